Background: an optimization exercise with open tools, aiming at small area. Do not read the settings as production practice. At most, simulation tests tie the RTL to the original design; equivalence was not proved. The runs stand in the order in which they began. Some may have run side by side, so a run need not build on the results above it, and the first need not be the original design. Some runs may be left out. An edit can pass the tests and still lose a function that they never use. Only the layout flow was run in runs 17 and 19; the RTL was not checked for function there. Power and IR drop assume default switching activity.

==> design.v <==
module lifi_osd #(
    parameter ADC_WIDTH       = 12,
    parameter LIGHT_THRESHOLD = 2000
) (
    input  wire [10*ADC_WIDTH-1:0] adc_raw,
    output wire                    is_on
);
    localparam SUM_WIDTH = ADC_WIDTH + 4;
    reg [SUM_WIDTH-1:0] sum;
    integer i;
    always @* begin
        sum = {SUM_WIDTH{1'b0}};
        for (i = 0; i < 10; i = i + 1)
            sum = sum + {4'b0000, adc_raw[i*ADC_WIDTH +: ADC_WIDTH]};
    end
    wire [SUM_WIDTH-1:0] avg = sum / 10;
    assign is_on = (avg > LIGHT_THRESHOLD);
endmodule
module lifi_rx (
    input  wire       clk,
    input  wire       rst,
    input  wire       is_on,      
    input  wire       adc_ok,     
    output reg  [7:0] rx_byte,
    output reg        rx_valid,
    output wire [3:0] rx_state,
    output reg  [2:0] rx_err,
    output reg        rx_fault
);
    localparam [3:0] S_WAIT_START = 4'd0,
                     S_MEAS_START = 4'd1,
                     S_IDLE_DELAY = 4'd2,
                     S_GAP1       = 4'd3,
                     S_BIT_PRE    = 4'd4,
                     S_BIT_POST   = 4'd5,
                     S_GAP2       = 4'd6,
                     S_WAIT_STOP  = 4'd7,
                     S_MEAS_STOP  = 4'd8,
                     S_HALT       = 4'd9;
    localparam [2:0] ERR_NONE          = 3'd0,
                     ERR_START_TIMEOUT = 3'd1,
                     ERR_START_WINDOW  = 3'd2,
                     ERR_STOP_TIMEOUT  = 3'd3,
                     ERR_STOP_WINDOW   = 3'd4,
                     ERR_HW_FAULT      = 3'd5;
    reg [3:0]  state;
    reg [8:0]  timer;
    reg [13:0] elapsed;
    reg [10:0] dur;
    reg [7:0]  shift;
    reg [3:0]  bitcnt;
    reg [3:0]  n_state;
    reg [8:0]  n_timer;
    reg [13:0] n_elapsed;
    reg [10:0] n_dur;
    reg [7:0]  n_shift;
    reg [3:0]  n_bitcnt;
    reg [7:0]  n_byte;
    reg        n_valid;
    reg [2:0]  n_err;
    reg        n_fault;
    reg        run;       
    integer    k;
    assign rx_state = state;
    always @* begin
        n_state   = state;
        n_timer   = timer;
        n_elapsed = elapsed;
        n_dur     = dur;
        n_shift   = shift;
        n_bitcnt  = bitcnt;
        n_byte    = rx_byte;
        n_valid   = 1'b0;
        n_err     = rx_err;
        n_fault   = rx_fault;
        run       = 1'b0;
        if (state != S_HALT) begin
            run = 1'b1;
            if (timer != 9'd0) begin
                n_timer = timer - 9'd1;
                if (n_timer != 9'd0)
                    run = 1'b0;
            end
        end
        for (k = 0; k < 4; k = k + 1) begin
            if (run) begin
                run = 1'b0;
                case (n_state)
                    S_WAIT_START: begin
                        if (n_elapsed >= 14'd10000) begin
                            n_err   = ERR_START_TIMEOUT;
                            n_state = S_IDLE_DELAY;
                            n_timer = 9'd500;
                        end else if (!adc_ok) begin
                            n_fault = 1'b1;
                            n_err   = ERR_HW_FAULT;
                            n_state = S_HALT;
                        end else if (is_on) begin
                            n_dur   = 11'd0;
                            n_state = S_MEAS_START;
                            run     = 1'b1;
                        end else begin
                            n_elapsed = n_elapsed + 14'd10;
                            n_timer   = 9'd10;
                        end
                    end
                    S_MEAS_START: begin
                        if (n_dur < 11'd2000 && !adc_ok) begin
                            n_fault = 1'b1;
                            n_err   = ERR_HW_FAULT;
                            n_state = S_HALT;
                        end else if (n_dur < 11'd2000 && is_on) begin
                            n_dur   = n_dur + 11'd10;
                            n_timer = 9'd10;
                        end else if (n_dur >= 11'd600 && n_dur <= 11'd800) begin
                            n_state = S_GAP1;
                            n_timer = 9'd100;
                        end else begin
                            n_err   = ERR_START_WINDOW;
                            n_state = S_IDLE_DELAY;
                            n_timer = 9'd500;
                        end
                    end
                    S_IDLE_DELAY: begin
                        n_elapsed = 14'd0;
                        n_state   = S_WAIT_START;
                        run       = 1'b1;
                    end
                    S_GAP1: begin
                        n_shift  = 8'd0;
                        n_bitcnt = 4'd0;
                        n_state  = S_BIT_PRE;
                        n_timer  = 9'd50;
                    end
                    S_BIT_PRE: begin
                        if (!adc_ok) begin
                            n_fault = 1'b1;
                            n_err   = ERR_HW_FAULT;
                            n_state = S_HALT;
                        end else begin
                            n_shift = {n_shift[6:0], is_on};
                            n_state = S_BIT_POST;
                            n_timer = 9'd50;
                        end
                    end
                    S_BIT_POST: begin
                        n_bitcnt = n_bitcnt + 4'd1;
                        if (n_bitcnt == 4'd8) begin
                            n_state = S_GAP2;
                            n_timer = 9'd100;
                        end else begin
                            n_state = S_BIT_PRE;
                            n_timer = 9'd50;
                        end
                    end
                    S_GAP2: begin
                        n_elapsed = 14'd0;
                        n_state   = S_WAIT_STOP;
                        run       = 1'b1;
                    end
                    S_WAIT_STOP: begin
                        if (n_elapsed >= 14'd2000) begin
                            n_err     = ERR_STOP_TIMEOUT;
                            n_elapsed = 14'd0;
                            n_state   = S_WAIT_START;
                            run       = 1'b1;
                        end else if (!adc_ok) begin
                            n_fault = 1'b1;
                            n_err   = ERR_HW_FAULT;
                            n_state = S_HALT;
                        end else if (is_on) begin
                            n_dur   = 11'd0;
                            n_state = S_MEAS_STOP;
                            run     = 1'b1;
                        end else begin
                            n_elapsed = n_elapsed + 14'd10;
                            n_timer   = 9'd10;
                        end
                    end
                    S_MEAS_STOP: begin
                        if (n_dur < 11'd2000 && !adc_ok) begin
                            n_fault = 1'b1;
                            n_err   = ERR_HW_FAULT;
                            n_state = S_HALT;
                        end else if (n_dur < 11'd2000 && is_on) begin
                            n_dur   = n_dur + 11'd10;
                            n_timer = 9'd10;
                        end else begin
                            if (n_dur >= 11'd900 && n_dur <= 11'd1100) begin
                                n_byte  = n_shift;
                                n_valid = 1'b1;
                                n_err   = ERR_NONE;
                            end else begin
                                n_err   = ERR_STOP_WINDOW;
                            end
                            n_elapsed = 14'd0;
                            n_state   = S_WAIT_START;
                            run       = 1'b1;
                        end
                    end
                    default: ;
                endcase
            end
        end
    end
    always @(posedge clk) begin
        if (rst) begin
            state    <= S_WAIT_START;
            timer    <= 9'd0;
            elapsed  <= 14'd0;
            dur      <= 11'd0;
            shift    <= 8'd0;
            bitcnt   <= 4'd0;
            rx_byte  <= 8'd0;
            rx_valid <= 1'b0;
            rx_err   <= ERR_NONE;
            rx_fault <= 1'b0;
        end else begin
            state    <= n_state;
            timer    <= n_timer;
            elapsed  <= n_elapsed;
            dur      <= n_dur;
            shift    <= n_shift;
            bitcnt   <= n_bitcnt;
            rx_byte  <= n_byte;
            rx_valid <= n_valid;
            rx_err   <= n_err;
            rx_fault <= n_fault;
        end
    end
endmodule
module lifi_tx (
    input  wire       clk,
    input  wire       rst,
    input  wire [7:0] tx_data,
    input  wire       tx_valid,
    input  wire       led_ok,
    output wire       tx_ready,
    output reg        led,
    output wire [2:0] tx_state,
    output reg        tx_fault
);
    localparam [2:0] S_WAIT_INPUT  = 3'd0,
                     S_START_ON    = 3'd1,
                     S_START_GAP   = 3'd2,
                     S_BIT         = 3'd3,
                     S_PAYLOAD_GAP = 3'd4,
                     S_STOP_ON     = 3'd5,
                     S_HALT        = 3'd6;
    reg [2:0] state;
    reg [9:0] timer;
    reg [7:0] hold;
    reg [2:0] bitidx;
    reg [2:0] n_state;
    reg [9:0] n_timer;
    reg [7:0] n_hold;
    reg [2:0] n_bitidx;
    reg       n_led;
    reg       n_fault;
    assign tx_ready = (state == S_WAIT_INPUT);
    assign tx_state = state;
    task led_write(input v);
        begin
            if (!led_ok) begin
                n_fault = 1'b1;
                n_state = S_HALT;
            end else begin
                n_led = v;
            end
        end
    endtask
    always @* begin
        n_state  = state;
        n_timer  = timer;
        n_hold   = hold;
        n_bitidx = bitidx;
        n_led    = led;
        n_fault  = tx_fault;
        if (state == S_WAIT_INPUT) begin
            if (tx_valid) begin
                n_hold  = tx_data;
                n_state = S_START_ON;
                n_timer = 10'd700;
                led_write(1'b1);
            end
        end else if (state != S_HALT) begin
            n_timer = timer - 10'd1;
            if (n_timer == 10'd0) begin
                case (state)
                    S_START_ON: begin
                        n_state = S_START_GAP;
                        n_timer = 10'd100;
                        led_write(1'b0);
                    end
                    S_START_GAP: begin
                        n_bitidx = 3'd7;
                        n_state  = S_BIT;
                        n_timer  = 10'd100;
                        led_write(hold[7]);
                    end
                    S_BIT: begin
                        if (bitidx == 3'd0) begin
                            n_state = S_PAYLOAD_GAP;
                            n_timer = 10'd100;
                            led_write(1'b0);
                        end else begin
                            n_bitidx = bitidx - 3'd1;
                            n_timer  = 10'd100;
                            led_write(hold[bitidx - 3'd1]);
                        end
                    end
                    S_PAYLOAD_GAP: begin
                        n_state = S_STOP_ON;
                        n_timer = 10'd1000;
                        led_write(1'b1);
                    end
                    S_STOP_ON: begin
                        n_state = S_WAIT_INPUT;
                        led_write(1'b0);
                    end
                    default: ;
                endcase
            end
        end
    end
    always @(posedge clk) begin
        if (rst) begin
            state    <= S_WAIT_INPUT;
            timer    <= 10'd0;
            hold     <= 8'd0;
            bitidx   <= 3'd0;
            led      <= 1'b0;
            tx_fault <= 1'b0;
        end else begin
            state    <= n_state;
            timer    <= n_timer;
            hold     <= n_hold;
            bitidx   <= n_bitidx;
            led      <= n_led;
            tx_fault <= n_fault;
        end
    end
endmodule
module lifi_link (
    input  wire         clk,
    input  wire         rst,
    input  wire [119:0] adc_raw,
    input  wire         adc_ok,
    output wire [7:0]   rx_byte,
    output wire         rx_valid,
    output wire [3:0]   rx_state,
    output wire [2:0]   rx_err,
    output wire         rx_fault,
    input  wire [7:0]   tx_data,
    input  wire         tx_valid,
    output wire         tx_ready,
    output wire         led,
    input  wire         led_ok,
    output wire [2:0]   tx_state,
    output wire         tx_fault
);
    localparam ADC_WIDTH       = 12;
    localparam LIGHT_THRESHOLD = 2000;
    wire is_on;
    lifi_osd #(
        .ADC_WIDTH      (ADC_WIDTH),
        .LIGHT_THRESHOLD(LIGHT_THRESHOLD)
    ) u_osd (
        .adc_raw(adc_raw),
        .is_on  (is_on)
    );
    lifi_rx u_rx (
        .clk     (clk),
        .rst     (rst),
        .is_on   (is_on),
        .adc_ok  (adc_ok),
        .rx_byte (rx_byte),
        .rx_valid(rx_valid),
        .rx_state(rx_state),
        .rx_err  (rx_err),
        .rx_fault(rx_fault)
    );
    lifi_tx u_tx (
        .clk     (clk),
        .rst     (rst),
        .tx_data (tx_data),
        .tx_valid(tx_valid),
        .led_ok  (led_ok),
        .tx_ready(tx_ready),
        .led     (led),
        .tx_state(tx_state),
        .tx_fault(tx_fault)
    );
endmodule
==> run.sh <==
#!/bin/bash
# synth_recipe.tcl (not shown) runs the flow's synth.tcl, then flattens the netlist and writes it again
# the make line also repeats each setting of config.mk as NAME=value (left out here)
make -C /OpenROAD-flow-scripts/flow DESIGN_CONFIG=/design/flow/config.mk WORK_HOME=/design/flow/orfs CLKGATE_MAP_FILE= SYNTH_SCRIPT=/design/flow/synth_recipe.tcl finish
==> config.mk <==
export PLATFORM = sky130hd
export DESIGN_NAME = lifi_link
export DESIGN_NICKNAME = lifi_link
export VERILOG_FILES = /design/flow/design.v
export SDC_FILE = /design/flow/constraint.sdc
export NUM_CORES = 4
export LEC_CHECK = 0
export CAP_MARGIN = 20
export CORE_MARGIN = 2
export CORE_UTILIZATION = 40
export SLEW_MARGIN = 20
==> constraint.sdc <==
create_clock -name core_clock -period 25.0 [get_ports {clk}]
set_input_delay 5.0000 -clock core_clock [delete_from_list [all_inputs] [get_ports {clk}]]
set_output_delay 5.0000 -clock core_clock [all_outputs]
set_load 0.01 [all_outputs]
==> results of run 1 <==
per-stage QoR:
step,setup WS [ns],hold WS (ns),cells,util [%]
after floorplan,7.18,0.433,1491,-
after global placement,5.07,0.443,1974,46.6
after detailed placement,4.66,0.445,1974,46.6
after CTS,4.96,0.455,1990,47.7
after global routing,3.49,0.472,1990,47.7
final,4.79,0.456,1990,47.7
cells by family after synthesis:
logic type / after synthesis
simple gates: 562
compound gates: 450
buf+inv: 191
fa+ha+maj: 130
flops: 88
xor+xnor: 44
mux: 26
registers in the layout, summed over array words and instances (netlist names):
signal,flops
u_rx.bitcnt,4
u_rx.dur,11
u_rx.elapsed,13
u_rx.rx_byte,8
u_rx.rx_err,3
u_rx.rx_fault,1
u_rx.rx_valid,1
u_rx.shift,8
u_rx.state,4
u_rx.timer,9
u_tx.bitidx,3
u_tx.hold,8
u_tx.led,1
u_tx.state,3
u_tx.timer,10
u_tx.tx_fault,1
layout by cell type, fill, tap and decap left out, types with 7 or more instances in the layout:
| cell type | n |
|---|---|
| o2111ai_1 | 9 |
| o21a_1 | 11 |
| o21ai_1 | 16 |
| dfxtp_1 | 88 |
| or3_1 | 19 |
| a21o_1 | 17 |
| nor4_1 | 11 |
| nand2b_1 | 19 |
| inv_1 | 125 |
| nand2_1 | 125 |
| or2_2 | 8 |
| o211ai_1 | 18 |
| xor2_1 | 15 |
| nor2b_1 | 13 |
| nand3_1 | 34 |
| xnor2_1 | 27 |
| clkdlybuf4s50_1 | 154 |
| a211oi_1 | 23 |
| buf_4 | 9 |
| and3_1 | 15 |
| o21bai_1 | 10 |
| ha_1 | 43 |
| mux2i_1 | 19 |
| o22ai_1 | 14 |
| nor3_1 | 57 |
| a211o_1 | 11 |
| fa_1 | 84 |
| and2_1 | 28 |
| clkbuf_16 | 9 |
| nor2_1 | 179 |
| a311oi_1 | 7 |
| nand4_1 | 8 |
| a22oi_1 | 18 |
| o21ai_0 | 62 |
| a221oi_1 | 8 |
| a21oi_1 | 94 |
| a31oi_1 | 25 |
| o31ai_1 | 14 |
synthesized netlist by cell type (all sizes together) (6+ instances only):
cell type,instances
a2111oi,7
a211o,11
a211oi,26
a21o,17
a21oi,101
a221oi,9
a22oi,19
a311oi,8
a31oi,26
a41oi,6
and2,28
and3,15
buf,22
clkbuf,43
dfxtp,88
fa,84
ha,43
inv,126
mux2i,19
nand2,127
nand2b,20
nand3,35
nand4,8
nor2,181
nor2b,13
nor3,59
nor4,12
o2111ai,10
o211ai,22
o21a,11
o21ai,81
o21bai,10
o22ai,15
o31a,6
o31ai,14
o32ai,6
or2,11
or3,19
or4,6
xnor2,28
xor2,15
metal layers:
layer / GRT usage (%) / part of all wire, % / vias to the layer above
li1: - / - / 5611
met1: 29.1 / 45 / 5494
met2: 36.9 / 48 / 344
met3: 3.27 / 5.2 / 52
met4: 5.36 / 1.9 / 0
met5: 0 / 0 / -
path summary, 6_finish.rpt:
path                                to  slack [ns]
max             u_rx.dur[2]$_SDFF_PP0_        4.79
min          u_tx.hold[1]$_SDFFE_PP0P_        0.46
max reg2reg     u_rx.dur[2]$_SDFF_PP0_       20.06
min reg2reg  u_tx.hold[1]$_SDFFE_PP0P_        0.46
area by class of cell:
cell class / count / area [um^2]
Fill cell: 2862 / 14900
Multi-Input combinational cell: 1212 / 8980
Timing Repair Buffer: 164 / 1610
Clock inverter: 7 / 78.8
Inverter: 126 / 473
Sequential cell: 88 / 1760
Clock buffer: 9 / 225
Tap cell: 384 / 480
worst max-delay path: cells and delay by family:
family | cells | cell delay [ns]
XOR/XNOR | 2 | 0.41
multiplexers | 3 | 1.09
AO/OA/AOI/OAI | 28 | 6.22
adder cells (fa/ha/maj) | 8 | 3.43
AND/OR/NAND/NOR | 14 | 3.73
buffers and inverters | 3 | 0.54
==> results.json, run 1 <==
{
  "status": "complete, no violations",
  "cp.arrival_ns": 20.46,
  "holdPathStages": 2,
  "grt_overflow_total": 0,
  "avgSynthCellArea_um2": 7.74,
  "critPathLaunchType": "input port",
  "synthAdderAreaFrac_pct": 19.5,
  "setup_viol": 0,
  "cts.sinks": 88,
  "die_area_um2": 30200,
  "grt.total_usage_pct": 21.8,
  "synth-compound-area-share_pct": 28.0,
  "synth_top_area_share_pct": 15.3,
  "r2r_cells": 19,
  "io_pins": 156,
  "drc": 0,
  "synthTopCellsByArea": "dfxtp_1 15%, fa_1 15%, nor2_1 5.8%",
  "cts.clk_slew.worst_paths_ns": 0.07,
  "cts-resized-gates": 0,
  "grt_max_degree": 72,
  "final_layout_size_suffix_gt1_share_pct": 5.79,
  "antenna_found_initial": 0,
  "critPathSlowestCell": "fa_1",
  "min_period_ns": 20.21,
  "postPlaceCellArea_um2": 13300,
  "crit_required_ns": 25.25,
  "synth_edf_count": 0,
  "worstMarginPinSlew_ns": 1.08,
  "cts_hold_buffers": 0,
  "fin_skew_ns": 0.00793,
  "ys_warn_count": 3,
  "start_util_pct": 40.4,
  "cts_post_setup_buffers_inserted": 0,
  "path_common_cell": "a21oi_1",
  "drt-pass1-iter-count": 5,
  "hpwl_mm": 25.9,
  "num_rows": 62,
  "muxShareOfSynthArea_pct": 2.59,
  "portBuffers": 155,
  "fin_nets": 1861,
  "hold_viol_final": 0,
  "cp_max_fo": 15,
  "slew_headroom_pct": 28.0,
  "reg2reg_from": "u_rx.timer[4]$_SDFF_PP0_",
  "hold_start": "u_tx.hold[1]$_SDFFE_PP0P_",
  "yosysTopAreaCell": "dfxtp_1",
  "wl_per_cell_um": 16.4,
  "fmax_ghz": 0.0495,
  "ys_seq_area_share_pct": 15.3,
  "postLayoutCellArea_um2": 13600,
  "hold_path.class": "reg -> reg",
  "synth.distinct_cells": 121,
  "critPathKind": "in -> reg",
  "syn_area_um2": 11500,
  "worstSetupEndpointType": "flop",
  "syn-num-nets": 1751,
  "cts_buffers": 9,
  "grt_pass1_vias": 11123,
  "via_per_inst": 5.78,
  "tns_ns": 0,
  "min_period_over_period_pct": 80.8,
  "grt_setup_unrepaired": "false",
  "drv_slew": 0,
  "cpPeakStageDelay_ns": 0.54,
  "synthArstFlopShare_pct": 0,
  "ant_nets": 0,
  "synth_comb_area_leader": "compound AO/OA/AOI/OAI gates",
  "cts_root_buf": "clkbuf_16",
  "cts_tree": "built",
  "drtIter0Drc": 860,
  "yosys.area_share.simple_pct": 24.3,
  "fp.dieW_um": 174,
  "die-height_um": 174,
  "drv_cap": 0,
  "ys.flop_type": "dfxtp_1",
  "h-tree-depth": 3,
  "synth-xor-area-share_pct": 3.52,
  "grt_pass1_wl_mm": 55.0,
  "ys_ff_latch": 88,
  "gp_congestion": 0.962,
  "diodes": 0,
  "postSynthCellCount": 1491,
  "coreArea_um2": 28500,
  "clock_path_buffers": 2,
  "drt-total-wl_mm": 32.6,
  "clock_latency_ns": 0.36,
  "startpoint": "adc_raw[1]",
  "syn_to_final_growth_pct": 18.0,
  "vias": 11501
}
Power of run 1 is not shown: default switching activity piles up to over one toggle a cycle in this logic, so the estimate is an artifact.
==> run 2, diff against run 1 <==
==> design.v (replaced) <==
module lifi_osd (
    input  wire [119:0] adc_raw,
    output wire         is_on
);
    wire n1, n2;
    lifi_fa u_n1 (adc_raw[0], adc_raw[108], adc_raw[12], n1, n2);
    wire n3, n4;
    lifi_fa u_n3 (adc_raw[24], adc_raw[36], adc_raw[48], n3, n4);
    wire n5, n6;
    lifi_fa u_n5 (adc_raw[60], adc_raw[72], adc_raw[84], n5, n6);
    wire n7, n8;
    lifi_fa u_n7 (adc_raw[96], n1, n3, n7, n8);
    wire n9 = n5 & n7;
    wire n10 = ~(adc_raw[109] ^ adc_raw[13]);
    wire n11 = adc_raw[109] | adc_raw[13];
    wire n12, n13;
    lifi_fa u_n12 (adc_raw[1], adc_raw[25], adc_raw[37], n12, n13);
    wire n14, n15;
    lifi_fa u_n14 (adc_raw[49], adc_raw[61], adc_raw[73], n14, n15);
    wire n16, n17;
    lifi_fa u_n16 (adc_raw[85], adc_raw[97], n10, n16, n17);
    wire n18, n19;
    lifi_fa u_n18 (n12, n14, n2, n18, n19);
    wire n20, n21;
    lifi_fa u_n20 (n4, n6, n16, n20, n21);
    wire n22, n23;
    lifi_fa u_n22 (n18, n8, n20, n22, n23);
    wire n24 = n9 & n22;
    wire n25 = ~(adc_raw[110] ^ adc_raw[14]);
    wire n26 = adc_raw[110] | adc_raw[14];
    wire n27, n28;
    lifi_fa u_n27 (adc_raw[26], adc_raw[2], adc_raw[38], n27, n28);
    wire n29, n30;
    lifi_fa u_n29 (adc_raw[50], adc_raw[62], adc_raw[74], n29, n30);
    wire n31, n32;
    lifi_fa u_n31 (adc_raw[86], adc_raw[98], n11, n31, n32);
    wire n33, n34;
    lifi_fa u_n33 (n13, n15, n25, n33, n34);
    wire n35, n36;
    lifi_fa u_n35 (n27, n29, n17, n35, n36);
    wire n37, n38;
    lifi_fa u_n37 (n19, n31, n33, n37, n38);
    wire n39, n40;
    lifi_fa u_n39 (n21, n35, n37, n39, n40);
    wire n41 = (n23 & n39) | (n23 & n24) | (n39 & n24);
    wire n42, n43;
    lifi_fa u_n42 (adc_raw[111], adc_raw[15], adc_raw[27], n42, n43);
    wire n44, n45;
    lifi_fa u_n44 (adc_raw[39], adc_raw[3], adc_raw[51], n44, n45);
    wire n46, n47;
    lifi_fa u_n46 (adc_raw[63], adc_raw[75], adc_raw[87], n46, n47);
    wire n48, n49;
    lifi_fa u_n48 (adc_raw[99], n26, n28, n48, n49);
    wire n50, n51;
    lifi_fa u_n50 (n30, n42, n44, n50, n51);
    wire n52, n53;
    lifi_fa u_n52 (n46, n32, n34, n52, n53);
    wire n54, n55;
    lifi_fa u_n54 (n48, n50, n36, n54, n55);
    wire n56, n57;
    lifi_fa u_n56 (n38, n52, n40, n56, n57);
    wire n58 = (n54 & n56) | (n54 & n41) | (n56 & n41);
    wire n59 = ~(adc_raw[100] ^ adc_raw[112]);
    wire n60 = adc_raw[100] | adc_raw[112];
    wire n61, n62;
    lifi_fa u_n61 (adc_raw[16], adc_raw[28], adc_raw[40], n61, n62);
    wire n63, n64;
    lifi_fa u_n63 (adc_raw[4], adc_raw[52], adc_raw[64], n63, n64);
    wire n65, n66;
    lifi_fa u_n65 (adc_raw[76], adc_raw[88], n43, n65, n66);
    wire n67, n68;
    lifi_fa u_n67 (n45, n47, n59, n67, n68);
    wire n69, n70;
    lifi_fa u_n69 (n61, n63, n49, n69, n70);
    wire n71, n72;
    lifi_fa u_n71 (n51, n65, n67, n71, n72);
    wire n73, n74;
    lifi_fa u_n73 (n53, n69, n71, n73, n74);
    wire n75, n76;
    lifi_fa u_n75 (n55, n73, n57, n75, n76);
    wire n77 = n75 & n58;
    wire n78, n79;
    lifi_fa u_n78 (adc_raw[101], adc_raw[113], adc_raw[17], n78, n79);
    wire n80, n81;
    lifi_fa u_n80 (adc_raw[29], adc_raw[41], adc_raw[53], n80, n81);
    wire n82, n83;
    lifi_fa u_n82 (adc_raw[5], adc_raw[65], adc_raw[77], n82, n83);
    wire n84, n85;
    lifi_fa u_n84 (adc_raw[89], n60, n62, n84, n85);
    wire n86, n87;
    lifi_fa u_n86 (n64, n78, n80, n86, n87);
    wire n88, n89;
    lifi_fa u_n88 (n82, n66, n68, n88, n89);
    wire n90, n91;
    lifi_fa u_n90 (n84, n86, n70, n90, n91);
    wire n92, n93;
    lifi_fa u_n92 (n72, n88, n74, n92, n93);
    wire n94, n95;
    lifi_fa u_n94 (n90, n92, n76, n94, n95);
    wire n96 = n94 & n77;
    wire n97 = ~(adc_raw[102] ^ adc_raw[114]);
    wire n98 = adc_raw[102] | adc_raw[114];
    wire n99, n100;
    lifi_fa u_n99 (adc_raw[18], adc_raw[30], adc_raw[42], n99, n100);
    wire n101, n102;
    lifi_fa u_n101 (adc_raw[54], adc_raw[66], adc_raw[6], n101, n102);
    wire n103, n104;
    lifi_fa u_n103 (adc_raw[78], adc_raw[90], n101, n103, n104);
    wire n105, n106;
    lifi_fa u_n105 (n79, n81, n83, n105, n106);
    wire n107, n108;
    lifi_fa u_n107 (n97, n99, n103, n107, n108);
    wire n109, n110;
    lifi_fa u_n109 (n105, n85, n87, n109, n110);
    wire n111, n112;
    lifi_fa u_n111 (n107, n109, n89, n111, n112);
    wire n113, n114;
    lifi_fa u_n113 (n111, n91, n93, n113, n114);
    wire n115 = (n113 & n95) | (n113 & n96) | (n95 & n96);
    wire n116 = ~(adc_raw[103] ^ adc_raw[115]);
    wire n117 = adc_raw[103] | adc_raw[115];
    wire n118, n119;
    lifi_fa u_n118 (adc_raw[19], adc_raw[31], adc_raw[43], n118, n119);
    wire n120, n121;
    lifi_fa u_n120 (adc_raw[55], adc_raw[67], adc_raw[79], n120, n121);
    wire n122, n123;
    lifi_fa u_n122 (adc_raw[7], adc_raw[91], n100, n122, n123);
    wire n124, n125;
    lifi_fa u_n124 (n102, n116, n118, n124, n125);
    wire n126, n127;
    lifi_fa u_n126 (n120, n98, n104, n126, n127);
    wire n128, n129;
    lifi_fa u_n128 (n106, n122, n124, n128, n129);
    wire n130, n131;
    lifi_fa u_n130 (n108, n110, n126, n130, n131);
    wire n132, n133;
    lifi_fa u_n132 (n128, n112, n130, n132, n133);
    wire n134 = (n132 & n114) | (n132 & n115) | (n114 & n115);
    wire n135 = ~(adc_raw[104] ^ adc_raw[116]);
    wire n136 = adc_raw[104] | adc_raw[116];
    wire n137, n138;
    lifi_fa u_n137 (adc_raw[20], adc_raw[32], adc_raw[44], n137, n138);
    wire n139, n140;
    lifi_fa u_n139 (adc_raw[56], adc_raw[68], adc_raw[80], n139, n140);
    wire n141, n142;
    lifi_fa u_n141 (adc_raw[8], adc_raw[92], n117, n141, n142);
    wire n143, n144;
    lifi_fa u_n143 (n119, n121, n135, n143, n144);
    wire n145, n146;
    lifi_fa u_n145 (n137, n139, n123, n145, n146);
    wire n147, n148;
    lifi_fa u_n147 (n125, n141, n143, n147, n148);
    wire n149, n150;
    lifi_fa u_n149 (n127, n129, n145, n149, n150);
    wire n151, n152;
    lifi_fa u_n151 (n147, n131, n149, n151, n152);
    wire n153 = (n133 & n151) | (n133 & n134) | (n151 & n134);
    wire n154, n155;
    lifi_fa u_n154 (adc_raw[105], adc_raw[117], adc_raw[21], n154, n155);
    wire n156, n157;
    lifi_fa u_n156 (adc_raw[33], adc_raw[45], adc_raw[57], n156, n157);
    wire n158, n159;
    lifi_fa u_n158 (adc_raw[69], adc_raw[81], adc_raw[93], n158, n159);
    wire n160, n161;
    lifi_fa u_n160 (adc_raw[9], n136, n138, n160, n161);
    wire n162, n163;
    lifi_fa u_n162 (n140, n154, n156, n162, n163);
    wire n164, n165;
    lifi_fa u_n164 (n158, n142, n144, n164, n165);
    wire n166, n167;
    lifi_fa u_n166 (n160, n162, n146, n166, n167);
    wire n168, n169;
    lifi_fa u_n168 (n148, n164, n150, n168, n169);
    wire n170, n171;
    lifi_fa u_n170 (n166, n152, n168, n170, n171);
    wire n172 = n170 & n153;
    wire n173, n174;
    lifi_fa u_n173 (adc_raw[106], adc_raw[10], adc_raw[118], n173, n174);
    wire n175, n176;
    lifi_fa u_n175 (adc_raw[22], adc_raw[34], adc_raw[46], n175, n176);
    wire n177, n178;
    lifi_fa u_n177 (adc_raw[58], adc_raw[70], adc_raw[82], n177, n178);
    wire n179, n180;
    lifi_fa u_n179 (adc_raw[94], n155, n157, n179, n180);
    wire n181, n182;
    lifi_fa u_n181 (n159, n173, n175, n181, n182);
    wire n183, n184;
    lifi_fa u_n183 (n177, n161, n163, n183, n184);
    wire n185, n186;
    lifi_fa u_n185 (n179, n181, n165, n185, n186);
    wire n187, n188;
    lifi_fa u_n187 (n183, n167, n185, n187, n188);
    wire n189, n190;
    lifi_fa u_n189 (n169, n187, n171, n189, n190);
    wire n191 = n189 & n172;
    wire n192, n193;
    lifi_fa u_n192 (adc_raw[107], adc_raw[119], adc_raw[11], n192, n193);
    wire n194, n195;
    lifi_fa u_n194 (adc_raw[23], adc_raw[35], adc_raw[47], n194, n195);
    wire n196, n197;
    lifi_fa u_n196 (adc_raw[59], adc_raw[71], adc_raw[83], n196, n197);
    wire n198, n199;
    lifi_fa u_n198 (adc_raw[95], n174, n176, n198, n199);
    wire n200, n201;
    lifi_fa u_n200 (n178, n192, n194, n200, n201);
    wire n202, n203;
    lifi_fa u_n202 (n196, n180, n182, n202, n203);
    wire n204, n205;
    lifi_fa u_n204 (n198, n200, n184, n204, n205);
    wire n206, n207;
    lifi_fa u_n206 (n202, n186, n204, n206, n207);
    wire n208, n209;
    lifi_fa u_n208 (n188, n206, n190, n208, n209);
    wire n210 = n208 & n191;
    wire n211 = ~(n193 ^ n195);
    wire n212 = n193 | n195;
    wire n213, n214;
    lifi_fa u_n213 (n197, n199, n201, n213, n214);
    wire n215, n216;
    lifi_fa u_n215 (n211, n203, n213, n215, n216);
    wire n217, n218;
    lifi_fa u_n217 (n205, n215, n207, n217, n218);
    wire n219 = (n217 & n209) | (n217 & n210) | (n209 & n210);
    wire n220 = ~(n212 ^ n214);
    wire n221 = n212 | n214;
    wire n222, n223;
    lifi_fa u_n222 (n216, n220, n218, n222, n223);
    wire n224 = n222 & n219;
    wire n225 = (n221 & n223) | (n221 & n224) | (n223 & n224);
    assign is_on = n225;
endmodule
module lifi_fa (input wire a, input wire b, input wire c, output wire s, output wire y);
    assign s = a ^ b ^ c;
    assign y = (a & b) | (a & c) | (b & c);
endmodule
module lifi_rx (
    input  wire       clk,
    input  wire       rst,
    input  wire       is_on,      
    input  wire       adc_ok,     
    output reg  [7:0] rx_byte,
    output reg        rx_valid,
    output wire [3:0] rx_state,
    output reg  [2:0] rx_err,
    output wire       rx_fault
);
    localparam [3:0] S_WAIT_START = 4'd0,
                     S_MEAS_START = 4'd1,
                     S_IDLE_DELAY = 4'd2,
                     S_GAP1       = 4'd3,
                     S_BIT_PRE    = 4'd4,
                     S_BIT_POST   = 4'd5,
                     S_GAP2       = 4'd6,
                     S_WAIT_STOP  = 4'd7,
                     S_MEAS_STOP  = 4'd8,
                     S_HALT       = 4'd9;
    localparam [2:0] ERR_NONE          = 3'd0,
                     ERR_START_TIMEOUT = 3'd1,
                     ERR_START_WINDOW  = 3'd2,
                     ERR_STOP_TIMEOUT  = 3'd3,
                     ERR_STOP_WINDOW   = 3'd4,
                     ERR_HW_FAULT      = 3'd5;
    reg [3:0] state;
    reg [3:0] pre;      
    reg [9:0] cnt;
    reg [8:0] shift;    
    reg [3:0] n_state;
    reg       n_load;   
    reg [8:0] n_shift;
    reg [7:0] n_byte;
    reg       n_valid;
    reg [2:0] n_err;
    wire act = (pre == 4'd0) && (state != S_HALT);
    assign rx_state = state;
    assign rx_fault = (state == S_HALT);
    wire in_window_start = (cnt >= 10'd60) && (cnt <= 10'd80);
    wire in_window_stop  = (cnt >= 10'd90) && (cnt <= 10'd110);
    wire meas_full       = (cnt >= 10'd200);
    always @* begin
        n_state = state;
        n_load  = 1'b0;
        n_shift = shift;
        n_byte  = rx_byte;
        n_valid = 1'b0;
        n_err   = rx_err;
        case (state)
            S_WAIT_START: begin
                if (cnt >= 10'd1000) begin
                    n_err   = ERR_START_TIMEOUT;
                    n_state = S_IDLE_DELAY;
                    n_load  = 1'b1;
                end else if (is_on) begin
                    n_state = S_MEAS_START;
                    n_load  = 1'b1;
                end
            end
            S_MEAS_START: begin
                if (meas_full || !is_on) begin
                    n_load = 1'b1;
                    if (in_window_start) begin
                        n_state = S_GAP1;
                    end else begin
                        n_err   = ERR_START_WINDOW;
                        n_state = S_IDLE_DELAY;
                    end
                end
            end
            S_GAP1: begin
                if (cnt[3:0] == 4'd10) begin
                    n_shift = 9'd1;
                    n_state = S_BIT_PRE;
                    n_load  = 1'b1;
                end
            end
            S_BIT_PRE: begin
                if (cnt[2:0] == 3'd5) begin
                    n_shift = {shift[7:0], is_on};
                    n_state = S_BIT_POST;
                    n_load  = 1'b1;
                end
            end
            S_BIT_POST: begin
                if (cnt[2:0] == 3'd5) begin
                    n_state = shift[8] ? S_GAP2 : S_BIT_PRE;
                    n_load  = 1'b1;
                end
            end
            S_WAIT_STOP: begin
                if (meas_full) begin
                    n_err   = ERR_STOP_TIMEOUT;
                    n_state = S_WAIT_START;
                end else if (is_on) begin
                    n_state = S_MEAS_STOP;
                    n_load  = 1'b1;
                end
            end
            S_MEAS_STOP: begin
                if (meas_full || !is_on) begin
                    if (in_window_stop && (meas_full || adc_ok)) begin
                        n_byte  = shift[7:0];
                        n_valid = 1'b1;
                        n_err   = ERR_NONE;
                    end else begin
                        n_err   = ERR_STOP_WINDOW;
                    end
                    n_state = S_WAIT_START;
                end
            end
            default: ;
        endcase
        if ((state == S_IDLE_DELAY && cnt[5:0] == 6'd50) ||
            (state == S_GAP2 && cnt[3:0] == 4'd10)) begin
            n_state = (state == S_GAP2) ? (is_on ? S_MEAS_STOP : S_WAIT_STOP)
                                        : (is_on ? S_MEAS_START : S_WAIT_START);
            n_load  = 1'b1;
        end else if (n_state == S_WAIT_START && state != S_WAIT_START) begin
            n_state = is_on ? S_MEAS_START : S_WAIT_START;
            n_load  = 1'b1;
        end
        if (!adc_ok && (state == S_WAIT_START ? cnt < 10'd1000 :
                        state == S_MEAS_START ? !meas_full :
                        state == S_MEAS_STOP  ? 1'b1 :
                        state == S_WAIT_STOP  ? 1'b1 :
                        state == S_BIT_PRE    ? cnt[2:0] == 3'd5 :
                        state == S_IDLE_DELAY ? cnt[5:0] == 6'd50 :
                        state == S_GAP2       ? cnt[3:0] == 4'd10 : 1'b0)) begin
            n_state = S_HALT;
            n_err   = ERR_HW_FAULT;
        end
    end
    always @(posedge clk) begin
        if (act) shift <= n_shift;
        if (rst) begin
            state    <= S_WAIT_START;
            pre      <= 4'd0;
            cnt      <= 10'd0;
            rx_byte  <= 8'd0;
            rx_valid <= 1'b0;
            rx_err   <= ERR_NONE;
        end else begin
            pre      <= (pre == 4'd9) ? 4'd0 : pre + 4'd1;
            rx_valid <= act & n_valid;
            if (act) begin
                state   <= n_state;
                cnt     <= (n_load ? 10'd0 : cnt) + 10'd1;
                rx_byte <= n_byte;
                rx_err  <= n_err;
            end
        end
    end
endmodule
module lifi_tx (
    input  wire       clk,
    input  wire       rst,
    input  wire [7:0] tx_data,
    input  wire       tx_valid,
    input  wire       led_ok,
    output wire       tx_ready,
    output reg        led,
    output wire [2:0] tx_state,
    output wire       tx_fault
);
    localparam [2:0] S_WAIT_INPUT  = 3'd0,
                     S_START_ON    = 3'd1,
                     S_START_GAP   = 3'd2,
                     S_BIT         = 3'd3,
                     S_PAYLOAD_GAP = 3'd4,
                     S_STOP_ON     = 3'd5,
                     S_HALT        = 3'd6;
    reg [2:0] state;
    reg [6:0] pre;      
    reg [3:0] unit;
    reg [7:0] hold;
    reg [2:0] n_state;
    reg [3:0] n_unit;
    reg       n_led;
    reg       write;    
    assign tx_ready = (state == S_WAIT_INPUT);
    assign tx_state = state;
    assign tx_fault = (state == S_HALT);
    wire boundary = (pre == 7'd0);
    always @* begin
        n_state = state;
        n_unit  = unit + 4'd1;
        n_led   = 1'b0;
        write   = 1'b0;
        case (state)
            S_WAIT_INPUT: begin
                n_unit = 4'd0;
                if (tx_valid) begin
                    n_state = S_START_ON;
                    n_led   = 1'b1;
                    write   = 1'b1;
                end
            end
            S_START_ON:
                if (unit == 4'd6) begin
                    n_state = S_START_GAP;
                    write   = 1'b1;
                end
            S_START_GAP: begin
                n_state = S_BIT;
                n_unit  = 4'd0;
                write   = 1'b1;
            end
            S_BIT:
                if (unit[2:0] == 3'd7) begin
                    n_state = S_PAYLOAD_GAP;
                    write   = 1'b1;
                end else begin
                    write   = 1'b1;
                end
            S_PAYLOAD_GAP: begin
                n_state = S_STOP_ON;
                n_led   = 1'b1;
                write   = 1'b1;
            end
            S_STOP_ON:
                if (unit == 4'd9) begin
                    n_state = S_WAIT_INPUT;
                    write   = 1'b1;
                end
            default: ;
        endcase
        if (n_state != state)
            n_unit = 4'd0;
        if (n_state == S_BIT)
            n_led = hold[~n_unit[2:0]];
        if (write && !led_ok)
            n_state = S_HALT;
    end
    wire step = tx_ready || (boundary && state != S_HALT);
    always @(posedge clk) begin
        if (tx_ready) hold <= tx_data;
        if (rst) begin
            state <= S_WAIT_INPUT;
            pre   <= 7'd0;
            unit  <= 4'd0;
            led   <= 1'b0;
        end else begin
            if (step) begin
                state <= n_state;
                unit  <= n_unit;
                if (write && led_ok) led <= n_led;
            end
            pre <= (n_state == S_WAIT_INPUT && step || pre == 7'd99) ? 7'd0 : pre + 7'd1;
        end
    end
endmodule
module lifi_link (
    input  wire         clk,
    input  wire         rst,
    input  wire [119:0] adc_raw,
    input  wire         adc_ok,
    output wire [7:0]   rx_byte,
    output wire         rx_valid,
    output wire [3:0]   rx_state,
    output wire [2:0]   rx_err,
    output wire         rx_fault,
    input  wire [7:0]   tx_data,
    input  wire         tx_valid,
    output wire         tx_ready,
    output wire         led,
    input  wire         led_ok,
    output wire [2:0]   tx_state,
    output wire         tx_fault
);
    wire is_on;
    lifi_osd u_osd (
        .adc_raw(adc_raw),
        .is_on  (is_on)
    );
    lifi_rx u_rx (
        .clk     (clk),
        .rst     (rst),
        .is_on   (is_on),
        .adc_ok  (adc_ok),
        .rx_byte (rx_byte),
        .rx_valid(rx_valid),
        .rx_state(rx_state),
        .rx_err  (rx_err),
        .rx_fault(rx_fault)
    );
    lifi_tx u_tx (
        .clk     (clk),
        .rst     (rst),
        .tx_data (tx_data),
        .tx_valid(tx_valid),
        .led_ok  (led_ok),
        .tx_ready(tx_ready),
        .led     (led),
        .tx_state(tx_state),
        .tx_fault(tx_fault)
    );
endmodule
--- a/config.mk
+++ b/config.mk
@@ -9,3 +9,4 @@
 export CORE_MARGIN = 2
 export CORE_UTILIZATION = 40
 export SLEW_MARGIN = 20
+export SYNTH_HIERARCHICAL = 1
==> run 2 against run 1 <==
Net effect: via count shrank 58%; synthesized cell count down 61%; non-clock buffer count fell by 6; largest cell class unchanged; highest routed layer unchanged.
==> results.json, run 2 <==
{
  "status": "complete, no violations",
  "synth_top_area_share_pct": 32.1,
  "drt-pass1-iter-count": 5,
  "antenna_found_initial": 0,
  "drt-total-wl_mm": 14.6,
  "ir_worst_vdd_mv": 0.0434,
  "grt.total_usage_pct": 18.8,
  "largest_register": "u_rx.cnt",
  "syn_area_um2": 6040,
  "min_period_ns": 12.02,
  "synth.distinct_cells": 89,
  "slew_headroom_pct": 47.4,
  "total_power_uw": 685,
  "final_common_cell": "clkdlybuf4s50_1",
  "grt-busiest-layer": "met2",
  "p_per_area_nw_per_um2": 85.8,
  "mostFrequentLayoutCells": "155 x clkdlybuf4s50_1, 97 x fa_1, 49 x nor2_1",
  "cts.sinks": 62,
  "num_rows": 44,
  "cp.arrival_ns": 12.28,
  "fin_util_pct": 54.5,
  "cts_root_buf": "clkbuf_16",
  "hold_slack_ns": 0.463,
  "ant_nets": 0,
  "drv_cap": 0,
  "die-height_um": 127,
  "crit_required_ns": 25.26,
  "fp.dieW_um": 127,
  "cts-resized-gates": 0,
  "syn_to_final_growth_pct": 32.1,
  "hold_path.class": "reg -> reg",
  "postSynthCellCount": 577,
  "cts_hold_buffers": 0,
  "io_pins": 156,
  "setup_viol": 0,
  "drtIter0Drc": 410,
  "diodes": 0,
  "cts_post_setup_buffers_inserted": 0,
  "met1_usage_pct": 23.7,
  "start_util_pct": 41.3,
  "clock_path_buffers": 2,
  "ys_seq_area_share_pct": 23.4,
  "drv_slew": 0,
  "gp_congestion": 0.859,
  "use_met3_pct": 3.42,
  "clock_latency_ns": 0.33,
  "worstSetupEndpointType": "flop",
  "grt_overflow_total": 0,
  "synth.most_common_cell": "fa_1",
  "syn-num-nets": 827,
  "fin_skew_ns": 0.0106,
  "die_area_um2": 16100,
  "grt_pass1_wl_mm": 24.5,
  "fin_nets": 969,
  "grt_pass1_vias": 5146,
  "via_per_inst": 5.38,
  "reg_top3": "u_rx.cnt (10), u_rx.shift (9)",
  "setup_ws_ns": 12.98,
  "grt_setup_unrepaired": "false",
  "postLayoutCellArea_um2": 7980,
  "critPathKind": "in -> reg",
  "avgSynthCellArea_um2": 10.5,
  "wl_per_cell_um": 16.1,
  "ys.flop_type": "dfxtp_1",
  "synthTopCellsByArea": "fa_1 32%, dfxtp_1 15%, edfxtp_1 8.4%",
  "fill_cells": 1320,
  "largest_register_ffs": 10,
  "cp_max_fo": 17,
  "synthArstFlopShare_pct": 0,
  "use_met2_pct": 33.1,
  "ys_warn_count": 8,
  "portBuffers": 155,
  "p_leak_nw": 3.02,
  "yosysTopAreaCell": "fa_1",
  "grt_max_degree": 41,
  "fmax_ghz": 0.0832,
  "h-tree-depth": 3,
  "coreArea_um2": 14600,
  "synth_commonest_cells": "97 x fa_1, 49 x nor2_1, 45 x dfxtp_1",
  "cts_tree": "built",
  "critPathLaunchType": "input port",
  "place_ws_ns": 12.59,
  "postPlaceCellArea_um2": 7690,
  "tns_ns": 0,
  "vias": 4883,
  "cts.clk_slew.worst_paths_ns": 0.06,
  "cts_buffers": 9,
  "synth_edf_count": 17,
  "ys_ff_latch": 62,
  "layout.cells.non_filler": 907,
  "hpwl_mm": 11.8,
  "drc": 0,
  "final_layout_size_suffix_gt1_share_pct": 6.50,
  "worstMarginPinSlew_ns": 0.787,
  "hold_viol_final": 0,
  "place_inst": 892,
  "min_period_over_period_pct": 48.1
}
-- run 2: logic make-up after synthesis --
logic type | synth area share [%]
mux | 2.24
buf+inv | 5.30
fa+ha+maj | 36.3
compound gates | 12.3
flops | 23.4
simple gates | 19.5
xor+xnor | 1.01
-- run 2: area by class of cell --
type / instances / area [um^2] / area share [%]
Clock buffer: 11 / 243 / 3.04
Tap cell: 184 / 230 / 2.88
Sequential cell: 62 / 1410 / 17.7
Multi-Input combinational cell: 444 / 4310 / 54.0
Timing Repair Buffer: 158 / 1570 / 19.7
Inverter: 44 / 165 / 2.07
Clock inverter: 4 / 47.5 / 0.596
-- run 2: power breakdown --
part	switching [mW]	internal, mW
sequential	0.0248	0.121
clock	0.0435	0.0789
combinational	0.224	0.193
-- run 2: worst paths after layout --
path | from | endpoint | slack (ns) | cells after the start
max | adc_raw[54] | u_rx.cnt[6]$_SDFFE_PP0P_ | 12.98 | 24
min | u_tx.pre[0]$_SDFF_PP0_ | u_tx.pre[0]$_SDFF_PP0_ | 0.46 | 1
max reg2reg | u_rx.state[2]$_SDFFE_PP0P_ | u_rx.cnt[6]$_SDFFE_PP0P_ | 21.41 | 12
min reg2reg | u_tx.pre[0]$_SDFF_PP0_ | u_tx.pre[0]$_SDFF_PP0_ | 0.46 | 1
-- run 2: per-layer routing --
metal,vias to the layer above,part of all wire (%)
met1,2393,43
met2,153,51
met4,0,1.9
met3,20,4.7
li1,2317,-
met5,-,0
-- run 2: worst max-delay path: stages --
cell	delay, ns
clkdlybuf4s50_1	0.43
fa_1	0.58
fa_1	0.45
fa_1	0.42
fa_1	0.45
fa_1	0.44
fa_1	0.42
fa_1	0.38
fa_1	0.50
nand4_2	0.14
nor4b_2	0.25
nand4_1	0.12
nand3_1	0.32
a32oi_1	0.12
a2111oi_2	0.46
nor3_1	0.16
a21boi_4	0.40
and2_1	0.19
ha_1	0.20
nand3_1	0.15
or2_2	0.34
nor3_1	0.14
nand2_1	0.07
a31oi_1	0.17
-- run 2: per-module statistics from Yosys (local to each module, per instance), excerpt --
module / cells / area (um^2) / copies in the design
lifi_tx: 135 / 1300 / 1
lifi_fa: 1 / 20.0 / 97
lifi_rx: 283 / 2420 / 1
lifi_osd: 62 / 383 / 1
==> run 3, diff against run 2 <==
--- a/design.v
+++ b/design.v
@@ -3,233 +3,236 @@
     output wire         is_on
 );
     wire n1, n2;
-    lifi_fa u_n1 (adc_raw[0], adc_raw[108], adc_raw[12], n1, n2);
+    lifi_fa u_n1 (adc_raw[24], adc_raw[60], adc_raw[72], n1, n2);
     wire n3, n4;
-    lifi_fa u_n3 (adc_raw[24], adc_raw[36], adc_raw[48], n3, n4);
+    lifi_fa u_n3 (adc_raw[12], adc_raw[108], adc_raw[0], n3, n4);
     wire n5, n6;
-    lifi_fa u_n5 (adc_raw[60], adc_raw[72], adc_raw[84], n5, n6);
+    lifi_fa u_n5 (adc_raw[48], adc_raw[36], adc_raw[96], n5, n6);
     wire n7, n8;
-    lifi_fa u_n7 (adc_raw[96], n1, n3, n7, n8);
-    wire n9 = n5 & n7;
-    wire n10 = ~(adc_raw[109] ^ adc_raw[13]);
-    wire n11 = adc_raw[109] | adc_raw[13];
+    lifi_fa u_n7 (adc_raw[84], n1, n5, n7, n8);
+    wire n9 = n3 & n7;
+    wire n10, n11;
+    lifi_fa u_n10 (adc_raw[37], adc_raw[13], adc_raw[97], n10, n11);
     wire n12, n13;
-    lifi_fa u_n12 (adc_raw[1], adc_raw[25], adc_raw[37], n12, n13);
+    lifi_fa u_n12 (adc_raw[61], adc_raw[25], adc_raw[49], n12, n13);
     wire n14, n15;
-    lifi_fa u_n14 (adc_raw[49], adc_raw[61], adc_raw[73], n14, n15);
+    lifi_fa u_n14 (adc_raw[1], adc_raw[85], adc_raw[73], n14, n15);
     wire n16, n17;
-    lifi_fa u_n16 (adc_raw[85], adc_raw[97], n10, n16, n17);
+    lifi_fa u_n16 (adc_raw[109], n14, n12, n16, n17);
     wire n18, n19;
-    lifi_fa u_n18 (n12, n14, n2, n18, n19);
+    lifi_fa u_n18 (n2, n6, n4, n18, n19);
     wire n20, n21;
-    lifi_fa u_n20 (n4, n6, n16, n20, n21);
+    lifi_fa u_n20 (n10, n18, n16, n20, n21);
     wire n22, n23;
-    lifi_fa u_n22 (n18, n8, n20, n22, n23);
-    wire n24 = n9 & n22;
-    wire n25 = ~(adc_raw[110] ^ adc_raw[14]);
-    wire n26 = adc_raw[110] | adc_raw[14];
-    wire n27, n28;
-    lifi_fa u_n27 (adc_raw[26], adc_raw[2], adc_raw[38], n27, n28);
-    wire n29, n30;
-    lifi_fa u_n29 (adc_raw[50], adc_raw[62], adc_raw[74], n29, n30);
-    wire n31, n32;
-    lifi_fa u_n31 (adc_raw[86], adc_raw[98], n11, n31, n32);
-    wire n33, n34;
-    lifi_fa u_n33 (n13, n15, n25, n33, n34);
-    wire n35, n36;
-    lifi_fa u_n35 (n27, n29, n17, n35, n36);
-    wire n37, n38;
-    lifi_fa u_n37 (n19, n31, n33, n37, n38);
-    wire n39, n40;
-    lifi_fa u_n39 (n21, n35, n37, n39, n40);
-    wire n41 = (n23 & n39) | (n23 & n24) | (n39 & n24);
-    wire n42, n43;
-    lifi_fa u_n42 (adc_raw[111], adc_raw[15], adc_raw[27], n42, n43);
-    wire n44, n45;
-    lifi_fa u_n44 (adc_raw[39], adc_raw[3], adc_raw[51], n44, n45);
-    wire n46, n47;
-    lifi_fa u_n46 (adc_raw[63], adc_raw[75], adc_raw[87], n46, n47);
-    wire n48, n49;
-    lifi_fa u_n48 (adc_raw[99], n26, n28, n48, n49);
-    wire n50, n51;
-    lifi_fa u_n50 (n30, n42, n44, n50, n51);
-    wire n52, n53;
-    lifi_fa u_n52 (n46, n32, n34, n52, n53);
-    wire n54, n55;
-    lifi_fa u_n54 (n48, n50, n36, n54, n55);
-    wire n56, n57;
-    lifi_fa u_n56 (n38, n52, n40, n56, n57);
-    wire n58 = (n54 & n56) | (n54 & n41) | (n56 & n41);
-    wire n59 = ~(adc_raw[100] ^ adc_raw[112]);
-    wire n60 = adc_raw[100] | adc_raw[112];
-    wire n61, n62;
-    lifi_fa u_n61 (adc_raw[16], adc_raw[28], adc_raw[40], n61, n62);
-    wire n63, n64;
-    lifi_fa u_n63 (adc_raw[4], adc_raw[52], adc_raw[64], n63, n64);
-    wire n65, n66;
-    lifi_fa u_n65 (adc_raw[76], adc_raw[88], n43, n65, n66);
-    wire n67, n68;
-    lifi_fa u_n67 (n45, n47, n59, n67, n68);
-    wire n69, n70;
-    lifi_fa u_n69 (n61, n63, n49, n69, n70);
-    wire n71, n72;
-    lifi_fa u_n71 (n51, n65, n67, n71, n72);
-    wire n73, n74;
-    lifi_fa u_n73 (n53, n69, n71, n73, n74);
-    wire n75, n76;
-    lifi_fa u_n75 (n55, n73, n57, n75, n76);
-    wire n77 = n75 & n58;
+    lifi_fa u_n22 (n8, n9, n20, n22, n23);
+    wire n24, n25;
+    lifi_fa u_n24 (adc_raw[74], adc_raw[110], adc_raw[38], n24, n25);
+    wire n26, n27;
+    lifi_fa u_n26 (adc_raw[26], adc_raw[62], adc_raw[98], n26, n27);
+    wire n28, n29;
+    lifi_fa u_n28 (adc_raw[14], adc_raw[86], adc_raw[50], n28, n29);
+    wire n30, n31;
+    lifi_fa u_n30 (adc_raw[2], n28, n26, n30, n31);
+    wire n32, n33;
+    lifi_fa u_n32 (n24, n11, n15, n32, n33);
+    wire n34, n35;
+    lifi_fa u_n34 (n13, n19, n17, n34, n35);
+    wire n36, n37;
+    lifi_fa u_n36 (n32, n30, n34, n36, n37);
+    wire n38, n39;
+    lifi_fa u_n38 (n21, n23, n36, n38, n39);
+    wire n40 = n22 | n38;
+    wire n41, n42;
+    lifi_fa u_n41 (adc_raw[51], adc_raw[99], adc_raw[63], n41, n42);
+    wire n43, n44;
+    lifi_fa u_n43 (adc_raw[27], adc_raw[75], adc_raw[111], n43, n44);
+    wire n45, n46;
+    lifi_fa u_n45 (adc_raw[3], adc_raw[39], adc_raw[87], n45, n46);
+    wire n47, n48;
+    lifi_fa u_n47 (adc_raw[15], n41, n27, n47, n48);
+    wire n49, n50;
+    lifi_fa u_n49 (n29, n25, n43, n49, n50);
+    wire n51, n52;
+    lifi_fa u_n51 (n45, n47, n33, n51, n52);
+    wire n53, n54;
+    lifi_fa u_n53 (n49, n31, n35, n53, n54);
+    wire n55, n56;
+    lifi_fa u_n55 (n51, n37, n53, n55, n56);
+    wire n57 = (n39 & n40) | (n39 & n55) | (n40 & n55);
+    wire n58, n59;
+    lifi_fa u_n58 (adc_raw[16], adc_raw[76], adc_raw[40], n58, n59);
+    wire n60, n61;
+    lifi_fa u_n60 (adc_raw[4], adc_raw[64], adc_raw[28], n60, n61);
+    wire n62, n63;
+    lifi_fa u_n62 (adc_raw[88], adc_raw[100], adc_raw[52], n62, n63);
+    wire n64, n65;
+    lifi_fa u_n64 (adc_raw[112], n42, n46, n64, n65);
+    wire n66, n67;
+    lifi_fa u_n66 (n62, n44, n60, n66, n67);
+    wire n68, n69;
+    lifi_fa u_n68 (n58, n48, n64, n68, n69);
+    wire n70, n71;
+    lifi_fa u_n70 (n66, n50, n52, n70, n71);
+    wire n72, n73;
+    lifi_fa u_n72 (n68, n54, n70, n72, n73);
+    wire n74, n75;
+    lifi_fa u_n74 (n72, n56, n57, n74, n75);
+    wire n76, n77;
+    lifi_fa u_n76 (adc_raw[113], adc_raw[17], adc_raw[5], n76, n77);
     wire n78, n79;
-    lifi_fa u_n78 (adc_raw[101], adc_raw[113], adc_raw[17], n78, n79);
+    lifi_fa u_n78 (adc_raw[65], adc_raw[101], adc_raw[53], n78, n79);
     wire n80, n81;
-    lifi_fa u_n80 (adc_raw[29], adc_raw[41], adc_raw[53], n80, n81);
+    lifi_fa u_n80 (adc_raw[41], adc_raw[29], adc_raw[77], n80, n81);
     wire n82, n83;
-    lifi_fa u_n82 (adc_raw[5], adc_raw[65], adc_raw[77], n82, n83);
+    lifi_fa u_n82 (adc_raw[89], n78, n61, n82, n83);
     wire n84, n85;
-    lifi_fa u_n84 (adc_raw[89], n60, n62, n84, n85);
+    lifi_fa u_n84 (n59, n80, n63, n84, n85);
     wire n86, n87;
-    lifi_fa u_n86 (n64, n78, n80, n86, n87);
+    lifi_fa u_n86 (n76, n65, n84, n86, n87);
     wire n88, n89;
-    lifi_fa u_n88 (n82, n66, n68, n88, n89);
+    lifi_fa u_n88 (n82, n67, n69, n88, n89);
     wire n90, n91;
-    lifi_fa u_n90 (n84, n86, n70, n90, n91);
+    lifi_fa u_n90 (n86, n88, n71, n90, n91);
     wire n92, n93;
-    lifi_fa u_n92 (n72, n88, n74, n92, n93);
-    wire n94, n95;
-    lifi_fa u_n94 (n90, n92, n76, n94, n95);
-    wire n96 = n94 & n77;
-    wire n97 = ~(adc_raw[102] ^ adc_raw[114]);
-    wire n98 = adc_raw[102] | adc_raw[114];
+    lifi_fa u_n92 (n90, n73, n75, n92, n93);
+    wire n94 = n74 & n92;
+    wire n95, n96;
+    lifi_fa u_n95 (adc_raw[90], adc_raw[66], adc_raw[42], n95, n96);
+    wire n97, n98;
+    lifi_fa u_n97 (adc_raw[102], adc_raw[6], adc_raw[54], n97, n98);
     wire n99, n100;
-    lifi_fa u_n99 (adc_raw[18], adc_raw[30], adc_raw[42], n99, n100);
+    lifi_fa u_n99 (adc_raw[30], adc_raw[114], adc_raw[18], n99, n100);
     wire n101, n102;
-    lifi_fa u_n101 (adc_raw[54], adc_raw[66], adc_raw[6], n101, n102);
+    lifi_fa u_n101 (adc_raw[78], n81, n79, n101, n102);
     wire n103, n104;
-    lifi_fa u_n103 (adc_raw[78], adc_raw[90], n101, n103, n104);
+    lifi_fa u_n103 (n97, n95, n99, n103, n104);
     wire n105, n106;
-    lifi_fa u_n105 (n79, n81, n83, n105, n106);
+    lifi_fa u_n105 (n77, n83, n103, n105, n106);
     wire n107, n108;
-    lifi_fa u_n107 (n97, n99, n103, n107, n108);
+    lifi_fa u_n107 (n101, n85, n105, n107, n108);
     wire n109, n110;
-    lifi_fa u_n109 (n105, n85, n87, n109, n110);
+    lifi_fa u_n109 (n87, n107, n89, n109, n110);
     wire n111, n112;
-    lifi_fa u_n111 (n107, n109, n89, n111, n112);
-    wire n113, n114;
-    lifi_fa u_n113 (n111, n91, n93, n113, n114);
-    wire n115 = (n113 & n95) | (n113 & n96) | (n95 & n96);
-    wire n116 = ~(adc_raw[103] ^ adc_raw[115]);
-    wire n117 = adc_raw[103] | adc_raw[115];
+    lifi_fa u_n111 (n91, n109, n93, n111, n112);
+    wire n113 = n94 | n111;
+    wire n114, n115;
+    lifi_fa u_n114 (adc_raw[91], adc_raw[67], adc_raw[7], n114, n115);
+    wire n116, n117;
+    lifi_fa u_n116 (adc_raw[55], adc_raw[79], adc_raw[31], n116, n117);
     wire n118, n119;
-    lifi_fa u_n118 (adc_raw[19], adc_raw[31], adc_raw[43], n118, n119);
+    lifi_fa u_n118 (adc_raw[115], adc_raw[103], adc_raw[43], n118, n119);
     wire n120, n121;
-    lifi_fa u_n120 (adc_raw[55], adc_raw[67], adc_raw[79], n120, n121);
+    lifi_fa u_n120 (adc_raw[19], n114, n98, n120, n121);
     wire n122, n123;
-    lifi_fa u_n122 (adc_raw[7], adc_raw[91], n100, n122, n123);
+    lifi_fa u_n122 (n100, n118, n96, n122, n123);
     wire n124, n125;
-    lifi_fa u_n124 (n102, n116, n118, n124, n125);
+    lifi_fa u_n124 (n116, n122, n120, n124, n125);
     wire n126, n127;
-    lifi_fa u_n126 (n120, n98, n104, n126, n127);
+    lifi_fa u_n126 (n104, n102, n106, n126, n127);
     wire n128, n129;
-    lifi_fa u_n128 (n106, n122, n124, n128, n129);
+    lifi_fa u_n128 (n124, n126, n108, n128, n129);
     wire n130, n131;
-    lifi_fa u_n130 (n108, n110, n126, n130, n131);
-    wire n132, n133;
-    lifi_fa u_n132 (n128, n112, n130, n132, n133);
-    wire n134 = (n132 & n114) | (n132 & n115) | (n114 & n115);
-    wire n135 = ~(adc_raw[104] ^ adc_raw[116]);
-    wire n136 = adc_raw[104] | adc_raw[116];
+    lifi_fa u_n130 (n128, n110, n112, n130, n131);
+    wire n132 = n113 | n130;
+    wire n133, n134;
+    lifi_fa u_n133 (adc_raw[80], adc_raw[20], adc_raw[116], n133, n134);
+    wire n135, n136;
+    lifi_fa u_n135 (adc_raw[8], adc_raw[32], adc_raw[68], n135, n136);
     wire n137, n138;
-    lifi_fa u_n137 (adc_raw[20], adc_raw[32], adc_raw[44], n137, n138);
+    lifi_fa u_n137 (adc_raw[56], adc_raw[104], adc_raw[92], n137, n138);
     wire n139, n140;
-    lifi_fa u_n139 (adc_raw[56], adc_raw[68], adc_raw[80], n139, n140);
+    lifi_fa u_n139 (adc_raw[44], n135, n117, n139, n140);
     wire n141, n142;
-    lifi_fa u_n141 (adc_raw[8], adc_raw[92], n117, n141, n142);
+    lifi_fa u_n141 (n119, n137, n133, n141, n142);
     wire n143, n144;
-    lifi_fa u_n143 (n119, n121, n135, n143, n144);
+    lifi_fa u_n143 (n115, n141, n123, n143, n144);
     wire n145, n146;
-    lifi_fa u_n145 (n137, n139, n123, n145, n146);
+    lifi_fa u_n145 (n121, n139, n125, n145, n146);
     wire n147, n148;
-    lifi_fa u_n147 (n125, n141, n143, n147, n148);
+    lifi_fa u_n147 (n143, n145, n127, n147, n148);
     wire n149, n150;
-    lifi_fa u_n149 (n127, n129, n145, n149, n150);
-    wire n151, n152;
-    lifi_fa u_n151 (n147, n131, n149, n151, n152);
-    wire n153 = (n133 & n151) | (n133 & n134) | (n151 & n134);
+    lifi_fa u_n149 (n147, n129, n131, n149, n150);
+    wire n151 = n132 | n149;
+    wire n152, n153;
+    lifi_fa u_n152 (adc_raw[105], adc_raw[9], adc_raw[57], n152, n153);
     wire n154, n155;
-    lifi_fa u_n154 (adc_raw[105], adc_raw[117], adc_raw[21], n154, n155);
+    lifi_fa u_n154 (adc_raw[45], adc_raw[93], adc_raw[117], n154, n155);
     wire n156, n157;
-    lifi_fa u_n156 (adc_raw[33], adc_raw[45], adc_raw[57], n156, n157);
+    lifi_fa u_n156 (adc_raw[69], adc_raw[33], adc_raw[21], n156, n157);
     wire n158, n159;
-    lifi_fa u_n158 (adc_raw[69], adc_raw[81], adc_raw[93], n158, n159);
+    lifi_fa u_n158 (adc_raw[81], n152, n156, n158, n159);
     wire n160, n161;
-    lifi_fa u_n160 (adc_raw[9], n136, n138, n160, n161);
+    lifi_fa u_n160 (n138, n154, n136, n160, n161);
     wire n162, n163;
-    lifi_fa u_n162 (n140, n154, n156, n162, n163);
+    lifi_fa u_n162 (n134, n142, n158, n162, n163);
     wire n164, n165;
-    lifi_fa u_n164 (n158, n142, n144, n164, n165);
+    lifi_fa u_n164 (n160, n140, n162, n164, n165);
     wire n166, n167;
-    lifi_fa u_n166 (n160, n162, n146, n166, n167);
+    lifi_fa u_n166 (n144, n146, n164, n166, n167);
     wire n168, n169;
-    lifi_fa u_n168 (n148, n164, n150, n168, n169);
-    wire n170, n171;
-    lifi_fa u_n170 (n166, n152, n168, n170, n171);
-    wire n172 = n170 & n153;
+    lifi_fa u_n168 (n148, n166, n150, n168, n169);
+    wire n170 = n151 & n168;
+    wire n171, n172;
+    lifi_fa u_n171 (adc_raw[46], adc_raw[22], adc_raw[82], n171, n172);
     wire n173, n174;
-    lifi_fa u_n173 (adc_raw[106], adc_raw[10], adc_raw[118], n173, n174);
+    lifi_fa u_n173 (adc_raw[94], adc_raw[34], adc_raw[10], n173, n174);
     wire n175, n176;
-    lifi_fa u_n175 (adc_raw[22], adc_raw[34], adc_raw[46], n175, n176);
+    lifi_fa u_n175 (adc_raw[118], adc_raw[70], adc_raw[58], n175, n176);
     wire n177, n178;
-    lifi_fa u_n177 (adc_raw[58], adc_raw[70], adc_raw[82], n177, n178);
+    lifi_fa u_n177 (adc_raw[106], n153, n155, n177, n178);
     wire n179, n180;
-    lifi_fa u_n179 (adc_raw[94], n155, n157, n179, n180);
+    lifi_fa u_n179 (n171, n173, n175, n179, n180);
     wire n181, n182;
-    lifi_fa u_n181 (n159, n173, n175, n181, n182);
+    lifi_fa u_n181 (n157, n177, n179, n181, n182);
     wire n183, n184;
-    lifi_fa u_n183 (n177, n161, n163, n183, n184);
+    lifi_fa u_n183 (n159, n161, n181, n183, n184);
     wire n185, n186;
-    lifi_fa u_n185 (n179, n181, n165, n185, n186);
+    lifi_fa u_n185 (n163, n183, n165, n185, n186);
     wire n187, n188;
-    lifi_fa u_n187 (n183, n167, n185, n187, n188);
-    wire n189, n190;
-    lifi_fa u_n189 (n169, n187, n171, n189, n190);
-    wire n191 = n189 & n172;
+    lifi_fa u_n187 (n167, n185, n169, n187, n188);
+    wire n189 = n170 & n187;
+    wire n190, n191;
+    lifi_fa u_n190 (adc_raw[23], adc_raw[107], adc_raw[35], n190, n191);
     wire n192, n193;
-    lifi_fa u_n192 (adc_raw[107], adc_raw[119], adc_raw[11], n192, n193);
+    lifi_fa u_n192 (adc_raw[59], adc_raw[71], adc_raw[119], n192, n193);
     wire n194, n195;
-    lifi_fa u_n194 (adc_raw[23], adc_raw[35], adc_raw[47], n194, n195);
+    lifi_fa u_n194 (adc_raw[11], adc_raw[95], adc_raw[47], n194, n195);
     wire n196, n197;
-    lifi_fa u_n196 (adc_raw[59], adc_raw[71], adc_raw[83], n196, n197);
+    lifi_fa u_n196 (adc_raw[83], n172, n190, n196, n197);
     wire n198, n199;
-    lifi_fa u_n198 (adc_raw[95], n174, n176, n198, n199);
+    lifi_fa u_n198 (n194, n192, n174, n198, n199);
     wire n200, n201;
-    lifi_fa u_n200 (n178, n192, n194, n200, n201);
+    lifi_fa u_n200 (n176, n180, n178, n200, n201);
     wire n202, n203;
-    lifi_fa u_n202 (n196, n180, n182, n202, n203);
+    lifi_fa u_n202 (n196, n198, n182, n202, n203);
     wire n204, n205;
-    lifi_fa u_n204 (n198, n200, n184, n204, n205);
+    lifi_fa u_n204 (n200, n202, n184, n204, n205);
     wire n206, n207;
-    lifi_fa u_n206 (n202, n186, n204, n206, n207);
-    wire n208, n209;
-    lifi_fa u_n208 (n188, n206, n190, n208, n209);
-    wire n210 = n208 & n191;
-    wire n211 = ~(n193 ^ n195);
-    wire n212 = n193 | n195;
+    lifi_fa u_n206 (n186, n204, n188, n206, n207);
+    wire n208 = n189 & n206;
+    wire n209, n210;
+    lifi_fa u_n209 (n191, n195, n193, n209, n210);
+    wire n211, n212;
+    lifi_fa u_n211 (n197, n209, n199, n211, n212);
     wire n213, n214;
-    lifi_fa u_n213 (n197, n199, n201, n213, n214);
+    lifi_fa u_n213 (n211, n201, n203, n213, n214);
     wire n215, n216;
-    lifi_fa u_n215 (n211, n203, n213, n215, n216);
-    wire n217, n218;
-    lifi_fa u_n217 (n205, n215, n207, n217, n218);
-    wire n219 = (n217 & n209) | (n217 & n210) | (n209 & n210);
-    wire n220 = ~(n212 ^ n214);
-    wire n221 = n212 | n214;
-    wire n222, n223;
-    lifi_fa u_n222 (n216, n220, n218, n222, n223);
-    wire n224 = n222 & n219;
-    wire n225 = (n221 & n223) | (n221 & n224) | (n223 & n224);
-    assign is_on = n225;
+    lifi_fa u_n215 (n213, n205, n207, n215, n216);
+    wire n217 = n208 | n215;
+    wire n218, n219;
+    lifi_fa u_n218 (n210, n212, n214, n218, n219);
+    wire n220, n221;
+    lifi_fa u_n220 (n218, n216, n217, n220, n221);
+    wire n222 = (n219 & n221) | (n219 & n220) | (n221 & n220);
+    assign is_on = n222;
 endmodule
-module lifi_fa (input wire a, input wire b, input wire c, output wire s, output wire y);
+module lifi_fa (
+    input  wire a,
+    input  wire b,
+    input  wire c,
+    output wire s,
+    output wire y
+);
     assign s = a ^ b ^ c;
     assign y = (a & b) | (a & c) | (b & c);
 endmodule
==> flow/run.sh (new file) <==
#!/bin/bash
# Own layout flow: the standard layout (standard.sh, ORFS synth to finish)
# with smaller cells for the port buffers and the clock tree. Each make run's
# full output goes to a log of its own in this folder.
set -euo pipefail
bash standard.sh \
  "BUFFER_PORTS_ARGS=-buffer_cell sky130_fd_sc_hd__buf_1" \
  finish > make_finish.log 2>&1
==> standard.sh (new file) <==
#!/bin/bash
# synth_recipe.tcl (not shown) runs the flow's synth.tcl, then flattens the netlist and writes it again
# the make line also repeats each setting of config.mk as NAME=value (left out here)
make -C /OpenROAD-flow-scripts/flow DESIGN_CONFIG=/design/flow/config.mk WORK_HOME=/design/flow/orfs CLKGATE_MAP_FILE= SYNTH_SCRIPT=/design/flow/synth_recipe.tcl "${@:-finish}"
removed: run.sh
==> run 3 against run 2 <==
Net effect: still clean on timing, DRC and antenna; global-route usage decreased by 1.6 points; clock skew about the same; flip-flop and latch count unchanged; die area is 2.7% lower; synthesized cell count decreased by 7.8%.
==> results.json, run 3 <==
{
  "synth.most_common_cell": "fa_1",
  "multi_input_area_um2": 4260,
  "yosys.area_share.simple_pct": 18.5,
  "fin_skew_ns": 0.0110,
  "critPathKind": "in -> reg",
  "cts_hold_buffers": 0,
  "clock_latency_ns": 0.33,
  "hold_path.class": "reg -> reg",
  "p_per_area_nw_per_um2": 136,
  "r2r_setup_slack_ns": 21.47,
  "critPathLaunchType": "input port",
  "worstSetupEndpointType": "flop",
  "drt-total-wl_mm": 12.9,
  "cts_tree": "built",
  "worstMarginPinSlew_ns": 0.767,
  "io_pins": 156,
  "setup_ws_ns": 10.45,
  "grt-busiest-layer": "met2",
  "cpPeakStageDelay_ns": 0.58,
  "fp.dieW_um": 125,
  "diodes": 0,
  "synth_edf_count": 17,
  "critPathSlowestCell": "fa_1",
  "setup_viol": 0,
  "ys_ff_latch": 62,
  "r2r_cells": 12,
  "slew_headroom_pct": 48.7,
  "min_period_ns": 14.55,
  "synthTopCellsByArea": "fa_1 36%, dfxtp_1 15%, edfxtp_1 8.7%",
  "num_rows": 44,
  "syn-num-nets": 782,
  "cp.arrival_ns": 14.81,
  "antenna_found_initial": 0,
  "grt_pass1_vias": 4829,
  "wl_per_cell_um": 15.0,
  "vias": 4602,
  "synth_commonest_cells": "105 x fa_1, 48 x nor2_1, 45 x dfxtp_1",
  "ant_nets": 0,
  "tns_ns": 0,
  "cts.sinks": 62,
  "h-tree-depth": 3,
  "layout.cells.non_filler": 862,
  "gp_congestion": 0.896,
  "die_area_um2": 15700,
  "met1_usage_pct": 22.5,
  "total_power_uw": 928,
  "reg_top3": "u_rx.cnt (10), u_rx.shift (9)",
  "drv_cap": 0,
  "synth_comb_area_leader": "adder cells",
  "status": "complete, no violations",
  "use_met2_pct": 29.6,
  "coreArea_um2": 14400,
  "fill_cells": 1355,
  "cts_post_setup_buffers_inserted": 0,
  "largest_register": "u_rx.cnt",
  "synthArstFlopShare_pct": 0,
  "fmax_ghz": 0.0687,
  "syn_area_um2": 5870,
  "ys.flop_type": "dfxtp_1",
  "clock_path_buffers": 2,
  "cts_buffers": 9,
  "min_period_over_period_pct": 58.2,
  "path_common_cell": "fa_1",
  "mostFrequentLayoutCells": "155 x buf_1, 105 x fa_1, 48 x nor2_1",
  "grt_max_degree": 41,
  "final_layout_size_suffix_gt1_share_pct": 6.05,
  "avgSynthCellArea_um2": 11.0,
  "grt_setup_unrepaired": "false",
  "drtIter0Drc": 310,
  "cp_max_fo": 17,
  "syn_to_final_growth_pct": 16.0,
  "final_common_cell": "buf_1",
  "grt_overflow_total": 0,
  "largest_register_ffs": 10,
  "ir_worst_vdd_mv": 0.131,
  "fin_nets": 924,
  "synthAdderAreaFrac_pct": 38.5,
  "synth_top_area_share_pct": 35.8,
  "portBuffers": 155,
  "hpwl_mm": 10.6,
  "ys_seq_area_share_pct": 24.0,
  "via_per_inst": 5.34,
  "hold_slack_ns": 0.466,
  "ys_warn_count": 8,
  "cts_root_buf": "clkbuf_16",
  "synth-compound-area-share_pct": 12.1,
  "place_ws_ns": 10.01,
  "hold_viol_final": 0,
  "drv_slew": 0,
  "grt.total_usage_pct": 17.2,
  "yosysTopAreaCell": "fa_1",
  "postSynthCellCount": 532,
  "drt-pass1-iter-count": 5,
  "die-height_um": 125,
  "holdPathStages": 1,
  "cts-resized-gates": 0,
  "use_met3_pct": 3.21,
  "synth.distinct_cells": 86,
  "seq_area_um2": 1410,
  "place_inst": 847,
  "crit_required_ns": 25.26,
  "cts.clk_slew.worst_paths_ns": 0.06,
  "drc": 0,
  "synth-xor-area-share_pct": 1.04,
  "muxShareOfSynthArea_pct": 2.30,
  "start_util_pct": 40.7,
  "grt_pass1_wl_mm": 22.4,
  "p_leak_nw": 2.40
}
==> run 3: worst max-delay path, delay by kind of cell <==
| family | cells | cell delay, ns |
|---|---|---|
| buf+inv | 2 | 0.31 |
| compound gates | 6 | 1.20 |
| fa+ha+maj | 17 | 7.03 |
| simple gates | 8 | 1.25 |
==> run 3: cells by family after synthesis <==
logic type      after synthesis
fa+ha+maj                   118
simple gates                195
flops                        62
buf+inv                      40
mux                          12
compound gates               98
xor+xnor                      7
==> run 3: final cells by class <==
cell class | count | share of cell area [%]
multi-input cells | 430 | 62.5
clock inverters | 4 | 0.386
well taps | 184 | 3.38
clock buffers | 11 | 3.42
flip-flops and latches | 62 | 20.7
inverters | 13 | 0.717
repair buffers | 158 | 8.87
==> run 3: per-layer routing <==
metal	share of wire (%)	routed length (um)	vias up
li1	-	-	2183
met3	5.0	648	17
met1	42	5460	2266
met2	51	6640	136
met4	1.5	190	0
met5	0	0	-
==> run 3: final timing paths <==
| check | startpoint | to |
|---|---|---|
| worst max-delay path | adc_raw[24] | u_rx.cnt[6]$_SDFFE_PP0P_ |
| worst min-delay path | u_tx.pre[0]$_SDFF_PP0_ | u_tx.pre[0]$_SDFF_PP0_ |
| worst max register to register | u_rx.state[0]$_SDFFE_PP0P_ | u_rx.cnt[6]$_SDFFE_PP0P_ |
| worst min register to register | u_tx.pre[0]$_SDFF_PP0_ | u_tx.pre[0]$_SDFF_PP0_ |
==> run 3: where the power goes <==
part | switching (mW) | total, mW | internal [mW]
sequential | 0.0280 | 0.150 | 0.122
combinational | 0.385 | 0.670 | 0.285
clock | 0.0423 | 0.109 | 0.0662
total | 0.455 | 0.928 | 0.473
==> run 3: modules after synthesis, one instance, submodules excluded, excerpt <==
module | times used | area, um^2 | flip-flops and latches | cells
lifi_rx | 1 | 2420 | 39 | 283
lifi_tx | 1 | 1300 | 23 | 135
lifi_osd | 1 | 51.3 | 0 | 9
lifi_fa | 105 | 20.0 | 0 | 1
==> run 3: metrics by stage <==
stage               utilization, %  area, um^2
floorplan                        -        5870
global placement              45.4        6550
CTS                           47.2        6810
global route                  47.2        6810
finish                        47.2        6810
detailed placement            45.4        6550
==> run 4, diff against run 3 <==
==> flow/run.sh (replaced) <==
#!/bin/bash
# Own layout flow:
#  1. the standard synthesis (standard.sh synth), unchanged;
#  2. the synthesized netlist's combinational cells re-mapped by Yosys/ABC
#     with an area-oriented script (flip-flops, full adders and tie cells are
#     kept as they are, with their names);
#  3. the standard layout from floorplan to finish, with the smallest
#     buffer for the port buffers and a small clock tree.
# Each tool's full output goes to a log file of its own in this folder.
set -euo pipefail
here=$(pwd)
res="$here/orfs/results/${FLOW_PLATFORM}/lifi_link/base"
lib="$FLOW_HOME/platforms/${FLOW_PLATFORM}/lib/sky130_fd_sc_hd__tt_025C_1v80.lib"
yosys="$FLOW_HOME/../tools/install/yosys/bin/yosys"
# the platform's DONT_USE_CELLS
dont_use="-dont_use sky130_fd_sc_hd__lpflow_bleeder_1 -dont_use sky130_fd_sc_hd__lpflow_clkbufkapwr_1 -dont_use sky130_fd_sc_hd__lpflow_clkbufkapwr_16 -dont_use sky130_fd_sc_hd__lpflow_clkbufkapwr_2 -dont_use sky130_fd_sc_hd__lpflow_clkbufkapwr_4 -dont_use sky130_fd_sc_hd__lpflow_clkbufkapwr_8 -dont_use sky130_fd_sc_hd__lpflow_clkinvkapwr_1 -dont_use sky130_fd_sc_hd__lpflow_clkinvkapwr_16 -dont_use sky130_fd_sc_hd__lpflow_clkinvkapwr_2 -dont_use sky130_fd_sc_hd__lpflow_clkinvkapwr_4 -dont_use sky130_fd_sc_hd__lpflow_clkinvkapwr_8 -dont_use sky130_fd_sc_hd__lpflow_decapkapwr_12 -dont_use sky130_fd_sc_hd__lpflow_decapkapwr_3 -dont_use sky130_fd_sc_hd__lpflow_decapkapwr_4 -dont_use sky130_fd_sc_hd__lpflow_decapkapwr_6 -dont_use sky130_fd_sc_hd__lpflow_decapkapwr_8 -dont_use sky130_fd_sc_hd__lpflow_inputiso0n_1 -dont_use sky130_fd_sc_hd__lpflow_inputiso0p_1 -dont_use sky130_fd_sc_hd__lpflow_inputiso1n_1 -dont_use sky130_fd_sc_hd__lpflow_inputiso1p_1 -dont_use sky130_fd_sc_hd__lpflow_inputisolatch_1 -dont_use sky130_fd_sc_hd__lpflow_isobufsrc_1 -dont_use sky130_fd_sc_hd__lpflow_isobufsrc_16 -dont_use sky130_fd_sc_hd__lpflow_isobufsrc_2 -dont_use sky130_fd_sc_hd__lpflow_isobufsrc_4 -dont_use sky130_fd_sc_hd__lpflow_isobufsrc_8 -dont_use sky130_fd_sc_hd__lpflow_isobufsrckapwr_16 -dont_use sky130_fd_sc_hd__lpflow_lsbuf_lh_hl_isowell_tap_1 -dont_use sky130_fd_sc_hd__lpflow_lsbuf_lh_hl_isowell_tap_2 -dont_use sky130_fd_sc_hd__lpflow_lsbuf_lh_hl_isowell_tap_4 -dont_use sky130_fd_sc_hd__lpflow_lsbuf_lh_isowell_4 -dont_use sky130_fd_sc_hd__lpflow_lsbuf_lh_isowell_tap_1 -dont_use sky130_fd_sc_hd__lpflow_lsbuf_lh_isowell_tap_2 -dont_use sky130_fd_sc_hd__lpflow_lsbuf_lh_isowell_tap_4 -dont_use sky130_fd_sc_hd__probe_p_8 -dont_use sky130_fd_sc_hd__probec_p_8"

bash standard.sh synth > log_1_synth.log 2>&1

cp "$res/1_2_yosys.v" "$here/synth_standard.v"
bb="sky130_fd_sc_hd__*df* sky130_fd_sc_hd__*dl* sky130_fd_sc_hd__fa_* sky130_fd_sc_hd__conb_*"
"$yosys" -p "read_liberty -ignore_miss_func $lib; blackbox $bb;
  read_verilog $here/synth_standard.v;
  hierarchy -top $FLOW_TOP; flatten; opt -purge; techmap; opt;
  abc -liberty $lib -script $here/flow/remap.abc $dont_use;
  opt_clean -purge;
  write_verilog -noattr -nohex -nodec $here/synth_abc.v" > log_2_remap.log 2>&1
"$yosys" -p "read_liberty -lib $lib; read_verilog $here/synth_abc.v;
  hierarchy -top $FLOW_TOP; opt_clean -purge; splitnets; opt_clean -purge;
  hilomap -singleton -hicell sky130_fd_sc_hd__conb_1 HI -locell sky130_fd_sc_hd__conb_1 LO;
  insbuf -buf sky130_fd_sc_hd__buf_4 A X;
  check -assert; stat -liberty $lib;
  write_verilog -noattr -nohex -nodec $here/synth_remapped.v" > log_3_clean.log 2>&1
cp "$here/synth_remapped.v" "$res/1_2_yosys.v"
rm -f "$res/1_synth.odb" "$res/1_synth.sdc"

bash standard.sh \
  "BUFFER_PORTS_ARGS=-buffer_cell sky130_fd_sc_hd__buf_1" \
  finish > log_5_finish.log 2>&1
==> flow/remap.abc (new file) <==
strash
&get -n
&deepsyn -T 20
&put
dch -f
amap
==> run 4 against run 3 <==
Net effect: non-clock buffer count down 3; worst hold slack lost 0.025 ns; synthesized cell count decreased by 14%; synthesized area decreased by 15%; register-to-register slack better by 0.39 ns; sequential share of layout area up 3.2 points; die area shrank 15%; final area fell by 13%; worst setup slack improved by 0.76 ns; via count down 16%.
==> results.json, run 4 <==
{
  "status": "complete, no violations",
  "fp.dieW_um": 116,
  "multi_input_area_um2": 3260,
  "critPathLaunchType": "input port",
  "syn-num-nets": 695,
  "cp_max_fo": 8,
  "largest_register_ffs": 10,
  "worstMarginPinSlew_ns": 1.00,
  "cts-resized-gates": 0,
  "p_per_area_nw_per_um2": 126,
  "grt_setup_unrepaired": "false",
  "hold_viol_final": 0,
  "grt_max_degree": 16,
  "worstSetupEndpointType": "flop",
  "avgSynthCellArea_um2": 10.9,
  "slew_headroom_pct": 32.4,
  "cts.sinks": 62,
  "gp_congestion": 1.01,
  "min_period_over_period_pct": 55.1,
  "grt_pass1_vias": 4101,
  "critPathSlowestCell": "o31ai_1",
  "min_period_ns": 13.79,
  "grt-busiest-layer": "met2",
  "fin_util_pct": 48.7,
  "layout.cells.non_filler": 778,
  "largest_register": "u_rx.cnt",
  "seq_area_um2": 1410,
  "pwr-share-comb_pct": 67.3,
  "place_inst": 762,
  "portBuffers": 155,
  "r2r_cells": 4,
  "final_common_cell": "buf_1",
  "antenna_found_initial": 0,
  "hold_path.class": "reg -> reg",
  "ir_worst_vdd_mv": 0.0666,
  "reg_top3": "u_rx.cnt (10), u_rx.shift (9)",
  "cp_num_buf_inv": 2,
  "total_power_uw": 742,
  "drtIter0Drc": 183,
  "die_area_um2": 13400,
  "grt_overflow_total": 0,
  "cpPeakStageDelay_ns": 0.81,
  "num_rows": 40,
  "wl_per_cell_um": 13.8,
  "cts_tree": "built",
  "clock_latency_ns": 0.33,
  "start_util_pct": 41.1,
  "coreArea_um2": 12100,
  "cp.arrival_ns": 13.96,
  "tns_ns": 0,
  "swShare_pct": 46.7,
  "seqPwrFrac_pct": 18.1,
  "drc": 0,
  "drt-total-wl_mm": 10.7,
  "cts_post_setup_buffers_inserted": 0,
  "p_clk_share_pct": 14.6,
  "switching_power_uw": 346,
  "syn_to_final_growth_pct": 18.4,
  "clock_path_buffers": 2,
  "mostFrequentLayoutCells": "155 x buf_1, 105 x fa_1, 82 x nor2_1",
  "h-tree-depth": 3,
  "crit_family": "adder cells",
  "cts_hold_buffers": 0,
  "syn_area_um2": 4980,
  "grt.total_usage_pct": 16.9,
  "holdPathStages": 1,
  "hpwl_mm": 9.25,
  "drt-pass1-iter-count": 4,
  "setup_viol": 0,
  "cts_buffers": 9,
  "path_common_cell": "fa_1",
  "diodes": 0,
  "drv_cap": 0,
  "fin_skew_ns": 0.00706,
  "use_met2_pct": 30.6,
  "io_pins": 156,
  "cp.depth": 29,
  "final_layout_size_suffix_gt1_share_pct": 2.13,
  "p_int_uw": 396,
  "met1_usage_pct": 19.9,
  "fmax_ghz": 0.0725,
  "ys_warn_count": 8,
  "fin_nets": 843,
  "fill_cells": 1184,
  "crit_required_ns": 25.17,
  "cts_root_buf": "clkbuf_16",
  "use_met3_pct": 3.71,
  "drv_slew": 0,
  "cts.clk_slew.worst_paths_ns": 0.05,
  "via_per_inst": 4.96,
  "die-height_um": 116,
  "critPathKind": "in -> reg",
  "vias": 3859,
  "postSynthCellCount": 457,
  "p_leak_nw": 1.99,
  "ant_nets": 0,
  "grt_pass1_wl_mm": 17.8
}
[run 4: final cells by class]
cell class	count	share of cell area [%]
multi-input cells	329	55.2
well taps	168	3.56
clock inverters	6	0.509
inverters	48	3.05
repair buffers	155	9.86
flip-flops and latches	62	23.9
clock buffers	10	3.88
[run 4: power by group through the flow]
stage / Sequential [mW] / Combinational, mW / Clock [mW]
after floorplan: 0.133 / 0.387 / 0
after detailed placement: 0.136 / 0.500 / 0
after CTS: 0.134 / 0.502 / 0.111
after global routing: 0.137 / 0.574 / 0.115
final: 0.134 / 0.499 / 0.109
after global placement: 0.136 / 0.484 / 0
[run 4: final timing paths]
| kind | start | to | slack (ns) |
|---|---|---|---|
| hold / removal | u_tx.pre[0]$_SDFF_PP0_ | u_tx.pre[0]$_SDFF_PP0_ | 0.44 |
| hold reg to reg | u_tx.pre[0]$_SDFF_PP0_ | u_tx.pre[0]$_SDFF_PP0_ | 0.44 |
| setup / recovery | adc_raw[1] | u_rx.rx_byte[3]$_SDFFE_PP0P_ | 11.21 |
| setup reg to reg | u_rx.pre[0]$_SDFF_PP0_ | u_rx.rx_byte[3]$_SDFFE_PP0P_ | 21.86 |
[run 4: per-stage QoR]
stage	worst slack (ns)	area (um^2)	hold WS, ns
after floorplan	11.71	4980	0.409
after global placement	11.15	5640	0.418
after detailed placement	10.84	5640	0.432
after CTS	11.20	5900	0.442
after global routing	10.74	5900	0.449
final	11.21	5900	0.440
[run 4: layer usage]
metal	vias to the layer above	part of all wire, %
li1	1822	-
met1	1881	40
met2	135	51
met3	21	6.6
met4	0	2.2
met5	-	0
==> run 5, diff against run 4 <==
--- a/flow/run.sh
+++ b/flow/run.sh
@@ -36,4 +36,5 @@
 
 bash standard.sh \
   "BUFFER_PORTS_ARGS=-buffer_cell sky130_fd_sc_hd__buf_1" \
+  "CTS_ARGS=-sink_clustering_enable -repair_clock_nets -dont_use_dummy_load -buf_list sky130_fd_sc_hd__clkbuf_4" \
   finish > log_5_finish.log 2>&1
==> run 5 against run 4 <==
Net effect: non-clock buffer count unchanged; fmax increased by 0.59%; synthesized area unchanged; count of clock-buffer cells in the layout down 1; final area fell by 3.2%; global-route usage down 0.27 points; via count down 0.62%; core utilization down 1.6 points; wire length is 1.4% lower; critical path depth unchanged; sequential share of layout area is 0.80 points higher; final cell count fell by 0.90%.
==> results.json, run 5 <==
{
  "status": "complete, no violations",
  "r2r_setup_slack_ns": 21.93,
  "grt_setup_unrepaired": "false",
  "grt_pass1_vias": 4045,
  "setup_viol": 0,
  "fin_skew_ns": 0.0211,
  "fmax_ghz": 0.0730,
  "vias": 3835,
  "min_period_ns": 13.70,
  "r2r_cells": 4,
  "cp_max_fo": 8,
  "grt_pass1_wl_mm": 17.6,
  "startpoint": "adc_raw[1]",
  "clock_latency_ns": 0.41,
  "total_power_uw": 679,
  "reg2reg_from": "u_rx.pre[0]$_SDFF_PP0_",
  "clock_path_buffers": 2,
  "die-height_um": 116,
  "gp_congestion": 1.01,
  "setup_ws_ns": 11.30,
  "antenna_found_initial": 0,
  "drt-total-wl_mm": 10.6,
  "drt-pass1-iter-count": 5,
  "slew_headroom_pct": 32.8,
  "fin_util_pct": 47.1,
  "ir_worst_vdd_mv": 0.0672,
  "postSynthCellCount": 457,
  "hold_viol_final": 0,
  "final_layout_size_suffix_gt1_share_pct": 1.49,
  "via_per_inst": 4.97,
  "worstMarginPinSlew_ns": 0.997,
  "r2r_end": "u_rx.rx_byte[2]$_SDFFE_PP0P_",
  "cts_hold_buffers": 0,
  "hpwl_mm": 9.25,
  "io_pins": 156,
  "fp.dieW_um": 116,
  "fin_nets": 843,
  "tns_ns": 0,
  "start_util_pct": 41.1,
  "coreArea_um2": 12100,
  "wl_per_cell_um": 13.7,
  "drv_slew": 0,
  "grt_overflow_total": 0,
  "path_common_cell": "fa_1",
  "critPathKind": "in -> reg",
  "ys_warn_count": 8,
  "min_period_over_period_pct": 54.8,
  "portBuffers": 155,
  "drc": 0,
  "largest_register_ffs": 10,
  "syn-num-nets": 695,
  "diodes": 0,
  "cts_buffers": 9,
  "critPathLaunchType": "input port",
  "place_ws_ns": 10.84,
  "hold_start": "u_tx.pre[0]$_SDFF_PP0_",
  "hold_slack_ns": 0.447,
  "p_leak_nw": 1.90,
  "num_rows": 40,
  "p_per_area_nw_per_um2": 119,
  "min_to": "u_tx.pre[0]$_SDFF_PP0_",
  "critPathSlowestCell": "o31ai_1",
  "cts_post_setup_buffers_inserted": 0,
  "h-tree-depth": 3,
  "cts.sinks": 62,
  "drv_cap": 0,
  "grt_max_degree": 16,
  "crit_required_ns": 25.24,
  "drtIter0Drc": 166,
  "syn_area_um2": 4980,
  "die_area_um2": 13400,
  "final_common_cell": "buf_1",
  "largest_register": "u_rx.cnt",
  "mostFrequentLayoutCells": "155 x buf_1, 105 x fa_1, 82 x nor2_1",
  "grt.total_usage_pct": 16.6,
  "reg_top3": "u_rx.cnt (10), u_rx.shift (9)",
  "cts-resized-gates": 0,
  "ant_nets": 0,
  "syn_to_final_growth_pct": 14.5,
  "cts_tree": "built",
  "avgSynthCellArea_um2": 10.9,
  "cts_root_buf": "clkbuf_4",
  "worstSetupEndpointType": "flop",
  "hold_path.class": "reg -> reg",
  "cpPeakStageDelay_ns": 0.82,
  "cp.arrival_ns": 13.95,
  "cts.clk_slew.worst_paths_ns": 0.09,
  "holdPathStages": 1
}
-- run 5: cell types whose count changed in the layout (fill, tap and decap cells not counted) --
cell	previous run	this run
clkbuf_1	1	0
clkbuf_16	9	0
clkinvlp_4	1	0
clkinv_2	3	0
clkinv_1	50	48
clkbuf_4	0	9
-- run 5: routing by layer --
| layer | global-route usage, % | vias to the layer above | part of all wire (%) |
|---|---|---|---|
| met4 | 4.60 | 0 | 2.0 |
| met3 | 3.50 | 17 | 6.6 |
| met2 | 30.5 | 144 | 51 |
| met1 | 19.8 | 1858 | 40 |
| li1 | - | 1816 | - |
| met5 | 0 | - | 0 |
-- run 5: worst max-delay path by stage --
| stage | to |
|---|---|
| 2_1_floorplan | u_rx.rx_byte[0]$_SDFFE_PP0P_ |
| 3_3_place_gp | u_rx.rx_byte[5]$_SDFFE_PP0P_ |
| 3_5_place_dp | u_rx.rx_byte[3]$_SDFFE_PP0P_ |
| 4_1_cts | u_rx.rx_byte[2]$_SDFFE_PP0P_ |
| 5_1_grt | u_rx.rx_byte[2]$_SDFFE_PP0P_ |
| 6_report | u_rx.rx_byte[2]$_SDFFE_PP0P_ |
-- run 5: report_power, final --
group	switching [mW]	internal [mW]
Sequential	0.0132	0.121
Clock	0.0311	0.0167
Combinational	0.289	0.209
Total	0.333	0.346
-- run 5: critical path: cells and delay by family --
family	cells	cell delay [ns]
AO/OA/AOI/OAI	6	1.72
adder cells (fa/ha/maj)	15	6.26
buffers and inverters	2	0.18
AND/OR/NAND/NOR	6	0.76
-- run 5: area by class of cell --
cell class | count | area [um^2]
clock buffer | 9 | 67.6
inverter | 48 | 180
multi-input combinational | 329 | 3260
tap | 168 | 210
timing repair buffer | 155 | 582
fill | 1200 | 6400
sequential | 62 | 1410
-- run 5: per-stage QoR --
stage | cell area [um^2] | cells
3_3_place_gp | 5640 | 762
6_report | 5710 | 771
4_1_cts | 5710 | 771
5_1_grt | 5710 | 771
2_1_floorplan | 4980 | 457
3_5_place_dp | 5640 | 762
==> run 6, diff against run 5 <==
--- a/design.v
+++ b/design.v
@@ -381,7 +381,7 @@
             rx_valid <= 1'b0;
             rx_err   <= ERR_NONE;
         end else begin
-            pre      <= (pre == 4'd9) ? 4'd0 : pre + 4'd1;
+            pre      <= (pre == 4'd9) ? 4'd0 : {pre[2:0], ~(pre[3] ^ pre[2])};
             rx_valid <= act & n_valid;
             if (act) begin
                 state   <= n_state;
@@ -486,7 +486,8 @@
                 unit  <= n_unit;
                 if (write && led_ok) led <= n_led;
             end
-            pre <= (n_state == S_WAIT_INPUT && step || pre == 7'd99) ? 7'd0 : pre + 7'd1;
+            pre <= (n_state == S_WAIT_INPUT && step || pre == 7'd75) ? 7'd0
+                                                               : {pre[5:0], ~(pre[6] ^ pre[5])};
         end
     end
 endmodule
==> run 6 against run 5 <==
Net effect: critical path type unchanged; flip-flop and latch count is the same; final area shrank 1.1%; final cell count shrank 6.4%; total power grew 0.72%; core utilization shrank 0.13 points; still clean on timing, DRC and antenna; critical path depth is the same; combinational power is essentially flat; largest cell class unchanged; largest power group unchanged; synthesized area shrank 0.88%.
==> results.json, run 6 <==
{
  "final_layout_size_suffix_gt1_share_pct": 1.74,
  "wl_per_cell_um": 14.5,
  "status": "complete, no violations",
  "min_period_over_period_pct": 55.3,
  "drt-total-wl_mm": 10.5,
  "ir_worst_vdd_mv": 0.0707,
  "r2r_cells": 11,
  "drv_slew": 0,
  "drtIter0Drc": 145,
  "fmax_ghz": 0.0723,
  "reg_top3": "u_rx.cnt (10), u_rx.shift (9)",
  "fill_cells": 1164,
  "vias": 3712,
  "postSynthCellCount": 428,
  "coreArea_um2": 12000,
  "place_ws_ns": 10.73,
  "hold_viol_final": 0,
  "grt_pass1_wl_mm": 18.1,
  "hold_slack_ns": 0.458,
  "grt_pass1_vias": 4097,
  "tns_ns": 0,
  "path_common_cell": "fa_1",
  "grt_setup_unrepaired": "false",
  "cts_root_buf": "clkbuf_4",
  "ys_warn_count": 8,
  "avgSynthCellArea_um2": 11.5,
  "worstSetupEndpointType": "flop",
  "cts-resized-gates": 0,
  "largest_register_ffs": 10,
  "r2r_end": "u_rx.rx_byte[3]$_SDFFE_PP0P_",
  "crit_required_ns": 25.31,
  "syn_area_um2": 4940,
  "cts_buffers": 9,
  "hold_start": "u_tx.pre[3]$_SDFF_PP0_",
  "syn-num-nets": 666,
  "reg2reg_from": "u_rx.state[3]$_SDFFE_PP0P_",
  "gp_congestion": 0.893,
  "fin_skew_ns": 0.0245,
  "drv_cap": 0,
  "r2r_setup_slack_ns": 21.68,
  "worstMarginPinSlew_ns": 0.792,
  "grt_max_degree": 17,
  "die-height_um": 115,
  "antenna_found_initial": 0,
  "cp_max_fo": 9,
  "largest_register": "u_rx.cnt",
  "clock_path_buffers": 2,
  "mostFrequentLayoutCells": "155 x buf_1, 105 x fa_1, 54 x nor2_1",
  "h-tree-depth": 3,
  "via_per_inst": 5.14,
  "cts_post_setup_buffers_inserted": 0,
  "grt.total_usage_pct": 17.3,
  "critPathSlowestCell": "fa_1",
  "clock_latency_ns": 0.39,
  "cp-endpoint": "u_rx.rx_byte[3]$_SDFFE_PP0P_",
  "setup_ws_ns": 11.16,
  "p_per_area_nw_per_um2": 121,
  "cpPeakStageDelay_ns": 0.54,
  "hold_path.class": "reg -> reg",
  "slew_headroom_pct": 46.7,
  "grt_overflow_total": 0,
  "hpwl_mm": 9.35,
  "setup_viol": 0,
  "fin_nets": 815,
  "final_common_cell": "buf_1",
  "critPathLaunchType": "input port",
  "startpoint": "adc_raw[1]",
  "drt-pass1-iter-count": 4,
  "die_area_um2": 13300,
  "syn_to_final_growth_pct": 14.3,
  "critPathKind": "in -> reg",
  "io_pins": 156,
  "portBuffers": 155,
  "ant_nets": 0,
  "fin_util_pct": 47.0,
  "cts_hold_buffers": 0,
  "cts_tree": "built",
  "drc": 0,
  "p_leak_nw": 1.85,
  "fp.dieW_um": 115,
  "cts.clk_slew.worst_paths_ns": 0.09,
  "cts.sinks": 62,
  "cp.arrival_ns": 14.15,
  "num_rows": 40,
  "start_util_pct": 41.1,
  "min_period_ns": 13.84,
  "diodes": 0
}
-- run 6: final cells by class --
cell class	instances	area [um^2]	area share, %
sequential	62	1410	25.0
multi-input combinational	310	3250	57.6
timing repair buffer	156	589	10.4
clock buffer	9	67.6	1.20
inverter	38	143	2.53
tap	147	184	3.26
-- run 6: power breakdown --
part | total (mW) | internal, mW | switching [mW]
logic | 0.497 | 0.218 | 0.280
clock network | 0.0457 | 0.0167 | 0.0290
registers | 0.141 | 0.124 | 0.0170
total | 0.684 | 0.359 | 0.326
-- run 6: worst min path at each step --
stage                                         to  slack (ns)  depth (start not counted)
after global routing      u_tx.pre[3]$_SDFF_PP0_        0.49                          1
after CTS                 u_tx.pre[4]$_SDFF_PP0_        0.46                          2
final                     u_tx.pre[4]$_SDFF_PP0_        0.46                          2
after floorplan           u_tx.pre[4]$_SDFF_PP0_        0.42                          2
after detailed placement  u_tx.pre[4]$_SDFF_PP0_        0.44                          2
after global placement    u_tx.pre[4]$_SDFF_PP0_        0.44                          2
-- run 6: critical path: cells and delay by family --
kind | cells | cell delay, ns
compound gates | 7 | 1.41
fa+ha+maj | 15 | 6.39
buf+inv | 1 | 0.09
simple gates | 6 | 1.23
-- run 6: metrics by stage --
stage	std cells	power [mW]	cell area [um^2]
floorplan	428	0.526	4940
global placement	713	0.627	5580
detailed placement	713	0.647	5580
CTS	722	0.697	5650
global route	722	0.785	5650
finish	722	0.684	5650
-- run 6: routing by layer --
| layer | track usage (%) | vias up | part of all wire, % |
|---|---|---|---|
| li1 | - | 1764 | - |
| met1 | 20.2 | 1798 | 40 |
| met2 | 31.1 | 138 | 52 |
| met3 | 4.06 | 12 | 6.8 |
| met4 | 5.70 | 0 | 1.9 |
| met5 | 0 | - | 0 |
==> run 7, diff against run 6 <==
--- a/flow/run.sh
+++ b/flow/run.sh
@@ -19,22 +19,40 @@
 
 cp "$res/1_2_yosys.v" "$here/synth_standard.v"
 bb="sky130_fd_sc_hd__*df* sky130_fd_sc_hd__*dl* sky130_fd_sc_hd__fa_* sky130_fd_sc_hd__conb_*"
-"$yosys" -p "read_liberty -ignore_miss_func $lib; blackbox $bb;
-  read_verilog $here/synth_standard.v;
-  hierarchy -top $FLOW_TOP; flatten; opt -purge; techmap; opt;
-  abc -liberty $lib -script $here/flow/remap.abc $dont_use;
-  opt_clean -purge;
-  write_verilog -noattr -nohex -nodec $here/synth_abc.v" > log_2_remap.log 2>&1
-"$yosys" -p "read_liberty -lib $lib; read_verilog $here/synth_abc.v;
-  hierarchy -top $FLOW_TOP; opt_clean -purge; splitnets; opt_clean -purge;
-  hilomap -singleton -hicell sky130_fd_sc_hd__conb_1 HI -locell sky130_fd_sc_hd__conb_1 LO;
-  insbuf -buf sky130_fd_sc_hd__buf_4 A X;
-  check -assert; stat -liberty $lib;
-  write_verilog -noattr -nohex -nodec $here/synth_remapped.v" > log_3_clean.log 2>&1
+# four ABC runs with different seeds, in parallel; the smallest result is kept
+remap() {
+  local seed=$1
+  printf 'strash\n&get -n\n&deepsyn -T 40 -S %s\n&put\ndch -f\namap\n' "$seed" > "$here/remap_$seed.abc"
+  "$yosys" -p "read_liberty -ignore_miss_func $lib; blackbox $bb;
+    read_verilog $here/synth_standard.v;
+    hierarchy -top $FLOW_TOP; flatten; opt -purge; techmap; opt;
+    abc -liberty $lib -script $here/remap_$seed.abc $dont_use;
+    opt_clean -purge;
+    write_verilog -noattr -nohex -nodec $here/synth_abc_$seed.v" > "log_2_remap_$seed.log" 2>&1
+  "$yosys" -p "read_liberty -lib $lib; read_verilog $here/synth_abc_$seed.v;
+    hierarchy -top $FLOW_TOP; opt_clean -purge; splitnets; opt_clean -purge;
+    hilomap -singleton -hicell sky130_fd_sc_hd__conb_1 HI -locell sky130_fd_sc_hd__conb_1 LO;
+    insbuf -buf sky130_fd_sc_hd__buf_4 A X;
+    check -assert; tee -o $here/area_$seed.txt stat -liberty $lib;
+    write_verilog -noattr -nohex -nodec $here/synth_remapped_$seed.v" > "log_3_clean_$seed.log" 2>&1
+}
+for seed in 1 2 3 4; do remap $seed & done
+wait
+best=""; best_area=""
+for seed in 1 2 3 4; do
+  [[ -f "$here/synth_remapped_$seed.v" ]] || continue
+  a=$(sed -n "s/.*Chip area for module .*: *\([0-9.]*\).*/\1/p" "$here/area_$seed.txt" | tail -1)
+  echo "seed $seed area $a" >> log_2_remap_choice.log
+  if [[ -z "$best" ]] || awk -v a="$a" -v b="$best_area" 'BEGIN{exit !(a < b)}'; then
+    best=$seed; best_area=$a
+  fi
+done
+echo "kept seed $best area $best_area" >> log_2_remap_choice.log
+cp "$here/synth_remapped_$best.v" "$here/synth_remapped.v"
 cp "$here/synth_remapped.v" "$res/1_2_yosys.v"
 rm -f "$res/1_synth.odb" "$res/1_synth.sdc"
 
 bash standard.sh \
   "BUFFER_PORTS_ARGS=-buffer_cell sky130_fd_sc_hd__buf_1" \
-  "CTS_ARGS=-sink_clustering_enable -repair_clock_nets -dont_use_dummy_load -buf_list sky130_fd_sc_hd__clkbuf_4" \
+  "CTS_ARGS=-sink_clustering_enable -repair_clock_nets -dont_use_dummy_load -buf_list sky130_fd_sc_hd__clkbuf_8 -sink_clustering_size 24 -sink_clustering_max_diameter 120" \
   finish > log_5_finish.log 2>&1
removed: flow/remap.abc
==> run 7 against run 6 <==
Net effect: highest routed layer unchanged; fmax grew 0.15%; combinational power fell by 0.8%; final area increased by 0.49%; sequential power fell by 4%; worst setup slack improved by 0.021 ns.
==> results.json, run 7 <==
{
  "status": "complete, no violations",
  "io_pins": 156,
  "tns_ns": 0,
  "fp.dieW_um": 115,
  "portBuffers": 155,
  "critPathSlowestCell": "fa_1",
  "cts_hold_buffers": 0,
  "grt_setup_unrepaired": "false",
  "drtIter0Drc": 132,
  "reg_top3": "u_rx.cnt (10), u_rx.shift (9)",
  "switching_power_uw": 334,
  "clock_path_buffers": 2,
  "min_period_over_period_pct": 55.3,
  "die-height_um": 115,
  "start_util_pct": 40.9,
  "die_area_um2": 13200,
  "hold_viol_final": 0,
  "grt.total_usage_pct": 17.9,
  "crit_required_ns": 25.18,
  "final_layout_size_suffix_gt1_share_pct": 1.51,
  "worstSetupEndpointType": "flop",
  "fin_nets": 837,
  "setup_ws_ns": 11.19,
  "vias": 3800,
  "drc": 0,
  "grt_overflow_total": 0,
  "ir_worst_vdd_mv": 0.104,
  "coreArea_um2": 12000,
  "wl_per_cell_um": 14.9,
  "hold_path.class": "reg -> reg",
  "gp_congestion": 0.867,
  "pwr-share-comb_pct": 71.1,
  "cts.clk_slew.worst_paths_ns": 0.06,
  "cp.arrival_ns": 14.00,
  "place_inst": 735,
  "p_per_area_nw_per_um2": 122,
  "antenna_found_initial": 0,
  "largest_register": "u_rx.cnt",
  "grt_pass1_wl_mm": 18.5,
  "layout.cells.non_filler": 744,
  "via_per_inst": 5.11,
  "cpPeakStageDelay_ns": 0.51,
  "clock_latency_ns": 0.33,
  "hpwl_mm": 9.81,
  "largest_register_ffs": 10,
  "slew_headroom_pct": 43.0,
  "drv_slew": 0,
  "p_int_uw": 359,
  "cts.sinks": 62,
  "fmax_ghz": 0.0724,
  "ys_warn_count": 8,
  "syn-num-nets": 689,
  "grt_pass1_vias": 4132,
  "critPathLaunchType": "input port",
  "critPathKind": "in -> reg",
  "setup_viol": 0,
  "drt-pass1-iter-count": 4,
  "syn_to_final_growth_pct": 15.3,
  "drv_cap": 0,
  "path_common_cell": "fa_1",
  "h-tree-depth": 3,
  "num_rows": 40,
  "seqPwrFrac_pct": 19.5,
  "place_ws_ns": 10.84,
  "drt-total-wl_mm": 11.1,
  "cp_max_fo": 7,
  "postSynthCellCount": 451,
  "avgSynthCellArea_um2": 10.9,
  "fin_util_pct": 47.2,
  "grt_max_degree": 15,
  "cts_post_setup_buffers_inserted": 0,
  "syn_area_um2": 4920,
  "p_leak_nw": 1.91,
  "cts-resized-gates": 0,
  "fin_skew_ns": 0.0134,
  "worstMarginPinSlew_ns": 0.852,
  "diodes": 0,
  "mostFrequentLayoutCells": "155 x buf_1, 105 x fa_1, 77 x nor2_1",
  "final_common_cell": "buf_1",
  "p_clk_share_pct": 9.4,
  "cts_tree": "built",
  "ant_nets": 0,
  "swShare_pct": 48.2,
  "cts_buffers": 9,
  "cts_root_buf": "clkbuf_8",
  "min_period_ns": 13.82
}
run 7: cell type report:
| type | count | area (um^2) |
|---|---|---|
| fill | 1164 | 6340 |
| multi-input combinational | 325 | 3200 |
| sequential | 62 | 1410 |
| timing repair buffer | 155 | 582 |
| tap | 147 | 184 |
| inverter | 46 | 173 |
| clock buffer | 9 | 124 |
run 7: path summary, 6_finish.rpt:
| check | from | endpoint | slack [ns] | cells after the start |
|---|---|---|---|---|
| worst min register to register | u_tx.pre[4]$_SDFF_PP0_ | u_tx.pre[5]$_SDFF_PP0_ | 0.44 | 2 |
| worst max register to register | u_rx.pre[2]$_SDFF_PP0_ | u_rx.rx_byte[4]$_SDFFE_PP0P_ | 21.58 | 10 |
| worst max-delay path | adc_raw[24] | u_rx.rx_err[2]$_SDFFE_PP0P_ | 11.19 | 32 |
| worst min-delay path | u_tx.pre[4]$_SDFF_PP0_ | u_tx.pre[5]$_SDFF_PP0_ | 0.44 | 2 |
run 7: layer usage:
metal  global-route usage (%)  routed length [um]
met1                     20.5                4260
met2                     32.4                5930
met3                     3.85                 636
met4                     7.15                 274
met5                        0                   0
run 7: stage by stage:
| step | power (mW) | area [um^2] | hold slack [ns] |
|---|---|---|---|
| 2_1_floorplan | 0.519 | 4920 | 0.403 |
| 3_3_place_gp | 0.625 | 5550 | 0.418 |
| 3_5_place_dp | 0.636 | 5550 | 0.436 |
| 4_1_cts | 0.705 | 5670 | 0.445 |
| 5_1_grt | 0.780 | 5670 | 0.465 |
| 6_report | 0.693 | 5670 | 0.443 |
run 7: worst max-delay path: cells and delay by family:
family          cells  cell delay [ns]
fa+ha+maj          15             6.35
compound gates      6             1.25
simple gates        8             1.00
buf+inv             3             0.37
run 7: power groups by stage:
stage | registers, mW | clock network [mW] | logic, mW
floorplan | 0.133 | 0 | 0.386
global placement | 0.137 | 0 | 0.488
detailed placement | 0.137 | 0 | 0.499
CTS | 0.135 | 0.0684 | 0.502
global route | 0.137 | 0.0711 | 0.572
finish | 0.135 | 0.0653 | 0.493
==> run 8, diff against run 7 <==
--- a/flow/run.sh
+++ b/flow/run.sh
@@ -54,5 +54,5 @@
 
 bash standard.sh \
   "BUFFER_PORTS_ARGS=-buffer_cell sky130_fd_sc_hd__buf_1" \
-  "CTS_ARGS=-sink_clustering_enable -repair_clock_nets -dont_use_dummy_load -buf_list sky130_fd_sc_hd__clkbuf_8 -sink_clustering_size 24 -sink_clustering_max_diameter 120" \
+  "CTS_ARGS=-sink_clustering_enable -repair_clock_nets -dont_use_dummy_load -buf_list sky130_fd_sc_hd__clkbuf_4" \
   finish > log_5_finish.log 2>&1
==> run 8 against run 7 <==
Net effect: via count up 0.45%; final cell count unchanged; synthesized area unchanged; worst hold slack better by 0.0044 ns; sequential power about the same; register-to-register slack worse by 0.03 ns; first-iteration DRC count up 6.1%; total power down 2.4%; largest power group unchanged; largest cell class unchanged; worst setup slack better by 0.093 ns.
==> results.json, run 8 <==
{
  "fmax_ghz": 0.0729,
  "reg_top3": "u_rx.cnt (10), u_rx.shift (9)",
  "p_per_area_nw_per_um2": 120,
  "final_common_cell": "buf_1",
  "clock_path_buffers": 2,
  "grt.total_usage_pct": 17.9,
  "drv_cap": 0,
  "ir_worst_vdd_mv": 0.103,
  "fill_cells": 1171,
  "p_leak_nw": 1.89,
  "min_period_ns": 13.72,
  "hpwl_mm": 9.81,
  "fin_skew_ns": 0.0223,
  "drc": 0,
  "hold_start": "u_tx.pre[4]$_SDFF_PP0_",
  "layout.cells.non_filler": 744,
  "postLayoutCellArea_um2": 5620,
  "mostFrequentLayoutCells": "155 x buf_1, 105 x fa_1, 77 x nor2_1",
  "cts_root_buf": "clkbuf_4",
  "syn_to_final_growth_pct": 14.2,
  "place_inst": 735,
  "cp_max_fo": 7,
  "worstMarginPinSlew_ns": 0.832,
  "die-height_um": 115,
  "cts.clk_slew.worst_paths_ns": 0.09,
  "cts.sinks": 62,
  "postSynthCellCount": 451,
  "reg2reg_from": "u_rx.pre[2]$_SDFF_PP0_",
  "syn-num-nets": 689,
  "critPathKind": "in -> reg",
  "die_area_um2": 13200,
  "drt-total-wl_mm": 11.1,
  "setup_viol": 0,
  "final_layout_size_suffix_gt1_share_pct": 1.51,
  "grt_setup_unrepaired": "false",
  "clock_latency_ns": 0.39,
  "num_rows": 40,
  "drv_slew": 0,
  "cp.arrival_ns": 13.97,
  "critPathLaunchType": "input port",
  "fin_nets": 837,
  "syn_area_um2": 4920,
  "cts_tree": "built",
  "status": "complete, no violations",
  "gp_congestion": 0.867,
  "r2r_end": "u_rx.rx_byte[5]$_SDFFE_PP0P_",
  "drt-pass1-iter-count": 5,
  "wl_per_cell_um": 14.9,
  "crit_required_ns": 25.24,
  "largest_register": "u_rx.cnt",
  "grt_overflow_total": 0,
  "hold_path.class": "reg -> reg",
  "tns_ns": 0,
  "cts_buffers": 9,
  "cts_hold_buffers": 0,
  "r2r_cells": 10,
  "slew_headroom_pct": 44.3,
  "cts_post_setup_buffers_inserted": 0,
  "io_pins": 156,
  "grt_pass1_vias": 4093,
  "path_common_cell": "fa_1",
  "drtIter0Drc": 140,
  "vias": 3817,
  "start_util_pct": 40.9,
  "holdPathStages": 2,
  "antenna_found_initial": 0,
  "worstSetupEndpointType": "flop",
  "diodes": 0,
  "hold_viol_final": 0,
  "cts-resized-gates": 0,
  "via_per_inst": 5.13,
  "largest_register_ffs": 10,
  "fp.dieW_um": 115,
  "hold_slack_ns": 0.448,
  "grt_max_degree": 15,
  "postPlaceCellArea_um2": 5550,
  "h-tree-depth": 3,
  "coreArea_um2": 12000,
  "critPathSlowestCell": "fa_1",
  "ant_nets": 0,
  "grt_pass1_wl_mm": 18.4,
  "r2r_setup_slack_ns": 21.55,
  "min_to": "u_tx.pre[5]$_SDFF_PP0_",
  "place_ws_ns": 10.84,
  "portBuffers": 155,
  "setup_ws_ns": 11.28,
  "cpPeakStageDelay_ns": 0.52,
  "min_period_over_period_pct": 54.9,
  "avgSynthCellArea_um2": 10.9,
  "ys_warn_count": 8
}
-- run 8: power breakdown --
| part | switching (mW) | leakage, nW | internal (mW) |
|---|---|---|---|
| Combinational | 0.289 | 1.32 | 0.205 |
| Clock | 0.0316 | 0.0414 | 0.0167 |
| Sequential | 0.0123 | 0.532 | 0.122 |
-- run 8: cell type report --
cell class              instances  area [um^2]  share of cell area, %
repair buffers                155          582                   10.4
inverters                      46          173                   3.07
multi-input cells             325         3200                   57.0
well taps                     147          184                   3.27
clock buffers                   9         67.6                   1.20
flip-flops and latches         62         1410                   25.1
-- run 8: how the worst max path moves through the flow --
stage | start | to | slack [ns] | cells past startpoint
6_report | adc_raw[24] | u_rx.rx_err[2]$_SDFFE_PP0P_ | 11.28 | 32
4_1_cts | adc_raw[24] | u_rx.rx_err[2]$_SDFFE_PP0P_ | 11.28 | 32
2_1_floorplan | adc_raw[1] | u_rx.rx_err[0]$_SDFFE_PP0P_ | 11.60 | 30
3_3_place_gp | adc_raw[24] | u_rx.rx_err[2]$_SDFFE_PP0P_ | 11.07 | 32
5_1_grt | adc_raw[24] | u_rx.rx_err[0]$_SDFFE_PP0P_ | 10.73 | 32
3_5_place_dp | adc_raw[24] | u_rx.rx_err[2]$_SDFFE_PP0P_ | 10.84 | 32
-- run 8: critical path, delay by kind of cell --
| family | cells | cell delay [ns] |
|---|---|---|
| adders and majority gates | 15 | 6.35 |
| and+or+nand+nor | 8 | 0.98 |
| buffers and inverters | 3 | 0.37 |
| AOI/OAI and AO/OA | 6 | 1.24 |
-- run 8: routing by layer --
layer	part of all wire (%)	vias to the layer above	track usage, %
met5	0	-	0
met4	1.8	0	4.50
met3	5.6	18	4.43
met2	53	135	32.8
met1	39	1874	20.9
li1	-	1790	-
-- run 8: metrics by stage --
stage / power [mW] / util, %
floorplan: 0.519 / -
global placement: 0.625 / 46.2
detailed placement: 0.636 / 46.2
CTS: 0.687 / 46.8
global route: 0.762 / 46.8
finish: 0.676 / 46.8
==> run 9, diff against run 8 <==
--- a/design.v
+++ b/design.v
@@ -265,8 +265,10 @@
                      ERR_HW_FAULT      = 3'd5;
     reg [3:0] state;
     reg [3:0] pre;      
-    reg [9:0] cnt;
+    reg [7:0] cnt;
     reg [8:0] shift;    
+    wire [9:0] polls = {shift[1:0], cnt};    
+    wire timeout = (polls >= 10'd1000);
     reg [3:0] n_state;
     reg       n_load;   
     reg [8:0] n_shift;
@@ -276,9 +278,9 @@
     wire act = (pre == 4'd0) && (state != S_HALT);
     assign rx_state = state;
     assign rx_fault = (state == S_HALT);
-    wire in_window_start = (cnt >= 10'd60) && (cnt <= 10'd80);
-    wire in_window_stop  = (cnt >= 10'd90) && (cnt <= 10'd110);
-    wire meas_full       = (cnt >= 10'd200);
+    wire in_window_start = (cnt >= 8'd60) && (cnt <= 8'd80);
+    wire in_window_stop  = (cnt >= 8'd90) && (cnt <= 8'd110);
+    wire meas_full       = (cnt >= 8'd200);
     always @* begin
         n_state = state;
         n_load  = 1'b0;
@@ -288,7 +290,7 @@
         n_err   = rx_err;
         case (state)
             S_WAIT_START: begin
-                if (cnt >= 10'd1000) begin
+                if (timeout) begin
                     n_err   = ERR_START_TIMEOUT;
                     n_state = S_IDLE_DELAY;
                     n_load  = 1'b1;
@@ -360,7 +362,9 @@
             n_state = is_on ? S_MEAS_START : S_WAIT_START;
             n_load  = 1'b1;
         end
-        if (!adc_ok && (state == S_WAIT_START ? cnt < 10'd1000 :
+        if (n_state == S_WAIT_START)
+            n_shift[1:0] = (state == S_WAIT_START && !n_load) ? shift[1:0] + {1'b0, &cnt} : 2'b00;
+        if (!adc_ok && (state == S_WAIT_START ? !timeout :
                         state == S_MEAS_START ? !meas_full :
                         state == S_MEAS_STOP  ? 1'b1 :
                         state == S_WAIT_STOP  ? 1'b1 :
@@ -372,11 +376,15 @@
         end
     end
     always @(posedge clk) begin
-        if (act) shift <= n_shift;
+        if (rst)
+            shift[1:0] <= 2'b00;
+        else if (act)
+            shift[1:0] <= n_shift[1:0];
+        if (act) shift[8:2] <= n_shift[8:2];
         if (rst) begin
             state    <= S_WAIT_START;
             pre      <= 4'd0;
-            cnt      <= 10'd0;
+            cnt      <= 8'd0;
             rx_byte  <= 8'd0;
             rx_valid <= 1'b0;
             rx_err   <= ERR_NONE;
@@ -385,7 +393,7 @@
             rx_valid <= act & n_valid;
             if (act) begin
                 state   <= n_state;
-                cnt     <= (n_load ? 10'd0 : cnt) + 10'd1;
+                cnt     <= (n_load ? 8'd0 : cnt) + 8'd1;
                 rx_byte <= n_byte;
                 rx_err  <= n_err;
             end
==> run 9 against run 8 <==
Net effect: critical path depth rose by 1; non-clock buffer count is 4 higher; global-route usage down 0.22 points; synthesized cell count fell by 3.8%.
==> results.json, run 9 <==
{
  "status": "complete, no violations",
  "antenna_found_initial": 0,
  "min_period_over_period_pct": 55.0,
  "drv_slew": 0,
  "wl_per_cell_um": 14.7,
  "ir_worst_vdd_mv": 0.0800,
  "tns_ns": 0,
  "critPathLaunchType": "input port",
  "syn_area_um2": 4900,
  "fin_skew_ns": 0.0236,
  "cts-resized-gates": 0,
  "path_common_cell": "fa_1",
  "mostFrequentLayoutCells": "155 x buf_1, 105 x fa_1, 58 x nor2_1",
  "grt-busiest-layer": "met2",
  "cp_max_fo": 5,
  "grt_pass1_wl_mm": 18.4,
  "cts.sinks": 60,
  "critPathKind": "in -> reg",
  "worstMarginPinSlew_ns": 0.841,
  "p_per_area_nw_per_um2": 119,
  "worstSetupEndpointType": "flop",
  "grt.total_usage_pct": 17.7,
  "portBuffers": 155,
  "drt-pass1-iter-count": 4,
  "setup_viol": 0,
  "postSynthCellCount": 434,
  "via_per_inst": 5.23,
  "gp_congestion": 0.903,
  "syn-num-nets": 672,
  "vias": 3824,
  "layout.cells.non_filler": 731,
  "fill_cells": 1149,
  "use_met2_pct": 31.0,
  "use_met3_pct": 3.92,
  "largest_register_ffs": 9,
  "drt-total-wl_mm": 10.8,
  "grt_setup_unrepaired": "false",
  "drc": 0,
  "clock_path_buffers": 2,
  "final_layout_size_suffix_gt1_share_pct": 2.23,
  "h-tree-depth": 3,
  "slew_headroom_pct": 43.4,
  "cts_post_setup_buffers_inserted": 0,
  "grt_pass1_vias": 4064,
  "crit_required_ns": 25.28,
  "syn_to_final_growth_pct": 14.9,
  "cts_hold_buffers": 0,
  "fp.dieW_um": 115,
  "cpPeakStageDelay_ns": 0.54,
  "final_common_cell": "buf_1",
  "fmax_ghz": 0.0728,
  "die_area_um2": 13200,
  "cts_buffers": 9,
  "ys_warn_count": 8,
  "postPlaceCellArea_um2": 5560,
  "hold_path.class": "reg -> reg",
  "setup_ws_ns": 11.26,
  "avgSynthCellArea_um2": 11.3,
  "clock_latency_ns": 0.40,
  "total_power_uw": 671,
  "hold_viol_final": 0,
  "diodes": 0,
  "postLayoutCellArea_um2": 5630,
  "drv_cap": 0,
  "place_ws_ns": 10.89,
  "met1_usage_pct": 21.7,
  "cts_root_buf": "clkbuf_4",
  "start_util_pct": 40.8,
  "cts.clk_slew.worst_paths_ns": 0.10,
  "grt_overflow_total": 0,
  "drtIter0Drc": 167,
  "fin_nets": 824,
  "ant_nets": 0,
  "die-height_um": 115,
  "critPathSlowestCell": "fa_1",
  "coreArea_um2": 12000,
  "p_leak_nw": 1.87,
  "largest_register": "u_rx.shift",
  "cts_tree": "built",
  "io_pins": 156,
  "grt_max_degree": 16,
  "min_period_ns": 13.74,
  "cp.arrival_ns": 14.02,
  "place_inst": 722,
  "num_rows": 40,
  "hpwl_mm": 9.46
}
==> run 9: worst paths after layout <==
check	start	endpoint	slack, ns	cells past startpoint
max	adc_raw[1]	u_rx.shift[1]$_SDFFE_PP0P_	11.26	33
min reg2reg	u_tx.pre[4]$_SDFF_PP0_	u_tx.pre[5]$_SDFF_PP0_	0.43	2
min	u_tx.pre[4]$_SDFF_PP0_	u_tx.pre[5]$_SDFF_PP0_	0.43	2
max reg2reg	u_rx.state[0]$_SDFFE_PP0P_	u_rx.state[1]$_SDFFE_PP0P_	21.43	12
==> run 9: report_power, final <==
| part | internal [mW] | total [mW] | switching [mW] | leakage, nW |
|---|---|---|---|---|
| sequential | 0.116 | 0.130 | 0.0135 | 0.507 |
| combinational | 0.213 | 0.495 | 0.282 | 1.32 |
| clock | 0.0167 | 0.0467 | 0.0300 | 0.0414 |
==> run 9: per-stage QoR <==
step / utilization [%] / hold WS (ns)
2_1_floorplan: - / 0.403
6_report: 46.9 / 0.426
3_3_place_gp: 46.3 / 0.415
3_5_place_dp: 46.3 / 0.416
5_1_grt: 46.9 / 0.469
4_1_cts: 46.9 / 0.432
==> run 9: area by class of cell <==
type / instances / area, um^2 / area share (%)
multi-input cells: 312 / 3250 / 57.7
flip-flops and latches: 60 / 1350 / 24.0
repair buffers: 159 / 612 / 10.9
well taps: 147 / 184 / 3.27
inverters: 44 / 165 / 2.93
clock buffers: 9 / 67.6 / 1.20
==> run 9: worst max-delay path: cells and delay by family <==
kind	cells	cell delay, ns
adders and majority gates	15	6.37
AOI/OAI and AO/OA	9	1.47
and+or+nand+nor	6	0.81
buffers and inverters	3	0.35
==> run 9: per-layer routing <==
| layer | wire length [um] | vias up |
|---|---|---|
| li1 | - | 1789 |
| met1 | 4310 | 1871 |
| met2 | 5560 | 146 |
| met3 | 711 | 18 |
| met4 | 179 | 0 |
| met5 | 0 | - |
==> run 10, diff against run 9 <==
--- a/flow/run.sh
+++ b/flow/run.sh
@@ -2,8 +2,8 @@
 # Own layout flow:
 #  1. the standard synthesis (standard.sh synth), unchanged;
 #  2. the synthesized netlist's combinational cells re-mapped by Yosys/ABC
-#     with an area-oriented script (flip-flops, full adders and tie cells are
-#     kept as they are, with their names);
+#     with an area-oriented script, four seeds, the smallest kept (flip-flops,
+#     full adders and tie cells are kept as they are, with their names);
 #  3. the standard layout from floorplan to finish, with the smallest
 #     buffer for the port buffers and a small clock tree.
 # Each tool's full output goes to a log file of its own in this folder.
@@ -25,14 +25,14 @@
   printf 'strash\n&get -n\n&deepsyn -T 40 -S %s\n&put\ndch -f\namap\n' "$seed" > "$here/remap_$seed.abc"
   "$yosys" -p "read_liberty -ignore_miss_func $lib; blackbox $bb;
     read_verilog $here/synth_standard.v;
-    hierarchy -top $FLOW_TOP; flatten; opt -purge; techmap; opt;
+    hierarchy -top $FLOW_TOP; flatten; rename -hide w:_*; opt -purge; techmap; opt;
     abc -liberty $lib -script $here/remap_$seed.abc $dont_use;
     opt_clean -purge;
     write_verilog -noattr -nohex -nodec $here/synth_abc_$seed.v" > "log_2_remap_$seed.log" 2>&1
   "$yosys" -p "read_liberty -lib $lib; read_verilog $here/synth_abc_$seed.v;
     hierarchy -top $FLOW_TOP; opt_clean -purge; splitnets; opt_clean -purge;
     hilomap -singleton -hicell sky130_fd_sc_hd__conb_1 HI -locell sky130_fd_sc_hd__conb_1 LO;
-    insbuf -buf sky130_fd_sc_hd__buf_4 A X;
+    insbuf -buf sky130_fd_sc_hd__buf_1 A X;
     check -assert; tee -o $here/area_$seed.txt stat -liberty $lib;
     write_verilog -noattr -nohex -nodec $here/synth_remapped_$seed.v" > "log_3_clean_$seed.log" 2>&1
 }
==> run 10 against run 9 <==
Net effect: die area is 2.5% lower; sequential share of layout area is 0.11 points higher; global-route usage is 0.45 points higher; sequential power is 5% higher; largest cell class unchanged; non-clock buffer count is 4 lower; still clean; highest routed layer unchanged; via count is 2.3% lower; final cell count is 1.1% lower; wire length is 0.61% higher; core utilization is 1.8 points higher; final area is 0.47% lower; total power is 6.2% higher.
==> results.json, run 10 <==
{
  "final_common_cell": "buf_1",
  "fin_nets": 820,
  "drtIter0Drc": 189,
  "grt_overflow_total": 0,
  "avgSynthCellArea_um2": 11.5,
  "min_period_ns": 13.79,
  "path_common_cell": "fa_1",
  "final_layout_size_suffix_gt1_share_pct": 1.55,
  "grt-busiest-layer": "met2",
  "cts.clk_slew.worst_paths_ns": 0.08,
  "min_period_over_period_pct": 55.2,
  "syn_to_final_growth_pct": 17.3,
  "ant_nets": 0,
  "fin_util_pct": 48.7,
  "critPathLaunchType": "input port",
  "seqPwrFrac_pct": 19.2,
  "cts_buffers": 9,
  "met1_usage_pct": 22.9,
  "wl_per_cell_um": 15.0,
  "use_met2_pct": 32.2,
  "worstMarginPinSlew_ns": 0.745,
  "critPathSlowestCell": "fa_1",
  "num_rows": 39,
  "cts-resized-gates": 0,
  "p_per_area_nw_per_um2": 127,
  "p_leak_nw": 1.86,
  "clock_path_buffers": 2,
  "largest_register": "u_rx.shift",
  "cp_num_buf_inv": 2,
  "tns_ns": 0,
  "setup_viol": 0,
  "grt.total_usage_pct": 18.1,
  "io_pins": 156,
  "hold_viol_final": 0,
  "postSynthCellCount": 416,
  "vias": 3735,
  "via_per_inst": 5.17,
  "ys_warn_count": 8,
  "multi_input_area_um2": 3260,
  "p_int_uw": 359,
  "drt-total-wl_mm": 10.8,
  "use_met3_pct": 3.43,
  "die-height_um": 113,
  "coreArea_um2": 11500,
  "antenna_found_initial": 0,
  "slew_headroom_pct": 49.9,
  "switching_power_uw": 354,
  "critPathKind": "in -> reg",
  "h-tree-depth": 3,
  "ir_worst_vdd_mv": 0.0977,
  "cts.sinks": 60,
  "gp_congestion": 0.945,
  "diodes": 0,
  "cts_root_buf": "clkbuf_4",
  "cts_post_setup_buffers_inserted": 0,
  "syn-num-nets": 654,
  "drv_slew": 0,
  "fill_cells": 1081,
  "largest_register_ffs": 9,
  "p_clk_share_pct": 6.4,
  "clock_latency_ns": 0.38,
  "cpPeakStageDelay_ns": 0.58,
  "die_area_um2": 12800,
  "cts_tree": "built",
  "grt_setup_unrepaired": "false",
  "grt_pass1_vias": 4064,
  "drt-pass1-iter-count": 4,
  "cp.arrival_ns": 14.04,
  "start_util_pct": 41.5,
  "grt_pass1_wl_mm": 18.5,
  "crit_family": "adder cells",
  "seq_area_um2": 1350,
  "fp.dieW_um": 113,
  "grt_max_degree": 16,
  "hold_path.class": "reg -> reg",
  "portBuffers": 155,
  "drc": 0,
  "cts_hold_buffers": 0,
  "cp_max_fo": 5,
  "r2r_setup_slack_ns": 21.89,
  "swShare_pct": 49.6,
  "crit_required_ns": 25.25,
  "mostFrequentLayoutCells": "155 x buf_1, 105 x fa_1, 63 x nor2_1",
  "syn_area_um2": 4780,
  "fmax_ghz": 0.0725,
  "fin_skew_ns": 0.0206,
  "pwr-share-comb_pct": 74.4,
  "hpwl_mm": 9.44,
  "worstSetupEndpointType": "flop",
  "drv_cap": 0,
  "status": "complete, no violations"
}
-- run 10: cell count changes in the layout (fill, tap and decap cells not counted), moves of 4 or more --
cell     delta
o32ai_1     -5
buf_4       -4
a21oi_1     +4
o21ai_0    -14
o221a_1     +4
nor3_1     +11
nor2_1      +5
-- run 10: layout make-up --
| class | count | area share [%] |
|---|---|---|
| Clock buffer | 9 | 1.21 |
| Inverter | 45 | 3.01 |
| Multi-Input combinational cell | 311 | 58.1 |
| Sequential cell | 60 | 24.1 |
| Tap cell | 143 | 3.19 |
| Timing Repair Buffer | 155 | 10.4 |
-- run 10: stage by stage --
stage               setup slack, ns  hold WS (ns)  area (um^2)  std cells  power (mW)
floorplan                     11.50         0.417         4780        416       0.540
global placement              11.04         0.427         5540        714       0.660
detailed placement            10.79         0.435         5540        714       0.670
CTS                           11.24         0.448         5610        723       0.721
global route                  10.67         0.475         5610        723       0.805
finish                        11.21         0.445         5610        723       0.712
-- run 10: final timing paths --
path	end	depth (start not counted)	startpoint
min reg2reg	u_tx.pre[2]$_SDFF_PP0_	2	u_tx.pre[1]$_SDFF_PP0_
max reg2reg	u_rx.rx_byte[7]$_SDFFE_PP0P_	9	u_rx.state[0]$_SDFFE_PP0P_
min	u_tx.pre[2]$_SDFF_PP0_	2	u_tx.pre[1]$_SDFF_PP0_
max	u_rx.shift[0]$_SDFFE_PP0P_	30	adc_raw[24]
-- run 10: power by group through the flow --
| stage | Clock [mW] | Sequential [mW] | Combinational, mW |
|---|---|---|---|
| 2_1_floorplan | 0 | 0.136 | 0.404 |
| 3_3_place_gp | 0 | 0.138 | 0.522 |
| 3_5_place_dp | 0 | 0.139 | 0.532 |
| 4_1_cts | 0.0484 | 0.136 | 0.537 |
| 5_1_grt | 0.0529 | 0.139 | 0.613 |
| 6_report | 0.0458 | 0.137 | 0.530 |
-- run 10: worst reg2reg max path, cell delays in order (launching register included) --
cell and delay (ns):
dfxtp_1 0.50, clkinv_1 0.37, nor4_1 0.48, nor2_1 0.12, clkinv_1 0.08, a22oi_1 0.08, o21a_1 0.15, nand4b_1 0.45
nor2_1 0.62, a32o_1 0.21
-- run 10: per-layer routing --
metal  wire length (um)  vias up
met5                  0        -
met4                142        0
li1                   -     1768
met2               5590      139
met3                639       16
met1               4460     1812
==> run 11, diff against run 10 <==
--- a/flow/run.sh
+++ b/flow/run.sh
@@ -54,5 +54,5 @@
 
 bash standard.sh \
   "BUFFER_PORTS_ARGS=-buffer_cell sky130_fd_sc_hd__buf_1" \
-  "CTS_ARGS=-sink_clustering_enable -repair_clock_nets -dont_use_dummy_load -buf_list sky130_fd_sc_hd__clkbuf_4" \
+  "CTS_ARGS=-repair_clock_nets -dont_use_dummy_load -buf_list sky130_fd_sc_hd__clkbuf_4" \
   finish > log_5_finish.log 2>&1
==> run 11 against run 10 <==
Net effect: clock skew unchanged; sequential power about the same; final cell count unchanged; clock power about the same; synthesized area unchanged; global-route usage unchanged; non-clock buffer count unchanged; final area unchanged; combinational power about the same; first-iteration DRC count unchanged; worst hold slack unchanged; critical path type unchanged; highest routed layer unchanged.
==> results.json, run 11 <==
{
  "status": "complete, no violations",
  "fin_nets": 820,
  "tns_ns": 0,
  "cts_tree": "built",
  "crit_required_ns": 25.25,
  "drv_cap": 0,
  "layout.cells.non_filler": 723,
  "grt_pass1_wl_mm": 18.5,
  "num_rows": 39,
  "total_power_uw": 712,
  "drt-pass1-iter-count": 4,
  "place_inst": 714,
  "clock_path_buffers": 2,
  "ys_warn_count": 8,
  "cts.clk_slew.worst_paths_ns": 0.08,
  "fin_util_pct": 48.7,
  "grt_overflow_total": 0,
  "fp.dieW_um": 113,
  "grt_pass1_vias": 4064,
  "hpwl_mm": 9.44,
  "cp.arrival_ns": 14.04,
  "die_area_um2": 12800,
  "holdPathStages": 2,
  "path_common_cell": "fa_1",
  "min_period_ns": 13.79,
  "p_per_area_nw_per_um2": 127,
  "drtIter0Drc": 189,
  "cts-resized-gates": 0,
  "start_util_pct": 41.5,
  "cts_buffers": 9,
  "hold_viol_final": 0,
  "io_pins": 156,
  "gp_congestion": 0.945,
  "grt.total_usage_pct": 18.1,
  "cts.sinks": 60,
  "postSynthCellCount": 416,
  "hold_path.class": "reg -> reg",
  "drv_slew": 0,
  "drc": 0,
  "clock_latency_ns": 0.38,
  "setup_viol": 0,
  "fin_skew_ns": 0.0206,
  "cts_post_setup_buffers_inserted": 0,
  "coreArea_um2": 11500,
  "worstMarginPinSlew_ns": 0.745,
  "wl_per_cell_um": 15.0,
  "grt_max_degree": 16,
  "largest_register_ffs": 9,
  "vias": 3735,
  "worstSetupEndpointType": "flop",
  "min_period_over_period_pct": 55.2,
  "avgSynthCellArea_um2": 11.5,
  "via_per_inst": 5.17,
  "hold_slack_ns": 0.445,
  "ant_nets": 0,
  "ir_worst_vdd_mv": 0.0977,
  "drt-total-wl_mm": 10.8,
  "h-tree-depth": 3,
  "diodes": 0,
  "slew_headroom_pct": 49.9,
  "r2r_cells": 9,
  "final_common_cell": "buf_1",
  "p_leak_nw": 1.86,
  "critPathSlowestCell": "fa_1",
  "cp_max_fo": 5,
  "cts_hold_buffers": 0,
  "fill_cells": 1081,
  "critPathLaunchType": "input port",
  "mostFrequentLayoutCells": "155 x buf_1, 105 x fa_1, 63 x nor2_1",
  "die-height_um": 113,
  "cpPeakStageDelay_ns": 0.58,
  "critPathKind": "in -> reg",
  "syn_area_um2": 4780,
  "portBuffers": 155,
  "grt_setup_unrepaired": "false",
  "syn-num-nets": 654,
  "largest_register": "u_rx.shift",
  "syn_to_final_growth_pct": 17.3,
  "fmax_ghz": 0.0725,
  "cts_root_buf": "clkbuf_4",
  "antenna_found_initial": 0,
  "final_layout_size_suffix_gt1_share_pct": 1.55
}
[run 11: layout make-up]
| cell class | instances | area [um^2] | share of cell area [%] |
|---|---|---|---|
| sequential | 60 | 1350 | 24.1 |
| tap | 143 | 179 | 3.19 |
| timing repair buffer | 155 | 582 | 10.4 |
| inverter | 45 | 169 | 3.01 |
| clock buffer | 9 | 67.6 | 1.21 |
| multi-input combinational | 311 | 3260 | 58.1 |
[run 11: metrics by stage]
stage          worst slack (ns)  area, um^2
3_3_place_gp              11.04        5540
4_1_cts                   11.24        5610
2_1_floorplan             11.50        4780
3_5_place_dp              10.79        5540
5_1_grt                   10.67        5610
6_report                  11.21        5610
[run 11: power breakdown]
group          total, mW  switching, mW  internal, mW
clock             0.0458         0.0291        0.0167
sequential         0.137         0.0168         0.120
combinational      0.530          0.308         0.222
[run 11: worst paths after layout]
check / from / endpoint / slack, ns
setup / recovery: adc_raw[24] / u_rx.shift[0]$_SDFFE_PP0P_ / 11.21
hold / removal: u_tx.pre[1]$_SDFF_PP0_ / u_tx.pre[2]$_SDFF_PP0_ / 0.44
setup reg to reg: u_rx.state[0]$_SDFFE_PP0P_ / u_rx.rx_byte[7]$_SDFFE_PP0P_ / 21.89
hold reg to reg: u_tx.pre[1]$_SDFF_PP0_ / u_tx.pre[2]$_SDFF_PP0_ / 0.44
[run 11: routing by layer]
layer | wire length [um] | vias to the layer above | GRT usage (%)
li1 | - | 1768 | -
met1 | 4460 | 1812 | 22.9
met2 | 5590 | 139 | 32.2
met3 | 639 | 16 | 3.43
met4 | 142 | 0 | 4.39
met5 | 0 | - | 0
[run 11: worst max-delay path, delay by kind of cell]
| kind | cells | cell delay [ns] |
|---|---|---|
| compound gates | 8 | 1.74 |
| buf+inv | 2 | 0.26 |
| simple gates | 5 | 0.69 |
| fa+ha+maj | 15 | 6.36 |
==> run 12, diff against run 11 <==
--- a/flow/run.sh
+++ b/flow/run.sh
@@ -54,5 +54,5 @@
 
 bash standard.sh \
   "BUFFER_PORTS_ARGS=-buffer_cell sky130_fd_sc_hd__buf_1" \
-  "CTS_ARGS=-repair_clock_nets -dont_use_dummy_load -buf_list sky130_fd_sc_hd__clkbuf_4" \
+  "CTS_ARGS=-sink_clustering_enable -repair_clock_nets -dont_use_dummy_load -buf_list sky130_fd_sc_hd__clkbuf_4 -sink_clustering_size 20 -sink_clustering_max_diameter 500" \
   finish > log_5_finish.log 2>&1
==> run 12 against run 11 <==
Net effect: critical path depth stayed put; fmax unchanged; clock skew unchanged; critical path type unchanged.
==> results.json, run 12 <==
{
  "tns_ns": 0,
  "fin_nets": 820,
  "grt_pass1_wl_mm": 18.5,
  "path_common_cell": "fa_1",
  "cts_root_buf": "clkbuf_4",
  "critPathSlowestCell": "fa_1",
  "via_per_inst": 5.17,
  "min_to": "u_tx.pre[2]$_SDFF_PP0_",
  "slew_headroom_pct": 49.9,
  "die_area_um2": 12800,
  "avgSynthCellArea_um2": 11.5,
  "fill_cells": 1081,
  "cts-resized-gates": 0,
  "reg2reg_from": "u_rx.state[0]$_SDFFE_PP0P_",
  "cts_post_setup_buffers_inserted": 0,
  "p_leak_nw": 1.86,
  "cts_hold_buffers": 0,
  "h-tree-depth": 3,
  "diodes": 0,
  "ant_nets": 0,
  "drt-pass1-iter-count": 4,
  "largest_register_ffs": 9,
  "place_ws_ns": 10.79,
  "antenna_found_initial": 0,
  "grt_max_degree": 16,
  "ys_warn_count": 8,
  "hold_path.class": "reg -> reg",
  "grt_setup_unrepaired": "false",
  "crit_required_ns": 25.25,
  "postSynthCellCount": 416,
  "status": "complete, no violations",
  "mostFrequentLayoutCells": "155 x buf_1, 105 x fa_1, 63 x nor2_1",
  "ir_worst_vdd_mv": 0.0977,
  "setup_viol": 0,
  "cpPeakStageDelay_ns": 0.58,
  "hold_viol_final": 0,
  "largest_register": "u_rx.shift",
  "clock_latency_ns": 0.38,
  "num_rows": 39,
  "drtIter0Drc": 189,
  "r2r_setup_slack_ns": 21.89,
  "cp.arrival_ns": 14.04,
  "syn_to_final_growth_pct": 17.3,
  "syn_area_um2": 4780,
  "multi_input_area_um2": 3260,
  "drv_cap": 0,
  "hpwl_mm": 9.44,
  "r2r_end": "u_rx.rx_byte[7]$_SDFFE_PP0P_",
  "cts.sinks": 60,
  "grt_pass1_vias": 4064,
  "grt.total_usage_pct": 18.1,
  "critPathKind": "in -> reg",
  "min_period_ns": 13.79,
  "worstSetupEndpointType": "flop",
  "seq_area_um2": 1350,
  "cts_buffers": 9,
  "critPathLaunchType": "input port",
  "start_util_pct": 41.5,
  "r2r_cells": 9,
  "fp.dieW_um": 113,
  "final_common_cell": "buf_1",
  "portBuffers": 155,
  "fmax_ghz": 0.0725,
  "fin_util_pct": 48.7,
  "holdPathStages": 2,
  "cts_tree": "built",
  "hold_start": "u_tx.pre[1]$_SDFF_PP0_",
  "vias": 3735,
  "syn-num-nets": 654,
  "setup_ws_ns": 11.21,
  "grt_overflow_total": 0,
  "io_pins": 156,
  "worstMarginPinSlew_ns": 0.745,
  "min_period_over_period_pct": 55.2,
  "die-height_um": 113,
  "gp_congestion": 0.945,
  "drt-total-wl_mm": 10.8,
  "cts.clk_slew.worst_paths_ns": 0.08,
  "coreArea_um2": 11500,
  "clock_path_buffers": 2,
  "wl_per_cell_um": 15.0,
  "drv_slew": 0,
  "final_layout_size_suffix_gt1_share_pct": 1.55,
  "fin_skew_ns": 0.0206,
  "p_per_area_nw_per_um2": 127,
  "drc": 0,
  "cp_max_fo": 5
}
## run 12: cell counts in the layout (fill, tap and decap cells not counted)
Identical to the previous run, type by type.
## run 12: worst max path at each step
stage                startpoint                         end  slack (ns)  cells past startpoint
detailed placement  adc_raw[24]  u_rx.shift[0]$_SDFFE_PP0P_       10.79                     30
CTS                 adc_raw[24]  u_rx.shift[0]$_SDFFE_PP0P_       11.24                     30
finish              adc_raw[24]  u_rx.shift[0]$_SDFFE_PP0P_       11.21                     30
global route        adc_raw[24]  u_rx.shift[0]$_SDFFE_PP0P_       10.67                     30
global placement    adc_raw[24]  u_rx.shift[0]$_SDFFE_PP0P_       11.04                     30
floorplan            adc_raw[1]  u_rx.shift[0]$_SDFFE_PP0P_       11.50                     29
## run 12: power by group
part           switching [mW]  internal [mW]
Clock                  0.0291         0.0167
Sequential             0.0168          0.120
Combinational           0.308          0.222
## run 12: critical path, delay by kind of cell
family,cells,cell delay (ns)
fa+ha+maj,15,6.36
compound gates,8,1.74
simple gates,5,0.69
buf+inv,2,0.26
## run 12: per-stage QoR
step                hold slack [ns]  area, um^2  std cells  total power [mW]
floorplan                     0.417        4780        416             0.540
global placement              0.427        5540        714             0.660
detailed placement            0.435        5540        714             0.670
CTS                           0.448        5610        723             0.721
global route                  0.475        5610        723             0.805
finish                        0.445        5610        723             0.712
## run 12: area by class of cell
cell class,instances,share of cell area (%)
sequential,60,24.1
timing repair buffer,155,10.4
inverter,45,3.01
tap,143,3.19
multi-input combinational,311,58.1
clock buffer,9,1.21
## run 12: metal layers
| layer | wire length (um) | global-route usage [%] | part of all wire, % | up-vias |
|---|---|---|---|---|
| met5 | 0 | 0 | 0 | - |
| met4 | 142 | 4.39 | 1.3 | 0 |
| met3 | 639 | 3.43 | 5.9 | 16 |
| met2 | 5590 | 32.2 | 52 | 139 |
| met1 | 4460 | 22.9 | 41 | 1812 |
| li1 | - | - | - | 1768 |
==> run 13, diff against run 12 <==
--- a/flow/run.sh
+++ b/flow/run.sh
@@ -54,5 +54,5 @@
 
 bash standard.sh \
   "BUFFER_PORTS_ARGS=-buffer_cell sky130_fd_sc_hd__buf_1" \
-  "CTS_ARGS=-sink_clustering_enable -repair_clock_nets -dont_use_dummy_load -buf_list sky130_fd_sc_hd__clkbuf_4 -sink_clustering_size 20 -sink_clustering_max_diameter 500" \
+  "CTS_ARGS=-sink_clustering_enable -repair_clock_nets -dont_use_dummy_load -buf_list sky130_fd_sc_hd__clkbuf_4 -sink_clustering_size 30 -sink_clustering_max_diameter 500" \
   finish > log_5_finish.log 2>&1
==> run 13 against run 12 <==
Net effect: die area did not move; synthesized cell count did not move; sequential power barely moved; critical endpoint unchanged; critical path type unchanged; worst hold slack did not move; clock power barely moved; non-clock buffer count did not move; critical path depth did not move; total power did not move; global-route usage did not move; count of clock-buffer cells in the layout did not move; synthesized area did not move; flip-flop and latch count did not move.
==> results.json, run 13 <==
{
  "status": "complete, no violations",
  "ant_nets": 0,
  "syn-num-nets": 654,
  "diodes": 0,
  "grt_setup_unrepaired": "false",
  "tns_ns": 0,
  "grt_max_degree": 16,
  "critPathSlowestCell": "fa_1",
  "min_period_over_period_pct": 55.2,
  "largest_register_ffs": 9,
  "portBuffers": 155,
  "num_rows": 39,
  "clock_latency_ns": 0.38,
  "setup_viol": 0,
  "layout.cells.non_filler": 723,
  "hold_viol_final": 0,
  "wl_per_cell_um": 15.0,
  "hpwl_mm": 9.44,
  "final_common_cell": "buf_1",
  "p_leak_nw": 1.86,
  "hold_path.class": "reg -> reg",
  "drtIter0Drc": 189,
  "critPathKind": "in -> reg",
  "drt-pass1-iter-count": 4,
  "cts.sinks": 60,
  "cp_max_fo": 5,
  "coreArea_um2": 11500,
  "vias": 3735,
  "place_inst": 714,
  "cpPeakStageDelay_ns": 0.58,
  "grt_pass1_wl_mm": 18.5,
  "fmax_ghz": 0.0725,
  "grt_pass1_vias": 4064,
  "hold_slack_ns": 0.445,
  "h-tree-depth": 3,
  "drv_cap": 0,
  "cts_buffers": 9,
  "cp.arrival_ns": 14.04,
  "mostFrequentLayoutCells": "155 x buf_1, 105 x fa_1, 63 x nor2_1",
  "syn_area_um2": 4780,
  "min_period_ns": 13.79,
  "drc": 0,
  "antenna_found_initial": 0,
  "start_util_pct": 41.5,
  "io_pins": 156,
  "cts.clk_slew.worst_paths_ns": 0.08,
  "die-height_um": 113,
  "largest_register": "u_rx.shift",
  "r2r_cells": 9,
  "p_per_area_nw_per_um2": 127,
  "drt-total-wl_mm": 10.8,
  "cts_root_buf": "clkbuf_4",
  "final_layout_size_suffix_gt1_share_pct": 1.55,
  "slew_headroom_pct": 49.9,
  "die_area_um2": 12800,
  "critPathLaunchType": "input port",
  "fin_skew_ns": 0.0206,
  "cts_tree": "built",
  "crit_required_ns": 25.25,
  "worstMarginPinSlew_ns": 0.745,
  "ys_warn_count": 8,
  "via_per_inst": 5.17,
  "clock_path_buffers": 2,
  "total_power_uw": 712,
  "cts_post_setup_buffers_inserted": 0,
  "grt.total_usage_pct": 18.1,
  "gp_congestion": 0.945,
  "syn_to_final_growth_pct": 17.3,
  "worstSetupEndpointType": "flop",
  "cts-resized-gates": 0,
  "holdPathStages": 2,
  "drv_slew": 0,
  "ir_worst_vdd_mv": 0.0977,
  "fp.dieW_um": 113,
  "postSynthCellCount": 416,
  "path_common_cell": "fa_1",
  "cts_hold_buffers": 0,
  "grt_overflow_total": 0,
  "avgSynthCellArea_um2": 11.5,
  "fin_nets": 820
}
-- run 13: layout make-up --
type,count,area [um^2]
inverters,45,169
well taps,143,179
fillers,1081,5910
flip-flops and latches,60,1350
clock buffers,9,67.6
multi-input cells,311,3260
repair buffers,155,582
-- run 13: path summary, 6_finish.rpt --
path | endpoint | slack (ns) | startpoint
max | u_rx.shift[0]$_SDFFE_PP0P_ | 11.21 | adc_raw[24]
min | u_tx.pre[2]$_SDFF_PP0_ | 0.44 | u_tx.pre[1]$_SDFF_PP0_
max reg2reg | u_rx.rx_byte[7]$_SDFFE_PP0P_ | 21.89 | u_rx.state[0]$_SDFFE_PP0P_
min reg2reg | u_tx.pre[2]$_SDFF_PP0_ | 0.44 | u_tx.pre[1]$_SDFF_PP0_
-- run 13: layer usage --
metal | GRT usage (%) | vias up | share of wire (%)
li1 | - | 1768 | -
met1 | 22.9 | 1812 | 41
met2 | 32.2 | 139 | 52
met3 | 3.43 | 16 | 5.9
met4 | 4.39 | 0 | 1.3
met5 | 0 | - | 0
-- run 13: critical path, delay by kind of cell --
kind                     cells  cell delay [ns]
buffers and inverters        2             0.26
adder cells (fa/ha/maj)     15             6.36
AND/OR/NAND/NOR              5             0.69
AO/OA/AOI/OAI                8             1.74
-- run 13: through the flow --
step	area, um^2	utilization, %	setup slack, ns
floorplan	4780	-	11.50
global placement	5540	48.1	11.04
detailed placement	5540	48.1	10.79
CTS	5610	48.7	11.24
global route	5610	48.7	10.67
finish	5610	48.7	11.21
-- run 13: where the power goes --
group	switching, mW	internal (mW)	leakage (nW)
sequential	0.0168	0.120	0.508
clock	0.0291	0.0167	0.0414
combinational	0.308	0.222	1.31
total	0.354	0.359	1.86
==> run 14, diff against run 13 <==
==> flow/run.sh (replaced) <==
#!/bin/bash
# Own layout flow:
#  1. the standard synthesis (standard.sh synth), unchanged;
#  3. the standard layout from floorplan to finish, with the smallest
#     buffer for the port buffers and a clock tree of clkbuf_4 cells without
#     dummy loads.
# Each tool's full output goes to a log file of its own in this folder.
set -euo pipefail
here=$(pwd)
res="$here/orfs/results/${FLOW_PLATFORM}/lifi_link/base"
lib="$FLOW_HOME/platforms/${FLOW_PLATFORM}/lib/sky130_fd_sc_hd__tt_025C_1v80.lib"
yosys="$FLOW_HOME/../tools/install/yosys/bin/yosys"
# the platform's DONT_USE_CELLS
dont_use="-dont_use sky130_fd_sc_hd__lpflow_bleeder_1 -dont_use sky130_fd_sc_hd__lpflow_clkbufkapwr_1 -dont_use sky130_fd_sc_hd__lpflow_clkbufkapwr_16 -dont_use sky130_fd_sc_hd__lpflow_clkbufkapwr_2 -dont_use sky130_fd_sc_hd__lpflow_clkbufkapwr_4 -dont_use sky130_fd_sc_hd__lpflow_clkbufkapwr_8 -dont_use sky130_fd_sc_hd__lpflow_clkinvkapwr_1 -dont_use sky130_fd_sc_hd__lpflow_clkinvkapwr_16 -dont_use sky130_fd_sc_hd__lpflow_clkinvkapwr_2 -dont_use sky130_fd_sc_hd__lpflow_clkinvkapwr_4 -dont_use sky130_fd_sc_hd__lpflow_clkinvkapwr_8 -dont_use sky130_fd_sc_hd__lpflow_decapkapwr_12 -dont_use sky130_fd_sc_hd__lpflow_decapkapwr_3 -dont_use sky130_fd_sc_hd__lpflow_decapkapwr_4 -dont_use sky130_fd_sc_hd__lpflow_decapkapwr_6 -dont_use sky130_fd_sc_hd__lpflow_decapkapwr_8 -dont_use sky130_fd_sc_hd__lpflow_inputiso0n_1 -dont_use sky130_fd_sc_hd__lpflow_inputiso0p_1 -dont_use sky130_fd_sc_hd__lpflow_inputiso1n_1 -dont_use sky130_fd_sc_hd__lpflow_inputiso1p_1 -dont_use sky130_fd_sc_hd__lpflow_inputisolatch_1 -dont_use sky130_fd_sc_hd__lpflow_isobufsrc_1 -dont_use sky130_fd_sc_hd__lpflow_isobufsrc_16 -dont_use sky130_fd_sc_hd__lpflow_isobufsrc_2 -dont_use sky130_fd_sc_hd__lpflow_isobufsrc_4 -dont_use sky130_fd_sc_hd__lpflow_isobufsrc_8 -dont_use sky130_fd_sc_hd__lpflow_isobufsrckapwr_16 -dont_use sky130_fd_sc_hd__lpflow_lsbuf_lh_hl_isowell_tap_1 -dont_use sky130_fd_sc_hd__lpflow_lsbuf_lh_hl_isowell_tap_2 -dont_use sky130_fd_sc_hd__lpflow_lsbuf_lh_hl_isowell_tap_4 -dont_use sky130_fd_sc_hd__lpflow_lsbuf_lh_isowell_4 -dont_use sky130_fd_sc_hd__lpflow_lsbuf_lh_isowell_tap_1 -dont_use sky130_fd_sc_hd__lpflow_lsbuf_lh_isowell_tap_2 -dont_use sky130_fd_sc_hd__lpflow_lsbuf_lh_isowell_tap_4 -dont_use sky130_fd_sc_hd__probe_p_8 -dont_use sky130_fd_sc_hd__probec_p_8"
bb="sky130_fd_sc_hd__*df* sky130_fd_sc_hd__*dl* sky130_fd_sc_hd__fa_* sky130_fd_sc_hd__conb_*"

bash standard.sh synth > log_1_synth.log 2>&1
cp "$res/1_2_yosys.v" "$here/synth_standard.v"

# remap IN TAG SEED: re-map the netlist IN into synth_TAG.v, its area in area_TAG.txt
remap() {
  local in=$1 tag=$2 seed=$3
  printf 'strash\n&get -n\n&deepsyn -T 40 -S %s\n&put\ndch -f\namap\n' "$seed" > "$here/remap_$tag.abc"
  "$yosys" -p "read_liberty -ignore_miss_func $lib; blackbox $bb;
    read_verilog $in;
    hierarchy -top $FLOW_TOP; flatten; rename -hide w:_*; opt -purge; techmap; opt;
    abc -liberty $lib -script $here/remap_$tag.abc $dont_use;
    opt_clean -purge;
    write_verilog -noattr -nohex -nodec $here/abc_$tag.v" > "log_2_remap_$tag.log" 2>&1
  "$yosys" -p "read_liberty -lib $lib; read_verilog $here/abc_$tag.v;
    hierarchy -top $FLOW_TOP; opt_clean -purge; splitnets; opt_clean -purge;
    hilomap -singleton -hicell sky130_fd_sc_hd__conb_1 HI -locell sky130_fd_sc_hd__conb_1 LO;
    insbuf -buf sky130_fd_sc_hd__buf_1 A X;
    check -assert; tee -o $here/area_$tag.txt stat -liberty $lib;
    write_verilog -noattr -nohex -nodec $here/synth_$tag.v" > "log_3_clean_$tag.log" 2>&1
}
best=""; best_area=""
# pick TAG...: keep the smallest of the given results in best
pick() {
  local tag a
  for tag in "$@"; do
    [[ -f "$here/synth_$tag.v" ]] || continue
    a=$(sed -n "s/.*Chip area for module .*: *\([0-9.]*\).*/\1/p" "$here/area_$tag.txt" | tail -1)
    echo "$tag area $a" >> log_2_remap_choice.log
    if [[ -z "$best" ]] || awk -v a="$a" -v b="$best_area" 'BEGIN{exit !(a < b)}'; then
      best=$tag; best_area=$a
    fi
  done
}
for s in 1 2 3 4; do remap "$here/synth_standard.v" "a$s" "$s" & done; wait
for s in 5 6 7 8; do remap "$here/synth_standard.v" "a$s" "$s" & done; wait
pick a1 a2 a3 a4 a5 a6 a7 a8
first=$best
for s in 1 2 3 4; do remap "$here/synth_$first.v" "b$s" "$s" & done; wait
pick b1 b2 b3 b4
echo "kept $best area $best_area" >> log_2_remap_choice.log
cp "$here/synth_$best.v" "$here/synth_remapped.v"
cp "$here/synth_remapped.v" "$res/1_2_yosys.v"
rm -f "$res/1_synth.odb" "$res/1_synth.sdc"

bash standard.sh \
  "BUFFER_PORTS_ARGS=-buffer_cell sky130_fd_sc_hd__buf_1" \
  "CTS_ARGS=-sink_clustering_enable -repair_clock_nets -dont_use_dummy_load -buf_list sky130_fd_sc_hd__clkbuf_4" \
  finish > log_5_finish.log 2>&1
==> run 14 against run 13 <==
Net effect: still clean; synthesized area fell by 0.84%; worst setup slack got worse by 0.12 ns; register-to-register slack got worse by 0.73 ns; clock power rose by 2%; synthesized cell count rose by 2.4%.
==> results.json, run 14 <==
{
  "status": "complete, no violations",
  "syn_to_final_growth_pct": 17.8,
  "drtIter0Drc": 187,
  "h-tree-depth": 3,
  "drt-pass1-iter-count": 5,
  "min_period_over_period_pct": 55.6,
  "switching_power_uw": 343,
  "io_pins": 156,
  "ant_nets": 0,
  "setup_viol": 0,
  "r2r_setup_slack_ns": 21.16,
  "cts_post_setup_buffers_inserted": 0,
  "coreArea_um2": 11500,
  "cp_max_fo": 6,
  "cts_root_buf": "clkbuf_4",
  "cp.arrival_ns": 14.21,
  "pwr-share-comb_pct": 74.3,
  "r2r_end": "u_rx.shift[0]$_SDFFE_PP0P_",
  "seq_area_um2": 1350,
  "critPathKind": "in -> reg",
  "crit_family": "adder cells",
  "worstSetupEndpointType": "flop",
  "p_clk_share_pct": 6.7,
  "startpoint": "adc_raw[24]",
  "hold_path.class": "reg -> reg",
  "p_per_area_nw_per_um2": 124,
  "clock_latency_ns": 0.39,
  "hold_start": "u_tx.pre[3]$_SDFF_PP0_",
  "fill_cells": 1075,
  "min_period_ns": 13.91,
  "fp.dieW_um": 113,
  "drc": 0,
  "ir_worst_vdd_mv": 0.0734,
  "cts.clk_slew.worst_paths_ns": 0.09,
  "fin_skew_ns": 0.0306,
  "drv_slew": 0,
  "postPlaceCellArea_um2": 5510,
  "multi_input_area_um2": 3210,
  "grt.total_usage_pct": 17.3,
  "holdPathStages": 2,
  "final_common_cell": "buf_1",
  "drt-total-wl_mm": 10.1,
  "cts-resized-gates": 0,
  "syn_area_um2": 4740,
  "swShare_pct": 49.4,
  "p_int_uw": 351,
  "mostFrequentLayoutCells": "155 x buf_1, 105 x fa_1, 72 x nor2_1",
  "start_util_pct": 41.3,
  "avgSynthCellArea_um2": 11.1,
  "grt_overflow_total": 0,
  "largest_register": "u_rx.shift",
  "critPathSlowestCell": "fa_1",
  "postSynthCellCount": 426,
  "cts_buffers": 9,
  "reg2reg_from": "u_rx.pre[2]$_SDFF_PP0_",
  "gp_congestion": 0.910,
  "crit_required_ns": 25.30,
  "cts.sinks": 60,
  "portBuffers": 155,
  "grt_pass1_wl_mm": 17.9,
  "vias": 3728,
  "cpPeakStageDelay_ns": 0.59,
  "antenna_found_initial": 0,
  "postLayoutCellArea_um2": 5580,
  "path_common_cell": "fa_1",
  "cts_tree": "built",
  "cts_hold_buffers": 0,
  "final_layout_size_suffix_gt1_share_pct": 1.86,
  "die-height_um": 113,
  "hpwl_mm": 8.85,
  "r2r_cells": 13,
  "num_rows": 39,
  "total_power_uw": 693,
  "p_leak_nw": 1.86,
  "fmax_ghz": 0.0719,
  "die_area_um2": 12700,
  "via_per_inst": 5.07,
  "worstMarginPinSlew_ns": 1.01,
  "grt_pass1_vias": 4072,
  "slew_headroom_pct": 31.8,
  "grt_setup_unrepaired": "false",
  "hold_viol_final": 0,
  "diodes": 0,
  "critPathLaunchType": "input port",
  "clock_path_buffers": 2,
  "syn-num-nets": 664,
  "seqPwrFrac_pct": 19.0,
  "grt_max_degree": 19,
  "min_to": "u_tx.pre[4]$_SDFF_PP0_",
  "hold_slack_ns": 0.450,
  "tns_ns": 0,
  "drv_cap": 0,
  "wl_per_cell_um": 13.7,
  "largest_register_ffs": 9,
  "ys_warn_count": 8,
  "cp_num_buf_inv": 3,
  "fin_nets": 832
}
## run 14: layer usage
| layer | wire length, um | GRT usage [%] |
|---|---|---|
| met1 | 4030 | 21.3 |
| met2 | 5320 | 30.9 |
| met3 | 662 | 4.02 |
| met4 | 85 | 4.39 |
| met5 | 0 | 0 |
## run 14: power by group through the flow
stage / registers (mW) / logic [mW] / clock network [mW]
after floorplan: 0.133 / 0.398 / 0
after global placement: 0.133 / 0.507 / 0
after detailed placement: 0.134 / 0.522 / 0
after CTS: 0.132 / 0.526 / 0.0495
after global routing: 0.134 / 0.611 / 0.0535
final: 0.131 / 0.515 / 0.0467
## run 14: final cells by class
cell class	count	area share, %
clock buffers	9	1.21
repair buffers	157	10.7
inverters	48	3.23
well taps	143	3.21
multi-input cells	318	57.4
flip-flops and latches	60	24.2
## run 14: how the worst max path moves through the flow
stage | to | slack [ns] | cells after the start
after CTS | u_rx.shift[0]$_SDFFE_PP0P_ | 11.11 | 31
after global placement | u_rx.shift[0]$_SDFFE_PP0P_ | 11.06 | 31
after detailed placement | u_rx.shift[0]$_SDFFE_PP0P_ | 10.64 | 31
after global routing | u_rx.shift[0]$_SDFFE_PP0P_ | 10.48 | 31
after floorplan | u_rx.shift[0]$_SDFFE_PP0P_ | 11.46 | 30
final | u_rx.shift[0]$_SDFFE_PP0P_ | 11.09 | 31
## run 14: worst reg2reg max path: cells and delay by family, from the launching register on
kind	cells	cell delay, ns
flip-flops	1	0.35
AO/OA/AOI/OAI	2	0.82
buffers and inverters	2	0.23
AND/OR/NAND/NOR	9	2.35
## run 14: per-stage QoR
stage | std cells | utilization [%] | worst slack, ns
finish | 735 | 48.7 | 11.09
floorplan | 426 | - | 11.46
global route | 735 | 48.7 | 10.48
CTS | 735 | 48.7 | 11.11
detailed placement | 726 | 48.1 | 10.64
global placement | 726 | 48.1 | 11.06
==> run 15, diff against run 14 <==
--- a/design.v
+++ b/design.v
@@ -408,94 +408,49 @@
     input  wire       led_ok,
     output wire       tx_ready,
     output reg        led,
-    output wire [2:0] tx_state,
+    output reg  [2:0] tx_state,
     output wire       tx_fault
 );
-    localparam [2:0] S_WAIT_INPUT  = 3'd0,
-                     S_START_ON    = 3'd1,
-                     S_START_GAP   = 3'd2,
-                     S_BIT         = 3'd3,
-                     S_PAYLOAD_GAP = 3'd4,
-                     S_STOP_ON     = 3'd5,
-                     S_HALT        = 3'd6;
-    reg [2:0] state;
+    localparam [4:0] P_WAIT = 5'd27,
+                     P_HALT = 5'd28;
+    reg [4:0] pos;
     reg [6:0] pre;      
-    reg [3:0] unit;
     reg [7:0] hold;
-    reg [2:0] n_state;
-    reg [3:0] n_unit;
-    reg       n_led;
-    reg       write;    
-    assign tx_ready = (state == S_WAIT_INPUT);
-    assign tx_state = state;
-    assign tx_fault = (state == S_HALT);
+    assign tx_ready = (pos == P_WAIT);
+    assign tx_fault = (pos == P_HALT);
+    always @* begin
+        if (pos[4:3] == 2'b01)  tx_state = 3'd3;
+        else if (pos < 5'd7)    tx_state = 3'd1;
+        else if (pos == 5'd7)   tx_state = 3'd2;
+        else if (pos == 5'd16)  tx_state = 3'd4;
+        else if (pos < 5'd27)   tx_state = 3'd5;
+        else if (pos == P_WAIT) tx_state = 3'd0;
+        else                    tx_state = 3'd6;
+    end
     wire boundary = (pre == 7'd0);
+    wire accept   = tx_ready & tx_valid;
+    wire advance  = boundary & (pos < 5'd27);
+    wire [4:0] n_pos = accept ? 5'd0 : pos + 5'd1;
+    wire write = accept | (advance & (n_pos == 5'd7 || n_pos[4:3] == 2'b01 ||
+                                      n_pos == 5'd16 || n_pos == 5'd17 || n_pos == 5'd27));
+    reg n_led;
     always @* begin
-        n_state = state;
-        n_unit  = unit + 4'd1;
-        n_led   = 1'b0;
-        write   = 1'b0;
-        case (state)
-            S_WAIT_INPUT: begin
-                n_unit = 4'd0;
-                if (tx_valid) begin
-                    n_state = S_START_ON;
-                    n_led   = 1'b1;
-                    write   = 1'b1;
-                end
-            end
-            S_START_ON:
-                if (unit == 4'd6) begin
-                    n_state = S_START_GAP;
-                    write   = 1'b1;
-                end
-            S_START_GAP: begin
-                n_state = S_BIT;
-                n_unit  = 4'd0;
-                write   = 1'b1;
-            end
-            S_BIT:
-                if (unit[2:0] == 3'd7) begin
-                    n_state = S_PAYLOAD_GAP;
-                    write   = 1'b1;
-                end else begin
-                    write   = 1'b1;
-                end
-            S_PAYLOAD_GAP: begin
-                n_state = S_STOP_ON;
-                n_led   = 1'b1;
-                write   = 1'b1;
-            end
-            S_STOP_ON:
-                if (unit == 4'd9) begin
-                    n_state = S_WAIT_INPUT;
-                    write   = 1'b1;
-                end
-            default: ;
-        endcase
-        if (n_state != state)
-            n_unit = 4'd0;
-        if (n_state == S_BIT)
-            n_led = hold[~n_unit[2:0]];
-        if (write && !led_ok)
-            n_state = S_HALT;
+        if (n_pos[4:3] == 2'b01) n_led = hold[~n_pos[2:0]];
+        else n_led = accept | (n_pos == 5'd17);
     end
-    wire step = tx_ready || (boundary && state != S_HALT);
     always @(posedge clk) begin
         if (tx_ready) hold <= tx_data;
+        pre <= (tx_ready || pre == 7'd75) ? {6'd0, tx_ready} : {pre[5:0], ~(pre[6] ^ pre[5])};
         if (rst) begin
-            state <= S_WAIT_INPUT;
-            pre   <= 7'd0;
-            unit  <= 4'd0;
-            led   <= 1'b0;
-        end else begin
-            if (step) begin
-                state <= n_state;
-                unit  <= n_unit;
-                if (write && led_ok) led <= n_led;
+            pos <= P_WAIT;
+            led <= 1'b0;
+        end else if (accept | advance) begin
+            if (write && !led_ok) begin
+                pos <= P_HALT;
+            end else begin
+                pos <= n_pos;
+                if (write) led <= n_led;
             end
-            pre <= (n_state == S_WAIT_INPUT && step || pre == 7'd75) ? 7'd0
-                                                               : {pre[5:0], ~(pre[6] ^ pre[5])};
         end
     end
 endmodule
==> run 15 against run 14 <==
Net effect: fmax increased by 2.2%; combinational power grew 8.0%; register-to-register slack improved by 0.45 ns; first-iteration DRC count decreased by 14%; critical endpoint is now u_rx.cnt[4]$_SDFFE_PP0P_; flip-flop and latch count shrank 2; count of clock-buffer cells in the layout stayed put; via count down 1.1%; final area fell by 1.4%; highest routed layer unchanged; synthesized cell count shrank 4.0%; synthesized area decreased by 1.6%; die area is 1.6% lower.
==> results.json, run 15 <==
{
  "slew_headroom_pct": 43.1,
  "use_met2_pct": 31.8,
  "final_layout_size_suffix_gt1_share_pct": 1.91,
  "avgSynthCellArea_um2": 11.4,
  "seq_area_um2": 1310,
  "portBuffers": 155,
  "fin_util_pct": 48.2,
  "tns_ns": 0,
  "cts_tree": "built",
  "grt_pass1_wl_mm": 17.8,
  "ir_worst_vdd_mv": 0.0743,
  "syn-num-nets": 647,
  "setup_viol": 0,
  "r2r_end": "u_rx.shift[0]$_SDFFE_PP0P_",
  "cts.clk_slew.worst_paths_ns": 0.09,
  "grt.total_usage_pct": 17.6,
  "cts_post_setup_buffers_inserted": 0,
  "min_period_over_period_pct": 54.4,
  "hold_slack_ns": 0.432,
  "start_util_pct": 40.8,
  "hpwl_mm": 8.99,
  "die-height_um": 112,
  "grt_setup_unrepaired": "false",
  "cts-resized-gates": 0,
  "met1_usage_pct": 21.5,
  "critPathLaunchType": "input port",
  "reg2reg_from": "u_rx.state[2]$_SDFFE_PP0P_",
  "cp.arrival_ns": 13.86,
  "clock_latency_ns": 0.40,
  "num_rows": 39,
  "r2r_setup_slack_ns": 21.61,
  "postSynthCellCount": 409,
  "worstSetupEndpointType": "flop",
  "startpoint": "adc_raw[1]",
  "ys_warn_count": 8,
  "grt_pass1_vias": 3971,
  "total_power_uw": 739,
  "fill_cells": 1106,
  "drtIter0Drc": 161,
  "cts_hold_buffers": 0,
  "use_met3_pct": 4.08,
  "grt_overflow_total": 0,
  "ant_nets": 0,
  "grt-busiest-layer": "met2",
  "drt-total-wl_mm": 10.3,
  "drc": 0,
  "min_period_ns": 13.60,
  "io_pins": 156,
  "cts_root_buf": "clkbuf_4",
  "grt_max_degree": 17,
  "gp_congestion": 0.916,
  "largest_register_ffs": 9,
  "multi_input_area_um2": 3200,
  "crit_required_ns": 25.25,
  "clock_path_buffers": 2,
  "p_leak_nw": 1.88,
  "mostFrequentLayoutCells": "155 x buf_1, 105 x fa_1, 61 x nor2_1",
  "drt-pass1-iter-count": 5,
  "via_per_inst": 5.14,
  "vias": 3687,
  "status": "complete, no violations",
  "cts.sinks": 58,
  "hold_viol_final": 0,
  "h-tree-depth": 3,
  "fp.dieW_um": 112,
  "drv_slew": 0,
  "worstMarginPinSlew_ns": 0.847,
  "syn_area_um2": 4660,
  "fin_skew_ns": 0.0307,
  "fin_nets": 815,
  "wl_per_cell_um": 14.3,
  "final_common_cell": "buf_1",
  "antenna_found_initial": 0,
  "critPathKind": "in -> reg",
  "die_area_um2": 12500,
  "cts_buffers": 9,
  "largest_register": "u_rx.shift",
  "coreArea_um2": 11400,
  "fmax_ghz": 0.0735,
  "cp_max_fo": 7,
  "diodes": 0,
  "drv_cap": 0,
  "hold_path.class": "reg -> reg",
  "r2r_cells": 16,
  "cp-endpoint": "u_rx.cnt[4]$_SDFFE_PP0P_",
  "syn_to_final_growth_pct": 18.1,
  "p_per_area_nw_per_um2": 134
}
-- run 15: how the worst min path moves through the flow --
| stage | cells past startpoint | to | slack (ns) | startpoint |
|---|---|---|---|---|
| after floorplan | 2 | u_tx.pre[3]$_SDFF_PP0_ | 0.40 | u_tx.pre[2]$_SDFF_PP0_ |
| after global placement | 2 | u_tx.pre[3]$_SDFF_PP0_ | 0.42 | u_tx.pre[2]$_SDFF_PP0_ |
| after detailed placement | 2 | u_tx.pre[3]$_SDFF_PP0_ | 0.43 | u_tx.pre[2]$_SDFF_PP0_ |
| after CTS | 2 | u_tx.pre[5]$_SDFF_PP0_ | 0.44 | u_tx.pre[4]$_SDFF_PP0_ |
| after global routing | 2 | u_tx.pre[1]$_SDFF_PP0_ | 0.46 | u_tx.pre[0]$_DFF_P_ |
| final | 2 | u_tx.pre[5]$_SDFF_PP0_ | 0.43 | u_tx.pre[4]$_SDFF_PP0_ |
-- run 15: cell type report --
class,instances,share of cell area [%]
inverters,40,2.73
multi-input cells,311,58.1
flip-flops and latches,58,23.8
repair buffers,157,10.8
clock buffers,9,1.23
well taps,143,3.25
-- run 15: report_power, final --
| group | total [mW] | leakage [nW] | internal, mW | switching (mW) |
|---|---|---|---|---|
| logic | 0.556 | 1.35 | 0.232 | 0.324 |
| clock network | 0.0465 | 0.0414 | 0.0167 | 0.0298 |
| registers | 0.137 | 0.479 | 0.120 | 0.0165 |
| total | 0.739 | 1.88 | 0.369 | 0.370 |
-- run 15: worst max-delay path: stages --
cell and delay, ns:
buf_1 0.09, fa_1 0.51, fa_1 0.53, fa_1 0.44, fa_1 0.41, fa_1 0.47
o22ai_1 0.18, nand2_1 0.09, fa_1 0.38, fa_1 0.39, fa_1 0.39, fa_1 0.38
fa_1 0.39, fa_1 0.39, fa_1 0.39, fa_1 0.39, fa_1 0.43, a41o_1 0.22
fa_1 0.38, o21ai_0 0.17, nand2_1 0.13, clkinv_1 0.08, a21oi_1 0.09, or2_0 0.25
a31oi_1 0.35, nor3_1 0.14, o21ai_0 0.67, nor3_1 0.13
-- run 15: metal layers --
metal	wire length, um	vias to the layer above
met5	0	-
li1	-	1737
met2	5290	167
met3	762	10
met1	4180	1773
met4	68	0
-- run 15: through the flow --
step,area (um^2),std cells,worst slack (ns)
after CTS,5500,718,11.37
after detailed placement,5440,709,10.92
after global placement,5440,709,11.11
after floorplan,4660,409,11.66
final,5500,718,11.40
after global routing,5500,718,10.91
==> run 16, diff against run 15 <==
--- a/design.v
+++ b/design.v
@@ -266,12 +266,12 @@
     reg [3:0] state;
     reg [3:0] pre;      
     reg [7:0] cnt;
-    reg [8:0] shift;    
+    reg [7:0] shift;    
     wire [9:0] polls = {shift[1:0], cnt};    
     wire timeout = (polls >= 10'd1000);
     reg [3:0] n_state;
     reg       n_load;   
-    reg [8:0] n_shift;
+    reg [7:0] n_shift;
     reg [7:0] n_byte;
     reg       n_valid;
     reg [2:0] n_err;
@@ -281,6 +281,10 @@
     wire in_window_start = (cnt >= 8'd60) && (cnt <= 8'd80);
     wire in_window_stop  = (cnt >= 8'd90) && (cnt <= 8'd110);
     wire meas_full       = (cnt >= 8'd200);
+    wire half_end = (cnt[2:0] == 3'd7);
+    wire bump     = (state == S_GAP1 || state == S_BIT_PRE ||
+                     state == S_BIT_POST || state == S_GAP2) && half_end;
+    wire gap_done = (cnt[3:0] == 4'd15);    
     always @* begin
         n_state = state;
         n_load  = 1'b0;
@@ -311,24 +315,18 @@
                 end
             end
             S_GAP1: begin
-                if (cnt[3:0] == 4'd10) begin
-                    n_shift = 9'd1;
+                if (gap_done)
                     n_state = S_BIT_PRE;
-                    n_load  = 1'b1;
-                end
             end
             S_BIT_PRE: begin
-                if (cnt[2:0] == 3'd5) begin
-                    n_shift = {shift[7:0], is_on};
+                if (half_end) begin
+                    n_shift = {shift[6:0], is_on};
                     n_state = S_BIT_POST;
-                    n_load  = 1'b1;
                 end
             end
             S_BIT_POST: begin
-                if (cnt[2:0] == 3'd5) begin
-                    n_state = shift[8] ? S_GAP2 : S_BIT_PRE;
-                    n_load  = 1'b1;
-                end
+                if (half_end)    
+                    n_state = cnt[7] ? S_GAP2 : S_BIT_PRE;
             end
             S_WAIT_STOP: begin
                 if (meas_full) begin
@@ -342,7 +340,7 @@
             S_MEAS_STOP: begin
                 if (meas_full || !is_on) begin
                     if (in_window_stop && (meas_full || adc_ok)) begin
-                        n_byte  = shift[7:0];
+                        n_byte  = shift;
                         n_valid = 1'b1;
                         n_err   = ERR_NONE;
                     end else begin
@@ -354,7 +352,7 @@
             default: ;
         endcase
         if ((state == S_IDLE_DELAY && cnt[5:0] == 6'd50) ||
-            (state == S_GAP2 && cnt[3:0] == 4'd10)) begin
+            (state == S_GAP2 && gap_done)) begin
             n_state = (state == S_GAP2) ? (is_on ? S_MEAS_STOP : S_WAIT_STOP)
                                         : (is_on ? S_MEAS_START : S_WAIT_START);
             n_load  = 1'b1;
@@ -368,9 +366,9 @@
                         state == S_MEAS_START ? !meas_full :
                         state == S_MEAS_STOP  ? 1'b1 :
                         state == S_WAIT_STOP  ? 1'b1 :
-                        state == S_BIT_PRE    ? cnt[2:0] == 3'd5 :
+                        state == S_BIT_PRE    ? half_end :
                         state == S_IDLE_DELAY ? cnt[5:0] == 6'd50 :
-                        state == S_GAP2       ? cnt[3:0] == 4'd10 : 1'b0)) begin
+                        state == S_GAP2       ? gap_done : 1'b0)) begin
             n_state = S_HALT;
             n_err   = ERR_HW_FAULT;
         end
@@ -380,7 +378,7 @@
             shift[1:0] <= 2'b00;
         else if (act)
             shift[1:0] <= n_shift[1:0];
-        if (act) shift[8:2] <= n_shift[8:2];
+        if (act) shift[7:2] <= n_shift[7:2];
         if (rst) begin
             state    <= S_WAIT_START;
             pre      <= 4'd0;
@@ -393,7 +391,8 @@
             rx_valid <= act & n_valid;
             if (act) begin
                 state   <= n_state;
-                cnt     <= (n_load ? 8'd0 : cnt) + 8'd1;
+                cnt     <= n_load ? {6'd0, n_state == S_GAP1, 1'b1}
+                                  : (cnt + 8'd1) | {6'd0, bump, bump};
                 rx_byte <= n_byte;
                 rx_err  <= n_err;
             end
==> run 16 against run 15 <==
Net effect: still clean; critical path depth increased by 2; register-to-register slack got worse by 0.06 ns; sequential power decreased by 3%; flip-flop and latch count decreased by 1; synthesized area decreased by 1.1%; non-clock buffer count decreased by 1; clock skew decreased by 0.0072 ns; largest power group unchanged.
==> results.json, run 16 <==
{
  "fp.dieW_um": 111,
  "drv_cap": 0,
  "die-height_um": 111,
  "critPathSlowestCell": "fa_1",
  "p_int_uw": 350,
  "fin_skew_ns": 0.0235,
  "ir_worst_vdd_mv": 0.0774,
  "clock_latency_ns": 0.39,
  "hpwl_mm": 8.81,
  "cts_hold_buffers": 0,
  "mostFrequentLayoutCells": "155 x buf_1, 105 x fa_1, 60 x nor2_1",
  "p_leak_nw": 1.82,
  "reg2reg_from": "u_rx.state[0]$_SDFFE_PP0P_",
  "m1WireLength_mm": 3.89,
  "drt-pass1-iter-count": 5,
  "die_area_um2": 12400,
  "via_per_inst": 5.19,
  "cp-endpoint": "u_rx.cnt[1]$_SDFFE_PP0P_",
  "grt.total_usage_pct": 17.6,
  "r2r_setup_slack_ns": 21.55,
  "p_per_area_nw_per_um2": 127,
  "ys_warn_count": 8,
  "min_period_over_period_pct": 55.4,
  "final_common_cell": "buf_1",
  "final_layout_size_suffix_gt1_share_pct": 1.77,
  "highest_layer": "met4",
  "hold_path.class": "reg -> reg",
  "critPathKind": "in -> reg",
  "cts_buffers": 9,
  "min_period_ns": 13.84,
  "crit_required_ns": 25.29,
  "antenna_found_initial": 0,
  "coreArea_um2": 11300,
  "grt_max_degree": 19,
  "cts_root_buf": "clkbuf_4",
  "drtIter0Drc": 179,
  "cts_tree": "built",
  "postLayoutCellArea_um2": 5450,
  "r2r_end": "u_rx.cnt[1]$_SDFFE_PP0P_",
  "h-tree-depth": 3,
  "cts-resized-gates": 0,
  "total_power_uw": 693,
  "grt_pass1_wl_mm": 17.8,
  "setup_viol": 0,
  "critPathLaunchType": "input port",
  "path_common_cell": "fa_1",
  "hold_viol_final": 0,
  "drv_slew": 0,
  "worstSetupEndpointType": "flop",
  "cp_max_fo": 7,
  "vias": 3666,
  "wl_per_cell_um": 14.2,
  "fmax_ghz": 0.0722,
  "postSynthCellCount": 399,
  "postPlaceCellArea_um2": 5370,
  "cts.sinks": 57,
  "pwr-share-comb_pct": 74.4,
  "cts.clk_slew.worst_paths_ns": 0.09,
  "r2r_cells": 14,
  "slew_headroom_pct": 34.6,
  "clock_path_buffers": 2,
  "grt_pass1_vias": 3972,
  "grt_setup_unrepaired": "false",
  "cpPeakStageDelay_ns": 0.60,
  "drt-total-wl_mm": 10.1,
  "fill_cells": 1103,
  "startpoint": "adc_raw[24]",
  "syn_area_um2": 4610,
  "switching_power_uw": 344,
  "num_rows": 39,
  "gp_congestion": 0.967,
  "tns_ns": 0,
  "seq_area_um2": 1280,
  "worstMarginPinSlew_ns": 0.969,
  "io_pins": 156,
  "cp.arrival_ns": 14.13,
  "diodes": 0,
  "ant_nets": 0,
  "p_clk_share_pct": 6.4,
  "met3_length_um": 760,
  "portBuffers": 155,
  "drc": 0,
  "grt_overflow_total": 0,
  "syn_to_final_growth_pct": 18.1,
  "syn-num-nets": 637,
  "swShare_pct": 49.5,
  "wl_met2_mm": 5.31,
  "start_util_pct": 40.7,
  "status": "complete, no violations",
  "hold_start": "u_rx.shift[2]$_DFFE_PP_",
  "fin_nets": 804,
  "avgSynthCellArea_um2": 11.6,
  "cts_post_setup_buffers_inserted": 0,
  "multi_input_area_um2": 3180,
  "seqPwrFrac_pct": 19.2
}
## run 16: metal layers
layer | vias up | global-route usage, %
met2 | 153 | 31.3
met3 | 9 | 4.25
met1 | 1779 | 21.9
li1 | 1725 | -
met5 | - | 0
met4 | 0 | 3.87
## run 16: final cells by class
type	count	share of cell area [%]
clock buffer	9	1.24
tap	143	3.29
timing repair buffer	156	10.8
inverter	39	2.69
sequential	57	23.5
multi-input combinational	303	58.4
## run 16: stage by stage
stage | hold slack [ns] | util, % | worst slack (ns) | std cells
3_5_place_dp | 0.431 | 47.4 | 10.68 | 697
3_3_place_gp | 0.427 | 47.4 | 10.96 | 697
2_1_floorplan | 0.417 | - | 11.49 | 399
5_1_grt | 0.464 | 48.1 | 10.67 | 707
4_1_cts | 0.438 | 48.0 | 11.11 | 706
6_report | 0.434 | 48.1 | 11.16 | 707
## run 16: worst max-delay path, delay by kind of cell
| family | cells | cell delay, ns |
|---|---|---|
| AOI/OAI and AO/OA | 7 | 1.53 |
| adders and majority gates | 15 | 6.30 |
| buffers and inverters | 1 | 0.09 |
| and+or+nand+nor | 7 | 1.21 |
## run 16: how the worst min path moves through the flow
stage	endpoint	slack, ns	cells past startpoint
finish	u_rx.shift[3]$_DFFE_PP_	0.43	0
global route	u_rx.shift[3]$_DFFE_PP_	0.46	0
detailed placement	u_tx.pre[1]$_SDFF_PP0_	0.43	2
global placement	u_tx.pre[1]$_SDFF_PP0_	0.43	2
CTS	u_rx.shift[3]$_DFFE_PP_	0.44	0
floorplan	u_tx.pre[1]$_SDFF_PP0_	0.42	2
## run 16: power by group through the flow
stage	Clock, mW	Sequential (mW)	Combinational, mW
finish	0.0442	0.133	0.516
detailed placement	0	0.136	0.521
global route	0.0506	0.136	0.604
CTS	0.0469	0.134	0.524
global placement	0	0.136	0.508
floorplan	0	0.133	0.393
==> run 17, diff against run 16 <==
--- a/design.v
+++ b/design.v
@@ -410,46 +410,43 @@
     output reg  [2:0] tx_state,
     output wire       tx_fault
 );
-    localparam [4:0] P_WAIT = 5'd27,
-                     P_HALT = 5'd28;
+    localparam [4:0] P_WAIT = 5'd27;
     reg [4:0] pos;
+    reg       halt;
     reg [6:0] pre;      
     reg [7:0] hold;
-    assign tx_ready = (pos == P_WAIT);
-    assign tx_fault = (pos == P_HALT);
+    assign tx_ready = (pos == P_WAIT) & ~halt;
+    assign tx_fault = halt;
     always @* begin
-        if (pos[4:3] == 2'b01)  tx_state = 3'd3;
+        if (halt)               tx_state = 3'd6;
+        else if (pos[4:3] == 2'b01) tx_state = 3'd3;
         else if (pos < 5'd7)    tx_state = 3'd1;
         else if (pos == 5'd7)   tx_state = 3'd2;
         else if (pos == 5'd16)  tx_state = 3'd4;
         else if (pos < 5'd27)   tx_state = 3'd5;
-        else if (pos == P_WAIT) tx_state = 3'd0;
-        else                    tx_state = 3'd6;
+        else                    tx_state = 3'd0;
+    end
+    always @* begin
+        if (pos[4:3] == 2'b01) led = hold[~pos[2:0]];
+        else led = (pos < 5'd7) || (pos > 5'd16 && pos < 5'd27);
     end
     wire boundary = (pre == 7'd0);
     wire accept   = tx_ready & tx_valid;
-    wire advance  = boundary & (pos < 5'd27);
+    wire advance  = boundary & (pos < 5'd27) & ~halt;
     wire [4:0] n_pos = accept ? 5'd0 : pos + 5'd1;
     wire write = accept | (advance & (n_pos == 5'd7 || n_pos[4:3] == 2'b01 ||
                                       n_pos == 5'd16 || n_pos == 5'd17 || n_pos == 5'd27));
-    reg n_led;
-    always @* begin
-        if (n_pos[4:3] == 2'b01) n_led = hold[~n_pos[2:0]];
-        else n_led = accept | (n_pos == 5'd17);
-    end
     always @(posedge clk) begin
         if (tx_ready) hold <= tx_data;
         pre <= (tx_ready || pre == 7'd75) ? {6'd0, tx_ready} : {pre[5:0], ~(pre[6] ^ pre[5])};
         if (rst) begin
-            pos <= P_WAIT;
-            led <= 1'b0;
+            pos  <= P_WAIT;
+            halt <= 1'b0;
         end else if (accept | advance) begin
-            if (write && !led_ok) begin
-                pos <= P_HALT;
-            end else begin
+            if (write && !led_ok)
+                halt <= 1'b1;
+            else
                 pos <= n_pos;
-                if (write) led <= n_led;
-            end
         end
     end
 endmodule
==> run 17 against run 16 <==
Net effect: still clean; final cell count is the same; synthesized area is 0.22% lower; core utilization hardly changed; die area is 0.21% lower; count of clock-buffer cells in the layout unchanged; highest routed layer unchanged.
==> results.json, run 17 <==
{
  "status": "complete, no violations",
  "cts-resized-gates": 0,
  "worstMarginPinSlew_ns": 0.865,
  "drc": 0,
  "highest_layer": "met4",
  "drtIter0Drc": 197,
  "antenna_found_initial": 0,
  "cp_num_buf_inv": 2,
  "place_ws_ns": 10.86,
  "switching_power_uw": 347,
  "reg2reg_from": "u_rx.pre[3]$_SDFF_PP0_",
  "hpwl_mm": 8.78,
  "r2r_cells": 10,
  "cpPeakStageDelay_ns": 0.59,
  "cts_post_setup_buffers_inserted": 0,
  "crit_family": "adder cells",
  "setup_ws_ns": 11.35,
  "path_common_cell": "fa_1",
  "grt_pass1_wl_mm": 17.3,
  "gp_congestion": 0.908,
  "cts_tree": "built",
  "critPathKind": "in -> reg",
  "p_int_uw": 341,
  "fin_nets": 804,
  "grt_setup_unrepaired": "false",
  "critPathSlowestCell": "fa_1",
  "die_area_um2": 12400,
  "seqPwrFrac_pct": 18.9,
  "min_to": "u_rx.pre[3]$_SDFF_PP0_",
  "layout.cells.non_filler": 707,
  "met3_length_um": 538,
  "drv_cap": 0,
  "r2r_setup_slack_ns": 21.91,
  "portBuffers": 155,
  "diodes": 0,
  "swShare_pct": 50.5,
  "syn_to_final_growth_pct": 18.3,
  "cts_buffers": 9,
  "pwr-share-comb_pct": 74.3,
  "wl_met2_mm": 5.30,
  "tns_ns": 0,
  "hold_start": "u_rx.pre[2]$_SDFF_PP0_",
  "fmax_ghz": 0.0733,
  "grt.total_usage_pct": 17.2,
  "die-height_um": 111,
  "cp.arrival_ns": 13.92,
  "crit_required_ns": 25.27,
  "wl_per_cell_um": 14.2,
  "place_inst": 698,
  "postPlaceCellArea_um2": 5380,
  "grt_pass1_vias": 3843,
  "fp.dieW_um": 111,
  "ant_nets": 0,
  "min_period_ns": 13.65,
  "drt-total-wl_mm": 10.1,
  "coreArea_um2": 11300,
  "cp_max_fo": 5,
  "start_util_pct": 40.6,
  "m1WireLength_mm": 4.17,
  "drv_slew": 0,
  "syn_area_um2": 4600,
  "mostFrequentLayoutCells": "155 x buf_1, 105 x fa_1, 60 x nor2_1",
  "p_clk_share_pct": 6.7,
  "cts_hold_buffers": 0,
  "h-tree-depth": 3,
  "cts.clk_slew.worst_paths_ns": 0.09,
  "clock_latency_ns": 0.39,
  "setup_viol": 0,
  "hold_path.class": "reg -> reg",
  "num_rows": 39,
  "fin_skew_ns": 0.0293,
  "worstSetupEndpointType": "flop",
  "cts_root_buf": "clkbuf_4",
  "clock_path_buffers": 2,
  "min_period_over_period_pct": 54.6,
  "io_pins": 156,
  "final_common_cell": "buf_1",
  "postLayoutCellArea_um2": 5440,
  "slew_headroom_pct": 41.7,
  "postSynthCellCount": 398,
  "syn-num-nets": 636,
  "ir_worst_vdd_mv": 0.0871,
  "cts.sinks": 57,
  "hold_slack_ns": 0.433,
  "vias": 3580,
  "hold_viol_final": 0,
  "critPathLaunchType": "input port",
  "drt-pass1-iter-count": 4,
  "r2r_end": "u_rx.state[2]$_SDFFE_PP0P_",
  "final_layout_size_suffix_gt1_share_pct": 1.95,
  "grt_max_degree": 18,
  "p_per_area_nw_per_um2": 126,
  "holdPathStages": 2,
  "p_leak_nw": 1.84,
  "via_per_inst": 5.06,
  "ys_warn_count": 8,
  "avgSynthCellArea_um2": 11.6,
  "grt_overflow_total": 0
}
## run 17: worst max path at each step
stage	start	end	slack, ns	cells past startpoint
after floorplan	adc_raw[1]	u_rx.shift[1]$_SDFFE_PP0P_	11.63	31
after global placement	adc_raw[24]	u_rx.cnt[1]$_SDFFE_PP0P_	11.01	29
after detailed placement	adc_raw[24]	u_rx.cnt[1]$_SDFFE_PP0P_	10.86	29
after CTS	adc_raw[24]	u_rx.cnt[1]$_SDFFE_PP0P_	11.28	29
after global routing	adc_raw[24]	u_rx.shift[1]$_SDFFE_PP0P_	10.94	32
final	adc_raw[24]	u_rx.shift[1]$_SDFFE_PP0P_	11.35	32
## run 17: final cells by class
cell class              count  area, um^2
repair buffers            157         597
fillers                  1107        5880
flip-flops and latches     57        1280
multi-input cells         306        3190
inverters                  35         131
well taps                 143         179
clock buffers               9        67.6
## run 17: power by group through the flow
| stage | Combinational, mW | Sequential (mW) | Clock (mW) |
|---|---|---|---|
| after floorplan | 0.388 | 0.130 | 0 |
| after global placement | 0.520 | 0.132 | 0 |
| after detailed placement | 0.519 | 0.132 | 0 |
| after CTS | 0.524 | 0.130 | 0.0489 |
| after global routing | 0.600 | 0.133 | 0.0525 |
| final | 0.511 | 0.130 | 0.0463 |
## run 17: metal layers
metal	vias up	global-route usage, %
li1	1723	-
met1	1744	21.2
met2	109	31.0
met3	4	3.99
met4	0	3.54
met5	-	0
## run 17: through the flow
stage	power, mW	util (%)
4_1_cts	0.703	48.1
6_report	0.688	48.1
2_1_floorplan	0.518	-
5_1_grt	0.785	48.1
3_3_place_gp	0.652	47.5
3_5_place_dp	0.651	47.5
## run 17: worst min-delay path, cell delays in order, from the launching register on
cell      delay, ns
dfxtp_1        0.33
clkinv_1       0.06
nor2_1         0.03
==> run 18, diff against run 17 <==
--- a/design.v
+++ b/design.v
@@ -268,19 +268,20 @@
     reg [7:0] cnt;
     reg [7:0] shift;    
     wire [9:0] polls = {shift[1:0], cnt};    
-    wire timeout = (polls >= 10'd1000);
+    wire timeout = &polls[9:5] & polls[3];            
     reg [3:0] n_state;
     reg       n_load;   
     reg [7:0] n_shift;
     reg [7:0] n_byte;
     reg       n_valid;
     reg [2:0] n_err;
-    wire act = (pre == 4'd0) && (state != S_HALT);
+    wire halted = state[3] & state[0];                
+    wire act = (pre == 4'd0) && !halted;
     assign rx_state = state;
-    assign rx_fault = (state == S_HALT);
+    assign rx_fault = halted;
     wire in_window_start = (cnt >= 8'd60) && (cnt <= 8'd80);
     wire in_window_stop  = (cnt >= 8'd90) && (cnt <= 8'd110);
-    wire meas_full       = (cnt >= 8'd200);
+    wire meas_full       = cnt[7] & cnt[6] & cnt[3];   
     wire half_end = (cnt[2:0] == 3'd7);
     wire bump     = (state == S_GAP1 || state == S_BIT_PRE ||
                      state == S_BIT_POST || state == S_GAP2) && half_end;
@@ -351,7 +352,7 @@
             end
             default: ;
         endcase
-        if ((state == S_IDLE_DELAY && cnt[5:0] == 6'd50) ||
+        if ((state == S_IDLE_DELAY && cnt[5] && cnt[4] && cnt[1]) ||
             (state == S_GAP2 && gap_done)) begin
             n_state = (state == S_GAP2) ? (is_on ? S_MEAS_STOP : S_WAIT_STOP)
                                         : (is_on ? S_MEAS_START : S_WAIT_START);
@@ -367,7 +368,7 @@
                         state == S_MEAS_STOP  ? 1'b1 :
                         state == S_WAIT_STOP  ? 1'b1 :
                         state == S_BIT_PRE    ? half_end :
-                        state == S_IDLE_DELAY ? cnt[5:0] == 6'd50 :
+                        state == S_IDLE_DELAY ? cnt[5] & cnt[4] & cnt[1] :
                         state == S_GAP2       ? gap_done : 1'b0)) begin
             n_state = S_HALT;
             n_err   = ERR_HW_FAULT;
==> run 18 against run 17 <==
Net effect: still clean; non-clock buffer count is the same; sequential power shrank 12%; fmax fell by 1.0%; final area down 0.37%; core utilization hardly changed; final cell count fell by 0.28%; total power decreased by 8.3%; first-iteration DRC count decreased by 50%; register-to-register slack better by 0.13 ns; combinational power shrank 8.0%; critical path type unchanged; critical endpoint is now u_rx.shift[0]$_SDFFE_PP0P_; largest cell class unchanged; largest power group unchanged.
==> results.json, run 18 <==
{
  "mostFrequentLayoutCells": "155 x buf_1, 105 x fa_1, 55 x nor2_1",
  "grt_pass1_wl_mm": 17.1,
  "gp_congestion": 0.902,
  "hold_slack_ns": 0.425,
  "crit_required_ns": 25.28,
  "cts_post_setup_buffers_inserted": 0,
  "grt_max_degree": 15,
  "min_period_ns": 13.79,
  "critPathLaunchType": "input port",
  "drv_slew": 0,
  "cp_max_fo": 5,
  "final_common_cell": "buf_1",
  "io_pins": 156,
  "postPlaceCellArea_um2": 5360,
  "worstMarginPinSlew_ns": 0.838,
  "tns_ns": 0,
  "critPathSlowestCell": "fa_1",
  "drt-pass1-iter-count": 4,
  "via_per_inst": 5.02,
  "path_common_cell": "fa_1",
  "num_rows": 39,
  "drt-total-wl_mm": 9.50,
  "fin_nets": 802,
  "status": "complete, no violations",
  "fp.dieW_um": 111,
  "fin_skew_ns": 0.0289,
  "p_per_area_nw_per_um2": 116,
  "postSynthCellCount": 396,
  "total_power_uw": 631,
  "ant_nets": 0,
  "critPathKind": "in -> reg",
  "grt_overflow_total": 0,
  "cp.arrival_ns": 14.07,
  "drtIter0Drc": 98,
  "wl_per_cell_um": 13.5,
  "setup_viol": 0,
  "avgSynthCellArea_um2": 11.6,
  "worstSetupEndpointType": "flop",
  "hold_viol_final": 0,
  "cts.sinks": 57,
  "slew_headroom_pct": 43.5,
  "cts_tree": "built",
  "cts_hold_buffers": 0,
  "diodes": 0,
  "cp_num_buf_inv": 2,
  "die-height_um": 111,
  "fmax_ghz": 0.0725,
  "cts.clk_slew.worst_paths_ns": 0.10,
  "final_layout_size_suffix_gt1_share_pct": 1.96,
  "cpPeakStageDelay_ns": 0.59,
  "vias": 3541,
  "min_period_over_period_pct": 55.2,
  "grt_pass1_vias": 3929,
  "fill_cells": 1074,
  "clock_path_buffers": 2,
  "hpwl_mm": 8.47,
  "crit_family": "adder cells",
  "start_util_pct": 40.6,
  "drc": 0,
  "drv_cap": 0,
  "cts-resized-gates": 0,
  "fin_util_pct": 48.1,
  "grt_setup_unrepaired": "false",
  "coreArea_um2": 11300,
  "syn_area_um2": 4580,
  "cts_buffers": 9,
  "die_area_um2": 12300,
  "postLayoutCellArea_um2": 5420,
  "ys_warn_count": 8,
  "clock_latency_ns": 0.40,
  "p_leak_nw": 1.85,
  "syn_to_final_growth_pct": 18.4,
  "hold_path.class": "reg -> reg",
  "cts_root_buf": "clkbuf_4",
  "antenna_found_initial": 0,
  "syn-num-nets": 634,
  "h-tree-depth": 3,
  "grt.total_usage_pct": 17.0,
  "portBuffers": 155,
  "ir_worst_vdd_mv": 0.0670
}
run 18: path summary, 6_finish.rpt:
| kind | end | slack (ns) | startpoint | depth (start not counted) |
|---|---|---|---|---|
| max | u_rx.shift[0]$_SDFFE_PP0P_ | 11.21 | adc_raw[24] | 31 |
| min | u_rx.shift[2]$_DFFE_PP_ | 0.42 | u_rx.shift[1]$_SDFFE_PP0P_ | 0 |
| max reg2reg | u_rx.shift[1]$_SDFFE_PP0P_ | 22.04 | u_rx.state[0]$_SDFFE_PP0P_ | 13 |
| min reg2reg | u_rx.shift[2]$_DFFE_PP_ | 0.42 | u_rx.shift[1]$_SDFFE_PP0P_ | 0 |
run 18: through the flow:
stage,cells,setup WS (ns)
floorplan,396,11.55
finish,705,11.21
global route,705,10.76
detailed placement,696,10.72
global placement,696,10.97
CTS,705,11.23
run 18: power breakdown:
part           total, mW  switching (mW)  internal (mW)
Sequential         0.115         0.00880          0.107
Combinational      0.470           0.269          0.201
Clock             0.0454          0.0287         0.0167
run 18: final cells by class:
class	count	area, um^2	area share [%]
repair buffers	157	597	11.0
multi-input cells	300	3150	58.1
clock buffers	9	67.6	1.25
flip-flops and latches	57	1280	23.6
well taps	143	179	3.30
inverters	39	146	2.70
run 18: routing by layer:
layer | wire length (um) | global-route usage (%) | vias to the layer above
met1 | 3660 | 19.9 | 1705
met2 | 5050 | 30.6 | 117
met3 | 569 | 4.43 | 23
met4 | 218 | 5.17 | 0
li1 | - | - | 1696
met5 | 0 | 0 | -
==> run 19, diff against run 18 <==
--- a/design.v
+++ b/design.v
@@ -275,7 +275,16 @@
     reg [7:0] n_byte;
     reg       n_valid;
     reg [2:0] n_err;
-    wire halted = state[3] & state[0];                
+    wire in_ws   = ~state[3] & (state[2:0] == 3'd0);
+    wire in_ms   = ~state[3] & (state[2:0] == 3'd1);
+    wire in_id   = (state[2:0] == 3'd2);
+    wire in_g1   = (state[2:0] == 3'd3);
+    wire in_bp   = (state[2:0] == 3'd4);
+    wire in_bq   = (state[2:0] == 3'd5);
+    wire in_g2   = (state[2:0] == 3'd6);
+    wire in_wt   = (state[2:0] == 3'd7);
+    wire in_mt   = state[3] & ~state[0];
+    wire halted  = state[3] & state[0];
     wire act = (pre == 4'd0) && !halted;
     assign rx_state = state;
     assign rx_fault = halted;
@@ -283,8 +292,7 @@
     wire in_window_stop  = (cnt >= 8'd90) && (cnt <= 8'd110);
     wire meas_full       = cnt[7] & cnt[6] & cnt[3];   
     wire half_end = (cnt[2:0] == 3'd7);
-    wire bump     = (state == S_GAP1 || state == S_BIT_PRE ||
-                     state == S_BIT_POST || state == S_GAP2) && half_end;
+    wire bump     = (in_g1 || in_bp || in_bq || in_g2) && half_end;
     wire gap_done = (cnt[3:0] == 4'd15);    
     always @* begin
         n_state = state;
@@ -293,8 +301,8 @@
         n_byte  = rx_byte;
         n_valid = 1'b0;
         n_err   = rx_err;
-        case (state)
-            S_WAIT_START: begin
+        casez (state)
+            4'b0000: begin    
                 if (timeout) begin
                     n_err   = ERR_START_TIMEOUT;
                     n_state = S_IDLE_DELAY;
@@ -304,7 +312,7 @@
                     n_load  = 1'b1;
                 end
             end
-            S_MEAS_START: begin
+            4'b0001: begin    
                 if (meas_full || !is_on) begin
                     n_load = 1'b1;
                     if (in_window_start) begin
@@ -315,21 +323,21 @@
                     end
                 end
             end
-            S_GAP1: begin
+            4'b?011: begin    
                 if (gap_done)
                     n_state = S_BIT_PRE;
             end
-            S_BIT_PRE: begin
+            4'b?100: begin    
                 if (half_end) begin
                     n_shift = {shift[6:0], is_on};
                     n_state = S_BIT_POST;
                 end
             end
-            S_BIT_POST: begin
+            4'b?101: begin    
                 if (half_end)    
                     n_state = cnt[7] ? S_GAP2 : S_BIT_PRE;
             end
-            S_WAIT_STOP: begin
+            4'b?111: begin    
                 if (meas_full) begin
                     n_err   = ERR_STOP_TIMEOUT;
                     n_state = S_WAIT_START;
@@ -338,7 +346,7 @@
                     n_load  = 1'b1;
                 end
             end
-            S_MEAS_STOP: begin
+            4'b1??0: begin    
                 if (meas_full || !is_on) begin
                     if (in_window_stop && (meas_full || adc_ok)) begin
                         n_byte  = shift;
@@ -352,24 +360,19 @@
             end
             default: ;
         endcase
-        if ((state == S_IDLE_DELAY && cnt[5] && cnt[4] && cnt[1]) ||
-            (state == S_GAP2 && gap_done)) begin
-            n_state = (state == S_GAP2) ? (is_on ? S_MEAS_STOP : S_WAIT_STOP)
+        if ((in_id && cnt[5] && cnt[4] && cnt[1]) || (in_g2 && gap_done)) begin
+            n_state = in_g2 ? (is_on ? S_MEAS_STOP : S_WAIT_STOP)
                                         : (is_on ? S_MEAS_START : S_WAIT_START);
             n_load  = 1'b1;
-        end else if (n_state == S_WAIT_START && state != S_WAIT_START) begin
+        end else if (n_state == S_WAIT_START && !in_ws) begin
             n_state = is_on ? S_MEAS_START : S_WAIT_START;
             n_load  = 1'b1;
         end
         if (n_state == S_WAIT_START)
-            n_shift[1:0] = (state == S_WAIT_START && !n_load) ? shift[1:0] + {1'b0, &cnt} : 2'b00;
-        if (!adc_ok && (state == S_WAIT_START ? !timeout :
-                        state == S_MEAS_START ? !meas_full :
-                        state == S_MEAS_STOP  ? 1'b1 :
-                        state == S_WAIT_STOP  ? 1'b1 :
-                        state == S_BIT_PRE    ? half_end :
-                        state == S_IDLE_DELAY ? cnt[5] & cnt[4] & cnt[1] :
-                        state == S_GAP2       ? gap_done : 1'b0)) begin
+            n_shift[1:0] = (in_ws && !n_load) ? shift[1:0] + {1'b0, &cnt} : 2'b00;
+        if (!adc_ok && ((in_ws && !timeout) || (in_ms && !meas_full) || in_mt || in_wt ||
+                        (in_bp && half_end) || (in_id && cnt[5] && cnt[4] && cnt[1]) ||
+                        (in_g2 && gap_done))) begin
             n_state = S_HALT;
             n_err   = ERR_HW_FAULT;
         end
==> run 19 against run 18 <==
Net effect: final cell count fell by 0.43%; non-clock buffer count fell by 1; global-route usage rose by 0.15 points; flip-flop and latch count did not move; synthesized area did not move; critical path depth did not move; sequential power rose by 14%; largest cell class unchanged; largest power group unchanged.
==> results.json, run 19 <==
{
  "switching_power_uw": 344,
  "cts_root_buf": "clkbuf_4",
  "drtIter0Drc": 110,
  "drv_slew": 0,
  "cts_tree": "built",
  "vias": 3585,
  "critPathKind": "in -> reg",
  "hold_path.class": "reg -> reg",
  "worstMarginPinSlew_ns": 0.813,
  "ant_nets": 0,
  "drc": 0,
  "drt-total-wl_mm": 9.89,
  "highest_layer": "met4",
  "met3_length_um": 594,
  "clock_latency_ns": 0.38,
  "cts.sinks": 57,
  "p_clk_share_pct": 6.4,
  "critPathLaunchType": "input port",
  "cts.clk_slew.worst_paths_ns": 0.09,
  "setup_ws_ns": 11.25,
  "crit_required_ns": 25.30,
  "diodes": 0,
  "hpwl_mm": 8.72,
  "hold_slack_ns": 0.430,
  "mostFrequentLayoutCells": "155 x buf_1, 105 x fa_1, 49 x nor2_1",
  "fmax_ghz": 0.0727,
  "clock_path_buffers": 2,
  "cts-resized-gates": 0,
  "wl_per_cell_um": 14.1,
  "grt_pass1_vias": 3816,
  "min_period_ns": 13.75,
  "p_per_area_nw_per_um2": 128,
  "fin_util_pct": 48.1,
  "fill_cells": 1085,
  "wl_met2_mm": 5.15,
  "final_common_cell": "buf_1",
  "grt_overflow_total": 0,
  "grt_setup_unrepaired": "false",
  "cp.arrival_ns": 14.05,
  "hold_viol_final": 0,
  "setup_viol": 0,
  "gp_congestion": 0.871,
  "io_pins": 156,
  "slew_headroom_pct": 45.3,
  "status": "complete, no violations",
  "fp.dieW_um": 111,
  "cpPeakStageDelay_ns": 0.58,
  "layout.cells.non_filler": 702,
  "via_per_inst": 5.11,
  "place_inst": 693,
  "ys_warn_count": 8,
  "syn_to_final_growth_pct": 18.4,
  "syn_area_um2": 4580,
  "p_leak_nw": 1.85,
  "grt.total_usage_pct": 17.2,
  "p_int_uw": 349,
  "place_ws_ns": 10.79,
  "start_util_pct": 40.6,
  "num_rows": 39,
  "postSynthCellCount": 394,
  "antenna_found_initial": 0,
  "fin_nets": 799,
  "cts_hold_buffers": 0,
  "die_area_um2": 12300,
  "critPathSlowestCell": "fa_1",
  "cp_max_fo": 5,
  "min_period_over_period_pct": 55.0,
  "portBuffers": 155,
  "swShare_pct": 49.7,
  "coreArea_um2": 11300,
  "pwr-share-comb_pct": 74.6,
  "fin_skew_ns": 0.0153,
  "die-height_um": 111,
  "seqPwrFrac_pct": 18.9,
  "tns_ns": 0,
  "m1WireLength_mm": 4.04,
  "cts_buffers": 9,
  "grt_pass1_wl_mm": 17.2,
  "grt_max_degree": 17,
  "final_layout_size_suffix_gt1_share_pct": 1.97,
  "drt-pass1-iter-count": 5,
  "ir_worst_vdd_mv": 0.103,
  "cts_post_setup_buffers_inserted": 0,
  "h-tree-depth": 3,
  "worstSetupEndpointType": "flop",
  "drv_cap": 0,
  "path_common_cell": "fa_1",
  "syn-num-nets": 632,
  "avgSynthCellArea_um2": 11.6
}
==> run 19: cell count changes in the layout (fill, tap and decap cells not counted), sizes merged, moves of 2 or more <==
cell     previous run  this run
a22o                6         0
a32o                0         7
o2111ai             2         0
a21oi              10        12
o21ai              21        19
o311ai              2         0
nor2               55        49
nand4               0         3
nand3               7         9
o22ai               6         4
nor4                1         4
or3                 3         0
==> run 19: metrics by stage <==
stage	area, um^2	power [mW]
3_3_place_gp	5350	0.638
4_1_cts	5420	0.705
5_1_grt	5420	0.790
2_1_floorplan	4580	0.521
6_report	5420	0.693
3_5_place_dp	5350	0.657
==> run 19: cell type report <==
class / instances / area, um^2 / area share, %
well taps: 143 / 179 / 3.30
inverters: 40 / 150 / 2.77
flip-flops and latches: 57 / 1280 / 23.6
repair buffers: 156 / 589 / 10.9
clock buffers: 9 / 67.6 / 1.25
multi-input cells: 297 / 3150 / 58.2
==> run 19: power groups by stage <==
| stage | Combinational [mW] | Sequential (mW) | Clock (mW) |
|---|---|---|---|
| 2_1_floorplan | 0.390 | 0.131 | 0 |
| 4_1_cts | 0.527 | 0.131 | 0.0471 |
| 5_1_grt | 0.605 | 0.134 | 0.0514 |
| 6_report | 0.517 | 0.131 | 0.0446 |
| 3_5_place_dp | 0.523 | 0.133 | 0 |
| 3_3_place_gp | 0.504 | 0.133 | 0 |
==> run 19: path summary, 6_finish.rpt <==
path / to / from / cells after the start / slack (ns)
setup / recovery: u_rx.state[0]$_SDFFE_PP0P_ / adc_raw[24] / 31 / 11.25
hold / removal: u_tx.pre[3]$_SDFF_PP0_ / u_tx.pre[2]$_SDFF_PP0_ / 2 / 0.43
setup reg to reg: u_rx.rx_err[0]$_SDFFE_PP0P_ / u_rx.pre[3]$_SDFF_PP0_ / 8 / 22.17
hold reg to reg: u_tx.pre[3]$_SDFF_PP0_ / u_tx.pre[2]$_SDFF_PP0_ / 2 / 0.43
==> run 19: critical path, delay by kind of cell <==
kind	cells	cell delay, ns
buffers and inverters	3	0.47
AO/OA/AOI/OAI	8	1.72
adder cells (fa/ha/maj)	15	6.31
AND/OR/NAND/NOR	5	0.53
==> run 19: per-layer routing <==
layer  vias to the layer above  track usage, %
li1                       1698               -
met1                      1744            21.3
met2                       133            30.5
met3                        10            4.10
met4                         0            3.92
met5                         -               0
==> run 20, diff against run 19 <==
==> design.v: back to that of run 18 <==
--- a/flow/run.sh
+++ b/flow/run.sh
@@ -53,6 +53,9 @@
 first=$best
 for s in 1 2 3 4; do remap "$here/synth_$first.v" "b$s" "$s" & done; wait
 pick b1 b2 b3 b4
+second=$best
+for s in 1 2 3 4; do remap "$here/synth_$second.v" "c$s" "$((s + 4))" & done; wait
+pick c1 c2 c3 c4
 echo "kept $best area $best_area" >> log_2_remap_choice.log
 cp "$here/synth_$best.v" "$here/synth_remapped.v"
 cp "$here/synth_remapped.v" "$res/1_2_yosys.v"
==> run 20 against run 19 <==
Net effect: wire length increased by 2.3%; fmax grew 2.6%; flip-flop and latch count is the same; worst setup slack better by 0.35 ns; sequential power barely moved; first-iteration DRC count down 7.3%; critical path type unchanged; clock power about the same; still clean on timing, DRC and antenna; critical path depth is 1 lower; highest routed layer unchanged; non-clock buffer count increased by 1.
==> results.json, run 20 <==
{
  "grt_pass1_vias": 3756,
  "p_per_area_nw_per_um2": 123,
  "avgSynthCellArea_um2": 11.7,
  "path_common_cell": "fa_1",
  "grt.total_usage_pct": 17.5,
  "die_area_um2": 12300,
  "cts_root_buf": "clkbuf_4",
  "start_util_pct": 41.5,
  "fin_skew_ns": 0.0232,
  "syn-num-nets": 629,
  "fp.dieW_um": 111,
  "drt-pass1-iter-count": 4,
  "drt-total-wl_mm": 10.1,
  "cts_buffers": 9,
  "cts_hold_buffers": 0,
  "p_leak_nw": 1.85,
  "critPathLaunchType": "input port",
  "cts.clk_slew.worst_paths_ns": 0.09,
  "status": "complete, no violations",
  "drtIter0Drc": 102,
  "hpwl_mm": 8.96,
  "hold_slack_ns": 0.430,
  "ys_warn_count": 8,
  "io_pins": 156,
  "hold_viol_final": 0,
  "fin_nets": 797,
  "syn_to_final_growth_pct": 18.4,
  "ant_nets": 0,
  "grt_pass1_wl_mm": 17.5,
  "setup_viol": 0,
  "cts.sinks": 57,
  "fill_cells": 1017,
  "wl_per_cell_um": 14.5,
  "diodes": 0,
  "cts_post_setup_buffers_inserted": 0,
  "via_per_inst": 5.13,
  "grt_max_degree": 17,
  "h-tree-depth": 3,
  "grt_overflow_total": 0,
  "grt_setup_unrepaired": "false",
  "cts_tree": "built",
  "coreArea_um2": 11000,
  "min_period_ns": 13.40,
  "hold_path.class": "reg -> reg",
  "slew_headroom_pct": 33.3,
  "ir_worst_vdd_mv": 0.0787,
  "cp_max_fo": 6,
  "min_period_over_period_pct": 53.6,
  "vias": 3575,
  "cp.arrival_ns": 13.68,
  "antenna_found_initial": 0,
  "portBuffers": 155,
  "critPathSlowestCell": "fa_1",
  "worstSetupEndpointType": "flop",
  "num_rows": 38,
  "drv_slew": 0,
  "tns_ns": 0,
  "cts-resized-gates": 0,
  "die-height_um": 111,
  "cpPeakStageDelay_ns": 0.58,
  "clock_path_buffers": 2,
  "gp_congestion": 0.899,
  "critPathKind": "in -> reg",
  "fmax_ghz": 0.0746,
  "crit_required_ns": 25.28,
  "syn_area_um2": 4560,
  "final_layout_size_suffix_gt1_share_pct": 1.97,
  "postSynthCellCount": 391,
  "final_common_cell": "buf_1",
  "worstMarginPinSlew_ns": 0.997,
  "clock_latency_ns": 0.38,
  "drv_cap": 0,
  "drc": 0,
  "mostFrequentLayoutCells": "155 x buf_1, 105 x fa_1, 57 x nor2_1"
}
==> run 20: worst max-delay path, delay by kind of cell <==
kind / cells / cell delay (ns)
buf+inv: 3 / 0.39
fa+ha+maj: 15 / 6.38
simple gates: 5 / 0.57
compound gates: 7 / 1.34
==> run 20: per-stage QoR <==
| stage | worst slack, ns | util [%] | power [mW] | area [um^2] | cells |
|---|---|---|---|---|---|
| 2_1_floorplan | 11.17 | - | 0.510 | 4560 | 391 |
| 3_3_place_gp | 11.37 | 48.6 | 0.618 | 5330 | 688 |
| 3_5_place_dp | 11.15 | 48.6 | 0.631 | 5330 | 688 |
| 4_1_cts | 11.61 | 49.2 | 0.678 | 5400 | 697 |
| 5_1_grt | 11.18 | 49.2 | 0.751 | 5400 | 697 |
| 6_report | 11.60 | 49.2 | 0.666 | 5400 | 697 |
==> run 20: path summary, 6_finish.rpt <==
kind / endpoint / from / slack (ns) / cells after the start
min reg2reg: u_tx.pre[3]$_SDFF_PP0_ / u_tx.pre[2]$_SDFF_PP0_ / 0.43 / 2
max: u_rx.shift[0]$_SDFFE_PP0P_ / adc_raw[24] / 11.60 / 30
min: u_tx.pre[3]$_SDFF_PP0_ / u_tx.pre[2]$_SDFF_PP0_ / 0.43 / 2
max reg2reg: u_tx.pos[3]$_SDFFE_PP1P_ / u_tx.pos[1]$_SDFFE_PP1P_ / 21.93 / 12
==> run 20: area by class of cell <==
type                            count  area (um^2)  area share, %
Multi-Input combinational cell    301         3160           58.4
Timing Repair Buffer              157          597           11.1
Tap cell                          140          175           3.24
Inverter                           33          124           2.29
Clock buffer                        9         67.6           1.25
Sequential cell                    57         1280           23.7
==> run 20: report_power, final <==
| part | total [mW] | internal (mW) | switching (mW) |
|---|---|---|---|
| sequential | 0.129 | 0.116 | 0.0130 |
| clock | 0.0443 | 0.0167 | 0.0276 |
| combinational | 0.493 | 0.213 | 0.280 |
==> run 20: per-layer routing <==
metal  wire, um  track usage (%)  vias to the layer above
met1       4080             22.2                     1755
met5          0                0                        -
met4         29             2.92                        0
li1           -                -                     1690
met3        627             4.05                        4
met2       5380             31.0                      126

## what the ideal ports hide
The flow's constraints put no driver on any port. The routed layouts listed below were extracted and timed again, unchanged, in two steps. Step 1 (the two cells are an assumption about what drives the block):
set clk [get_ports {clk}]
set_driving_cell -lib_cell sky130_fd_sc_hd__clkbuf_16 $clk
set_driving_cell -lib_cell sky130_fd_sc_hd__buf_2 [delete_from_list [all_inputs] $clk]
Step 2 moves the port delays by t, midway between the first and last clock arrival at a register: inputs arrive t later, outputs are due t later. That takes back most of the time a late clock gives input paths. a / b / c = ideal / step 1 / step 2; a / b = the first two.
run | t (ns) | slack for setup (ns) | worst setup path after step 2 | clock arrival spread, ns | worst slew at a driven data input, ns
run 1 | 0.393 | 4.795 / 4.811 / 4.418 | input to register | 0.008 / 0.008 | 0.05
run 2 | 0.362 | 12.976 / 12.993 / 12.630 | input to register | 0.011 / 0.011 | 0.06
run 3 | 0.356 | 10.450 / 10.460 / 10.104 | input to register | 0.011 / 0.011 | 0.04
run 4 | 0.362 | 11.215 / 11.228 / 10.866 | input to register | 0.008 / 0.007 | 0.05
run 5 | 0.421 | 11.296 / 11.301 / 10.879 | input to register | 0.021 / 0.021 | 0.05
run 6 | 0.401 | 11.164 / 11.163 / 10.762 | input to register | 0.024 / 0.025 | 0.05
run 7 | 0.358 | 11.185 / 11.190 / 10.832 | input to register | 0.015 / 0.014 | 0.05
run 8 | 0.410 | 11.278 / 11.281 / 10.870 | input to register | 0.027 / 0.027 | 0.05
run 9 | 0.417 | 11.261 / 11.268 / 10.851 | input to register | 0.023 / 0.024 | 0.05
run 10 | 0.402 | 11.211 / 11.213 / 10.811 | input to register | 0.023 / 0.023 | 0.04
run 11 | 0.402 | 11.211 / 11.213 / 10.811 | input to register | 0.023 / 0.023 | 0.04
run 12 | 0.402 | 11.211 / 11.213 / 10.811 | input to register | 0.023 / 0.023 | 0.04
run 13 | 0.402 | 11.211 / 11.213 / 10.811 | input to register | 0.023 / 0.023 | 0.04
run 14 | 0.402 | 11.089 / 11.094 / 10.691 | input to register | 0.031 / 0.031 | 0.04
run 15 | 0.416 | 11.396 / 11.398 / 10.981 | input to register | 0.031 / 0.031 | 0.04
run 16 | 0.404 | 11.158 / 11.159 / 10.754 | input to register | 0.026 / 0.025 | 0.06
run 17 | 0.411 | 11.348 / 11.353 / 10.942 | input to register | 0.042 / 0.043 | 0.05
run 18 | 0.412 | 11.207 / 11.215 / 10.802 | input to register | 0.028 / 0.029 | 0.04
run 19 | 0.403 | 11.251 / 11.255 / 10.852 | input to register | 0.018 / 0.018 | 0.05
run 20 | 0.395 | 11.601 / 11.602 / 11.208 | input to register | 0.024 / 0.023 | 0.04
After both steps every run listed still meets setup and hold. The setup slack of run 5, which loses most, moves by +0.005 ns with the drivers and by -0.417 ns with both steps.
